What follows belongs to an exercise in optimizing a design on an open flow for small area; a production flow would make more cautious choices. At most, simulation tests tie the RTL to the original design; equivalence was not proved. The runs stand in the order in which they began. Some may have run side by side, so a run need not build on the results above it, and the first need not be the original design. The series may have gaps, and a smaller design here may also do less where the tests do not look. The RTL of runs 3 and 4 was laid out without a check of its function. No driver is modelled on the clock port, so clocking that relies on it looks cheaper here than on a real chip.

## config.mk

```make
export PLATFORM = sky130hd
export DESIGN_NAME = hp45_core
export DESIGN_NICKNAME = hp45_core
export VERILOG_FILES = /design/flow/design.v
export SDC_FILE = /design/flow/constraint.sdc
export NUM_CORES = 8
export LEC_CHECK = 0
export CAP_MARGIN = 20
export CORE_MARGIN = 2
export CORE_UTILIZATION = 25
export SLEW_MARGIN = 20
```

## constraint.sdc

```tcl
create_clock -name core_clock -period 15.0 [get_ports {clk}]
set_input_delay 3.0000 -clock core_clock [delete_from_list [all_inputs] [get_ports {clk}]]
set_output_delay 3.0000 -clock core_clock [all_outputs]
set_load 0.01 [all_outputs]
```

## design.v

```verilog
module hp45_core #(
    parameter integer A            = 8,
    parameter integer P            = 14,
    parameter integer C            = 4,
    parameter integer REGION_PAIRS = 144,
    parameter integer SETTLE       = 5,
    parameter integer TMR_TOP      = 3,
    parameter integer ALIGN        = 1
) (
    input  wire        clk,
    input  wire        rst,
    input  wire        tick,
    input  wire        cmd_valid,
    input  wire [15:0] cmd,
    input  wire [31:0] wdata,
    output reg         rsp_valid,
    output reg  [2:0]  rc,
    output reg  [31:0] rdata,
    output wire [7:0]  port0,
    output wire [7:0]  port1,
    output wire        irq
);
    localparam integer RP  = REGION_PAIRS;
    localparam integer PAT = A * P;
    localparam [2:0] RC_OK      = 3'd0;
    localparam [2:0] RC_FULL    = 3'd1;
    localparam [2:0] RC_EMPTY   = 3'd2;
    localparam [2:0] RC_BUSY    = 3'd3;
    localparam [2:0] RC_ILLEGAL = 3'd4;
    localparam [5:0] OP_NOP      = 6'h00;
    localparam [5:0] OP_LDPOS    = 6'h01;
    localparam [5:0] OP_LDPAT    = 6'h02;
    localparam [5:0] OP_ADD      = 6'h03;
    localparam [5:0] OP_NEXT     = 6'h04;
    localparam [5:0] OP_PEEKPOS  = 6'h05;
    localparam [5:0] OP_PEEKPAT  = 6'h06;
    localparam [5:0] OP_PKAPOS   = 6'h07;
    localparam [5:0] OP_PKAPAT   = 6'h08;
    localparam [5:0] OP_RDSPC    = 6'h09;
    localparam [5:0] OP_RDSPCMIN = 6'h0A;
    localparam [5:0] OP_WRSPC    = 6'h0B;
    localparam [5:0] OP_MERGED   = 6'h0C;
    localparam [5:0] OP_SETMODE  = 6'h0D;
    localparam [5:0] OP_GETMODE  = 6'h0E;
    localparam [5:0] OP_GETLOOP  = 6'h0F;
    localparam [5:0] OP_CLEARALL = 6'h10;
    localparam [5:0] OP_RESETRD  = 6'h11;
    localparam [5:0] OP_SETACT   = 6'h12;
    localparam [5:0] OP_SETPMODE = 6'h13;
    localparam [5:0] OP_SETSPLIT = 6'h20;
    localparam [5:0] OP_SETTMODE = 6'h21;
    localparam [5:0] OP_ENCODE   = 6'h22;
    localparam [5:0] OP_ENCIN    = 6'h23;
    localparam [5:0] OP_RDSTG    = 6'h24;
    localparam [5:0] OP_RDACT    = 6'h25;
    localparam [5:0] OP_DISPATCH = 6'h30;
    localparam [5:0] OP_ISBUSY   = 6'h31;
    localparam [5:0] OP_ACKDONE  = 6'h32;
    localparam [5:0] OP_SETIRQ   = 6'h33;
    localparam [5:0] OP_RDSTAT   = 6'h34;
    localparam [5:0] OP_RDXFER   = 6'h35;
    localparam [5:0] OP_RDPORT   = 6'h36;
    localparam [5:0] OP_RDTMR    = 6'h37;
    localparam [5:0] OP_RDELAP   = 6'h38;
    localparam [1:0] M_CLEARING = 2'd0;
    localparam [1:0] M_STATIC   = 2'd1;
    localparam [1:0] M_LOOPING  = 2'd2;
    localparam [1:0] D_IDLE     = 2'd0;
    localparam [1:0] D_ARMING   = 2'd1;
    localparam [1:0] D_INFLIGHT = 2'd2;
    function [P-1:0] split_mask(input integer k, input integer j);
        integer p;
        begin
            split_mask = {P{1'b0}};
            for (p = 0; p < P; p = p + 1)
                if (p % k == j) split_mask[p] = 1'b1;
        end
    endfunction
    reg [C*32-1:0]  slot_pos_q;
    reg [C*PAT-1:0] slot_pat_q;
    reg [15:0]      w_q;
    reg [15:0]      r0_q, r1_q;
    reg [1:0]       mode_q;
    reg [31:0]      loopcnt_q;
    reg             act0_q, act1_q;
    reg [1:0]       pmode_q;
    reg [31:0]      in_pos_q;
    reg [PAT-1:0]   in_pat_q;
    reg [2:0]       split_q;
    reg             tmode_q;
    reg [RP*16-1:0] stage_q;
    reg [RP*16-1:0] active_q;
    reg [1:0]       dstate_q;
    reg [15:0]      pidx_q;
    reg [15:0]      tmr_q;
    reg             trig_q;
    reg [31:0]      elapsed_q;
    reg             donep_q;
    reg             irqen_q;
    reg [15:0]      port_q;
    assign port0 = port_q[7:0];
    assign port1 = port_q[15:8];
    assign irq   = donep_q & irqen_q;
    wire [5:0] op   = cmd[15:10];
    wire       side = cmd[9];
    wire [4:0] aidx = cmd[8:4];
    wire [3:0] rsv  = cmd[3:0];
    reg op_known, uses_s, uses_idx;
    always @* begin
        op_known = (op <= 6'h13) || (op >= 6'h20 && op <= 6'h25) ||
                   (op >= 6'h30 && op <= 6'h38);
        uses_s   = (op >= OP_NEXT && op <= OP_RDSPC) || (op == OP_SETACT);
        uses_idx = (op == OP_LDPAT) || (op == OP_PEEKPAT) ||
                   (op == OP_PKAPAT) || (op == OP_MERGED);
    end
    wire illegal = !op_known || (rsv != 4'd0) || (!uses_s && side) ||
                   (!uses_idx && aidx != 5'd0) || (uses_idx && aidx >= A);
    function [15:0] inc_mod(input [15:0] x);
        inc_mod = (x == C - 1) ? 16'd0 : x + 16'd1;
    endfunction
    function [15:0] unread_of(input [15:0] w, input [15:0] r);
        reg [16:0] d;
        begin
            d = {1'b0, w} + C - {1'b0, r} - 17'd1;
            unread_of = (d >= C) ? d - C : d;
        end
    endfunction
    function [15:0] wspace_of(input [1:0] m, input [15:0] w, input [15:0] u0,
                              input [15:0] u1);
        wspace_of = (m == M_CLEARING) ? (C - 1 - ((u0 > u1) ? u0 : u1)) : (C - w);
    endfunction
    wire [15:0] unread0 = unread_of(w_q, r0_q);
    wire [15:0] unread1 = unread_of(w_q, r1_q);
    wire [15:0] unread_s = side ? unread1 : unread0;
    wire [15:0] wspace  = wspace_of(mode_q, w_q, unread0, unread1);
    wire [15:0] r_s   = side ? r1_q : r0_q;
    wire [15:0] nxt_s = inc_mod(r_s);
    wire contrib0 = act0_q && (pmode_q == 2'd0 || pmode_q == 2'd1);
    wire contrib1 = act1_q && (pmode_q == 2'd0 || pmode_q == 2'd2);
    wire [PAT-1:0] cur0_pat = slot_pat_q[r0_q * PAT +: PAT];
    wire [PAT-1:0] cur1_pat = slot_pat_q[r1_q * PAT +: PAT];
    wire [PAT-1:0] merged_pat = (contrib0 ? cur0_pat : {PAT{1'b0}}) |
                                (contrib1 ? cur1_pat : {PAT{1'b0}});
    wire [PAT-1:0] cur_s_pat = slot_pat_q[r_s * PAT +: PAT];
    wire [PAT-1:0] nxt_s_pat = slot_pat_q[nxt_s * PAT +: PAT];
    reg [15:0] nx_r0, nx_r1, nx_rsp;
    reg        nx_loop;
    always @* begin
        nx_r0 = side ? r0_q : inc_mod(r0_q);
        nx_r1 = side ? inc_mod(r1_q) : r1_q;
        nx_loop = (mode_q == M_LOOPING) && (unread_of(w_q, nx_r0) == 16'd0) &&
                  (unread_of(w_q, nx_r1) == 16'd0);
        if (nx_loop) begin
            nx_r0 = 16'd0;
            nx_r1 = 16'd0;
        end
        nx_rsp = unread_of(w_q, side ? nx_r1 : nx_r0);
    end
    wire [PAT-1:0] enc_pat = (op == OP_ENCIN) ? in_pat_q : merged_pat;
    wire [2:0]     enc_sel = {split_q[1:0] - 2'd1, tmode_q};    
    wire [8*RP*16-1:0] enc_all;
    genvar gc;
    generate
        for (gc = 0; gc < 8; gc = gc + 1) begin : g_combo
            localparam integer K  = gc / 2 + 1;
            localparam integer T  = gc % 2;
            localparam integer SL = 2 + K * (3 + T);    
            reg [RP*16-1:0] region;
            integer a, j;
            always @* begin
                region = {RP*16{1'b0}};
                for (a = 0; a < A; a = a + 1) begin
                    region[(a*SL)*16 +: 16] = 16'h4000;            
                    for (j = 0; j < K; j = j + 1) begin
                        region[(a*SL + 2 + j*(3+T))*16 +: 16] =
                            {{(16-P){1'b0}}, enc_pat[a*P +: P] & split_mask(K, j)};
                        region[(a*SL + 3 + j*(3+T))*16 +: 16] =
                            {1'b1, {(15-P){1'b0}}, enc_pat[a*P +: P] & split_mask(K, j)};
                        if (T == 1)
                            region[(a*SL + 4 + j*(3+T))*16 +: 16] =
                                {1'b1, {(15-P){1'b0}}, enc_pat[a*P +: P] & split_mask(K, j)};
                    end
                end
            end
            assign enc_all[gc*RP*16 +: RP*16] = region;
        end
    endgenerate
    reg [RP*16-1:0] enc_region;
    always @* begin
        case (enc_sel)
            3'd0:    enc_region = enc_all[0*RP*16 +: RP*16];
            3'd1:    enc_region = enc_all[1*RP*16 +: RP*16];
            3'd2:    enc_region = enc_all[2*RP*16 +: RP*16];
            3'd3:    enc_region = enc_all[3*RP*16 +: RP*16];
            3'd4:    enc_region = enc_all[4*RP*16 +: RP*16];
            3'd5:    enc_region = enc_all[5*RP*16 +: RP*16];
            3'd6:    enc_region = enc_all[6*RP*16 +: RP*16];
            default: enc_region = enc_all[7*RP*16 +: RP*16];
        endcase
    end
    wire [15:0] enc_len = A * (2 + split_q * (3 + tmode_q));
    wire busy = (dstate_q != D_IDLE) || (elapsed_q <= SETTLE);
    wire [31:0] stat = {14'd0, donep_q & irqen_q, 1'b1, trig_q, irqen_q, donep_q,
                        busy, dstate_q, tmode_q, split_q, act1_q, act0_q,
                        pmode_q, mode_q};
    wire idx_ok = (wdata < RP);
    wire [15:0] stage_rd  = stage_q[wdata[7:0] * 16 +: 16];
    wire [15:0] active_rd = active_q[wdata[7:0] * 16 +: 16];
    reg [2:0]  c_rc;
    reg [31:0] c_rdata;
    always @* begin
        c_rc    = RC_OK;
        c_rdata = 32'd0;
        if (illegal) begin
            c_rc = RC_ILLEGAL;
        end else begin
            case (op)
                OP_ADD:      if (wspace == 16'd0) c_rc = RC_FULL;
                             else c_rdata = wspace_of(mode_q, inc_mod(w_q),
                                                      unread_of(inc_mod(w_q), r0_q),
                                                      unread_of(inc_mod(w_q), r1_q));
                OP_NEXT:     if (unread_s == 16'd0) c_rc = RC_EMPTY;
                             else c_rdata = nx_rsp;
                OP_PEEKPOS:  c_rdata = slot_pos_q[r_s * 32 +: 32];
                OP_PEEKPAT:  c_rdata = cur_s_pat[aidx * P +: P];
                OP_PKAPOS:   if (unread_s == 16'd0) c_rc = RC_EMPTY;
                             else c_rdata = slot_pos_q[nxt_s * 32 +: 32];
                OP_PKAPAT:   if (unread_s == 16'd0) c_rc = RC_EMPTY;
                             else c_rdata = nxt_s_pat[aidx * P +: P];
                OP_RDSPC:    c_rdata = unread_s;
                OP_RDSPCMIN: c_rdata = (unread0 < unread1) ? unread0 : unread1;
                OP_WRSPC:    c_rdata = wspace;
                OP_MERGED:   c_rdata = merged_pat[aidx * P +: P];
                OP_SETMODE:  c_rdata = (wdata <= 32'd2);
                OP_GETMODE:  c_rdata = mode_q;
                OP_GETLOOP:  c_rdata = loopcnt_q;
                OP_SETACT:   c_rdata = (wdata <= 32'd1);
                OP_SETPMODE: c_rdata = (wdata <= 32'd2);
                OP_SETSPLIT: c_rdata = (wdata < 32'd1) ? 32'd1 :
                                       (wdata > 32'd4) ? 32'd4 : wdata;
                OP_SETTMODE: c_rdata = (wdata <= 32'd1);
                OP_ENCODE,
                OP_ENCIN:    c_rdata = {enc_len, RP[15:0]};
                OP_RDSTG:    if (!idx_ok) c_rc = RC_ILLEGAL;
                             else c_rdata = stage_rd;
                OP_RDACT:    if (!idx_ok) c_rc = RC_ILLEGAL;
                             else c_rdata = active_rd;
                OP_DISPATCH: if (busy) c_rc = RC_BUSY;
                OP_ISBUSY:   c_rdata = busy;
                OP_SETIRQ:   c_rdata = (wdata <= 32'd1);
                OP_RDSTAT:   c_rdata = stat;
                OP_RDXFER:   c_rdata = pidx_q;
                OP_RDPORT:   c_rdata = port_q;
                OP_RDTMR:    c_rdata = tmr_q;
                OP_RDELAP:   c_rdata = elapsed_q;
                default:     c_rdata = 32'd0;
            endcase
        end
    end
    wire do_cmd = cmd_valid && (c_rc == RC_OK);
    wire is_dispatch = do_cmd && (op == OP_DISPATCH);
    wire is_ackdone  = do_cmd && (op == OP_ACKDONE);
    wire [1:0] dstate_c = is_dispatch ? D_ARMING : dstate_q;
    wire       trig_c   = is_dispatch ? 1'b0 : trig_q;
    wire       donep_c  = is_ackdone ? 1'b0 : donep_q;
    reg [1:0]  t_dstate;
    reg [15:0] t_pidx;
    reg [15:0] t_tmr;
    reg        t_trig;
    reg [31:0] t_elapsed;
    reg        t_donep;
    reg [15:0] t_port;
    reg        t_edge, t_done;
    always @* begin
        t_dstate = dstate_c;
        t_pidx   = pidx_q;
        t_trig   = trig_c;
        t_donep  = donep_c;
        t_port   = port_q;
        t_done   = 1'b0;
        t_edge   = (tmr_q == TMR_TOP);
        t_tmr    = t_edge ? 16'd0 : tmr_q + 16'd1;
        case (dstate_c)
            D_IDLE: begin
                if (t_edge) t_trig = 1'b1;
            end
            D_ARMING: begin
                if (t_tmr == ALIGN) begin
                    t_tmr    = 16'd0;
                    t_trig   = 1'b0;
                    t_pidx   = 16'd0;
                    t_dstate = D_INFLIGHT;
                end else if (t_edge) begin
                    t_trig = 1'b1;
                end
            end
            D_INFLIGHT: begin
                if (t_edge) begin
                    t_port = active_q[pidx_q * 16 +: 16];
                    t_pidx = pidx_q + 16'd1;
                    if (pidx_q + 16'd1 == RP) begin
                        t_dstate = D_IDLE;
                        t_donep  = 1'b1;
                        t_done   = 1'b1;
                    end
                end
            end
            default: ;
        endcase
        if (t_done)
            t_elapsed = 32'd0;
        else if (elapsed_q <= SETTLE)
            t_elapsed = elapsed_q + 32'd1;
        else
            t_elapsed = SETTLE + 1;
    end
    always @(posedge clk) begin
        if (rst) begin
            slot_pos_q <= {C*32{1'b0}};
            slot_pat_q <= {C*PAT{1'b0}};
            w_q        <= 16'd1;
            r0_q       <= 16'd0;
            r1_q       <= 16'd0;
            mode_q     <= M_CLEARING;
            loopcnt_q  <= 32'd0;
            act0_q     <= 1'b1;
            act1_q     <= 1'b1;
            pmode_q    <= 2'd0;
            in_pos_q   <= 32'd0;
            in_pat_q   <= {PAT{1'b0}};
            split_q    <= 3'd1;
            tmode_q    <= 1'b0;
            stage_q    <= {RP*16{1'b0}};
            active_q   <= {RP*16{1'b0}};
            dstate_q   <= D_IDLE;
            pidx_q     <= 16'd0;
            tmr_q      <= 16'd0;
            trig_q     <= 1'b0;
            elapsed_q  <= SETTLE + 1;
            donep_q    <= 1'b0;
            irqen_q    <= 1'b0;
            port_q     <= 16'd0;
            rsp_valid  <= 1'b0;
            rc         <= 3'd0;
            rdata      <= 32'd0;
        end else begin
            rsp_valid <= cmd_valid;
            if (cmd_valid) begin
                rc    <= c_rc;
                rdata <= c_rdata;
            end
            if (do_cmd) begin
                case (op)
                    OP_LDPOS: in_pos_q <= wdata;
                    OP_LDPAT: in_pat_q[aidx * P +: P] <= wdata[P-1:0];
                    OP_ADD: begin
                        slot_pos_q[w_q * 32 +: 32]   <= in_pos_q;
                        slot_pat_q[w_q * PAT +: PAT] <= in_pat_q;
                        w_q <= inc_mod(w_q);
                    end
                    OP_NEXT: begin
                        r0_q <= nx_r0;
                        r1_q <= nx_r1;
                        if (nx_loop) loopcnt_q <= loopcnt_q + 32'd1;
                    end
                    OP_SETMODE:  if (wdata <= 32'd2) mode_q <= wdata[1:0];
                    OP_CLEARALL: begin
                        slot_pos_q <= {C*32{1'b0}};
                        slot_pat_q <= {C*PAT{1'b0}};
                        w_q        <= 16'd1;
                        r0_q       <= 16'd0;
                        r1_q       <= 16'd0;
                        loopcnt_q  <= 32'd0;
                    end
                    OP_RESETRD: begin
                        r0_q <= 16'd0;
                        r1_q <= 16'd0;
                    end
                    OP_SETACT: if (wdata <= 32'd1) begin
                        if (side) act1_q <= wdata[0];
                        else      act0_q <= wdata[0];
                    end
                    OP_SETPMODE: if (wdata <= 32'd2) pmode_q <= wdata[1:0];
                    OP_SETSPLIT: split_q <= (wdata < 32'd1) ? 3'd1 :
                                            (wdata > 32'd4) ? 3'd4 : wdata[2:0];
                    OP_SETTMODE: if (wdata <= 32'd1) tmode_q <= wdata[0];
                    OP_ENCODE,
                    OP_ENCIN:    stage_q <= enc_region;
                    OP_DISPATCH: active_q <= stage_q;
                    OP_SETIRQ:   if (wdata <= 32'd1) irqen_q <= wdata[0];
                    default: ;
                endcase
            end
            if (tick) begin
                dstate_q  <= t_dstate;
                pidx_q    <= t_pidx;
                tmr_q     <= t_tmr;
                trig_q    <= t_trig;
                elapsed_q <= t_elapsed;
                donep_q   <= t_donep;
                port_q    <= t_port;
            end else begin
                dstate_q <= dstate_c;
                trig_q   <= trig_c;
                donep_q  <= donep_c;
            end
        end
    end
endmodule
```

## run.sh

```bash
#!/bin/bash
# synth_recipe.tcl (not shown) runs the flow's synth.tcl, then flattens the netlist and writes it again
# the make line also repeats each setting of config.mk as NAME=value (left out here)
make -C /OpenROAD-flow-scripts/flow DESIGN_CONFIG=/design/flow/config.mk WORK_HOME=/design/flow/orfs CLKGATE_MAP_FILE= SYNTH_SCRIPT=/design/flow/synth_recipe.tcl finish
```

==> results.txt, run 1 <==
Slew @ Worst Pin -> 1.42 ns
Synth Instances -> 22498
Distinct cell type count after synthesis -> 113
Synth area leader -> dfxtp_1
DR WL/cell -> 32.7 µm
Clock Path Buffers -> 4
Fin crit share -> 96.0%
Ys Warns -> 1
Die W -> 836 µm
Initial antenna violation count -> 118
Final HPWL DP -> 689000 µm
Final worst slack -> 0.594 ns
Worst Setup End Kind -> register
Share of cells above drive strength 1 -> 11.6%
Crit path max-delay family -> compound AO/OA/AOI/OAI gates
Final min period -> 14.41 ns
Crit. Startpoint -> w_q[2]$_SDFFE_PP0P_
Worst slew margin -> 5.54%
Critical Path AT -> 15.38 ns
Critical path peak fanout -> 204
Hold Vio Cnt, Final -> 0
Drt first pass iters -> 13
Fin cells -> 31178
Max Fclk -> 69.4 MHz
Area grow syn2layout -> 13.5%
Post-synth EDFFs -> 0
Max_cap viols -> 0
Final setup violation count -> 0
Ys async rst share -> 0%
Die Ht -> 836 µm
Skew final -> 0.0911 ns
Crit Path Category -> reg -> reg
Vias per cell -> 6.29
Root buffer cell -> clkbuf_16
Post_cts resized -> 0
CTS tree -> done
First-pass GRT wire length -> 1400000 µm
GR Overflow Total -> 0
Register area share after synthesis -> 32.1%
Mapped Avg Cell Area -> 7.70 µm²
Setup TNS -> 0 ns
Placed Area -> 185000 µm²
Post-Syn Area -> 173000 µm²
Via count -> 195994
Clock Latency Late Sink -> 1.08 ns
Clk sinks -> 2777
Top-area cell type share of the netlist area -> 32.1%
Post-CTS Setup Bufs -> 0
Gr usage total -> 27.3%
Post-Layout Inst Area -> 197000 µm²
Deepest level of the CTS H-tree -> 5
RSZ-0062 raised after global routing -> false
HP Class -> reg -> reg
Wirelength, routed -> 1020000 µm
Hold_buf cts -> 0
Num CTS Buffers -> 313
Slowest-stage cell, CP -> xor2_1
#FFs+latches synth -> 2777
Num rows -> 305
I/O pin cnt -> 105
Initial Util -> 25.1%
Synth area leaders -> dfxtp_1 32%, nand2_1 10%, mux4_2 10%, a21oi_1 7.7%, nor2_1 4.3%
Port buffer count -> 104
DP Cell Count -> 30495
RePlAce Congestion -> 1.06
Max incr delay on CP -> 0.87 ns
Vias in the first global route -> 175491
Core ar. -> 690000 µm²
Largest net degree at the start of global routing -> 205
Worst path bufs/invs -> 5
Hold Crit Start -> stage_q[129]$_SDFFE_PP0P_
CP Launch Type -> register
Antenna viol nets, final -> 0
Outcome -> no timing/DRC/antenna violations
R2R Path Start -> w_q[2]$_SDFFE_PP0P_
Post-synth net total -> 22815
Drc violations -> 0
Total die area -> 700000 µm²
Clock Pin Slew Worst Setup and Hold Paths -> 0.06 ns
DRT iter0 DRCs -> 34960
Top_reg_cell synth -> dfxtp_1
CP required -> 15.97 ns
Slew Viols, Final -> 0
Dpl ws -> 0.632 ns
Final nets -> 21927
## synth_stat cells, drive strengths merged (28+ instances only)
cell,n
o2bb2ai,37
a22o,435
or2,39
nor4,158
nor3,960
ha,237
a211oi,250
and3,186
xor2,97
nor2,1965
xnor2,212
a222oi,29
nor2b,91
o311ai,30
a32oi,47
mux4,768
clkbuf,1579
nand2b,76
o211ai,144
a2111oi,55
buf,485
inv,216
nand4,70
a21oi,2659
o21a,47
o22ai,300
o2111ai,28
a21o,66
mux2i,483
or3,77
dfxtp,2777
a31oi,190
a221oi,289
o221ai,61
o31ai,55
a221o,36
a22oi,244
a311oi,178
o21ai,1126
mux2,112
and2,78
nand2,4613
fa,28
nand3,573
## layout by cell type, fill, tap and decap left out, types with 180 or more instances in the layout
master	count
mux4_2	768
a221oi_1	284
and3_1	186
a22o_1	435
nor2_1	1893
a211oi_1	235
a22oi_1	244
inv_1	202
buf_4	710
a31oi_1	180
nand2_1	4589
xnor2_1	203
ha_1	236
o22ai_1	299
clkbuf_16	321
mux2i_1	456
a21oi_1	2652
o21ai_0	1054
nand3_1	570
dfxtp_1	2761
nor3_1	942
## state kept, by name, indices dropped and copies added, names as in the netlist, 32 cells and up
signal,count
in_pos_q,32
slot_pat_q,448
in_pat_q,112
elapsed_q,32
stage_q,923
slot_pos_q,128
active_q,923
rdata,32
loopcnt_q,32
## metrics by stage
step | utilization [%] | hold slack [ns]
final | 28.5 | 0.404
after global routing | 28.5 | 0.432
after CTS | 28.4 | 0.418
after detailed placement | 26.9 | 0.446
after global placement | 26.8 | 0.442
after floorplan | - | 0.432
## path summary, 6_finish.rpt
check	endpoint	slack [ns]	depth (start not counted)
max	active_q[1286]$_SDFFE_PP0P_	0.59	40
min reg2reg	active_q[129]$_SDFFE_PP0P_	0.40	2
max reg2reg	active_q[1286]$_SDFFE_PP0P_	0.59	40
min	active_q[129]$_SDFFE_PP0P_	0.40	2
## area by class of cell
class	count	area, µm²
fillers	74719	493000
multi-input cells	17431	110000
flip-flops and latches	2777	55600
well taps	9210	11500
clock buffers	443	9140
repair buffers	861	7350
clock inverters	123	1650
inverters	226	872
diodes	107	268
## routing by layer
metal  routed length (µm)  GRT usage (%)
met1               368000           33.4
met5                 1170          0.860
met3               161000           12.6
met2               397000           37.4
met4                91000           19.5
## worst min-delay path, delay by kind of cell (launching register included)
family / cells / cell delay, ns
flip-flops: 1 / 0.32
AO/OA/AOI/OAI: 1 / 0.06
AND/OR/NAND/NOR: 1 / 0.06
## cell families (layout without fill, tap and decap cells)
kind of cell               count (synthesis)  in the layout  share of synthesized area, %
and+or+nand+nor                         8996           8996                          22.1
AOI/OAI and AO/OA                       6497           6497                          23.6
DFF                                     2777           2777                          32.1
buffers and inverters                   2290           1653                          5.18
muxes                                   1363           1363                          13.5
xor gates and xnor gates                 309            309                          1.56
adders and majority gates                265            265                          2.04
other                                      1            108                       0.00216
Power of run 1 is not shown: the default activity estimate is doubtful for this run.
==> run 2, diff against run 1 <==
==> design.v (replaced) <==
module hp45_core (
    input  wire        clk,
    input  wire        rst,
    input  wire        tick,
    input  wire        cmd_valid,
    input  wire [15:0] cmd,
    input  wire [31:0] wdata,
    output reg         rsp_valid,
    output reg  [2:0]  rc,
    output reg  [31:0] rdata,
    output wire [7:0]  port0,
    output wire [7:0]  port1,
    output wire        irq
);
    localparam integer A   = 8;
    localparam integer P   = 14;
    localparam integer PAT = A * P;
    localparam [2:0] RC_OK      = 3'd0;
    localparam [2:0] RC_FULL    = 3'd1;
    localparam [2:0] RC_EMPTY   = 3'd2;
    localparam [2:0] RC_BUSY    = 3'd3;
    localparam [2:0] RC_ILLEGAL = 3'd4;
    localparam [5:0] OP_LDPOS    = 6'h01;
    localparam [5:0] OP_LDPAT    = 6'h02;
    localparam [5:0] OP_ADD      = 6'h03;
    localparam [5:0] OP_NEXT     = 6'h04;
    localparam [5:0] OP_PEEKPOS  = 6'h05;
    localparam [5:0] OP_PEEKPAT  = 6'h06;
    localparam [5:0] OP_PKAPOS   = 6'h07;
    localparam [5:0] OP_PKAPAT   = 6'h08;
    localparam [5:0] OP_RDSPC    = 6'h09;
    localparam [5:0] OP_RDSPCMIN = 6'h0A;
    localparam [5:0] OP_WRSPC    = 6'h0B;
    localparam [5:0] OP_MERGED   = 6'h0C;
    localparam [5:0] OP_SETMODE  = 6'h0D;
    localparam [5:0] OP_GETMODE  = 6'h0E;
    localparam [5:0] OP_GETLOOP  = 6'h0F;
    localparam [5:0] OP_CLEARALL = 6'h10;
    localparam [5:0] OP_RESETRD  = 6'h11;
    localparam [5:0] OP_SETACT   = 6'h12;
    localparam [5:0] OP_SETPMODE = 6'h13;
    localparam [5:0] OP_SETSPLIT = 6'h20;
    localparam [5:0] OP_SETTMODE = 6'h21;
    localparam [5:0] OP_ENCODE   = 6'h22;
    localparam [5:0] OP_ENCIN    = 6'h23;
    localparam [5:0] OP_RDSTG    = 6'h24;
    localparam [5:0] OP_RDACT    = 6'h25;
    localparam [5:0] OP_DISPATCH = 6'h30;
    localparam [5:0] OP_ISBUSY   = 6'h31;
    localparam [5:0] OP_ACKDONE  = 6'h32;
    localparam [5:0] OP_SETIRQ   = 6'h33;
    localparam [5:0] OP_RDSTAT   = 6'h34;
    localparam [5:0] OP_RDXFER   = 6'h35;
    localparam [5:0] OP_RDPORT   = 6'h36;
    localparam [5:0] OP_RDTMR    = 6'h37;
    localparam [5:0] OP_RDELAP   = 6'h38;
    localparam [1:0] M_CLEARING = 2'd0;
    localparam [1:0] M_LOOPING  = 2'd2;
    localparam [1:0] D_IDLE     = 2'd0;
    localparam [1:0] D_ARMING   = 2'd1;
    localparam [1:0] D_INFLIGHT = 2'd2;
    function [7:0] pair_desc(input [7:0] idx, input [1:0] km1, input t);
        reg [4:0] sl;
        reg [7:0] x;
        reg [2:0] a;
        reg       oor;
        reg [4:0] off;
        reg [3:0] o;
        reg [1:0] j, r;
        begin
            case ({km1, t})
                3'd0: sl = 5'd5;
                3'd1: sl = 5'd6;
                3'd2: sl = 5'd8;
                3'd3: sl = 5'd10;
                3'd4: sl = 5'd11;
                3'd5: sl = 5'd14;
                3'd6: sl = 5'd14;
                default: sl = 5'd18;
            endcase
            x = idx;
            oor = ({1'b0, x} >= {1'b0, sl, 3'b0});
            a[2] = (x >= {1'b0, sl, 2'b0}); if (a[2]) x = x - {1'b0, sl, 2'b0};
            a[1] = (x >= {2'b0, sl, 1'b0}); if (a[1]) x = x - {2'b0, sl, 1'b0};
            a[0] = (x >= {3'b0, sl});       if (a[0]) x = x - {3'b0, sl};
            off = x[4:0];
            o = off[3:0] - 4'd2;
            if (t) begin
                j = o[3:2]; r = o[1:0];
            end else begin
                j = (o >= 4'd9) ? 2'd3 : (o >= 4'd6) ? 2'd2 : (o >= 4'd3) ? 2'd1 : 2'd0;
                r = o - {j, 1'b0} - {2'b0, j};
            end
            pair_desc = 8'd0;
            if (!oor) begin
                if (off == 5'd0)
                    pair_desc = {3'b001, a, 2'b00};
                else if (off >= 5'd2) begin
                    if (r == 2'd0)
                        pair_desc = {3'b100, a, j};
                    else if (r == 2'd1 || (r == 2'd2 && t))
                        pair_desc = {3'b110, a, j};
                end
            end
        end
    endfunction
    function [P-1:0] split_mask(input [1:0] km1, input [1:0] j);
        case ({km1, j})
            4'd0: split_mask = 14'h3FFF;
            4'd4: split_mask = 14'h1555;
            4'd5: split_mask = 14'h2AAA;
            4'd8: split_mask = 14'h1249;
            4'd9: split_mask = 14'h2492;
            4'd10: split_mask = 14'h0924;
            4'd12: split_mask = 14'h1111;
            4'd13: split_mask = 14'h2222;
            4'd14: split_mask = 14'h0444;
            4'd15: split_mask = 14'h0888;
            default: split_mask = 14'h0000;
        endcase
    endfunction
    function [15:0] pair_val(input [7:0] d, input [P-1:0] w, input [1:0] km1);
        begin
            if (d[5])
                pair_val = 16'h4000;
            else if (d[7])
                pair_val = {d[6], 1'b0, w & split_mask(km1, d[1:0])};
            else
                pair_val = 16'd0;
        end
    endfunction
    reg [31:0]    slot_pos0, slot_pos1, slot_pos2, slot_pos3;
    reg [PAT-1:0] slot_pat0, slot_pat1, slot_pat2, slot_pat3;
    reg [3:0]     slot_v;
    reg [1:0]     w_q, r0_q, r1_q;
    reg [1:0]     mode_q;
    reg [31:0]    loopcnt_q;
    reg           act0_q, act1_q;
    reg [1:0]     pmode_q;
    reg [31:0]    in_pos_q;
    reg [PAT-1:0] in_pat_q;
    reg [1:0]     km1_q;           
    reg           tmode_q;
    reg [PAT-1:0] stg_pat;
    reg [1:0]     stg_km1;
    reg           stg_t;
    reg           stg_v;
    reg [PAT-1:0] act_pat;
    reg [1:0]     act_km1;
    reg           act_t;
    reg           act_v;
    reg [1:0]     dstate_q;
    reg [7:0]     pidx_q;
    reg [1:0]     tmr_q;
    reg           trig_q;
    reg [2:0]     elapsed_q;
    reg           donep_q;
    reg           irqen_q;
    assign irq = donep_q & irqen_q;
    wire [5:0] op   = cmd[15:10];
    wire       side = cmd[9];
    wire [4:0] aidx = cmd[8:4];
    wire [3:0] rsv  = cmd[3:0];
    wire op_known = (op <= 6'h13) || (op >= 6'h20 && op <= 6'h25) ||
                    (op >= 6'h30 && op <= 6'h38);
    wire uses_s   = (op >= OP_NEXT && op <= OP_RDSPC) || (op == OP_SETACT);
    wire uses_idx = (op == OP_LDPAT) || (op == OP_PEEKPAT) ||
                    (op == OP_PKAPAT) || (op == OP_MERGED);
    wire illegal = !op_known || (rsv != 4'd0) || (!uses_s && side) ||
                   (!uses_idx && aidx != 5'd0) || (uses_idx && aidx[4:3] != 2'd0);
    wire [1:0] unread0 = w_q - r0_q - 2'd1;
    wire [1:0] unread1 = w_q - r1_q - 2'd1;
    wire [1:0] unread_s = side ? unread1 : unread0;
    wire [1:0] umax = (unread0 > unread1) ? unread0 : unread1;
    wire [1:0] umin = (unread0 < unread1) ? unread0 : unread1;
    wire [2:0] wspace = (mode_q == M_CLEARING) ? {1'b0, 2'd3 - umax} :
                        (w_q == 2'd0) ? 3'd4 : {1'b0, -w_q};
    wire [1:0] w_inc = w_q + 2'd1;
    wire [1:0] umax_a = umax + 2'd1;
    wire [2:0] wspace_a = (mode_q == M_CLEARING) ? {1'b0, 2'd3 - umax_a} :
                          (w_inc == 2'd0) ? 3'd4 : {1'b0, -w_inc};
    wire [1:0] r_s   = side ? r1_q : r0_q;
    wire [1:0] nxt_s = r_s + 2'd1;
    wire contrib0 = act0_q && (pmode_q == 2'd0 || pmode_q == 2'd1);
    wire contrib1 = act1_q && (pmode_q == 2'd0 || pmode_q == 2'd2);
    wire [1:0] nr0 = side ? r0_q : r0_q + 2'd1;
    wire [1:0] nr1 = side ? r1_q + 2'd1 : r1_q;
    wire       nx_loop = (mode_q == M_LOOPING) && (w_q - nr0 == 2'd1) &&
                         (w_q - nr1 == 2'd1);
    wire [1:0] nx_r0 = nx_loop ? 2'd0 : nr0;
    wire [1:0] nx_r1 = nx_loop ? 2'd0 : nr1;
    wire [1:0] nx_rsp = w_q - (side ? nx_r1 : nx_r0) - 2'd1;
    wire peek_op  = (op >= OP_PEEKPOS) && (op <= OP_PKAPAT);
    wire [1:0] tgt = (op == OP_PKAPOS || op == OP_PKAPAT) ? nxt_s : r_s;
    wire encin_op = (op == OP_ENCIN);
    reg [3:0] sel;
    integer s;
    always @* begin
        for (s = 0; s < 4; s = s + 1) begin
            if (encin_op)
                sel[s] = 1'b0;
            else if (peek_op)
                sel[s] = (tgt == s);
            else
                sel[s] = (contrib0 && r0_q == s) || (contrib1 && r1_q == s);
            sel[s] = sel[s] & slot_v[s];
        end
    end
    wire [PAT-1:0] net_pat = (sel[0] ? slot_pat0 : {PAT{1'b0}}) |
                             (sel[1] ? slot_pat1 : {PAT{1'b0}}) |
                             (sel[2] ? slot_pat2 : {PAT{1'b0}}) |
                             (sel[3] ? slot_pat3 : {PAT{1'b0}}) |
                             (encin_op ? in_pat_q : {PAT{1'b0}});
    wire [31:0] net_pos = (sel[0] ? slot_pos0 : 32'd0) |
                          (sel[1] ? slot_pos1 : 32'd0) |
                          (sel[2] ? slot_pos2 : 32'd0) |
                          (sel[3] ? slot_pos3 : 32'd0);
    wire [P-1:0] net_word = net_pat[aidx[2:0] * P +: P];
    wire [15:0] enc_len = (km1_q == 2'd0) ? (tmode_q ? 16'd48  : 16'd40)  :
                          (km1_q == 2'd1) ? (tmode_q ? 16'd80  : 16'd64)  :
                          (km1_q == 2'd2) ? (tmode_q ? 16'd112 : 16'd88)  :
                                            (tmode_q ? 16'd144 : 16'd112);
    wire        rd_act = op[0];
    wire [1:0]  rd_km1 = rd_act ? act_km1 : stg_km1;
    wire        rd_t   = rd_act ? act_t : stg_t;
    wire        rd_v   = rd_act ? act_v : stg_v;
    wire [7:0]  rd_d   = pair_desc(wdata[7:0], rd_km1, rd_t);
    wire [2*PAT-1:0] both_pat = {act_pat, stg_pat};
    wire [P-1:0] rd_w  = both_pat[{rd_act, rd_d[4:2]} * P +: P];
    wire [15:0] rd_pair = rd_v ? pair_val(rd_d, rd_w, rd_km1) : 16'd0;
    wire        idx_ok = (wdata < 32'd144);
    wire [7:0]  pt_idx = pidx_q - 8'd1;
    wire [7:0]  pt_d   = pair_desc(pt_idx, act_km1, act_t);
    wire [P-1:0] pt_w  = act_pat[pt_d[4:2] * P +: P];
    wire [15:0] port_v = (act_v && pidx_q != 8'd0) ? pair_val(pt_d, pt_w, act_km1) : 16'd0;
    assign port0 = port_v[7:0];
    assign port1 = port_v[15:8];
    wire busy = (dstate_q != D_IDLE) || (elapsed_q <= 3'd5);
    wire [2:0] split_v = {1'b0, km1_q} + 3'd1;
    wire [31:0] stat = {14'd0, donep_q & irqen_q, 1'b1, trig_q, irqen_q, donep_q,
                        busy, dstate_q, tmode_q, split_v, act1_q, act0_q,
                        pmode_q, mode_q};
    reg [2:0]  c_rc;
    reg [31:0] c_rdata;
    always @* begin
        c_rc    = RC_OK;
        c_rdata = 32'd0;
        if (illegal) begin
            c_rc = RC_ILLEGAL;
        end else begin
            case (op)
                OP_ADD:      if (wspace == 3'd0) c_rc = RC_FULL;
                             else c_rdata = wspace_a;
                OP_NEXT:     if (unread_s == 2'd0) c_rc = RC_EMPTY;
                             else c_rdata = nx_rsp;
                OP_PEEKPOS:  c_rdata = net_pos;
                OP_PEEKPAT:  c_rdata = net_word;
                OP_PKAPOS:   if (unread_s == 2'd0) c_rc = RC_EMPTY;
                             else c_rdata = net_pos;
                OP_PKAPAT:   if (unread_s == 2'd0) c_rc = RC_EMPTY;
                             else c_rdata = net_word;
                OP_RDSPC:    c_rdata = unread_s;
                OP_RDSPCMIN: c_rdata = umin;
                OP_WRSPC:    c_rdata = wspace;
                OP_MERGED:   c_rdata = net_word;
                OP_SETMODE:  c_rdata = (wdata <= 32'd2);
                OP_GETMODE:  c_rdata = mode_q;
                OP_GETLOOP:  c_rdata = loopcnt_q;
                OP_SETACT:   c_rdata = (wdata <= 32'd1);
                OP_SETPMODE: c_rdata = (wdata <= 32'd2);
                OP_SETSPLIT: c_rdata = (wdata < 32'd1) ? 32'd1 :
                                       (wdata > 32'd4) ? 32'd4 : wdata;
                OP_SETTMODE: c_rdata = (wdata <= 32'd1);
                OP_ENCODE,
                OP_ENCIN:    c_rdata = {enc_len, 16'd144};
                OP_RDSTG,
                OP_RDACT:    if (!idx_ok) c_rc = RC_ILLEGAL;
                             else c_rdata = rd_pair;
                OP_DISPATCH: if (busy) c_rc = RC_BUSY;
                OP_ISBUSY:   c_rdata = busy;
                OP_SETIRQ:   c_rdata = (wdata <= 32'd1);
                OP_RDSTAT:   c_rdata = stat;
                OP_RDXFER:   c_rdata = pidx_q;
                OP_RDPORT:   c_rdata = port_v;
                OP_RDTMR:    c_rdata = tmr_q;
                OP_RDELAP:   c_rdata = elapsed_q;
                default:     c_rdata = 32'd0;
            endcase
        end
    end
    wire do_cmd = cmd_valid && (c_rc == RC_OK);
    wire is_dispatch = do_cmd && (op == OP_DISPATCH);
    wire is_ackdone  = do_cmd && (op == OP_ACKDONE);
    wire [1:0] dstate_c = is_dispatch ? D_ARMING : dstate_q;
    wire       trig_c   = is_dispatch ? 1'b0 : trig_q;
    wire       donep_c  = is_ackdone ? 1'b0 : donep_q;
    reg [1:0] t_dstate;
    reg [7:0] t_pidx;
    reg [1:0] t_tmr;
    reg       t_trig;
    reg [2:0] t_elapsed;
    reg       t_donep;
    reg       t_edge, t_done;
    always @* begin
        t_dstate = dstate_c;
        t_pidx   = pidx_q;
        t_trig   = trig_c;
        t_donep  = donep_c;
        t_done   = 1'b0;
        t_edge   = (tmr_q == 2'd3);
        t_tmr    = tmr_q + 2'd1;
        case (dstate_c)
            D_IDLE: begin
                if (t_edge) t_trig = 1'b1;
            end
            D_ARMING: begin
                if (t_tmr == 2'd1) begin
                    t_tmr    = 2'd0;
                    t_trig   = 1'b0;
                    t_pidx   = 8'd0;
                    t_dstate = D_INFLIGHT;
                end else if (t_edge) begin
                    t_trig = 1'b1;
                end
            end
            D_INFLIGHT: begin
                if (t_edge) begin
                    t_pidx = pidx_q + 8'd1;
                    if (pidx_q == 8'd143) begin
                        t_dstate = D_IDLE;
                        t_donep  = 1'b1;
                        t_done   = 1'b1;
                    end
                end
            end
            default: ;
        endcase
        if (t_done)
            t_elapsed = 3'd0;
        else if (elapsed_q <= 3'd5)
            t_elapsed = elapsed_q + 3'd1;
        else
            t_elapsed = 3'd6;
    end
    always @(posedge clk) begin
        rc    <= c_rc;
        rdata <= c_rdata;
        if (do_cmd && op == OP_ADD) begin
            case (w_q)
                2'd0: begin slot_pos0 <= in_pos_q; slot_pat0 <= in_pat_q; end
                2'd1: begin slot_pos1 <= in_pos_q; slot_pat1 <= in_pat_q; end
                2'd2: begin slot_pos2 <= in_pos_q; slot_pat2 <= in_pat_q; end
                default: begin slot_pos3 <= in_pos_q; slot_pat3 <= in_pat_q; end
            endcase
        end
        if (do_cmd && (op == OP_ENCODE || op == OP_ENCIN)) begin
            stg_pat <= net_pat;
            stg_km1 <= km1_q;
            stg_t   <= tmode_q;
        end
        if (do_cmd && op == OP_DISPATCH) begin
            act_pat <= stg_pat;
            act_km1 <= stg_km1;
            act_t   <= stg_t;
        end
    end
    always @(posedge clk) begin
        if (rst) begin
            slot_v     <= 4'd0;
            w_q        <= 2'd1;
            r0_q       <= 2'd0;
            r1_q       <= 2'd0;
            mode_q     <= M_CLEARING;
            loopcnt_q  <= 32'd0;
            act0_q     <= 1'b1;
            act1_q     <= 1'b1;
            pmode_q    <= 2'd0;
            in_pos_q   <= 32'd0;
            in_pat_q   <= {PAT{1'b0}};
            km1_q      <= 2'd0;
            tmode_q    <= 1'b0;
            stg_v      <= 1'b0;
            act_v      <= 1'b0;
            dstate_q   <= D_IDLE;
            pidx_q     <= 8'd0;
            tmr_q      <= 2'd0;
            trig_q     <= 1'b0;
            elapsed_q  <= 3'd6;
            donep_q    <= 1'b0;
            irqen_q    <= 1'b0;
            rsp_valid  <= 1'b0;
        end else begin
            rsp_valid <= cmd_valid;
            if (do_cmd) begin
                case (op)
                    OP_LDPOS: in_pos_q <= wdata;
                    OP_LDPAT: in_pat_q[aidx[2:0] * P +: P] <= wdata[P-1:0];
                    OP_ADD: begin
                        slot_v[w_q] <= 1'b1;
                        w_q <= w_inc;
                    end
                    OP_NEXT: begin
                        r0_q <= nx_r0;
                        r1_q <= nx_r1;
                        if (nx_loop) loopcnt_q <= loopcnt_q + 32'd1;
                    end
                    OP_SETMODE:  if (wdata <= 32'd2) mode_q <= wdata[1:0];
                    OP_CLEARALL: begin
                        slot_v    <= 4'd0;
                        w_q       <= 2'd1;
                        r0_q      <= 2'd0;
                        r1_q      <= 2'd0;
                        loopcnt_q <= 32'd0;
                    end
                    OP_RESETRD: begin
                        r0_q <= 2'd0;
                        r1_q <= 2'd0;
                    end
                    OP_SETACT: if (wdata <= 32'd1) begin
                        if (side) act1_q <= wdata[0];
                        else      act0_q <= wdata[0];
                    end
                    OP_SETPMODE: if (wdata <= 32'd2) pmode_q <= wdata[1:0];
                    OP_SETSPLIT: km1_q <= (wdata < 32'd1) ? 2'd0 :
                                          (wdata > 32'd4) ? 2'd3 : wdata[1:0] - 2'd1;
                    OP_SETTMODE: if (wdata <= 32'd1) tmode_q <= wdata[0];
                    OP_ENCODE,
                    OP_ENCIN:    stg_v <= 1'b1;
                    OP_DISPATCH: act_v <= stg_v;
                    OP_SETIRQ:   if (wdata <= 32'd1) irqen_q <= wdata[0];
                    default: ;
                endcase
            end
            if (tick) begin
                dstate_q  <= t_dstate;
                pidx_q    <= t_pidx;
                tmr_q     <= t_tmr;
                trig_q    <= t_trig;
                elapsed_q <= t_elapsed;
                donep_q   <= t_donep;
            end else begin
                dstate_q <= dstate_c;
                trig_q   <= trig_c;
                donep_q  <= donep_c;
            end
        end
    end
endmodule
==> results.txt, run 2 <==
Placed Area -> 52800 µm² (-71%)
Share of cells above drive strength 1 -> 10.4% (-1.2 points)
Vias per cell -> 5.31 (-16%)
CP required -> 12.00 ns (-3.97 ns)
Worst Reg-to-Reg Cells -> 36 (-10%)
Root buffer cell -> clkbuf_16
Final setup violation count -> 0 (unchanged)
Final HPWL DP -> 117000 µm (-83%)
Worst reg2reg endpoint -> rdata[7]$_SDFF_PN0_
Wirelength, routed -> 169000 µm (-83%)
Synth Instances -> 4120 (-82%)
Deepest level of the CTS H-tree -> 3 (-2)
DP Cell Count -> 6616 (-78%)
Synth area leaders -> edfxtp_1 50%, dfxtp_1 10%, a22oi_1 4.4%, nand2_1 3.8%, nor2_1 2.9%
Total die area -> 197000 µm² (-72%)
Mapped Avg Cell Area -> 11.8 µm² (+53%)
Hold Vio Cnt, Final -> 0 (unchanged)
Slew Viols, Final -> 0 (unchanged)
Max Fclk -> 70.2 MHz (+1.1%)
Most used cell, CP -> buf_4
Crit Path Category -> reg -> out
Via count -> 36250 (-82%)
Initial Util -> 25.2% (+0.058 points)
Core ar. -> 193000 µm² (-72%)
Dpl ws -> 0.632 ns (-0.000141 ns)
DR WL/cell -> 24.8 µm (-24%)
Reg2Reg Setup Slack -> 4.18 ns (+3.59 ns)
Port buffer count -> 104 (unchanged)
Num rows -> 161 (-47%)
Largest net degree at the start of global routing -> 132 (-36%)
Post-Layout Inst Area -> 56700 µm² (-71%)
Antenna viol nets, final -> 0 (unchanged)
Synth area leader -> edfxtp_1
Final worst slack -> 0.750 ns (+0.156 ns)
CTS tree -> done
Endpoint, Worst Hold -> act_pat[111]$_DFFE_PP_
Top-count cell post-synth -> edfxtp_1
Worst Setup End Kind -> primary output
Max_cap viols -> 0 (unchanged)
Ys Warns -> 1 (unchanged)
Slew @ Worst Pin -> 1.13 ns (-0.282 ns)
Initial antenna violation count -> 1 (-99%)
Post-synth EDFFs -> 806 (+806)
Worst slew margin -> 24.1% (+19 points)
Drt first pass iters -> 12 (-1)
Final nets -> 4362 (-80%)
Outcome -> no timing/DRC/antenna violations
Post-synth net total -> 4278 (-81%)
Commonest non-fill, non-tap cell in the layout -> edfxtp_1
Final min period -> 14.25 ns (-0.156 ns)
HP Class -> reg -> reg
Die Ht -> 444 µm (-47%)
GR Overflow Total -> 0 (unchanged)
Register area share after synthesis -> 60.3% (+28 points)
Setup TNS -> 0 ns (unchanged)
Post-Syn Area -> 48500 µm² (-72%)
Top-area cell type share of the netlist area -> 49.9% (+18 points)
RePlAce Congestion -> 0.951 (-10%)
Clock Pin Slew Worst Setup and Hold Paths -> 0.06 ns (about the same)
Die W -> 444 µm (-47%)
Gr usage total -> 16.6% (-11 points)
First-pass GRT wire length -> 245000 µm (-82%)
Skew final -> 0.0703 ns (-0.0208 ns)
Num CTS Buffers -> 108 (-65%)
Clk sinks -> 1057 (-62%)
Hold Crit Start -> stg_pat[111]$_DFFE_PP_
#FFs+latches synth -> 1057 (-62%)
Clock Path Buffers -> 3 (-1)
Area grow syn2layout -> 17.0%
Drc violations -> 0 (unchanged)
Slowest-stage cell, CP -> clkdlybuf4s50_1
I/O pin cnt -> 105 (unchanged)
FILL cells -> 19560 (-74%)
Top_reg_cell synth -> edfxtp_1
Vias in the first global route -> 34537 (-80%)
Critical path peak fanout -> 9 (-96%)
Max incr delay on CP -> 0.55 ns (-0.32 ns)
Distinct cell type count after synthesis -> 106 (-6.2%)
Most frequent cells in the layout -> 806 x edfxtp_1, 492 x nand2_1, 371 x nor2_1, 285 x a22oi_1, 251 x dfxtp_1
Synth top cells by count -> 806 x edfxtp_1, 492 x nand2_1, 373 x nor2_1, 285 x a22oi_1, 251 x dfxtp_1
Worst path bufs/invs -> 6 (+1)
DRT iter0 DRCs -> 4079 (-88%)
Clock Latency Late Sink -> 0.77 ns (-0.31 ns)
CP Launch Type -> register
Crit path max-delay family -> compound AO/OA/AOI/OAI gates
Fin crit share -> 95.0% (-1.0 points)
Ys async rst share -> 0% (unchanged)
Fin cells -> 6826 (-78%)
Hold Path Stages -> 0 (-2)
Critical Path AT -> 11.25 ns (-4.13 ns)
R2R Path Start -> act_km1[1]$_DFFE_PP_
run 2: cell types whose count changed after synthesis, moves of 735 or more:
| cell | delta |
|---|---|
| nand2_1 | -4119 |
| dfxtp_1 | -2526 |
| a21oi_1 | -2433 |
| nor2_1 | -1590 |
| clkbuf_1 | -1388 |
| o21ai_0 | -947 |
| nor3_1 | -892 |
| edfxtp_1 | +806 |
| mux4_2 | -735 |
run 2: cell type report:
cell class,count,area [µm²],share of cell area (%)
diodes,1,2.50,0.00441
clock buffers,152,3070,5.41
clock inverters,53,704,1.24
inverters,85,319,0.563
multi-input cells,2721,18100,32.0
flip-flops and latches,1057,29200,51.5
well taps,2526,3160,5.57
repair buffers,231,2110,3.72
run 2: worst max path at each step:
stage	from	endpoint	slack [ns]	depth (start not counted)
after floorplan	cmd[4]	stg_km1[0]$_DFFE_PP_	1.81	8
after global placement	pidx_q[0]$_SDFFE_PP0P_	port1[5]	0.46	45
after detailed placement	pidx_q[0]$_SDFFE_PP0P_	port1[5]	0.63	44
after CTS	pidx_q[0]$_SDFFE_PP0P_	port0[6]	0.04	43
after global routing	pidx_q[0]$_SDFFE_PP0P_	port0[3]	-0.05	45
final	pidx_q[0]$_SDFFE_PP0P_	port0[4]	0.75	44
run 2: cells by family (layout without fill, tap and decap cells):
kind of cell / after synthesis / count (layout) / share of synthesized area [%]
AND/OR/NAND/NOR: 1265 / 1265 / 11.7
AO/OA/AOI/OAI: 1141 / 1141 / 17.2
flip-flops: 1057 / 1057 / 60.3
buffers and inverters: 342 / 521 / 2.82
multiplexers: 128 / 128 / 3.56
adder cells (fa/ha/maj): 106 / 106 / 2.88
XOR/XNOR: 81 / 81 / 1.51
other: 0 / 1 / 0
run 2: through the flow:
stage          hold WS (ns)  utilization [%]
2_1_floorplan         0.420                -
3_3_place_gp          0.430             27.4
3_5_place_dp          0.439             27.4
4_1_cts               0.423             29.4
5_1_grt               0.448             29.4
6_report              0.428             29.5
run 2: what timing repair did:
action / 4_1_cts / 5_1_grt
endpoints found under the setup margin: 9 / 15
pin swaps: 1 / 3
resized for setup: 3 / 20
setup buffers: 0 / 4
hold buffers: 0 / 0
run 2: per-layer routing:
| layer | GRT usage [%] | wire [µm] |
|---|---|---|
| met4 | 8.09 | 8910 |
| met2 | 26.6 | 78600 |
| met3 | 2.51 | 12200 |
| met1 | 21.8 | 69500 |
| met5 | 0 | 0 |
Power of run 2 is not shown: the default activity estimate is doubtful for this run.
==> run 3, diff against run 2 <==
--- a/design.v
+++ b/design.v
@@ -192,2 +192,3 @@
     wire [1:0] nx_rsp = w_q - (side ? nx_r1 : nx_r0) - 2'd1;
+    wire [7:0]  rd_d;
     wire peek_op  = (op >= OP_PEEKPOS) && (op <= OP_PKAPAT);
@@ -195,2 +196,3 @@
     wire encin_op = (op == OP_ENCIN);
+    wire rdreg_op = (op == OP_RDSTG) || (op == OP_RDACT);
     reg [3:0] sel;
@@ -199,3 +201,3 @@
         for (s = 0; s < 4; s = s + 1) begin
-            if (encin_op)
+            if (encin_op || rdreg_op)
                 sel[s] = 1'b0;
@@ -212,3 +214,5 @@
                              (sel[3] ? slot_pat3 : {PAT{1'b0}}) |
-                             (encin_op ? in_pat_q : {PAT{1'b0}});
+                             (encin_op ? in_pat_q : {PAT{1'b0}}) |
+                             ((op == OP_RDSTG) ? stg_pat : {PAT{1'b0}}) |
+                             ((op == OP_RDACT) ? act_pat : {PAT{1'b0}});
     wire [31:0] net_pos = (sel[0] ? slot_pos0 : 32'd0) |
@@ -217,3 +221,4 @@
                           (sel[3] ? slot_pos3 : 32'd0);
-    wire [P-1:0] net_word = net_pat[aidx[2:0] * P +: P];
+    wire [2:0]   net_wsel = rdreg_op ? rd_d[4:2] : aidx[2:0];
+    wire [P-1:0] net_word = net_pat[net_wsel * P +: P];
     wire [15:0] enc_len = (km1_q == 2'd0) ? (tmode_q ? 16'd48  : 16'd40)  :
@@ -226,11 +231,42 @@
     wire        rd_v   = rd_act ? act_v : stg_v;
-    wire [7:0]  rd_d   = pair_desc(wdata[7:0], rd_km1, rd_t);
-    wire [2*PAT-1:0] both_pat = {act_pat, stg_pat};
-    wire [P-1:0] rd_w  = both_pat[{rd_act, rd_d[4:2]} * P +: P];
-    wire [15:0] rd_pair = rd_v ? pair_val(rd_d, rd_w, rd_km1) : 16'd0;
+    assign rd_d = pair_desc(wdata[7:0], rd_km1, rd_t);
+    wire [15:0] rd_pair = rd_v ? pair_val(rd_d, net_word, rd_km1) : 16'd0;
     wire        idx_ok = (wdata < 32'd144);
-    wire [7:0]  pt_idx = pidx_q - 8'd1;
-    wire [7:0]  pt_d   = pair_desc(pt_idx, act_km1, act_t);
-    wire [P-1:0] pt_w  = act_pat[pt_d[4:2] * P +: P];
-    wire [15:0] port_v = (act_v && pidx_q != 8'd0) ? pair_val(pt_d, pt_w, act_km1) : 16'd0;
+    localparam [2:0] PS_NONE   = 3'd0;    
+    localparam [2:0] PS_START  = 3'd1;    
+    localparam [2:0] PS_ADV    = 3'd2;    
+    localparam [2:0] PS_ZERO   = 3'd3;    
+    localparam [2:0] PS_PHASE  = 3'd4;    
+    reg [2:0] ps_q;
+    reg [2:0] pa_q;
+    reg [1:0] pj_q, pr_q;
+    wire [P-1:0] pt_w  = act_pat[pa_q * P +: P];
+    wire [P-1:0] pt_m  = pt_w & split_mask(act_km1, pj_q);
+    wire [15:0] port_v = !act_v               ? 16'd0 :
+                         (ps_q == PS_ADV)     ? 16'h4000 :
+                         (ps_q != PS_PHASE)   ? 16'd0 :
+                         (pr_q == 2'd0)       ? {2'b00, pt_m} :
+                         (pr_q == 2'd1 || (pr_q == 2'd2 && act_t)) ? {2'b10, pt_m} :
+                                                16'd0;
+    reg [2:0] n_ps, n_pa;
+    reg [1:0] n_pj, n_pr;
+    always @* begin
+        n_ps = ps_q; n_pa = pa_q; n_pj = pj_q; n_pr = pr_q;
+        case (ps_q)
+            PS_START: begin n_ps = PS_ADV; n_pa = 3'd0; end
+            PS_ADV:   n_ps = PS_ZERO;
+            PS_ZERO:  begin n_ps = PS_PHASE; n_pj = 2'd0; n_pr = 2'd0; end
+            PS_PHASE: begin
+                if (pr_q != {1'b1, act_t})            
+                    n_pr = pr_q + 2'd1;
+                else if (pj_q != act_km1) begin
+                    n_pj = pj_q + 2'd1; n_pr = 2'd0;
+                end else if (pa_q != 3'd7) begin
+                    n_pa = pa_q + 3'd1; n_ps = PS_ADV;
+                end else
+                    n_ps = PS_NONE;
+            end
+            default: ;
+        endcase
+    end
     assign port0 = port_v[7:0];
@@ -302,4 +338,6 @@
     reg       t_donep;
-    reg       t_edge, t_done;
+    reg       t_edge, t_done, t_start, t_step;
     always @* begin
+        t_start  = 1'b0;
+        t_step   = 1'b0;
         t_dstate = dstate_c;
@@ -321,2 +359,3 @@
                     t_dstate = D_INFLIGHT;
+                    t_start  = 1'b1;
                 end else if (t_edge) begin
@@ -327,2 +366,3 @@
                 if (t_edge) begin
+                    t_step = 1'b1;
                     t_pidx = pidx_q + 8'd1;
@@ -388,2 +428,3 @@
             elapsed_q  <= 3'd6;
+            ps_q       <= PS_NONE;
             donep_q    <= 1'b0;
@@ -440,2 +481,10 @@
                 donep_q   <= t_donep;
+                if (t_start)
+                    ps_q <= PS_START;
+                if (t_step) begin
+                    ps_q <= n_ps;
+                    pa_q <= n_pa;
+                    pj_q <= n_pj;
+                    pr_q <= n_pr;
+                end
             end else begin
--- a/config.mk
+++ b/config.mk
@@ -9,3 +9,4 @@
 export CORE_MARGIN = 2
-export CORE_UTILIZATION = 25
+export CORE_UTILIZATION = 50
+export CTS_BUF_LIST = sky130_fd_sc_hd__clkbuf_4 sky130_fd_sc_hd__clkbuf_8
 export SLEW_MARGIN = 20
==> results.txt, run 3 <==
Outcome -> no timing/DRC/antenna violations
Top-count cell post-synth -> edfxtp_1
Slew Viols, Final -> 0 (unchanged)
Mapped Avg Cell Area -> 12.3 µm² (+4.3%)
Distinct cell type count after synthesis -> 97 (-8.5%)
Setup TNS -> 0 ns (unchanged)
Ys Warns -> 1 (unchanged)
Final setup violation count -> 0 (unchanged)
Top-area cell type share of the netlist area -> 52.2% (+2.3 points)
Core ar. -> 93000 µm² (-52%)
CTS tree -> done
Crit Path Category -> in -> reg
Post-synth EDFFs -> 813 (+0.87%)
Most frequent cells in the layout -> 813 x edfxtp_1, 595 x nand2_1, 287 x a21oi_1, 254 x dfxtp_1, 216 x nor2_1
Met1 GRT Util -> 48.5% (+27 points)
Max_cap viols -> 0 (unchanged)
Total die area -> 96000 µm² (-51%)
Num rows -> 112 (-30%)
HP Class -> reg -> reg
Met2 usage -> 50.2% (+24 points)
Port buffer count -> 104 (unchanged)
Worst path bufs/invs -> 4 (-2)
Fin crit share -> 90.2% (-4.8 points)
Share of cells above drive strength 1 -> 11.3% (+0.89 points)
Vias per cell -> 6.49 (+22%)
Crit path max-delay family -> compound AO/OA/AOI/OAI gates
I/O pin cnt -> 105 (unchanged)
Levels on crit path -> 39 (-11%)
Drc violations -> 0 (unchanged)
Antenna viol nets, final -> 0 (unchanged)
First-pass GRT wire length -> 233000 µm (-5.0%)
Via count -> 34582 (-4.6%)
#FFs+latches synth -> 1067 (+0.95%)
CP required -> 15.82 ns (+3.82 ns)
Max incr delay on CP -> 0.77 ns (+0.22 ns)
Met3 Use GR -> 7.09% (+4.6 points)
Die W -> 310 µm (-30%)
Hold_buf cts -> 0 (unchanged)
Ys async rst share -> 0% (unchanged)
Post-Syn Area -> 46800 µm² (-3.5%)
CP Launch Type -> input pin
Slew @ Worst Pin -> 1.10 ns (-0.0382 ns)
Vias in the first global route -> 32449 (-6.0%)
R2R Path Start -> act_km1[0]$_DFFE_PP_
Drt first pass iters -> 9 (-3)
Post-synth net total -> 3953 (-7.6%)
Worst slew margin -> 26.6% (+2.6 points)
Hold Vio Cnt, Final -> 0 (unchanged)
Initial Util -> 50.3% (+25 points)
Clk sinks -> 1067 (+0.95%)
Clock Latency Late Sink -> 0.88 ns (+0.11 ns)
Crit. Startpoint -> cmd[10]
Num CTS Buffers -> 171 (+58%)
Initial antenna violation count -> 10 (+9)
Largest net degree at the start of global routing -> 113 (-14%)
Synth area leaders -> edfxtp_1 52%, dfxtp_1 11%, nand2_1 4.8%, a222oi_1 3.3%, a21oi_1 3.1%
Post_cts resized -> 0 (-3)
Gr busiest metal -> met2
Gr usage total -> 33.7% (+17 points)
Root buffer cell -> clkbuf_8
Register area share after synthesis -> 63.1% (+2.8 points)
Clock Pin Slew Worst Setup and Hold Paths -> 0.06 ns (about the same)
Hold Crit Start -> stg_pat[24]$_DFFE_PP_
Top_reg_cell synth -> edfxtp_1
RSZ-0062 raised after global routing -> false
Final min period -> 13.54 ns (-0.715 ns)
Critical path peak fanout -> 22 (+13)
Clock Path Buffers -> 3 (unchanged)
Area grow syn2layout -> 12.7%
Critical Path AT -> 14.35 ns (+3.10 ns)
DR WL/cell -> 30.5 µm (+23%)
Synth top cells by count -> 813 x edfxtp_1, 595 x nand2_1, 288 x a21oi_1, 254 x dfxtp_1, 217 x nor2_1
Synth Instances -> 3811 (-7.5%)
Most used cell, CP -> ha_1
Max Fclk -> 73.9 MHz (+5.3%)
GR Overflow Total -> 0 (unchanged)
Post-CTS Setup Bufs -> 0 (unchanged)
Worst Setup End Kind -> register
DRT iter0 DRCs -> 4887 (+20%)
Die Ht -> 310 µm (-30%)
Skew final -> 0.0478 ns (-0.0225 ns)
Wirelength, routed -> 163000 µm (-3.9%)
RePlAce Congestion -> 1.01 (+5.7%)
Hold Path Stages -> 0 (unchanged)
Slowest-stage cell, CP -> clkdlybuf4s50_1
Final nets -> 4067 (-6.8%)
Final HPWL DP -> 108000 µm (-8.2%)
Deepest level of the CTS H-tree -> 4 (+1)
Worst Reg-to-Reg Cells -> 38 (+5.6%)
Synth area leader -> edfxtp_1
Commonest non-fill, non-tap cell in the layout -> edfxtp_1
==> run 3: final timing paths <==
kind | to | slack (ns)
min | act_pat[24]$_DFFE_PP_ | 0.42
min reg2reg | act_pat[24]$_DFFE_PP_ | 0.42
max | rdata[12]$_SDFF_PN0_ | 1.46
max reg2reg | rdata[12]$_SDFF_PN0_ | 3.69
==> run 3: cells by family (layout without fill, tap and decap cells) <==
group | Yosys count | after routing | share of synthesized area, %
other | 0 | 3 | 0
AO/OA/AOI/OAI | 998 | 998 | 15.7
adder cells (fa/ha/maj) | 90 | 90 | 2.50
XOR/XNOR | 59 | 59 | 1.11
flip-flops | 1067 | 1067 | 63.1
AND/OR/NAND/NOR | 1144 | 1144 | 10.9
buffers and inverters | 312 | 569 | 2.67
multiplexers | 141 | 141 | 4.09
==> run 3: metal layers <==
metal / up-vias / wire length [µm] / share of wire, %
met3: 307 / 15900 / 9.8
met1: 17319 / 68600 / 42
met4: 8 / 6310 / 3.9
li1: 15064 / - / -
met5: - / 49 / 0.030
met2: 1884 / 71700 / 44
==> run 3: per-stage QoR <==
step	area, µm²	hold WS (ns)	util (%)	worst slack [ns]	std cells
4_1_cts	52700	0.418	56.6	1.63	5322
5_1_grt	52700	0.425	56.6	0.727	5324
3_3_place_gp	49100	0.429	52.8	0.813	5006
2_1_floorplan	46800	0.426	-	3.15	3811
6_report	52700	0.420	56.6	1.46	5325
3_5_place_dp	49100	0.434	52.8	0.732	5006
==> run 3: final cells by class <==
| cell class | instances | area (µm²) |
|---|---|---|
| Timing Repair Buffer | 178 | 1670 |
| Clock inverter | 65 | 468 |
| Inverter | 75 | 284 |
| Fill cell | 8000 | 40300 |
| Multi-Input combinational cell | 2432 | 16100 |
| Antenna cell | 3 | 7.51 |
| Clock buffer | 251 | 3090 |
| Tap cell | 1254 | 1570 |
| Sequential cell | 1067 | 29500 |
Power of run 3 is not shown: the default activity estimate is doubtful for this run.
==> run 4, diff against run 3 <==
--- a/config.mk
+++ b/config.mk
@@ -7,6 +7,6 @@
 export LEC_CHECK = 0
+export ABC_AREA = 0
 export CAP_MARGIN = 20
 export CORE_MARGIN = 2
-export CORE_UTILIZATION = 50
-export CTS_BUF_LIST = sky130_fd_sc_hd__clkbuf_4 sky130_fd_sc_hd__clkbuf_8
+export CORE_UTILIZATION = 60
 export SLEW_MARGIN = 20
==> results.txt, run 4 <==
Final HPWL DP -> 108000 µm (+0.52%)
Skew final -> 0.0896 ns (+0.0418 ns)
Slew Viols, Final -> 0 (unchanged)
Ys async rst share -> 0% (unchanged)
Post-Syn Area -> 46800 µm² (unchanged)
Max_cap viols -> 0 (unchanged)
Most frequent cells in the layout -> 813 x edfxtp_1, 595 x nand2_1, 288 x a21oi_1, 254 x dfxtp_1, 216 x nor2_1
Slew @ Worst Pin -> 1.18 ns (+0.0804 ns)
Top-count cell post-synth -> edfxtp_1
Vias in the first global route -> 33690 (+3.8%)
Final nets -> 3996 (-1.7%)
Total die area -> 80200 µm² (-16%)
Critical Path AT -> 13.82 ns (-0.53 ns)
Worst Setup End Kind -> register
Synth top cells by count -> 813 x edfxtp_1, 595 x nand2_1, 288 x a21oi_1, 254 x dfxtp_1, 217 x nor2_1
Max Fclk -> 75.5 MHz (+2.2%)
Top_reg_cell synth -> edfxtp_1
RePlAce Congestion -> 1.04 (+3.0%)
Crit Path Category -> in -> reg
I/O pin cnt -> 105 (unchanged)
Worst slew margin -> 21.0% (-5.6 points)
HP Class -> reg -> reg
Vias per cell -> 7.15 (+10%)
Max incr delay on CP -> 0.72 ns (-0.05 ns)
Drc violations -> 0 (unchanged)
Largest net degree at the start of global routing -> 114 (+0.88%)
Port buffer count -> 104 (unchanged)
GR Overflow Total -> 0 (unchanged)
Num rows -> 102 (-8.9%)
CTS tree -> done
DRT iter0 DRCs -> 6019 (+23%)
Distinct cell type count after synthesis -> 97 (unchanged)
Fin crit share -> 88.3% (-1.9 points)
Initial antenna violation count -> 12 (+2)
Ys Warns -> 1 (unchanged)
Post-CTS Setup Bufs -> 0 (unchanged)
Hold_buf cts -> 0 (unchanged)
Synth area leaders -> edfxtp_1 52%, dfxtp_1 11%, nand2_1 4.8%, a222oi_1 3.3%, a21oi_1 3.1%
Post-synth net total -> 3953 (unchanged)
Die W -> 283 µm (-8.6%)
Gr usage total -> 39.4% (+5.7 points)
Deepest level of the CTS H-tree -> 3 (-1)
Initial Util -> 60.5% (+10 points)
Root buffer cell -> clkbuf_16
Wirelength, routed -> 161000 µm (-0.93%)
Die Ht -> 283 µm (-8.6%)
Setup TNS -> 0 ns (unchanged)
Clk sinks -> 1067 (unchanged)
CP Launch Type -> input pin
Clock Path Buffers -> 3 (unchanged)
Commonest non-fill, non-tap cell in the layout -> edfxtp_1
Clock Pin Slew Worst Setup and Hold Paths -> 0.06 ns (about the same)
Final min period -> 13.24 ns (-0.292 ns)
CP required -> 15.58 ns (-0.24 ns)
Drt first pass iters -> 10 (+1)
Num CTS Buffers -> 105 (-39%)
#FFs+latches synth -> 1067 (unchanged)
Via count -> 35707 (+3.3%)
Mapped Avg Cell Area -> 12.3 µm² (unchanged)
Critical path peak fanout -> 12 (-45%)
Final setup violation count -> 0 (unchanged)
Area grow syn2layout -> 12.1%
Synth area leader -> edfxtp_1
Clock Latency Late Sink -> 0.72 ns (-0.16 ns)
DR WL/cell -> 32.3 µm (+5.7%)
Post_cts resized -> 0 (unchanged)
Core ar. -> 77300 µm² (-17%)
Hold Vio Cnt, Final -> 0 (unchanged)
Outcome -> no timing/DRC/antenna violations
Slowest-stage cell, CP -> a2111oi_0
Top-area cell type share of the netlist area -> 52.2% (unchanged)
Share of cells above drive strength 1 -> 8.46% (-2.8 points)
RSZ-0062 raised after global routing -> false
Synth Instances -> 3811 (unchanged)
Antenna viol nets, final -> 0 (unchanged)
Post-synth EDFFs -> 813 (unchanged)
Register area share after synthesis -> 63.1% (unchanged)
First-pass GRT wire length -> 232000 µm (-0.29%)
==> run 4: critical path: cells and delay by family <==
kind / cells / cell delay [ns]
adder cells (fa/ha/maj): 5 / 1.69
AND/OR/NAND/NOR: 10 / 2.42
multiplexers: 2 / 0.93
buffers and inverters: 2 / 0.78
AO/OA/AOI/OAI: 18 / 4.99
==> run 4: final timing paths <==
kind	from	to	slack, ns	cells after the start
setup / recovery	cmd[10]	rdata[1]$_SDFF_PN0_	1.76	37
hold / removal	stg_pat[4]$_DFFE_PP_	act_pat[4]$_DFFE_PP_	0.40	0
setup reg to reg	act_km1[0]$_DFFE_PP_	rdata[1]$_SDFF_PN0_	4.26	38
hold reg to reg	stg_pat[4]$_DFFE_PP_	act_pat[4]$_DFFE_PP_	0.40	0
==> run 4: through the flow <==
step	setup slack, ns	util, %	cells	instance area, µm²	hold slack [ns]
floorplan	3.15	-	3811	46800	0.426
global placement	1.21	63.1	4787	48800	0.428
detailed placement	1.17	63.1	4787	48800	0.434
CTS	1.88	67.8	4987	52400	0.410
global route	0.999	67.8	4988	52400	0.418
finish	1.76	67.8	4993	52400	0.400
==> run 4: per-layer routing <==
metal | vias up | routed length, µm | track usage [%] | part of all wire (%)
li1 | 14870 | - | - | -
met1 | 17646 | 59800 | 54.0 | 37
met2 | 2705 | 70600 | 58.5 | 44
met3 | 470 | 20600 | 9.57 | 13
met4 | 16 | 9900 | 21.1 | 6.1
met5 | - | 145 | 0 | 0.090
==> run 4: final cells by class <==
| type | count | area, µm² |
|---|---|---|
| repair buffers | 173 | 1610 |
| diodes | 6 | 15.0 |
| clock inverters | 48 | 592 |
| multi-input cells | 2432 | 16100 |
| fillers | 5439 | 24900 |
| well taps | 1040 | 1300 |
| inverters | 75 | 284 |
| flip-flops and latches | 1067 | 29500 |
| clock buffers | 152 | 3010 |
==> run 4: logic make-up (layout without fill, tap and decap cells) <==
family,count (synthesis),in the layout,synth area share (%)
XOR/XNOR,59,59,1.11
adder cells (fa/ha/maj),90,90,2.50
AND/OR/NAND/NOR,1144,1144,10.9
multiplexers,141,141,4.09
flip-flops,1067,1067,63.1
buffers and inverters,312,448,2.67
other,0,6,0
AO/OA/AOI/OAI,998,998,15.7
Power of run 4 is not shown: the default activity estimate is doubtful for this run.
==> run 5, diff against run 4 <==
--- a/design.v
+++ b/design.v
@@ -121,2 +121,14 @@
     endfunction
+    function [P-1:0] word_of(input [PAT-1:0] pat, input [2:0] i);
+        case (i)
+            3'd0: word_of = pat[0*P +: P];
+            3'd1: word_of = pat[1*P +: P];
+            3'd2: word_of = pat[2*P +: P];
+            3'd3: word_of = pat[3*P +: P];
+            3'd4: word_of = pat[4*P +: P];
+            3'd5: word_of = pat[5*P +: P];
+            3'd6: word_of = pat[6*P +: P];
+            default: word_of = pat[7*P +: P];
+        endcase
+    endfunction
     function [15:0] pair_val(input [7:0] d, input [P-1:0] w, input [1:0] km1);
@@ -222,3 +234,3 @@
     wire [2:0]   net_wsel = rdreg_op ? rd_d[4:2] : aidx[2:0];
-    wire [P-1:0] net_word = net_pat[net_wsel * P +: P];
+    wire [P-1:0] net_word = word_of(net_pat, net_wsel);
     wire [15:0] enc_len = (km1_q == 2'd0) ? (tmode_q ? 16'd48  : 16'd40)  :
@@ -242,3 +254,3 @@
     reg [1:0] pj_q, pr_q;
-    wire [P-1:0] pt_w  = act_pat[pa_q * P +: P];
+    wire [P-1:0] pt_w  = word_of(act_pat, pa_q);
     wire [P-1:0] pt_m  = pt_w & split_mask(act_km1, pj_q);
@@ -278,50 +290,62 @@
                         pmode_q, mode_q};
-    reg [2:0]  c_rc;
-    reg [31:0] c_rdata;
-    always @* begin
-        c_rc    = RC_OK;
-        c_rdata = 32'd0;
-        if (illegal) begin
-            c_rc = RC_ILLEGAL;
-        end else begin
-            case (op)
-                OP_ADD:      if (wspace == 3'd0) c_rc = RC_FULL;
-                             else c_rdata = wspace_a;
-                OP_NEXT:     if (unread_s == 2'd0) c_rc = RC_EMPTY;
-                             else c_rdata = nx_rsp;
-                OP_PEEKPOS:  c_rdata = net_pos;
-                OP_PEEKPAT:  c_rdata = net_word;
-                OP_PKAPOS:   if (unread_s == 2'd0) c_rc = RC_EMPTY;
-                             else c_rdata = net_pos;
-                OP_PKAPAT:   if (unread_s == 2'd0) c_rc = RC_EMPTY;
-                             else c_rdata = net_word;
-                OP_RDSPC:    c_rdata = unread_s;
-                OP_RDSPCMIN: c_rdata = umin;
-                OP_WRSPC:    c_rdata = wspace;
-                OP_MERGED:   c_rdata = net_word;
-                OP_SETMODE:  c_rdata = (wdata <= 32'd2);
-                OP_GETMODE:  c_rdata = mode_q;
-                OP_GETLOOP:  c_rdata = loopcnt_q;
-                OP_SETACT:   c_rdata = (wdata <= 32'd1);
-                OP_SETPMODE: c_rdata = (wdata <= 32'd2);
-                OP_SETSPLIT: c_rdata = (wdata < 32'd1) ? 32'd1 :
-                                       (wdata > 32'd4) ? 32'd4 : wdata;
-                OP_SETTMODE: c_rdata = (wdata <= 32'd1);
-                OP_ENCODE,
-                OP_ENCIN:    c_rdata = {enc_len, 16'd144};
-                OP_RDSTG,
-                OP_RDACT:    if (!idx_ok) c_rc = RC_ILLEGAL;
-                             else c_rdata = rd_pair;
-                OP_DISPATCH: if (busy) c_rc = RC_BUSY;
-                OP_ISBUSY:   c_rdata = busy;
-                OP_SETIRQ:   c_rdata = (wdata <= 32'd1);
-                OP_RDSTAT:   c_rdata = stat;
-                OP_RDXFER:   c_rdata = pidx_q;
-                OP_RDPORT:   c_rdata = port_v;
-                OP_RDTMR:    c_rdata = tmr_q;
-                OP_RDELAP:   c_rdata = elapsed_q;
-                default:     c_rdata = 32'd0;
-            endcase
-        end
-    end
+    wire ok = !illegal;
+    wire o_add      = ok && op == OP_ADD;
+    wire o_next     = ok && op == OP_NEXT;
+    wire o_peekpos  = ok && op == OP_PEEKPOS;
+    wire o_peekpat  = ok && op == OP_PEEKPAT;
+    wire o_pkapos   = ok && op == OP_PKAPOS;
+    wire o_pkapat   = ok && op == OP_PKAPAT;
+    wire o_rdspc    = ok && op == OP_RDSPC;
+    wire o_rdspcmin = ok && op == OP_RDSPCMIN;
+    wire o_wrspc    = ok && op == OP_WRSPC;
+    wire o_merged   = ok && op == OP_MERGED;
+    wire o_setmode  = ok && op == OP_SETMODE;
+    wire o_getmode  = ok && op == OP_GETMODE;
+    wire o_getloop  = ok && op == OP_GETLOOP;
+    wire o_setact   = ok && op == OP_SETACT;
+    wire o_setpmode = ok && op == OP_SETPMODE;
+    wire o_setsplit = ok && op == OP_SETSPLIT;
+    wire o_settmode = ok && op == OP_SETTMODE;
+    wire o_enc      = ok && (op == OP_ENCODE || op == OP_ENCIN);
+    wire o_rdreg    = ok && (op == OP_RDSTG || op == OP_RDACT);
+    wire o_dispatch = ok && op == OP_DISPATCH;
+    wire o_isbusy   = ok && op == OP_ISBUSY;
+    wire o_setirq   = ok && op == OP_SETIRQ;
+    wire o_rdstat   = ok && op == OP_RDSTAT;
+    wire o_rdxfer   = ok && op == OP_RDXFER;
+    wire o_rdport   = ok && op == OP_RDPORT;
+    wire o_rdtmr    = ok && op == OP_RDTMR;
+    wire o_rdelap   = ok && op == OP_RDELAP;
+    wire wsp_nz = (wspace != 3'd0);
+    wire us_nz  = (unread_s != 2'd0);
+    wire hi_z   = (wdata[31:3] == 29'd0);
+    wire le1    = hi_z && wdata[2:1] == 2'd0;
+    wire le2    = le1 || (hi_z && wdata[2:0] == 3'd2);
+    wire [2:0] split_c = (wdata == 32'd0) ? 3'd1 :
+                         (!hi_z || wdata[2:0] > 3'd4) ? 3'd4 : wdata[2:0];
+    wire [2:0] c_rc = (illegal || (o_rdreg && !idx_ok)) ? RC_ILLEGAL :
+                      (o_add && !wsp_nz)                ? RC_FULL :
+                      ((o_next || o_pkapos || o_pkapat) && !us_nz) ? RC_EMPTY :
+                      (o_dispatch && busy)              ? RC_BUSY : RC_OK;
+    wire [31:0] c_rdata =
+        ({32{o_add && wsp_nz}}                         & {29'd0, wspace_a}) |
+        ({32{o_next && us_nz}}                         & {30'd0, nx_rsp}) |
+        ({32{o_peekpos || (o_pkapos && us_nz)}}        & net_pos) |
+        ({32{o_peekpat || o_merged || (o_pkapat && us_nz)}} & {18'd0, net_word}) |
+        ({32{o_rdspc}}                                 & {30'd0, unread_s}) |
+        ({32{o_rdspcmin}}                              & {30'd0, umin}) |
+        ({32{o_wrspc}}                                 & {29'd0, wspace}) |
+        ({32{(o_setmode || o_setpmode) && le2}}        & 32'd1) |
+        ({32{(o_setact || o_settmode || o_setirq) && le1}} & 32'd1) |
+        ({32{o_getmode}}                               & {30'd0, mode_q}) |
+        ({32{o_getloop}}                               & loopcnt_q) |
+        ({32{o_setsplit}}                              & {29'd0, split_c}) |
+        ({32{o_enc}}                                   & {enc_len, 16'd144}) |
+        ({32{o_rdreg && idx_ok}}                       & {16'd0, rd_pair}) |
+        ({32{o_isbusy}}                                & {31'd0, busy}) |
+        ({32{o_rdstat}}                                & stat) |
+        ({32{o_rdxfer}}                                & {24'd0, pidx_q}) |
+        ({32{o_rdport}}                                & {16'd0, port_v}) |
+        ({32{o_rdtmr}}                                 & {30'd0, tmr_q}) |
+        ({32{o_rdelap}}                                & {29'd0, elapsed_q});
     wire do_cmd = cmd_valid && (c_rc == RC_OK);
@@ -384,2 +408,23 @@
     end
+    wire [31:0]  in_d  = rst ? 32'd0 : wdata;
+    integer wi;
+    always @(posedge clk) begin
+        if (rst || (do_cmd && op == OP_LDPOS))
+            in_pos_q <= in_d;
+        for (wi = 0; wi < A; wi = wi + 1)
+            if (rst || (do_cmd && op == OP_LDPAT && aidx[2:0] == wi))
+                in_pat_q[wi*P +: P] <= in_d[P-1:0];
+    end
+    wire        loop_clr = rst || (do_cmd && op == OP_CLEARALL);
+    wire        loop_inc = do_cmd && op == OP_NEXT && nx_loop;
+    wire [31:0] loop_cy;
+    assign loop_cy[0] = loop_inc;
+    genvar gi;
+    generate
+        for (gi = 1; gi < 32; gi = gi + 1) begin : g_loop
+            assign loop_cy[gi] = loop_cy[gi-1] & loopcnt_q[gi-1];
+        end
+    endgenerate
+    always @(posedge clk)
+        loopcnt_q <= loop_clr ? 32'd0 : (loopcnt_q ^ loop_cy);
     always @(posedge clk) begin
@@ -413,3 +458,2 @@
             mode_q     <= M_CLEARING;
-            loopcnt_q  <= 32'd0;
             act0_q     <= 1'b1;
@@ -417,4 +461,2 @@
             pmode_q    <= 2'd0;
-            in_pos_q   <= 32'd0;
-            in_pat_q   <= {PAT{1'b0}};
             km1_q      <= 2'd0;
@@ -436,4 +478,2 @@
                 case (op)
-                    OP_LDPOS: in_pos_q <= wdata;
-                    OP_LDPAT: in_pat_q[aidx[2:0] * P +: P] <= wdata[P-1:0];
                     OP_ADD: begin
@@ -445,5 +485,4 @@
                         r1_q <= nx_r1;
-                        if (nx_loop) loopcnt_q <= loopcnt_q + 32'd1;
                     end
-                    OP_SETMODE:  if (wdata <= 32'd2) mode_q <= wdata[1:0];
+                    OP_SETMODE:  if (le2) mode_q <= wdata[1:0];
                     OP_CLEARALL: begin
@@ -453,3 +492,2 @@
                         r1_q      <= 2'd0;
-                        loopcnt_q <= 32'd0;
                     end
@@ -459,3 +497,3 @@
                     end
-                    OP_SETACT: if (wdata <= 32'd1) begin
+                    OP_SETACT: if (le1) begin
                         if (side) act1_q <= wdata[0];
@@ -463,6 +501,5 @@
                     end
-                    OP_SETPMODE: if (wdata <= 32'd2) pmode_q <= wdata[1:0];
-                    OP_SETSPLIT: km1_q <= (wdata < 32'd1) ? 2'd0 :
-                                          (wdata > 32'd4) ? 2'd3 : wdata[1:0] - 2'd1;
-                    OP_SETTMODE: if (wdata <= 32'd1) tmode_q <= wdata[0];
+                    OP_SETPMODE: if (le2) pmode_q <= wdata[1:0];
+                    OP_SETSPLIT: km1_q <= split_c[1:0] - 2'd1;
+                    OP_SETTMODE: if (le1) tmode_q <= wdata[0];
                     OP_ENCODE,
@@ -470,3 +507,3 @@
                     OP_DISPATCH: act_v <= stg_v;
-                    OP_SETIRQ:   if (wdata <= 32'd1) irqen_q <= wdata[0];
+                    OP_SETIRQ:   if (le1) irqen_q <= wdata[0];
                     default: ;
--- a/config.mk
+++ b/config.mk
@@ -7,6 +7,7 @@
 export LEC_CHECK = 0
-export ABC_AREA = 0
 export CAP_MARGIN = 20
 export CORE_MARGIN = 2
-export CORE_UTILIZATION = 60
+export CORE_UTILIZATION = 50
+export CTS_CLUSTER_DIAMETER = 60
+export CTS_CLUSTER_SIZE = 30
 export SLEW_MARGIN = 20
==> results.txt, run 5 <==
Outcome -> no timing/DRC/antenna violations
CTS tree -> done
Core ar. -> 86800 µm² (+12%)
Register area share after synthesis -> 70.8% (+7.7 points)
Synth Instances -> 2969 (-22%)
Initial Util -> 50.4% (-10 points)
Antenna viol nets, final -> 0 (unchanged)
Drc violations -> 0 (unchanged)
Post-synth EDFFs -> 957 (+18%)
Clock Path Buffers -> 3 (unchanged)
Max incr delay on CP -> 0.65 ns (-0.07 ns)
Most used cell, CP -> ha_1
Slew Viols, Final -> 0 (unchanged)
Num rows -> 108 (+5.9%)
Slew @ Worst Pin -> 1.16 ns (-0.0190 ns)
Max_cap viols -> 0 (unchanged)
Final min period -> 14.40 ns (+1.15 ns)
Top-area cell type share of the netlist area -> 65.7% (+14 points)
Final nets -> 3200 (-20%)
Multi-input logic area -> 12000 µm² (-26%)
Ys async rst share -> 0% (unchanged)
Crit Path Category -> in -> reg
Distinct cell type count after synthesis -> 96 (-1.0%)
CP required -> 15.53 ns (-0.05 ns)
Post-Syn Area -> 43700 µm² (-6.5%)
DRT iter0 DRCs -> 4606 (-23%)
DP Cell Count -> 4117 (-14%)
Post-synth net total -> 3129 (-21%)
FILL cells -> 6895 (+27%)
Gr usage total -> 30.0% (-9.4 points)
Final HPWL DP -> 84300 µm (-22%)
Area grow syn2layout -> 12.0%
Root buffer cell -> clkbuf_16
Top_reg_cell synth -> edfxtp_1
Slowest-stage cell, CP -> clkdlybuf4s50_1
GR Overflow Total -> 0 (unchanged)
Port buffer count -> 104 (unchanged)
Vias in the first global route -> 27796 (-17%)
Clock Pin Slew Worst Setup and Hold Paths -> 0.09 ns (+0.03 ns)
Synth top cells by count -> 957 x edfxtp_1, 246 x a222oi_1, 219 x nand2_1, 161 x nor2_1, 151 x nand3_1
Ys Warns -> 1 (unchanged)
Wirelength, routed -> 137000 µm (-15%)
Initial antenna violation count -> 10 (-2)
Commonest non-fill, non-tap cell in the layout -> edfxtp_1
Drt first pass iters -> 10 (unchanged)
Most frequent cells in the layout -> 957 x edfxtp_1, 246 x a222oi_1, 219 x nand2_1, 158 x nor2_1, 151 x nand3_1
HP Class -> reg -> reg
DR WL/cell -> 32.1 µm (-0.51%)
Skew final -> 0.0549 ns (-0.0347 ns)
Clock Latency Late Sink -> 0.69 ns (-0.03 ns)
Total die area -> 89800 µm² (+12%)
Worst slew margin -> 22.4% (+1.3 points)
Hold Vio Cnt, Final -> 0 (unchanged)
Critical path peak fanout -> 28 (+16)
RSZ-0062 raised after global routing -> false
First-pass GRT wire length -> 196000 µm (-15%)
Synth area leader -> edfxtp_1
Synth area leaders -> edfxtp_1 66%, a222oi_1 5.6%, dfxtp_1 5.0%, ha_1 3.0%, nand2_1 1.9%
Num CTS Buffers -> 73 (-30%)
Largest net degree at the start of global routing -> 113 (-0.88%)
I/O pin cnt -> 105 (unchanged)
Fin util -> 56.4% (-11 points)
Critical Path AT -> 14.93 ns (+1.11 ns)
Vias per cell -> 6.77 (-5.3%)
Deepest level of the CTS H-tree -> 3 (unchanged)
Max Fclk -> 69.5 MHz (-8.0%)
Final setup violation count -> 0 (unchanged)
Hold_buf cts -> 0 (unchanged)
Clk sinks -> 1067 (unchanged)
Top-count cell post-synth -> edfxtp_1
Seq. cell area -> 30900 µm² (+4.9%)
Share of cells above drive strength 1 -> 9.64% (+1.2 points)
RePlAce Congestion -> 0.933 (-9.9%)
Die W -> 300 µm (+5.8%)
CP Launch Type -> input pin
Via count -> 28842 (-19%)
Fin crit share -> 96.0% (+7.7 points)
Mapped Avg Cell Area -> 14.7 µm² (+20%)
#FFs+latches synth -> 1067 (unchanged)
Worst Setup End Kind -> register
Die Ht -> 300 µm (+5.8%)
Fin cells -> 4258 (-15%)
run 5: path summary, 6_finish.rpt:
path / startpoint / end / slack (ns) / cells past startpoint
min reg2reg: stg_pat[74]$_DFFE_PP_ / act_pat[74]$_DFFE_PP_ / 0.43 / 0
max: cmd[10] / rdata[2]$_DFF_P_ / 0.60 / 44
min: stg_pat[74]$_DFFE_PP_ / act_pat[74]$_DFFE_PP_ / 0.43 / 0
max reg2reg: act_km1[1]$_DFFE_PP_ / rdata[2]$_DFF_P_ / 3.03 / 44
run 5: kinds of logic after synthesis:
group                      Yosys count  share of synthesized area [%]
DFF                               1067                           70.8
and+or+nand+nor                    773                           8.56
AOI/OAI and AO/OA                  684                           13.0
buffers and inverters              241                           2.20
adders and majority gates          108                           3.14
muxes                               65                           1.68
xor gates and xnor gates            31                          0.621
run 5: final cells by class:
type                            count  area share, %
Tap cell                         1155           2.95
Inverter                           59          0.457
Timing Repair Buffer              178           3.33
Clock buffer                       79           3.80
Multi-Input combinational cell   1661           24.5
Sequential cell                  1067           63.2
Clock inverter                     57           1.74
Antenna cell                        2         0.0102
run 5: what timing repair did:
item                       CTS  global route
resized for setup            0             2
setup endpoints to repair    0            13
setup buffers                0             3
run 5: metal layers:
metal / up-vias / GRT usage [%] / routed length, µm
met1: 14636 / 43.2 / 54400
li1: 12202 / - / -
met3: 240 / 4.28 / 13800
met2: 1762 / 46.8 / 63100
met5: - / 0 / 13
met4: 2 / 11.1 / 5330
run 5: worst max-delay path: cells and delay by family:
family | cells | cell delay, ns
compound gates | 15 | 3.10
fa+ha+maj | 6 | 1.78
buf+inv | 6 | 1.61
mux | 6 | 2.34
simple gates | 11 | 3.03
run 5: through the flow:
step / instance area (µm²) / setup TNS (ns) / setup slack, ns / hold slack (ns)
CTS: 48900 / 0 / 0.434 / 0.424
global placement: 46200 / 0 / 0.233 / 0.429
detailed placement: 46200 / -1.47 / -0.231 / 0.435
global route: 49000 / 0 / 0.0412 / 0.446
finish: 49000 / 0 / 0.605 / 0.431
floorplan: 43700 / 0 / 1.16 / 0.427
Power of run 5 is not shown: the default activity estimate is doubtful for this run.
==> run 6, diff against run 5 <==
--- a/config.mk
+++ b/config.mk
@@ -10,4 +10,4 @@
 export CORE_UTILIZATION = 50
-export CTS_CLUSTER_DIAMETER = 60
-export CTS_CLUSTER_SIZE = 30
+export CTS_CLUSTER_DIAMETER = 100
+export CTS_CLUSTER_SIZE = 20
 export SLEW_MARGIN = 20
==> results.txt, run 6 <==
Top-count cell post-synth -> edfxtp_1
Post-synth EDFFs -> 957 (unchanged)
Final nets -> 3189 (-0.34%)
I/O pin cnt -> 105 (unchanged)
Fin crit share -> 95.8% (-0.15 points)
Clock Latency Late Sink -> 0.68 ns (about the same)
Total die area -> 89800 µm² (unchanged)
Slew @ Worst Pin -> 1.19 ns (+0.0284 ns)
CP required -> 15.55 ns (+0.02 ns)
Post-Layout Inst Area -> 48100 µm² (-1.8%)
Ys async rst share -> 0% (unchanged)
CTS tree -> done
Port buffer count -> 104 (unchanged)
Ys Warns -> 1 (unchanged)
Vias per cell -> 6.79 (+0.26%)
Placed Area -> 46200 µm² (unchanged)
Post-Syn Area -> 43700 µm² (unchanged)
HP Class -> reg -> reg
Via count -> 28767 (-0.26%)
Multi-input logic area -> 12000 µm² (unchanged)
#FFs+latches synth -> 1067 (unchanged)
Commonest non-fill, non-tap cell in the layout -> edfxtp_1
Top_reg_cell synth -> edfxtp_1
Die W -> 300 µm (unchanged)
Largest net degree at the start of global routing -> 113 (unchanged)
Hold_buf cts -> 0 (unchanged)
Clock Path Buffers -> 3 (unchanged)
Max Fclk -> 69.6 MHz (+0.16%)
Outcome -> no timing/DRC/antenna violations
First-pass GRT wire length -> 196000 µm (-0.16%)
Synth area leader -> edfxtp_1
Most frequent cells in the layout -> 957 x edfxtp_1, 246 x a222oi_1, 219 x nand2_1, 158 x nor2_1, 151 x nand3_1
Vias in the first global route -> 27532 (-0.95%)
Dpl ws -> -0.231 ns (unchanged)
Post-synth net total -> 3129 (unchanged)
Synth area leaders -> edfxtp_1 66%, a222oi_1 5.6%, dfxtp_1 5.0%, ha_1 3.0%, nand2_1 1.9%
Synth top cells by count -> 957 x edfxtp_1, 246 x a222oi_1, 219 x nand2_1, 161 x nor2_1, 151 x nand3_1
Slew Viols, Final -> 0 (unchanged)
Final setup violation count -> 0 (unchanged)
Drt first pass iters -> 10 (unchanged)
Initial Util -> 50.4% (unchanged)
GR Overflow Total -> 0 (unchanged)
FILL cells -> 6988 (+1.3%)
Critical path peak fanout -> 28 (unchanged)
Max incr delay on CP -> 0.65 ns (about the same)
DRT iter0 DRCs -> 4970 (+7.9%)
DR WL/cell -> 32.2 µm (+0.30%)
Seq. cell area -> 30900 µm² (unchanged)
Mapped Avg Cell Area -> 14.7 µm² (unchanged)
RSZ-0062 raised after global routing -> false
Final worst slack -> 0.628 ns (+0.0227 ns)
Most used cell, CP -> ha_1
Worst slew margin -> 20.1% (-2.3 points)
Ant diodes -> 0 (-2)
Num rows -> 108 (unchanged)
Die Ht -> 300 µm (unchanged)
Crit path max-delay family -> compound AO/OA/AOI/OAI gates
Final min period -> 14.37 ns (-0.0227 ns)
Drc violations -> 0 (unchanged)
Distinct cell type count after synthesis -> 96 (unchanged)
Synth Instances -> 2969 (unchanged)
Wirelength, routed -> 136000 µm (-0.22%)
Antenna viol nets, final -> 0 (unchanged)
Worst path bufs/invs -> 6 (unchanged)
Clock Pin Slew Worst Setup and Hold Paths -> 0.09 ns (about the same)
Share of cells above drive strength 1 -> 7.79% (-1.9 points)
Slowest-stage cell, CP -> clkdlybuf4s50_1
Top-area cell type share of the netlist area -> 65.7% (unchanged)
Root buffer cell -> clkbuf_16
RePlAce Congestion -> 0.933 (unchanged)
Max_cap viols -> 0 (unchanged)
Critical Path AT -> 14.92 ns (about the same)
Core ar. -> 86800 µm² (unchanged)
Fin util -> 55.4% (-1.0 points)
Area grow syn2layout -> 9.96%
Final HPWL DP -> 84300 µm (unchanged)
Crit Path Category -> in -> reg
Clk sinks -> 1067 (unchanged)
Skew final -> 0.0579 ns (+0.00302 ns)
Gr usage total -> 29.9% (-0.11 points)
Num CTS Buffers -> 61 (-16%)
Worst Setup End Kind -> register
Deepest level of the CTS H-tree -> 2 (-1)
Hold Vio Cnt, Final -> 0 (unchanged)
CP Launch Type -> input pin
Register area share after synthesis -> 70.8% (unchanged)
Initial antenna violation count -> 10 (unchanged)
-- run 6: final cells by class --
| class | instances | area share, % |
|---|---|---|
| Multi-Input combinational cell | 1661 | 25.0 |
| Tap cell | 1155 | 3.01 |
| Sequential cell | 1067 | 64.4 |
| Timing Repair Buffer | 179 | 3.40 |
| Clock buffer | 107 | 3.53 |
| Clock inverter | 8 | 0.242 |
| Inverter | 59 | 0.466 |
-- run 6: timing repair --
action | 4_1_cts | 5_1_grt
endpoints found under the setup margin | 0 | 12
gates resized for setup | 0 | 2
setup buffers | 0 | 4
-- run 6: cell families after synthesis --
| kind of cell | synth area share, % |
|---|---|
| XOR/XNOR | 0.621 |
| AND/OR/NAND/NOR | 8.56 |
| adder cells (fa/ha/maj) | 3.14 |
| flip-flops | 70.8 |
| buffers and inverters | 2.20 |
| multiplexers | 1.68 |
| AO/OA/AOI/OAI | 13.0 |
-- run 6: per-layer routing --
layer  vias to the layer above  global-route usage, %  part of all wire (%)
met2                      1805                   47.3                    46
met5                         -                      0                 0.014
met1                     14598                   43.3                    40
li1                      12151                      -                     -
met3                       209                   4.14                    10
met4                         4                   9.18                   3.4
-- run 6: final timing paths --
path | slack, ns | end | start | cells after the start
max | 0.63 | rdata[2]$_DFF_P_ | cmd[10] | 44
min | 0.45 | act_pat[74]$_DFFE_PP_ | stg_pat[74]$_DFFE_PP_ | 0
max reg2reg | 3.05 | rdata[2]$_DFF_P_ | act_km1[1]$_DFFE_PP_ | 44
min reg2reg | 0.45 | act_pat[74]$_DFFE_PP_ | stg_pat[74]$_DFFE_PP_ | 0
-- run 6: through the flow --
| step | std cells | setup TNS, ns | hold WS, ns |
|---|---|---|---|
| 3_3_place_gp | 4117 | 0 | 0.429 |
| 6_report | 4236 | 0 | 0.453 |
| 4_1_cts | 4232 | 0 | 0.452 |
| 5_1_grt | 4236 | 0 | 0.461 |
| 3_5_place_dp | 4117 | -1.47 | 0.435 |
| 2_1_floorplan | 2969 | 0 | 0.427 |
Power of run 6 is not shown: the default activity estimate is doubtful for this run.
==> run 7, diff against run 6 <==
==> flow/run.sh (new file) <==
#!/bin/bash
set -euo pipefail
export CTS_ARGS="-sink_clustering_enable -repair_clock_nets -sink_clustering_size 20 -sink_clustering_max_diameter 100 -dont_use_dummy_load"
export BUFFER_PORTS_ARGS="-buffer_cell sky130_fd_sc_hd__buf_1"
bash standard.sh > standard.log 2>&1
==> standard.sh (new file) <==
#!/bin/bash
# synth_recipe.tcl (not shown) runs the flow's synth.tcl, then flattens the netlist and writes it again
# the make line also repeats each setting of config.mk as NAME=value (left out here)
make -C /OpenROAD-flow-scripts/flow DESIGN_CONFIG=/design/flow/config.mk WORK_HOME=/design/flow/orfs CLKGATE_MAP_FILE= SYNTH_SCRIPT=/design/flow/synth_recipe.tcl "${@:-finish}"
--- a/config.mk
+++ b/config.mk
@@ -10,4 +10,2 @@
 export CORE_UTILIZATION = 50
-export CTS_CLUSTER_DIAMETER = 100
-export CTS_CLUSTER_SIZE = 20
 export SLEW_MARGIN = 20
removed: run.sh
==> results.txt, run 7 <==
Slew @ Worst Pin -> 1.16 ns (-0.0253 ns)
Total die area -> 89800 µm² (unchanged)
Endpoint, Worst Hold -> act_pat[64]$_DFFE_PP_
Final setup violation count -> 0 (unchanged)
Mux cell area share after synthesis -> 1.68% (unchanged)
Final nets -> 3183 (-0.19%)
Crit Path Category -> in -> reg
FILL cells -> 7046 (+0.83%)
Register area share after synthesis -> 70.8% (unchanged)
Via count -> 28395 (-1.3%)
Clock Latency Late Sink -> 0.69 ns (about the same)
Largest family of logic cells by synthesized area -> compound AO/OA/AOI/OAI gates
Deepest level of the CTS H-tree -> 2 (unchanged)
Gr usage total -> 29.5% (-0.41 points)
Critical path peak fanout -> 21 (-25%)
Largest net degree at the start of global routing -> 130 (+15%)
Top_reg_cell synth -> edfxtp_1
Hold Crit Start -> stg_pat[64]$_DFFE_PP_
Synth top cells by count -> 957 x edfxtp_1, 246 x a222oi_1, 219 x nand2_1, 161 x nor2_1, 151 x nand3_1
R2R Path Start -> act_km1[0]$_DFFE_PP_
Clock Pin Slew Worst Setup and Hold Paths -> 0.10 ns (about the same)
Max_cap viols -> 0 (unchanged)
Adder-cell area share of the yosys netlist -> 3.14% (unchanged)
Final min period -> 14.09 ns (-0.280 ns)
Slew Viols, Final -> 0 (unchanged)
Xor-xnor portion of the synthesized cell area -> 0.621% (unchanged)
CP Launch Type -> input pin
Hold Vio Cnt, Final -> 0 (unchanged)
Root buffer cell -> clkbuf_16
Max incr delay on CP -> 0.50 ns (-0.15 ns)
Commonest non-fill, non-tap cell in the layout -> edfxtp_1
Max Fclk -> 71.0 MHz (+2.0%)
Drc violations -> 0 (unchanged)
Top-area cell type share of the netlist area -> 65.7% (unchanged)
Initial Util -> 50.4% (unchanged)
Synth area leader -> edfxtp_1
Share of cells above drive strength 1 -> 7.51% (-0.28 points)
Die Ht -> 300 µm (unchanged)
Core ar. -> 86800 µm² (unchanged)
Clk sinks -> 1067 (unchanged)
Area grow syn2layout -> 7.71%
Num rows -> 108 (unchanged)
Ys async rst share -> 0% (unchanged)
Seq. cell area -> 30900 µm² (unchanged)
Post-Syn Area -> 43700 µm² (unchanged)
Skew final -> 0.0951 ns (+0.0372 ns)
Final HPWL DP -> 83300 µm (-1.2%)
Synth Instances -> 2969 (unchanged)
Initial antenna violation count -> 10 (unchanged)
Mapped Avg Cell Area -> 14.7 µm² (unchanged)
Num CTS Buffers -> 59 (-3.3%)
Critical Path AT -> 14.61 ns (-0.31 ns)
Wirelength, routed -> 135000 µm (-1.1%)
RSZ-0062 raised after global routing -> false
Slowest-stage cell, CP -> or4_1
Clock Path Buffers -> 3 (unchanged)
DRT iter0 DRCs -> 4610 (-7.2%)
Post-synth net total -> 3129 (unchanged)
Hold_buf cts -> 0 (unchanged)
GR Overflow Total -> 0 (unchanged)
Multi-input logic area -> 12000 µm² (about the same)
HP Class -> reg -> reg
Worst Reg-to-Reg Cells -> 44 (unchanged)
First-pass GRT wire length -> 194000 µm (-1.3%)
Drt first pass iters -> 14 (+4)
CTS tree -> done
CP required -> 15.52 ns (-0.03 ns)
Most used cell, CP -> ha_1
Synth area leaders -> edfxtp_1 66%, a222oi_1 5.6%, dfxtp_1 5.0%, ha_1 3.0%, nand2_1 1.9%
Worst reg2reg endpoint -> rdata[2]$_DFF_P_
Worst slew margin -> 22.0% (+1.9 points)
Top-count cell post-synth -> edfxtp_1
Simple-gate share of the synthesized area -> 8.56% (unchanged)
DR WL/cell -> 32.3 µm (+0.25%)
Die W -> 300 µm (unchanged)
Compound-Gate Fraction of Synth Area -> 13.0% (unchanged)
Port buffer count -> 104 (unchanged)
Outcome -> no timing/DRC/antenna violations
Hold Path Stages -> 0 (unchanged)
Antenna viol nets, final -> 0 (unchanged)
Vias per cell -> 6.79 (about the same)
Distinct cell type count after synthesis -> 96 (unchanged)
Vias in the first global route -> 27304 (-0.83%)
RePlAce Congestion -> 0.952 (+2.1%)
Worst Setup End Kind -> register
I/O pin cnt -> 105 (unchanged)
Setup TNS -> 0 ns (unchanged)
#FFs+latches synth -> 1067 (unchanged)
Fin crit share -> 94.0% (-1.9 points)
Post-synth EDFFs -> 957 (unchanged)
Ys Warns -> 1 (unchanged)
Most frequent cells in the layout -> 957 x edfxtp_1, 246 x a222oi_1, 219 x nand2_1, 158 x nor2_1, 151 x nand3_1
Reg2Reg Setup Slack -> 2.98 ns (-0.07 ns)
==> run 7: critical path: cells and delay by family <==
family / cells / cell delay, ns
AO/OA/AOI/OAI: 16 / 3.60
adder cells (fa/ha/maj): 5 / 1.68
buffers and inverters: 5 / 0.97
multiplexers: 6 / 2.28
AND/OR/NAND/NOR: 13 / 3.05
==> run 7: what timing repair did <==
item	4_1_cts	5_1_grt
gates resized for setup	0	5
setup buffers	0	6
setup endpoints to repair	0	14
==> run 7: cells by family (layout without fill, tap and decap cells) <==
group / Yosys count / after routing
AO/OA/AOI/OAI: 684 / 684
other: 0 / 3
adder cells (fa/ha/maj): 108 / 108
flip-flops: 1067 / 1067
buffers and inverters: 241 / 293
multiplexers: 65 / 65
XOR/XNOR: 31 / 31
AND/OR/NAND/NOR: 773 / 773
==> run 7: area by class of cell <==
cell class | instances | share of cell area [%]
Timing Repair Buffer | 175 | 2.07
Antenna cell | 3 | 0.0159
Sequential cell | 1067 | 65.7
Tap cell | 1155 | 3.07
Inverter | 59 | 0.476
Clock buffer | 59 | 3.14
Multi-Input combinational cell | 1661 | 25.5
==> run 7: worst max path at each step <==
stage                 start           endpoint  slack, ns  depth (start not counted)
floorplan           cmd[10]   rdata[2]$_DFF_P_       1.16                         49
global placement    cmd[10]  rdata[10]$_DFF_P_       0.24                         45
detailed placement  cmd[10]  rdata[10]$_DFF_P_      -0.32                         45
CTS                 cmd[10]  rdata[10]$_DFF_P_       0.31                         45
global route        cmd[10]   rdata[2]$_DFF_P_       0.04                         45
finish              cmd[10]   rdata[2]$_DFF_P_       0.91                         45
==> run 7: metal layers <==
layer / global-route usage (%) / part of all wire (%) / vias up
li1: - / - / 12089
met1: 41.6 / 40 / 14446
met2: 46.9 / 47 / 1634
met3: 5.64 / 11 / 222
met4: 8.62 / 3.3 / 4
met5: 0 / 0.012 / -
==> run 7: metrics by stage <==
step	cells	hold WS [ns]	instance area, µm²	setup WS (ns)	util [%]
after floorplan	2969	0.427	43700	1.16	-
after global placement	4111	0.429	45500	0.244	52.5
after detailed placement	4111	0.435	45500	-0.318	52.5
after CTS	4170	0.414	47000	0.308	54.2
after global routing	4177	0.426	47100	0.0389	54.3
final	4179	0.431	47100	0.907	54.3
Power of run 7 is not shown: the default activity estimate is doubtful for this run.
==> run 8, diff against run 7 <==
--- a/config.mk
+++ b/config.mk
@@ -9,3 +9,3 @@
 export CORE_MARGIN = 2
-export CORE_UTILIZATION = 50
+export CORE_UTILIZATION = 65
 export SLEW_MARGIN = 20
==> results.txt, run 8 <==
Worst path bufs/invs -> 6 (+1)
Crit path max-delay family -> compound AO/OA/AOI/OAI gates
Most frequent cells in the layout -> 957 x edfxtp_1, 246 x a222oi_1, 218 x nand2_1, 158 x nor2_1, 151 x nand3_1
Vias in the first global route -> 27799 (+1.8%)
Num CTS Buffers -> 59 (unchanged)
Num rows -> 95 (-12%)
Vias per cell -> 7.44 (+9.5%)
Clock Latency Late Sink -> 0.68 ns (about the same)
Mapped Avg Cell Area -> 14.7 µm² (unchanged)
Skew final -> 0.0825 ns (-0.0126 ns)
Gr usage total -> 36.8% (+7.3 points)
Area grow syn2layout -> 6.81%
Simple-gate share of the synthesized area -> 8.56% (unchanged)
Synth area leaders -> edfxtp_1 66%, a222oi_1 5.6%, dfxtp_1 5.0%, ha_1 3.0%, nand2_1 1.9%
Final nets -> 3181 (-0.063%)
Compound-Gate Fraction of Synth Area -> 13.0% (unchanged)
Slew @ Worst Pin -> 1.20 ns (+0.0439 ns)
Final min period -> 14.06 ns (-0.0283 ns)
Met3 Use GR -> 8.63% (+3.0 points)
Clock Pin Slew Worst Setup and Hold Paths -> 0.09 ns (about the same)
DP Cell Count -> 3826 (-6.9%)
CTS tree -> done
Top_reg_cell synth -> edfxtp_1
Post-Syn Area -> 43700 µm² (unchanged)
Max incr delay on CP -> 0.50 ns (about the same)
Clock Path Buffers -> 3 (unchanged)
Mux cell area share after synthesis -> 1.68% (unchanged)
Distinct cell type count after synthesis -> 96 (unchanged)
GR Overflow Total -> 0 (unchanged)
Drc violations -> 0 (unchanged)
CP required -> 15.51 ns (about the same)
Slew Viols, Final -> 0 (unchanged)
Placed Area -> 45100 µm² (-0.86%)
DR WL/cell -> 33.2 µm (+2.9%)
#FFs+latches synth -> 1067 (unchanged)
Largest net degree at the start of global routing -> 145 (+12%)
Largest family of logic cells by synthesized area -> compound AO/OA/AOI/OAI gates
DRT iter0 DRCs -> 5290 (+15%)
Synth Instances -> 2969 (unchanged)
RSZ-0062 raised after global routing -> false
Final setup violation count -> 0 (unchanged)
Deepest level of the CTS H-tree -> 2 (unchanged)
First-pass GRT wire length -> 188000 µm (-3.0%)
Share of cells above drive strength 1 -> 7.45% (-0.061 points)
Drt first pass iters -> 11 (-3)
Top-area cell type share of the netlist area -> 65.7% (unchanged)
Met2 usage -> 57.0% (+10 points)
Register area share after synthesis -> 70.8% (unchanged)
Hold Vio Cnt, Final -> 0 (unchanged)
Hold WS -> 0.414 ns (-0.0172 ns)
Ys async rst share -> 0% (unchanged)
Port buffer count -> 104 (unchanged)
Top-count cell post-synth -> edfxtp_1
Slowest-stage cell, CP -> or4_1
Met1 GRT Util -> 51.2% (+9.6 points)
Wirelength, routed -> 129000 µm (-4.1%)
Post-synth net total -> 3129 (unchanged)
Critical Path AT -> 14.57 ns (-0.04 ns)
Max Fclk -> 71.1 MHz (+0.20%)
Die Ht -> 263 µm (-12%)
Root buffer cell -> clkbuf_16
Xor-xnor portion of the synthesized cell area -> 0.621% (unchanged)
HP Class -> reg -> reg
Via count -> 28961 (+2.0%)
Setup TNS -> 0 ns (unchanged)
Outcome -> no timing/DRC/antenna violations
RePlAce Congestion -> 0.930 (-2.3%)
Ys Warns -> 1 (unchanged)
Post-Layout Inst Area -> 46700 µm² (-0.83%)
Worst Setup End Kind -> register
Final HPWL DP -> 80500 µm (-3.4%)
Most used cell, CP -> ha_1
Crit Path Category -> in -> reg
Synth area leader -> edfxtp_1
Core ar. -> 66900 µm² (-23%)
Gr busiest metal -> met2
Synth top cells by count -> 957 x edfxtp_1, 246 x a222oi_1, 219 x nand2_1, 161 x nor2_1, 151 x nand3_1
Clk sinks -> 1067 (unchanged)
Max_cap viols -> 0 (unchanged)
Die W -> 263 µm (-12%)
CP Launch Type -> input pin
Post-synth EDFFs -> 957 (unchanged)
FILL cells -> 4437 (-37%)
Adder-cell area share of the yosys netlist -> 3.14% (unchanged)
I/O pin cnt -> 105 (unchanged)
Worst slew margin -> 19.5% (-2.4 points)
Commonest non-fill, non-tap cell in the layout -> edfxtp_1
Total die area -> 69300 µm² (-23%)
Fin cells -> 3894 (-6.8%)
Fin crit share -> 93.8% (-0.19 points)
Initial Util -> 65.3% (+15 points)
Critical path peak fanout -> 28 (+33%)
Antenna viol nets, final -> 0 (unchanged)
Initial antenna violation count -> 5 (-5)
-- run 8: path summary, 6_finish.rpt --
check	from	endpoint	slack (ns)	depth (start not counted)
worst max-delay path	cmd[10]	rdata[2]$_DFF_P_	0.94	46
worst min-delay path	stg_pat[56]$_DFFE_PP_	act_pat[56]$_DFFE_PP_	0.41	0
worst max register to register	act_km1[0]$_DFFE_PP_	rdata[2]$_DFF_P_	3.09	45
worst min register to register	stg_pat[56]$_DFFE_PP_	act_pat[56]$_DFFE_PP_	0.41	0
-- run 8: what timing repair did --
item	CTS	global route
hold buffers	0	0
endpoints found under the setup margin	0	14
gates resized for setup	0	4
setup buffers	0	6
-- run 8: layout make-up --
class	instances	area [µm²]	share of cell area (%)
Multi-Input combinational cell	1661	12000	25.7
Timing Repair Buffer	173	932	2.00
Clock buffer	59	1480	3.16
Antenna cell	2	5.00	0.0107
Tap cell	873	1090	2.34
Sequential cell	1067	30900	66.3
Inverter	59	224	0.480
-- run 8: routing by layer --
metal	share of wire (%)	vias up
li1	-	12074
met1	36	14378
met2	46	2173
met3	13	330
met4	4.8	6
met5	0.026	-
-- run 8: worst register-to-register path: cells and delay by family, from the launching register on --
kind | cells | cell delay (ns)
AO/OA/AOI/OAI | 16 | 3.19
AND/OR/NAND/NOR | 13 | 3.14
multiplexers | 6 | 2.33
adder cells (fa/ha/maj) | 5 | 1.67
buffers and inverters | 5 | 0.87
flip-flops | 1 | 0.62
-- run 8: cells by family after synthesis --
logic type	after synthesis
adders and majority gates	108
and+or+nand+nor	773
muxes	65
DFF	1067
xor gates and xnor gates	31
buffers and inverters	241
AOI/OAI and AO/OA	684
-- run 8: metrics by stage --
stage / setup slack [ns] / util (%)
after global routing: 0.0256 / 69.8
after global placement: 0.344 / 67.4
final: 0.936 / 69.8
after floorplan: 1.16 / -
after CTS: 0.462 / 69.7
after detailed placement: -0.181 / 67.4
Power of run 8 is not shown: the default activity estimate is doubtful for this run.
==> run 9, diff against run 8 <==
==> flow/run.sh (replaced) <==
#!/bin/bash
set -euo pipefail
export CTS_ARGS="-sink_clustering_enable -repair_clock_nets -sink_clustering_size 16 -sink_clustering_max_diameter 50 -dont_use_dummy_load -root_buf sky130_fd_sc_hd__clkbuf_16 -buf_list sky130_fd_sc_hd__clkbuf_8"
export BUFFER_PORTS_ARGS="-buffer_cell sky130_fd_sc_hd__buf_1"
bash standard.sh > standard.log 2>&1
--- a/config.mk
+++ b/config.mk
@@ -9,3 +9,3 @@
 export CORE_MARGIN = 2
-export CORE_UTILIZATION = 65
+export CORE_UTILIZATION = 50
 export SLEW_MARGIN = 20
==> results.txt, run 9 <==
Outcome -> no timing/DRC/antenna violations
Crit Path Category -> in -> reg
Endpoint, Worst Hold -> act_pat[3]$_DFFE_PP_
HP Class -> reg -> reg
Clock Pin Slew Worst Setup and Hold Paths -> 0.10 ns (about the same)
Skew final -> 0.0614 ns (-0.0211 ns)
Top_reg_cell synth -> edfxtp_1
Ys Warns -> 1 (unchanged)
Seq. cell area -> 30900 µm² (unchanged)
DRT iter0 DRCs -> 4609 (-13%)
Clock Latency Late Sink -> 0.65 ns (-0.03 ns)
Hold_buf cts -> 0 (unchanged)
I/O pin cnt -> 105 (unchanged)
Root buffer cell -> clkbuf_16
Max_cap viols -> 0 (unchanged)
Port buffer count -> 104 (unchanged)
Hold WS -> 0.429 ns (+0.0156 ns)
Final worst slack -> 0.867 ns (-0.0687 ns)
Top-area cell type share of the netlist area -> 65.7% (unchanged)
Worst slew margin -> 19.3% (-0.24 points)
Commonest non-fill, non-tap cell in the layout -> edfxtp_1
Drt first pass iters -> 10 (-1)
Gr usage total -> 29.7% (-7.0 points)
Hold Vio Cnt, Final -> 0 (unchanged)
Worst Reg-to-Reg Cells -> 44 (-2.2%)
Most frequent cells in the layout -> 957 x edfxtp_1, 246 x a222oi_1, 219 x nand2_1, 158 x nor2_1, 151 x nand3_1
Synth area leader -> edfxtp_1
Reg2Reg Setup Slack -> 2.94 ns (-0.15 ns)
Num CTS Buffers -> 105 (+78%)
Post-synth net total -> 3129 (unchanged)
Initial antenna violation count -> 10 (+5)
Area grow syn2layout -> 7.84%
Max incr delay on CP -> 0.50 ns (about the same)
Num rows -> 108 (+14%)
Hold Crit Start -> stg_pat[3]$_DFFE_PP_
Max Fclk -> 70.8 MHz (-0.49%)
Register area share after synthesis -> 70.8% (unchanged)
R2R Path Start -> act_km1[0]$_DFFE_PP_
RSZ-0062 raised after global routing -> false
Most used cell, CP -> ha_1
Hold Path Stages -> 0 (unchanged)
Ys async rst share -> 0% (unchanged)
Largest net degree at the start of global routing -> 130 (-10%)
Post-Syn Area -> 43700 µm² (unchanged)
Wirelength, routed -> 135000 µm (+4.7%)
Post-synth EDFFs -> 957 (unchanged)
Synth area leaders -> edfxtp_1 66%, a222oi_1 5.6%, dfxtp_1 5.0%, ha_1 3.0%, nand2_1 1.9%
GR Overflow Total -> 0 (unchanged)
First-pass GRT wire length -> 195000 µm (+3.6%)
Slew Viols, Final -> 0 (unchanged)
Total die area -> 89800 µm² (+30%)
Fin util -> 54.3% (-15 points)
Final min period -> 14.13 ns (+0.0687 ns)
Critical Path AT -> 14.64 ns (+0.07 ns)
Clock Path Buffers -> 3 (unchanged)
#FFs+latches synth -> 1067 (unchanged)
Critical path peak fanout -> 21 (-25%)
Final nets -> 3228 (+1.5%)
Distinct cell type count after synthesis -> 96 (unchanged)
FILL cells -> 7070 (+59%)
Multi-input logic area -> 12000 µm² (about the same)
Drc violations -> 0 (unchanged)
RePlAce Congestion -> 0.952 (+2.3%)
Synth Instances -> 2969 (unchanged)
Worst reg2reg endpoint -> rdata[2]$_DFF_P_
Share of cells above drive strength 1 -> 8.87% (+1.4 points)
Worst Setup End Kind -> register
Clk sinks -> 1067 (unchanged)
Mapped Avg Cell Area -> 14.7 µm² (unchanged)
Final HPWL DP -> 83300 µm (+3.5%)
Initial Util -> 50.4% (-15 points)
Fin crit share -> 94.2% (+0.46 points)
Dpl ws -> -0.318 ns (-0.137 ns)
Slew @ Worst Pin -> 1.20 ns (-0.00397 ns)
Synth top cells by count -> 957 x edfxtp_1, 246 x a222oi_1, 219 x nand2_1, 161 x nor2_1, 151 x nand3_1
Die W -> 300 µm (+14%)
Vias in the first global route -> 27804 (+0.018%)
DR WL/cell -> 32.1 µm (-3.4%)
Deepest level of the CTS H-tree -> 3 (+1)
Slowest-stage cell, CP -> or4_1
Vias per cell -> 6.78 (-8.8%)
Top-count cell post-synth -> edfxtp_1
CP Launch Type -> input pin
Via count -> 28640 (-1.1%)
CP required -> 15.51 ns (about the same)
Die Ht -> 300 µm (+14%)
Core ar. -> 86800 µm² (+30%)
Antenna viol nets, final -> 0 (unchanged)
CTS tree -> done
Final setup violation count -> 0 (unchanged)
## run 9: cells by family after synthesis
kind of cell | count (synthesis) | share of synthesized area, %
fa+ha+maj | 108 | 3.14
compound gates | 684 | 13.0
mux | 65 | 1.68
buf+inv | 241 | 2.20
simple gates | 773 | 8.56
flops | 1067 | 70.8
xor+xnor | 31 | 0.621
## run 9: final cells by class
cell class | instances | area share [%]
well taps | 1155 | 3.07
multi-input cells | 1661 | 25.5
clock buffers | 105 | 3.28
flip-flops and latches | 1067 | 65.6
repair buffers | 174 | 2.05
diodes | 1 | 0.00531
inverters | 59 | 0.475
## run 9: worst max path at each step
stage | startpoint | endpoint | slack, ns | cells after the start
global route | cmd[10] | rdata[2]$_DFF_P_ | 0.03 | 45
global placement | cmd[10] | rdata[10]$_DFF_P_ | 0.24 | 45
detailed placement | cmd[10] | rdata[10]$_DFF_P_ | -0.32 | 45
CTS | cmd[10] | rdata[10]$_DFF_P_ | 0.25 | 45
floorplan | cmd[10] | rdata[2]$_DFF_P_ | 1.16 | 49
finish | cmd[10] | rdata[2]$_DFF_P_ | 0.87 | 45
## run 9: metal layers
layer	part of all wire, %	wire, µm	track usage, %
met1	39	53300	41.5
met2	46	62800	46.7
met3	11	14600	6.12
met4	3.5	4680	10.2
met5	0.017	23	0
## run 9: what timing repair did
action                                  CTS  global route
setup buffers                             0             5
endpoints found under the setup margin    0            14
gates resized for setup                   0             5
## run 9: metrics by stage
step,TNS [ns],instance area [µm²],cells
detailed placement,-1.49,45500,4111
CTS,0,47100,4216
finish,0,47100,4222
floorplan,0,43700,2969
global placement,0,45500,4111
global route,0,47100,4222
## run 9: critical path, delay by kind of cell
kind,cells,cell delay (ns)
adder cells (fa/ha/maj),5,1.68
AO/OA/AOI/OAI,16,3.65
AND/OR/NAND/NOR,13,3.04
buffers and inverters,5,0.98
multiplexers,6,2.28
Power of run 9 is not shown: the default activity estimate is doubtful for this run.
==> run 10, diff against run 9 <==
==> flow/run.sh (replaced) <==
#!/bin/bash
set -euo pipefail
export CTS_ARGS="-sink_clustering_enable -repair_clock_nets -sink_clustering_size 26 -sink_clustering_max_diameter 90 -dont_use_dummy_load"
export BUFFER_PORTS_ARGS="-buffer_cell sky130_fd_sc_hd__buf_1"
bash standard.sh > standard.log 2>&1
==> results.txt, run 10 <==
Setup TNS -> 0 ns (unchanged)
Top-count cell post-synth -> edfxtp_1
Hold_buf cts -> 0 (unchanged)
Top_reg_cell synth -> edfxtp_1
Clock Pin Slew Worst Setup and Hold Paths -> 0.10 ns (about the same)
Fin crit share -> 94.1% (about the same)
Xor-xnor portion of the synthesized cell area -> 0.621% (unchanged)
Worst Setup End Kind -> register
Die Ht -> 300 µm (unchanged)
DR WL/cell -> 32.3 µm (+0.74%)
Post-synth net total -> 3129 (unchanged)
Mapped Avg Cell Area -> 14.7 µm² (unchanged)
Wirelength, routed -> 135000 µm (-0.58%)
Met3 Wirelength -> 14400 µm (-1.6%)
GR Overflow Total -> 0 (unchanged)
Most frequent cells in the layout -> 957 x edfxtp_1, 246 x a222oi_1, 219 x nand2_1, 158 x nor2_1, 151 x nand3_1
Ys Warns -> 1 (unchanged)
Crit Path Category -> in -> reg
Final setup violation count -> 0 (unchanged)
I/O pin cnt -> 105 (unchanged)
Synth top cells by count -> 957 x edfxtp_1, 246 x a222oi_1, 219 x nand2_1, 161 x nor2_1, 151 x nand3_1
Distinct cell type count after synthesis -> 96 (unchanged)
Slew Viols, Final -> 0 (unchanged)
Simple-gate share of the synthesized area -> 8.56% (unchanged)
Drt first pass iters -> 9 (-1)
Initial Util -> 50.4% (unchanged)
Ys async rst share -> 0% (unchanged)
Deepest level of the CTS H-tree -> 2 (-1)
Fin cells -> 4167 (-1.3%)
Drc violations -> 0 (unchanged)
Fin util -> 54.0% (-0.34 points)
Max Fclk -> 70.8 MHz (about the same)
Largest family of logic cells by synthesized area -> compound AO/OA/AOI/OAI gates
Most used cell, CP -> ha_1
Compound-Gate Fraction of Synth Area -> 13.0% (unchanged)
Vias per cell -> 6.81 (+0.34%)
Multi-input logic area -> 12000 µm² (unchanged)
Hold Vio Cnt, Final -> 0 (unchanged)
Final HPWL DP -> 83300 µm (unchanged)
Mux cell area share after synthesis -> 1.68% (unchanged)
Core ar. -> 86800 µm² (unchanged)
Clock Latency Late Sink -> 0.67 ns (+0.02 ns)
Gr usage total -> 29.4% (-0.29 points)
#FFs+latches synth -> 1067 (unchanged)
Num CTS Buffers -> 50 (-52%)
RSZ-0062 raised after global routing -> false
Largest net degree at the start of global routing -> 130 (unchanged)
Die W -> 300 µm (unchanged)
Outcome -> no timing/DRC/antenna violations
CP required -> 15.51 ns (about the same)
Max_cap viols -> 0 (unchanged)
Max incr delay on CP -> 0.50 ns (about the same)
Adder-cell area share of the yosys netlist -> 3.14% (unchanged)
Critical path peak fanout -> 21 (unchanged)
M1 WL -> 52900 µm (-0.78%)
Total die area -> 89800 µm² (unchanged)
DP Cell Count -> 4111 (unchanged)
Final worst slack -> 0.878 ns (+0.0108 ns)
DRT iter0 DRCs -> 4412 (-4.3%)
Skew final -> 0.104 ns (+0.0426 ns)
First-pass GRT wire length -> 193000 µm (-0.75%)
Clock Path Buffers -> 3 (unchanged)
Via count -> 28362 (-0.97%)
Share of cells above drive strength 1 -> 7.21% (-1.7 points)
Antenna viol nets, final -> 0 (unchanged)
Synth Instances -> 2969 (unchanged)
Met2 wire length -> 62600 µm (-0.29%)
Dpl ws -> -0.318 ns (unchanged)
Vias in the first global route -> 27299 (-1.8%)
Critical Path AT -> 14.63 ns (about the same)
Synth area leader -> edfxtp_1
Clk sinks -> 1067 (unchanged)
Port buffer count -> 104 (unchanged)
Top routing layer in use -> met5
Post-synth EDFFs -> 957 (unchanged)
Initial antenna violation count -> 7 (-3)
FILL cells -> 7079 (+0.13%)
Synth area leaders -> edfxtp_1 66%, a222oi_1 5.6%, dfxtp_1 5.0%, ha_1 3.0%, nand2_1 1.9%
Area grow syn2layout -> 7.16%
Commonest non-fill, non-tap cell in the layout -> edfxtp_1
Slew @ Worst Pin -> 1.17 ns (-0.0289 ns)
Root buffer cell -> clkbuf_16
RePlAce Congestion -> 0.952 (unchanged)
Final min period -> 14.12 ns (-0.0108 ns)
Seq. cell area -> 30900 µm² (unchanged)
Register area share after synthesis -> 70.8% (unchanged)
Slowest-stage cell, CP -> mux4_2
CTS tree -> done
Top-area cell type share of the netlist area -> 65.7% (unchanged)
Final nets -> 3173 (-1.7%)
Worst slew margin -> 21.9% (+2.6 points)
Post-Syn Area -> 43700 µm² (unchanged)
CP Launch Type -> input pin
Num rows -> 108 (unchanged)
HP Class -> reg -> reg
## run 10: changes by cell type in the layout (fill, tap and decap cells not counted), sizes merged
cell	delta
clkbuf	-55
## run 10: layout make-up
cell class / count / area share, %
antenna: 1 / 0.00534
clock buffer: 50 / 2.67
inverter: 59 / 0.478
multi-input combinational: 1661 / 25.6
sequential: 1067 / 66.1
tap: 1155 / 3.09
timing repair buffer: 174 / 2.06
## run 10: path summary, 6_finish.rpt
kind | startpoint | to | slack [ns] | depth (start not counted)
min reg2reg | stg_pat[0]$_DFFE_PP_ | act_pat[0]$_DFFE_PP_ | 0.41 | 0
min | stg_pat[0]$_DFFE_PP_ | act_pat[0]$_DFFE_PP_ | 0.41 | 0
max | cmd[10] | rdata[2]$_DFF_P_ | 0.88 | 45
max reg2reg | act_km1[0]$_DFFE_PP_ | rdata[2]$_DFF_P_ | 3.01 | 44
## run 10: cell families after synthesis
kind of cell             count (synthesis)
adder cells (fa/ha/maj)                108
AND/OR/NAND/NOR                        773
XOR/XNOR                                31
buffers and inverters                  241
flip-flops                            1067
AO/OA/AOI/OAI                          684
multiplexers                            65
## run 10: timing repair
item | in CTS | in global routing
gates resized for setup | 0 | 5
endpoints found under the setup margin | 0 | 14
endpoints found under the hold margin | 0 | 0
setup buffers | 0 | 5
## run 10: critical path: cells and delay by family
kind | cells | cell delay (ns)
compound gates | 16 | 3.62
fa+ha+maj | 5 | 1.68
mux | 6 | 2.28
buf+inv | 5 | 0.97
simple gates | 13 | 3.06
## run 10: metrics by stage
step	area [µm²]	hold WS (ns)
after floorplan	43700	0.427
after global placement	45500	0.429
after detailed placement	45500	0.435
after CTS	46800	0.407
after global routing	46800	0.400
final	46800	0.407
## run 10: per-layer routing
layer | vias up | GRT usage (%)
met3 | 213 | 5.54
met2 | 1655 | 46.6
met5 | - | 0
met4 | 4 | 9.60
li1 | 12069 | -
met1 | 14421 | 41.4
Power of run 10 is not shown: the default activity estimate is doubtful for this run.
==> run 11, diff against run 10 <==
==> flow/run.sh (replaced) <==
#!/bin/bash
set -euo pipefail
export CTS_ARGS="-sink_clustering_enable -repair_clock_nets -sink_clustering_size 30 -sink_clustering_max_diameter 70 -dont_use_dummy_load"
export BUFFER_PORTS_ARGS="-buffer_cell sky130_fd_sc_hd__buf_1"
bash standard.sh > standard.log 2>&1
==> results.txt, run 11 <==
Outcome -> no timing/DRC/antenna violations
Endpoint, Worst Hold -> act_pat[0]$_DFFE_PP_
Wirelength, routed -> 135000 µm (+0.14%)
Mapped Avg Cell Area -> 14.7 µm² (unchanged)
Num CTS Buffers -> 52 (+4.0%)
Synth area leaders -> edfxtp_1 66%, a222oi_1 5.6%, dfxtp_1 5.0%, ha_1 3.0%, nand2_1 1.9%
Drc violations -> 0 (unchanged)
Post-Syn Area -> 43700 µm² (unchanged)
Top-area cell type share of the netlist area -> 65.7% (unchanged)
Ys async rst share -> 0% (unchanged)
RSZ-0062 raised after global routing -> false
Port buffer count -> 104 (unchanged)
Clock Path Buffers -> 3 (unchanged)
Distinct cell type count after synthesis -> 96 (unchanged)
Area grow syn2layout -> 7.31%
Reg2Reg Setup Slack -> 3.01 ns (about the same)
Dpl ws -> -0.318 ns (unchanged)
Most frequent cells in the layout -> 957 x edfxtp_1, 246 x a222oi_1, 219 x nand2_1, 158 x nor2_1, 151 x nand3_1
Hold Crit Start -> stg_pat[0]$_DFFE_PP_
Top-count cell post-synth -> edfxtp_1
Die W -> 300 µm (unchanged)
Num rows -> 108 (unchanged)
Commonest non-fill, non-tap cell in the layout -> edfxtp_1
I/O pin cnt -> 105 (unchanged)
Initial Util -> 50.4% (unchanged)
DP Cell Count -> 4111 (unchanged)
Fin crit share -> 94.0% (-0.13 points)
Max Fclk -> 70.9 MHz (+0.13%)
Core ar. -> 86800 µm² (unchanged)
Fin cells -> 4172 (+0.12%)
Post-synth EDFFs -> 957 (unchanged)
Gr usage total -> 29.5% (+0.049 points)
Final setup violation count -> 0 (unchanged)
#FFs+latches synth -> 1067 (unchanged)
Post-synth net total -> 3129 (unchanged)
RePlAce Congestion -> 0.952 (unchanged)
Worst slew margin -> 19.9% (-1.9 points)
Max_cap viols -> 0 (unchanged)
Drt first pass iters -> 10 (+1)
Max incr delay on CP -> 0.50 ns (about the same)
DRT iter0 DRCs -> 4661 (+5.6%)
Skew final -> 0.125 ns (+0.0213 ns)
DR WL/cell -> 32.3 µm (about the same)
Final nets -> 3176 (+0.095%)
Final worst slack -> 0.897 ns (+0.0190 ns)
Top_reg_cell synth -> edfxtp_1
CP required -> 15.54 ns (+0.03 ns)
Worst Setup End Kind -> register
Clock Pin Slew Worst Setup and Hold Paths -> 0.11 ns (about the same)
Via count -> 28496 (+0.47%)
Slew @ Worst Pin -> 1.19 ns (+0.0182 ns)
FILL cells -> 7074 (-0.071%)
Slew Viols, Final -> 0 (unchanged)
HP Class -> reg -> reg
Worst reg2reg endpoint -> rdata[2]$_DFF_P_
R2R Path Start -> act_km1[0]$_DFFE_PP_
Final min period -> 14.10 ns (-0.0190 ns)
Die Ht -> 300 µm (unchanged)
Critical path peak fanout -> 21 (unchanged)
Hold Path Stages -> 0 (unchanged)
Share of cells above drive strength 1 -> 7.30% (+0.092 points)
Register area share after synthesis -> 70.8% (unchanged)
Initial antenna violation count -> 10 (+3)
Slowest-stage cell, CP -> or4_1
Setup TNS -> 0 ns (unchanged)
Total die area -> 89800 µm² (unchanged)
Deepest level of the CTS H-tree -> 2 (unchanged)
Vias per cell -> 6.83 (+0.35%)
Largest net degree at the start of global routing -> 130 (unchanged)
Clk sinks -> 1067 (unchanged)
Vias in the first global route -> 27390 (+0.33%)
Critical Path AT -> 14.65 ns (+0.02 ns)
Synth Instances -> 2969 (unchanged)
Final HPWL DP -> 83300 µm (unchanged)
Antenna viol nets, final -> 0 (unchanged)
Crit Path Category -> in -> reg
Worst Reg-to-Reg Cells -> 44 (unchanged)
Synth top cells by count -> 957 x edfxtp_1, 246 x a222oi_1, 219 x nand2_1, 161 x nor2_1, 151 x nand3_1
Hold Vio Cnt, Final -> 0 (unchanged)
GR Overflow Total -> 0 (unchanged)
CP Launch Type -> input pin
CTS tree -> done
Most used cell, CP -> ha_1
First-pass GRT wire length -> 193000 µm (+0.15%)
Synth area leader -> edfxtp_1
Clock Latency Late Sink -> 0.69 ns (+0.02 ns)
Ys Warns -> 1 (unchanged)
Root buffer cell -> clkbuf_16
==> run 11: cell counts after synthesis <==
No cell type changed its count.
==> run 11: cell type report <==
cell class / count / area (µm²) / share of cell area (%)
Sequential cell: 1067 / 30900 / 66.0
Multi-Input combinational cell: 1661 / 12000 / 25.6
Tap cell: 1155 / 1450 / 3.08
Clock buffer: 52 / 1300 / 2.77
Timing Repair Buffer: 175 / 975 / 2.08
Inverter: 59 / 224 / 0.477
Antenna cell: 3 / 7.51 / 0.0160
==> run 11: worst max-delay path by stage <==
stage / from / to
final: cmd[10] / rdata[2]$_DFF_P_
after global placement: cmd[10] / rdata[10]$_DFF_P_
after floorplan: cmd[10] / rdata[2]$_DFF_P_
after detailed placement: cmd[10] / rdata[10]$_DFF_P_
after CTS: cmd[10] / rdata[10]$_DFF_P_
after global routing: cmd[10] / rdata[2]$_DFF_P_
==> run 11: worst max-delay path, delay by kind of cell <==
family                     cells  cell delay (ns)
AOI/OAI and AO/OA             16             3.66
adders and majority gates      5             1.68
buffers and inverters          5             0.98
muxes                          6             2.27
and+or+nand+nor               13             3.05
==> run 11: per-stage QoR <==
step	cell area, µm²	hold WS [ns]	utilization (%)
after floorplan	43700	0.427	-
after global placement	45500	0.429	52.5
after detailed placement	45500	0.435	52.5
after CTS	46800	0.422	54.0
after global routing	46900	0.422	54.1
final	46900	0.419	54.1
==> run 11: cell families after synthesis <==
group,count (synthesis),share of synthesized area [%]
fa+ha+maj,108,3.14
xor+xnor,31,0.621
simple gates,773,8.56
flops,1067,70.8
compound gates,684,13.0
buf+inv,241,2.20
mux,65,1.68
==> run 11: timing repair <==
item | in CTS | in global routing
gates resized for setup | 0 | 5
setup buffers | 0 | 6
hold buffers | 0 | 0
endpoints found under the setup margin | 0 | 14
==> run 11: per-layer routing <==
layer / vias to the layer above / wire length (µm) / track usage, %
li1: 12075 / - / -
met1: 14527 / 53100 / 41.5
met2: 1659 / 62900 / 46.7
met3: 231 / 14400 / 5.83
met4: 4 / 4400 / 9.00
met5: - / 14 / 0
Power of run 11 is not shown: the default activity estimate is doubtful for this run.
==> run 12, diff against run 11 <==
==> flow/run.sh (replaced) <==
#!/bin/bash
set -euo pipefail
export CTS_ARGS="-sink_clustering_enable -repair_clock_nets -sink_clustering_size 40 -sink_clustering_max_diameter 60 -dont_use_dummy_load"
export BUFFER_PORTS_ARGS="-buffer_cell sky130_fd_sc_hd__buf_1"
bash standard.sh > standard.log 2>&1
==> results.txt, run 12 <==
RSZ-0062 raised after global routing -> false
R2R Path Start -> act_km1[0]$_DFFE_PP_
Skew final -> 0.0998 ns (-0.0256 ns)
Endpoint, Worst Hold -> act_pat[61]$_DFFE_PP_
#FFs+latches synth -> 1067 (unchanged)
RePlAce Congestion -> 0.952 (unchanged)
Crit Path Category -> in -> reg
Largest net degree at the start of global routing -> 130 (unchanged)
Ys async rst share -> 0% (unchanged)
DRT iter0 DRCs -> 4554 (-2.3%)
Worst slew margin -> 20.0% (+0.025 points)
Mapped Avg Cell Area -> 14.7 µm² (unchanged)
Slew @ Worst Pin -> 1.19 ns (+0.000689 ns)
CTS tree -> done
CP Launch Type -> input pin
Drc violations -> 0 (unchanged)
Worst Setup End Kind -> register
I/O pin cnt -> 105 (unchanged)
Core ar. -> 86800 µm² (unchanged)
Wirelength, routed -> 135000 µm (+0.23%)
First-pass GRT wire length -> 194000 µm (+0.39%)
Register area share after synthesis -> 70.8% (unchanged)
Synth area leaders -> edfxtp_1 66%, a222oi_1 5.6%, dfxtp_1 5.0%, ha_1 3.0%, nand2_1 1.9%
Hold Vio Cnt, Final -> 0 (unchanged)
Die W -> 300 µm (unchanged)
HP Class -> reg -> reg
Slowest-stage cell, CP -> or4_1
Worst Reg-to-Reg Cells -> 44 (unchanged)
Initial antenna violation count -> 11 (+1)
Clock Path Buffers -> 3 (unchanged)
Area grow syn2layout -> 8.68%
Post-Syn Area -> 43700 µm² (unchanged)
Synth area leader -> edfxtp_1
Num rows -> 108 (unchanged)
Distinct cell type count after synthesis -> 96 (unchanged)
Fin crit share -> 94.0% (about the same)
Synth Instances -> 2969 (unchanged)
Clk sinks -> 1067 (unchanged)
Fin cells -> 4195 (+0.55%)
Total die area -> 89800 µm² (unchanged)
Max Fclk -> 70.9 MHz (unchanged)
Worst path bufs/invs -> 5 (unchanged)
Hold Path Stages -> 0 (unchanged)
Worst reg2reg endpoint -> rdata[2]$_DFF_P_
DR WL/cell -> 32.2 µm (-0.32%)
Post-synth EDFFs -> 957 (unchanged)
Final min period -> 14.10 ns (-0.00000800 ns)
GR Overflow Total -> 0 (unchanged)
Synth top cells by count -> 957 x edfxtp_1, 246 x a222oi_1, 219 x nand2_1, 161 x nor2_1, 151 x nand3_1
Final nets -> 3200 (+0.76%)
Commonest non-fill, non-tap cell in the layout -> edfxtp_1
Hold_buf cts -> 0 (unchanged)
CP required -> 15.54 ns (about the same)
Max incr delay on CP -> 0.50 ns (about the same)
Top-count cell post-synth -> edfxtp_1
Port buffer count -> 104 (unchanged)
DP Cell Count -> 4111 (unchanged)
Vias in the first global route -> 27625 (+0.86%)
Initial Util -> 50.4% (unchanged)
Via count -> 28647 (+0.53%)
Post-synth net total -> 3129 (unchanged)
Critical Path AT -> 14.64 ns (about the same)
Top-area cell type share of the netlist area -> 65.7% (unchanged)
Top_reg_cell synth -> edfxtp_1
Hold Crit Start -> stg_pat[61]$_DFFE_PP_
Clock Pin Slew Worst Setup and Hold Paths -> 0.09 ns (-0.02 ns)
Root buffer cell -> clkbuf_16
Antenna viol nets, final -> 0 (unchanged)
Critical path peak fanout -> 21 (unchanged)
Drt first pass iters -> 13 (+3)
Levels on crit path -> 45 (unchanged)
Outcome -> no timing/DRC/antenna violations
Slew Viols, Final -> 0 (unchanged)
Clock Latency Late Sink -> 0.67 ns (-0.02 ns)
Final HPWL DP -> 83300 µm (unchanged)
Reg2Reg Setup Slack -> 2.96 ns (-0.05 ns)
Die Ht -> 300 µm (unchanged)
Gr usage total -> 29.7% (+0.20 points)
Vias per cell -> 6.83 (about the same)
Most frequent cells in the layout -> 957 x edfxtp_1, 246 x a222oi_1, 219 x nand2_1, 158 x nor2_1, 151 x nand3_1
Deepest level of the CTS H-tree -> 3 (+1)
Ys Warns -> 1 (unchanged)
Max_cap viols -> 0 (unchanged)
Share of cells above drive strength 1 -> 8.03% (+0.73 points)
Most used cell, CP -> ha_1
Crit path max-delay family -> compound AO/OA/AOI/OAI gates
Num CTS Buffers -> 76 (+46%)
Final setup violation count -> 0 (unchanged)
[run 12: cell counts after synthesis]
No cell type changed its count.
[run 12: worst register-to-register path: cells and delay by family (launching register included)]
kind / cells / cell delay (ns)
compound gates: 16 / 3.64
simple gates: 13 / 3.06
mux: 6 / 2.29
fa+ha+maj: 5 / 1.68
buf+inv: 4 / 0.68
flops: 1 / 0.60
[run 12: per-stage QoR]
stage	util [%]	hold WS (ns)	area [µm²]	worst slack [ns]	TNS [ns]
floorplan	-	0.427	43700	1.16	0
global placement	52.5	0.429	45500	0.244	0
detailed placement	52.5	0.435	45500	-0.318	-1.49
CTS	54.7	0.427	47400	0.287	0
global route	54.8	0.427	47500	0.0540	0
finish	54.8	0.424	47500	0.897	0
[run 12: layout make-up]
class,instances,area [µm²]
antenna,2,5.00
clock buffer,76,1900
fill,7019,39300
inverter,59,224
multi-input combinational,1661,12000
sequential,1067,30900
tap,1155,1450
timing repair buffer,175,975
[run 12: what timing repair did]
action | 4_1_cts | 5_1_grt
resized for setup | 0 | 5
setup buffers | 0 | 6
setup endpoints to repair | 0 | 14
hold endpoints to repair | 0 | 0
[run 12: worst max path at each step]
stage | from | endpoint
floorplan | cmd[10] | rdata[2]$_DFF_P_
finish | cmd[10] | rdata[2]$_DFF_P_
detailed placement | cmd[10] | rdata[10]$_DFF_P_
global placement | cmd[10] | rdata[10]$_DFF_P_
global route | cmd[10] | rdata[2]$_DFF_P_
CTS | cmd[10] | rdata[10]$_DFF_P_
[run 12: cells by family after synthesis]
kind of cell | Yosys count | share of synthesized area, %
buf+inv | 241 | 2.20
mux | 65 | 1.68
compound gates | 684 | 13.0
fa+ha+maj | 108 | 3.14
xor+xnor | 31 | 0.621
flops | 1067 | 70.8
simple gates | 773 | 8.56
[run 12: layer usage]
metal	global-route usage, %	share of wire, %	up-vias
met1	41.4	39	14519
met5	0	0.022	-
met3	6.41	11	245
li1	-	-	12131
met2	46.4	46	1746
met4	10.4	3.7	6
Power of run 12 is not shown: the default activity estimate is doubtful for this run.
==> run 13, diff against run 12 <==
==> flow/run.sh (replaced) <==
#!/bin/bash
set -euo pipefail
export CTS_ARGS="-sink_clustering_enable -repair_clock_nets -sink_clustering_size 26 -sink_clustering_max_diameter 90 -dont_use_dummy_load"
export BUFFER_PORTS_ARGS="-buffer_cell sky130_fd_sc_hd__buf_1"
bash standard.sh > standard.log 2>&1
--- a/config.mk
+++ b/config.mk
@@ -10,2 +10,3 @@
 export CORE_UTILIZATION = 50
+export PLACE_DENSITY = 0.85
 export SLEW_MARGIN = 20
==> results.txt, run 13 <==
Outcome -> no timing/DRC/antenna violations
Setup TNS -> 0 ns (unchanged)
Final HPWL DP -> 78100 µm (-6.3%)
CP required -> 15.46 ns (-0.08 ns)
Ys async rst share -> 0% (unchanged)
RePlAce Congestion -> 0.980 (+2.9%)
GR Overflow Total -> 0 (unchanged)
Deepest level of the CTS H-tree -> 2 (-1)
Mapped Avg Cell Area -> 14.7 µm² (unchanged)
Max Fclk -> 71.3 MHz (+0.59%)
RSZ-0062 raised after global routing -> false
Final min period -> 14.02 ns (-0.0824 ns)
Post-synth EDFFs -> 957 (unchanged)
Clk sinks -> 1067 (unchanged)
Register area share after synthesis -> 70.8% (unchanged)
Initial Util -> 50.4% (unchanged)
Max incr delay on CP -> 0.63 ns (+0.13 ns)
Fin crit share -> 93.5% (-0.55 points)
Distinct cell type count after synthesis -> 96 (unchanged)
Num CTS Buffers -> 47 (-38%)
Adder-cell area share of the yosys netlist -> 3.14% (unchanged)
HP Class -> reg -> reg
Critical Path AT -> 14.48 ns (-0.16 ns)
Root buffer cell -> clkbuf_16
Post-Syn Area -> 43700 µm² (unchanged)
Via count -> 28702 (+0.19%)
Worst Setup End Kind -> register
Final nets -> 3167 (-1.0%)
Antenna viol nets, final -> 0 (unchanged)
Compound-Gate Fraction of Synth Area -> 13.0% (unchanged)
Most used cell, CP -> ha_1
Top-area cell type share of the netlist area -> 65.7% (unchanged)
Most frequent cells in the layout -> 957 x edfxtp_1, 246 x a222oi_1, 219 x nand2_1, 158 x nor2_1, 151 x nand3_1
Hold Vio Cnt, Final -> 0 (unchanged)
Wirelength, routed -> 123000 µm (-9.0%)
Drt first pass iters -> 9 (-4)
Dpl ws -> 0.269 ns (+0.587 ns)
Top-count cell post-synth -> edfxtp_1
Share of cells above drive strength 1 -> 6.82% (-1.2 points)
Mux cell area share after synthesis -> 1.68% (unchanged)
Clock Latency Late Sink -> 0.62 ns (-0.05 ns)
Clock Path Buffers -> 3 (unchanged)
Gr usage total -> 26.9% (-2.8 points)
#FFs+latches synth -> 1067 (unchanged)
Largest family of logic cells by synthesized area -> compound AO/OA/AOI/OAI gates
I/O pin cnt -> 105 (unchanged)
Simple-gate share of the synthesized area -> 8.56% (unchanged)
Vias in the first global route -> 27698 (+0.26%)
Synth area leaders -> edfxtp_1 66%, a222oi_1 5.6%, dfxtp_1 5.0%, ha_1 3.0%, nand2_1 1.9%
Skew final -> 0.0359 ns (-0.0639 ns)
FILL cells -> 6812 (-2.9%)
Worst slew margin -> 18.6% (-1.4 points)
Commonest non-fill, non-tap cell in the layout -> edfxtp_1
Slew Viols, Final -> 0 (unchanged)
Slew @ Worst Pin -> 1.21 ns (+0.0233 ns)
Total die area -> 89800 µm² (unchanged)
Die W -> 300 µm (unchanged)
DR WL/cell -> 29.6 µm (-8.2%)
Synth Instances -> 2969 (unchanged)
Hold_buf cts -> 0 (unchanged)
Xor-xnor portion of the synthesized cell area -> 0.621% (unchanged)
Drc violations -> 0 (unchanged)
Synth top cells by count -> 957 x edfxtp_1, 246 x a222oi_1, 219 x nand2_1, 161 x nor2_1, 151 x nand3_1
First-pass GRT wire length -> 181000 µm (-6.8%)
Top_reg_cell synth -> edfxtp_1
Final worst slack -> 0.979 ns (+0.0824 ns)
Ys Warns -> 1 (unchanged)
Port buffer count -> 104 (unchanged)
Ant diodes -> 0 (-2)
Crit Path Category -> in -> reg
Largest net degree at the start of global routing -> 145 (+12%)
Worst Reg-to-Reg Cells -> 46 (+4.5%)
DRT iter0 DRCs -> 5969 (+31%)
Core ar. -> 86800 µm² (unchanged)
Hold Path Stages -> 0 (unchanged)
Max_cap viols -> 0 (unchanged)
Initial antenna violation count -> 4 (-7)
Vias per cell -> 6.90 (+1.0%)
CP Launch Type -> input pin
Critical path peak fanout -> 15 (-29%)
Area grow syn2layout -> 6.82%
Slowest-stage cell, CP -> a32oi_4
Final setup violation count -> 0 (unchanged)
Die Ht -> 300 µm (unchanged)
Num rows -> 108 (unchanged)
Synth area leader -> edfxtp_1
Post-synth net total -> 3129 (unchanged)
Clock Pin Slew Worst Setup and Hold Paths -> 0.10 ns (about the same)
CTS tree -> done
-- run 13: cell types whose count changed in the layout (fill, tap and decap cells not counted), sizes merged --
cell,change
clkbuf,-29
diode,-2
buf,-4
-- run 13: worst max-delay path, delay by kind of cell --
kind                       cells  cell delay (ns)
muxes                          6             2.17
adders and majority gates      5             1.69
buffers and inverters          7             1.19
and+or+nand+nor               12             3.03
AOI/OAI and AO/OA             17             3.35
-- run 13: logic make-up after synthesis --
logic type,Yosys count
multiplexers,65
AO/OA/AOI/OAI,684
flip-flops,1067
adder cells (fa/ha/maj),108
buffers and inverters,241
AND/OR/NAND/NOR,773
XOR/XNOR,31
-- run 13: layout make-up --
class	count	area [µm²]	area share [%]
inverters	59	224	0.480
well taps	1155	1450	3.10
repair buffers	171	920	1.97
clock buffers	47	1180	2.52
flip-flops and latches	1067	30900	66.3
multi-input cells	1661	12000	25.7
-- run 13: routing by layer --
layer,vias up,track usage [%],share of wire (%)
met4,4,13.4,5.8
met1,13919,35.5,35
li1,12037,-,-
met3,381,6.55,14
met5,-,0,0.019
met2,2361,41.7,46
-- run 13: what timing repair did --
item | in CTS | in global routing
setup buffers | 0 | 3
setup endpoints to repair | 0 | 5
resized for setup | 0 | 1
-- run 13: path summary, 6_finish.rpt --
path	from	end	slack [ns]
max	cmd[10]	rdata[12]$_DFF_P_	0.98
min	stg_pat[95]$_DFFE_PP_	act_pat[95]$_DFFE_PP_	0.45
max reg2reg	act_km1[0]$_DFFE_PP_	rdata[12]$_DFF_P_	3.03
min reg2reg	stg_pat[95]$_DFFE_PP_	act_pat[95]$_DFFE_PP_	0.45
-- run 13: stage by stage --
stage	cells	hold WS, ns	instance area [µm²]	utilization, %
2_1_floorplan	2969	0.427	43700	-
3_3_place_gp	4110	0.429	45500	52.4
3_5_place_dp	4110	0.434	45500	52.4
4_1_cts	4157	0.448	46700	53.8
5_1_grt	4160	0.451	46700	53.8
6_report	4160	0.454	46700	53.8
Power of run 13 is not shown: the default activity estimate is doubtful for this run.
==> run 14, diff against run 13 <==
==> flow/run.sh (replaced) <==
#!/bin/bash
set -euo pipefail
export CTS_ARGS="-sink_clustering_enable -repair_clock_nets -sink_clustering_size 34 -sink_clustering_max_diameter 80 -dont_use_dummy_load"
export BUFFER_PORTS_ARGS="-buffer_cell sky130_fd_sc_hd__buf_1"
bash standard.sh > standard.log 2>&1
==> results.txt, run 14 <==
Worst slew margin -> 19.1% (+0.48 points)
Top-area cell type share of the netlist area -> 65.7% (unchanged)
Vias per cell -> 6.90 (about the same)
FILL cells -> 6820 (+0.12%)
Distinct cell type count after synthesis -> 96 (unchanged)
Synth Instances -> 2969 (unchanged)
Critical path peak fanout -> 15 (unchanged)
Clock Latency Late Sink -> 0.63 ns (about the same)
Initial antenna violation count -> 5 (+1)
Ys Warns -> 1 (unchanged)
Max incr delay on CP -> 0.64 ns (about the same)
Levels on crit path -> 47 (unchanged)
Worst reg2reg endpoint -> rdata[12]$_DFF_P_
Root buffer cell -> clkbuf_16
Hold WS -> 0.434 ns (-0.0193 ns)
DP Cell Count -> 4110 (unchanged)
R2R Path Start -> act_km1[0]$_DFFE_PP_
Vias in the first global route -> 27487 (-0.76%)
Top_reg_cell synth -> edfxtp_1
Crit. Startpoint -> cmd[10]
Post-synth EDFFs -> 957 (unchanged)
Worst Setup End Kind -> register
Dpl ws -> 0.269 ns (unchanged)
Crit path max-delay family -> compound AO/OA/AOI/OAI gates
Commonest non-fill, non-tap cell in the layout -> edfxtp_1
RePlAce Congestion -> 0.980 (unchanged)
Largest net degree at the start of global routing -> 145 (unchanged)
#FFs+latches synth -> 1067 (unchanged)
Skew final -> 0.0919 ns (+0.0561 ns)
Slowest-stage cell, CP -> a32oi_4
Register area share after synthesis -> 70.8% (unchanged)
Met3 Use GR -> 6.20% (-0.35 points)
Area grow syn2layout -> 6.35%
Fin crit share -> 93.5% (about the same)
Mapped Avg Cell Area -> 14.7 µm² (unchanged)
Via count -> 28670 (-0.11%)
Compound-Gate Fraction of Synth Area -> 13.0% (unchanged)
Gr busiest metal -> met2
Mux cell area share after synthesis -> 1.68% (unchanged)
Xor-xnor portion of the synthesized cell area -> 0.621% (unchanged)
Hold Vio Cnt, Final -> 0 (unchanged)
Deepest level of the CTS H-tree -> 2 (unchanged)
Final worst slack -> 0.981 ns (+0.00160 ns)
CTS tree -> done
CP Launch Type -> input pin
Setup TNS -> 0 ns (unchanged)
Final min period -> 14.02 ns (-0.00160 ns)
Clk sinks -> 1067 (unchanged)
Met1 GRT Util -> 35.5% (+0.048 points)
Drc violations -> 0 (unchanged)
Worst setup path end -> rdata[12]$_DFF_P_
Synth area leaders -> edfxtp_1 66%, a222oi_1 5.6%, dfxtp_1 5.0%, ha_1 3.0%, nand2_1 1.9%
Core ar. -> 86800 µm² (unchanged)
Die W -> 300 µm (unchanged)
Port buffer count -> 104 (unchanged)
Post-synth net total -> 3129 (unchanged)
Worst Reg-to-Reg Cells -> 46 (unchanged)
Simple-gate share of the synthesized area -> 8.56% (unchanged)
Met2 usage -> 41.7% (-0.088 points)
DRT iter0 DRCs -> 5781 (-3.1%)
Outcome -> no timing/DRC/antenna violations
DR WL/cell -> 29.4 µm (-0.49%)
Antenna viol nets, final -> 0 (unchanged)
Clock Pin Slew Worst Setup and Hold Paths -> 0.12 ns (+0.02 ns)
Top-count cell post-synth -> edfxtp_1
Wirelength, routed -> 122000 µm (-0.66%)
Fin cells -> 4153 (-0.17%)
Final HPWL DP -> 78100 µm (unchanged)
Slew Viols, Final -> 0 (unchanged)
Drt first pass iters -> 10 (+1)
Final setup violation count -> 0 (unchanged)
Share of cells above drive strength 1 -> 6.54% (-0.28 points)
CP required -> 15.46 ns (about the same)
RSZ-0062 raised after global routing -> false
Critical Path AT -> 14.48 ns (about the same)
Largest family of logic cells by synthesized area -> compound AO/OA/AOI/OAI gates
Worst path bufs/invs -> 7 (unchanged)
Slew @ Worst Pin -> 1.21 ns (-0.00440 ns)
Initial Util -> 50.4% (unchanged)
Synth area leader -> edfxtp_1
Ys async rst share -> 0% (unchanged)
Num CTS Buffers -> 39 (-17%)
Crit Path Category -> in -> reg
Post-Syn Area -> 43700 µm² (unchanged)
Max_cap viols -> 0 (unchanged)
Die Ht -> 300 µm (unchanged)
I/O pin cnt -> 105 (unchanged)
Gr usage total -> 26.7% (-0.21 points)
Total die area -> 89800 µm² (unchanged)
Adder-cell area share of the yosys netlist -> 3.14% (unchanged)
Num rows -> 108 (unchanged)
Max Fclk -> 71.3 MHz (about the same)
HP Class -> reg -> reg
Reg2Reg Setup Slack -> 3.13 ns (+0.10 ns)
Synth top cells by count -> 957 x edfxtp_1, 246 x a222oi_1, 219 x nand2_1, 161 x nor2_1, 151 x nand3_1
Clock Path Buffers -> 3 (unchanged)
Most frequent cells in the layout -> 957 x edfxtp_1, 246 x a222oi_1, 219 x nand2_1, 158 x nor2_1, 151 x nand3_1
Final nets -> 3158 (-0.28%)
GR Overflow Total -> 0 (unchanged)
First-pass GRT wire length -> 179000 µm (-0.87%)
Most used cell, CP -> ha_1
Hold_buf cts -> 0 (unchanged)
-- run 14: cell families after synthesis --
logic type               Yosys count
flip-flops                      1067
AND/OR/NAND/NOR                  773
AO/OA/AOI/OAI                    684
buffers and inverters            241
adder cells (fa/ha/maj)          108
multiplexers                      65
XOR/XNOR                          31
-- run 14: area by class of cell --
| type | instances | area (µm²) | share of cell area [%] |
|---|---|---|---|
| Inverter | 59 | 224 | 0.482 |
| Antenna cell | 2 | 5.00 | 0.0108 |
| Timing Repair Buffer | 170 | 912 | 1.96 |
| Multi-Input combinational cell | 1661 | 12000 | 25.8 |
| Sequential cell | 1067 | 30900 | 66.6 |
| Tap cell | 1155 | 1450 | 3.11 |
| Clock buffer | 39 | 976 | 2.10 |
-- run 14: how the worst min path moves through the flow --
stage | start | to | slack, ns | cells past startpoint
3_5_place_dp | stg_pat[84]$_DFFE_PP_ | act_pat[84]$_DFFE_PP_ | 0.43 | 0
3_3_place_gp | stg_pat[8]$_DFFE_PP_ | act_pat[8]$_DFFE_PP_ | 0.43 | 0
4_1_cts | stg_pat[105]$_DFFE_PP_ | act_pat[105]$_DFFE_PP_ | 0.43 | 0
5_1_grt | stg_pat[105]$_DFFE_PP_ | act_pat[105]$_DFFE_PP_ | 0.45 | 0
2_1_floorplan | stg_pat[0]$_DFFE_PP_ | act_pat[0]$_DFFE_PP_ | 0.43 | 0
6_report | stg_pat[105]$_DFFE_PP_ | act_pat[105]$_DFFE_PP_ | 0.43 | 0
-- run 14: per-stage QoR --
stage | instance area (µm²) | utilization (%)
floorplan | 43700 | -
finish | 46500 | 53.6
detailed placement | 45500 | 52.4
global placement | 45500 | 52.4
CTS | 46500 | 53.6
global route | 46500 | 53.6
-- run 14: timing repair --
action	CTS	global route
setup buffers	0	2
endpoints found under the setup margin	0	4
resized for setup	0	1
endpoints found under the hold margin	0	0
-- run 14: metal layers --
layer  vias to the layer above  routed length [µm]
li1                      12020                   -
met1                     13897               42700
met2                      2358               55600
met3                       391               16800
met4                         4                7010
met5                         -                  22
Power of run 14 is not shown: the default activity estimate is doubtful for this run.
==> run 15, diff against run 14 <==
==> flow/run.sh (replaced) <==
#!/bin/bash
set -euo pipefail
export CTS_ARGS="-sink_clustering_enable -repair_clock_nets -sink_clustering_size 30 -sink_clustering_max_diameter 75 -dont_use_dummy_load"
export BUFFER_PORTS_ARGS="-buffer_cell sky130_fd_sc_hd__buf_1"
bash standard.sh > standard.log 2>&1
--- a/config.mk
+++ b/config.mk
@@ -10,3 +10,3 @@
 export CORE_UTILIZATION = 50
-export PLACE_DENSITY = 0.85
+export PLACE_DENSITY = 0.9
 export SLEW_MARGIN = 20
==> results.txt, run 15 <==
GR Overflow Total -> 0 (unchanged)
Top routing layer in use -> met4
Ys Warns -> 1 (unchanged)
Vias per cell -> 7.04 (+2.0%)
DRT iter0 DRCs -> 5783 (+0.035%)
Distinct cell type count after synthesis -> 96 (unchanged)
Port buffer count -> 104 (unchanged)
Ys async rst share -> 0% (unchanged)
Most used cell, CP -> ha_1
Clk sinks -> 1067 (unchanged)
Synth Instances -> 2969 (unchanged)
Max Fclk -> 70.0 MHz (-1.9%)
Worst Setup End Kind -> register
Root buffer cell -> clkbuf_16
Worst Reg-to-Reg Cells -> 46 (unchanged)
Final HPWL DP -> 78500 µm (+0.52%)
Synth top cells by count -> 957 x edfxtp_1, 246 x a222oi_1, 219 x nand2_1, 161 x nor2_1, 151 x nand3_1
First-pass GRT wire length -> 182000 µm (+1.3%)
Antenna viol nets, final -> 0 (unchanged)
Levels on crit path -> 47 (unchanged)
Hold Vio Cnt, Final -> 0 (unchanged)
Met2 wire length -> 56800 µm (+2.2%)
Core ar. -> 86800 µm² (unchanged)
Mapped Avg Cell Area -> 14.7 µm² (unchanged)
Worst slew margin -> 15.3% (-3.8 points)
Num CTS Buffers -> 43 (+10%)
Hold Path Stages -> 0 (unchanged)
Reg2Reg Setup Slack -> 2.84 ns (-0.29 ns)
Slew Viols, Final -> 0 (unchanged)
Top-area cell type share of the netlist area -> 65.7% (unchanged)
CTS tree -> done
Initial Util -> 50.4% (unchanged)
Fin cells -> 4157 (+0.096%)
Post-CTS Setup Bufs -> 0 (unchanged)
Critical Path AT -> 14.72 ns (+0.24 ns)
Top_reg_cell synth -> edfxtp_1
Gr usage total -> 27.0% (+0.35 points)
Fin util -> 53.7% (+0.12 points)
Post_cts resized -> 0 (unchanged)
Drc violations -> 0 (unchanged)
Skew final -> 0.107 ns (+0.0152 ns)
Final min period -> 14.28 ns (+0.265 ns)
DP Cell Count -> 4111 (+0.024%)
Wirelength, routed -> 125000 µm (+2.1%)
CP required -> 15.44 ns (-0.02 ns)
Register area share after synthesis -> 70.8% (unchanged)
Crit path max-delay family -> compound AO/OA/AOI/OAI gates
Setup TNS -> 0 ns (unchanged)
Max incr delay on CP -> 0.60 ns (-0.04 ns)
Largest net degree at the start of global routing -> 145 (unchanged)
CP Launch Type -> input pin
Total die area -> 89800 µm² (unchanged)
Crit Path Category -> in -> reg
DR WL/cell -> 30.0 µm (+2.0%)
Initial antenna violation count -> 5 (unchanged)
Drt first pass iters -> 12 (+2)
Die W -> 300 µm (unchanged)
Final nets -> 3163 (+0.16%)
Vias in the first global route -> 27967 (+1.7%)
Most frequent cells in the layout -> 957 x edfxtp_1, 246 x a222oi_1, 219 x nand2_1, 157 x nor2_1, 151 x nand3_1
Fin crit share -> 95.2% (+1.8 points)
Hold_buf cts -> 0 (unchanged)
Synth area leaders -> edfxtp_1 66%, a222oi_1 5.6%, dfxtp_1 5.0%, ha_1 3.0%, nand2_1 1.9%
Commonest non-fill, non-tap cell in the layout -> edfxtp_1
RSZ-0062 raised after global routing -> false
I/O pin cnt -> 105 (unchanged)
HP Class -> reg -> reg
Area grow syn2layout -> 6.59%
Met3 Wirelength -> 18800 µm (+12%)
Outcome -> no timing/DRC/antenna violations
Clock Path Buffers -> 3 (unchanged)
Slew @ Worst Pin -> 1.27 ns (+0.0565 ns)
Post-synth EDFFs -> 957 (unchanged)
#FFs+latches synth -> 1067 (unchanged)
Post-synth net total -> 3129 (unchanged)
M1 WL -> 41700 µm (-2.5%)
Clock Pin Slew Worst Setup and Hold Paths -> 0.11 ns (about the same)
Die Ht -> 300 µm (unchanged)
FILL cells -> 6751 (-1.0%)
Top-count cell post-synth -> edfxtp_1
Share of cells above drive strength 1 -> 6.66% (+0.12 points)
Deepest level of the CTS H-tree -> 2 (unchanged)
Slowest-stage cell, CP -> a32oi_4
Num rows -> 108 (unchanged)
Clock Latency Late Sink -> 0.66 ns (+0.03 ns)
Critical path peak fanout -> 15 (unchanged)
Via count -> 29260 (+2.1%)
Worst path bufs/invs -> 7 (unchanged)
Final setup violation count -> 0 (unchanged)
Post-Syn Area -> 43700 µm² (unchanged)
RePlAce Congestion -> 0.987 (+0.70%)
Max_cap viols -> 0 (unchanged)
Synth area leader -> edfxtp_1
[run 15: cell types whose count changed in the layout (fill, tap and decap cells not counted), sizes merged]
cell and delta:
clkbuf +4, buf +1, diode -1
[run 15: final timing paths]
check                                to             startpoint
setup / recovery       rdata[1]$_DFF_P_                cmd[10]
hold / removal    act_pat[18]$_DFFE_PP_  stg_pat[18]$_DFFE_PP_
setup reg to reg       rdata[1]$_DFF_P_   act_km1[0]$_DFFE_PP_
hold reg to reg   act_pat[18]$_DFFE_PP_  stg_pat[18]$_DFFE_PP_
[run 15: per-stage QoR]
| step | instance area (µm²) | hold slack (ns) | worst slack, ns |
|---|---|---|---|
| detailed placement | 45500 | 0.434 | 0.244 |
| CTS | 46600 | 0.433 | 0.883 |
| finish | 46600 | 0.440 | 0.716 |
| global route | 46600 | 0.459 | 0.00501 |
| global placement | 45500 | 0.428 | 0.470 |
| floorplan | 43700 | 0.427 | 1.16 |
[run 15: cell type report]
| cell class | instances | area [µm²] | area share, % |
|---|---|---|---|
| Tap cell | 1155 | 1450 | 3.10 |
| Timing Repair Buffer | 171 | 907 | 1.95 |
| Sequential cell | 1067 | 30900 | 66.4 |
| Multi-Input combinational cell | 1661 | 12000 | 25.7 |
| Inverter | 59 | 224 | 0.481 |
| Clock buffer | 43 | 1080 | 2.31 |
| Antenna cell | 1 | 2.50 | 0.00537 |
[run 15: routing by layer]
metal	vias up	GRT usage, %
li1	12038	-
met5	-	0
met3	470	7.18
met1	14147	34.7
met2	2605	42.9
met4	0	12.8
[run 15: cell families (layout without fill, tap and decap cells)]
| family | after synthesis | after routing | synth area share [%] |
|---|---|---|---|
| compound gates | 684 | 684 | 13.0 |
| flops | 1067 | 1067 | 70.8 |
| mux | 65 | 65 | 1.68 |
| fa+ha+maj | 108 | 108 | 3.14 |
| other cells | 0 | 1 | 0 |
| simple gates | 773 | 773 | 8.56 |
| buf+inv | 241 | 273 | 2.20 |
| xor+xnor | 31 | 31 | 0.621 |
Power of run 15 is not shown: the default activity estimate is doubtful for this run.
==> run 16, diff against run 15 <==
==> flow/run.sh (replaced) <==
#!/bin/bash
set -euo pipefail
export CTS_ARGS="-sink_clustering_enable -repair_clock_nets -sink_clustering_size 30 -sink_clustering_max_diameter 85 -dont_use_dummy_load"
export BUFFER_PORTS_ARGS="-buffer_cell sky130_fd_sc_hd__buf_1"
bash standard.sh > standard.log 2>&1
--- a/config.mk
+++ b/config.mk
@@ -10,3 +10,3 @@
 export CORE_UTILIZATION = 50
-export PLACE_DENSITY = 0.9
+export PLACE_DENSITY = 0.85
 export SLEW_MARGIN = 20
==> results.txt, run 16 <==
Worst reg2reg endpoint -> rdata[12]$_DFF_P_
Setup TNS -> 0 ns (unchanged)
Clock Pin Slew Worst Setup and Hold Paths -> 0.11 ns (about the same)
Xor-xnor portion of the synthesized cell area -> 0.621% (unchanged)
Hold Path Stages -> 0 (unchanged)
Deepest level of the CTS H-tree -> 2 (unchanged)
Die Ht -> 300 µm (unchanged)
HP Class -> reg -> reg
Final min period -> 14.01 ns (-0.271 ns)
Vias in the first global route -> 27483 (-1.7%)
DRT iter0 DRCs -> 6120 (+5.8%)
Max incr delay on CP -> 0.64 ns (+0.04 ns)
Largest net degree at the start of global routing -> 145 (unchanged)
Slew Viols, Final -> 0 (unchanged)
Initial antenna violation count -> 3 (-2)
FILL cells -> 6793 (+0.62%)
Slew @ Worst Pin -> 1.26 ns (-0.00617 ns)
Worst slew margin -> 15.7% (+0.41 points)
Top-count cell post-synth -> edfxtp_1
Area grow syn2layout -> 6.55% (about the same)
Core ar. -> 86800 µm² (unchanged)
CP Launch Type -> input pin
Ys async rst share -> 0% (unchanged)
Worst Setup End Kind -> register
Fin crit share -> 93.4% (-1.8 points)
Wirelength, routed -> 122000 µm (-2.0%)
Outcome -> no timing/DRC/antenna violations
Skew final -> 0.0581 ns (-0.0491 ns)
Post-Layout Inst Area -> 46600 µm² (about the same)
CTS tree -> done
Num rows -> 108 (unchanged)
Antenna viol nets, final -> 0 (unchanged)
Endpoint, Worst Hold -> act_pat[35]$_DFFE_PP_
Num CTS Buffers -> 42 (-2.3%)
Multi-input logic area -> 12000 µm² (about the same)
RSZ-0062 raised after global routing -> false
GR Overflow Total -> 0 (unchanged)
Simple-gate share of the synthesized area -> 8.56% (unchanged)
Largest family of logic cells by synthesized area -> compound AO/OA/AOI/OAI gates
Die W -> 300 µm (unchanged)
Compound-Gate Fraction of Synth Area -> 13.0% (unchanged)
Drc violations -> 0 (unchanged)
Clk sinks -> 1067 (unchanged)
Root buffer cell -> clkbuf_16
Synth top cells by count -> 957 x edfxtp_1, 246 x a222oi_1, 219 x nand2_1, 161 x nor2_1, 151 x nand3_1
I/O pin cnt -> 105 (unchanged)
Gr busiest metal -> met2
Synth area leaders -> edfxtp_1 66%, a222oi_1 5.6%, dfxtp_1 5.0%, ha_1 3.0%, nand2_1 1.9%
Distinct cell type count after synthesis -> 96 (unchanged)
Max_cap viols -> 0 (unchanged)
Top-area cell type share of the netlist area -> 65.7% (unchanged)
Placed Area -> 45500 µm² (about the same)
Post-synth net total -> 3129 (unchanged)
Post-Syn Area -> 43700 µm² (unchanged)
Top_reg_cell synth -> edfxtp_1
Vias per cell -> 6.89 (-2.1%)
Worst Reg-to-Reg Cells -> 46 (unchanged)
Critical path peak fanout -> 15 (unchanged)
Hold Vio Cnt, Final -> 0 (unchanged)
R2R Path Start -> act_km1[0]$_DFFE_PP_
Final HPWL DP -> 78100 µm (-0.51%)
DR WL/cell -> 29.4 µm (-2.0%)
Drt first pass iters -> 13 (+1)
Met3 Use GR -> 5.93% (-1.3 points)
Final setup violation count -> 0 (unchanged)
Port buffer count -> 104 (unchanged)
Mux cell area share after synthesis -> 1.68% (unchanged)
Critical Path AT -> 14.48 ns (-0.24 ns)
Initial Util -> 50.4% (unchanged)
Mapped Avg Cell Area -> 14.7 µm² (unchanged)
Met1 GRT Util -> 35.6% (+0.88 points)
Seq. cell area -> 30900 µm² (unchanged)
First-pass GRT wire length -> 179000 µm (-1.4%)
Synth Instances -> 2969 (unchanged)
Crit Path Category -> in -> reg
#FFs+latches synth -> 1067 (unchanged)
Hold Crit Start -> stg_pat[35]$_DFFE_PP_
Met2 usage -> 41.6% (-1.3 points)
Share of cells above drive strength 1 -> 6.70% (+0.033 points)
Ys Warns -> 1 (unchanged)
Slowest-stage cell, CP -> a32oi_4
Register area share after synthesis -> 70.8% (unchanged)
Gr usage total -> 26.6% (-0.40 points)
Adder-cell area share of the yosys netlist -> 3.14% (unchanged)
CP required -> 15.46 ns (+0.02 ns)
Post-synth EDFFs -> 957 (unchanged)
Clock Latency Late Sink -> 0.63 ns (-0.03 ns)
Reg2Reg Setup Slack -> 3.07 ns (+0.23 ns)
Commonest non-fill, non-tap cell in the layout -> edfxtp_1
Via count -> 28646 (-2.1%)
RePlAce Congestion -> 0.980 (-0.70%)
Clock Path Buffers -> 3 (unchanged)
Most used cell, CP -> ha_1
Synth area leader -> edfxtp_1
Total die area -> 89800 µm² (unchanged)
Max Fclk -> 71.4 MHz (+1.9%)
Final nets -> 3163 (unchanged)
Most frequent cells in the layout -> 957 x edfxtp_1, 246 x a222oi_1, 219 x nand2_1, 158 x nor2_1, 151 x nand3_1
Fin util -> 53.7% (about the same)
-- run 16: how the worst max path moves through the flow --
stage / startpoint / endpoint / slack (ns) / cells after the start
after CTS: cmd[10] / rdata[3]$_DFF_P_ / 0.88 / 47
final: cmd[10] / rdata[12]$_DFF_P_ / 0.99 / 47
after floorplan: cmd[10] / rdata[2]$_DFF_P_ / 1.16 / 49
after global routing: cmd[10] / rdata[8]$_DFF_P_ / 0.12 / 46
after detailed placement: cmd[10] / rdata[3]$_DFF_P_ / 0.27 / 47
after global placement: cmd[10] / rdata[3]$_DFF_P_ / 0.53 / 47
-- run 16: logic make-up after synthesis --
logic type               after synthesis
AND/OR/NAND/NOR                      773
multiplexers                          65
AO/OA/AOI/OAI                        684
XOR/XNOR                              31
flip-flops                          1067
buffers and inverters                241
adder cells (fa/ha/maj)              108
-- run 16: per-layer routing --
metal	vias up	part of all wire [%]
met1	13869	35
met3	375	14
li1	12026	-
met2	2374	45
met5	-	0.011
met4	2	5.8
-- run 16: per-stage QoR --
step	setup slack [ns]	std cells	hold WS (ns)
after detailed placement	0.269	4110	0.434
final	0.987	4157	0.455
after global placement	0.531	4110	0.429
after global routing	0.123	4156	0.456
after CTS	0.877	4152	0.452
after floorplan	1.16	2969	0.427
-- run 16: cell type report --
type	instances	area share (%)
sequential	1067	66.4
multi-input combinational	1661	25.7
tap	1155	3.10
clock buffer	42	2.26
timing repair buffer	172	1.99
inverter	59	0.481
antenna	1	0.00537
-- run 16: what timing repair did --
action                                  CTS  global route
resized for setup                         0             1
setup buffers                             0             4
endpoints found under the setup margin    0             4
hold buffers                              0             0
-- run 16: worst max-delay path, delay by kind of cell --
family	cells	cell delay, ns
adder cells (fa/ha/maj)	5	1.69
buffers and inverters	7	1.18
multiplexers	6	2.17
AND/OR/NAND/NOR	12	3.04
AO/OA/AOI/OAI	17	3.36
Power of run 16 is not shown: the default activity estimate is doubtful for this run.

## static timing again, ports no longer ideal
Ports are ideal in the flow. The routed layouts listed here were re-timed in OpenROAD.
Step 1: set_driving_cell puts a clkbuf_16 on clk and a buf_2 on each other input, an assumption about the parent block.
Step 2 also shifts input and output timing later by t, the mid clock arrival at the registers, as if the neighbouring blocks saw the same clock.
Slacks: ideal ports / drivers / drivers and shift; pairs: ideal ports / drivers.
run	t, ns	setup slack, ns	worst data-port slew with drivers (ns)	pins driven straight from the clock port
run 1	1.173	0.594 / 0.594 / 0.594	0.27	1
run 2	0.825	0.750 / 0.663 / 1.090	0.12	1
run 3	0.924	1.465 / 1.506 / 0.582	0.11	1
run 4	0.748	1.756 / 1.707 / 0.959	0.12	1
run 5	0.726	0.605 / 0.654 / -0.073	0.05	1
run 6	0.729	0.628 / 0.677 / -0.052	0.05	1
run 7	0.710	0.907 / 0.950 / 0.240	0.09	1
run 8	0.702	0.936 / 0.961 / 0.259	0.09	1
run 9	0.683	0.867 / 0.912 / 0.229	0.09	1
run 10	0.689	0.878 / 0.920 / 0.231	0.09	1
run 11	0.701	0.897 / 0.937 / 0.236	0.09	1
run 12	0.699	0.897 / 0.945 / 0.246	0.09	1
run 13	0.676	0.979 / 0.992 / 0.315	0.08	1
run 14	0.648	0.981 / 0.992 / 0.344	0.08	1
run 15	0.671	0.716 / 0.728 / 0.057	0.08	1
run 16	0.669	0.987 / 0.997 / 0.328	0.08	1
Met with ideal ports but missed after step 2: setup timing in run 5 and run 6. For run 3, which loses most, drivers alone change the setup slack by +0.041 ns; drivers and shift together by -0.883 ns.
